Background: an optimization exercise with open tools, aiming at small area. Do not read the settings as production practice.
Where RTL was checked, it was by simulation tests only, not by an equivalence proof against the original.
Order is by start time. A run may have started before the one above it ended, and the first run may already hold edits.
Some runs may be left out. An edit can pass the tests and still lose a function that they never use.
No functional check of the RTL was part of run 6.
The clock cells of runs 12, 13 and 15 to 17 come from the design's own scripts or RTL, not from TritonCTS.
The flow treats the clock pin as an ideal source. Dropping or thinning the clock tree relies on that and would not hold on a real chip.
Power and IR drop assume default switching activity.

==> design.v <==
module apwm (
    input  wire        clk,
    input  wire        rst_n,
    input  wire        op_cfg,
    input  wire        op_start,
    input  wire        op_setduty,
    input  wire        op_irqen,
    input  wire        op_irqclr,
    input  wire [31:0] op_data,
    output wire        pwm_out,
    output wire        irq
);
    localparam [1:0] UNINIT = 2'd0, CONFIGURED = 2'd1, RUNNING = 2'd2;
    reg [1:0]  pstate;
    reg [15:0] top, div, cc, cc_act, ctr, pre;
    reg        wrap_if, wrap_ie;
    reg [1:0]  pstate_n;
    reg [15:0] top_n, div_n, cc_n, cc_act_n, ctr_n, pre_n;
    reg        wrap_if_n, wrap_ie_n;
    always @* begin
        pstate_n  = pstate;
        top_n     = top;
        div_n     = div;
        cc_n      = cc;
        cc_act_n  = cc_act;
        ctr_n     = ctr;
        pre_n     = pre;
        wrap_if_n = wrap_if;
        wrap_ie_n = wrap_ie;
        if (op_cfg) begin
            if (pstate == UNINIT && op_data[15:0] != 16'd0 && op_data[31:16] != 16'd0) begin
                top_n    = op_data[15:0];
                div_n    = op_data[31:16];
                pstate_n = CONFIGURED;
            end
        end
        if (op_start) begin
            if (pstate == CONFIGURED) begin
                pstate_n = RUNNING;
                ctr_n    = 16'd0;
                pre_n    = 16'd0;
                cc_act_n = cc;
            end
        end
        if (op_irqen) begin
            if (pstate != UNINIT)
                wrap_ie_n = op_data[0];
        end
        if (op_irqclr)
            wrap_if_n = 1'b0;
        if (pstate_n == RUNNING) begin
            if (pre_n == div_n - 16'd1) begin
                pre_n = 16'd0;
                if (ctr_n == top_n - 16'd1) begin
                    ctr_n     = 16'd0;
                    cc_act_n  = cc;
                    wrap_if_n = 1'b1;
                end else begin
                    ctr_n = ctr_n + 16'd1;
                end
            end else begin
                pre_n = pre_n + 16'd1;
            end
        end
        if (op_setduty) begin
            if (pstate != UNINIT)
                cc_n = op_data[15:0];
        end
    end
    always @(posedge clk or negedge rst_n) begin
        if (!rst_n) begin
            pstate  <= UNINIT;
            top     <= 16'd0;
            div     <= 16'd0;
            cc      <= 16'd0;
            cc_act  <= 16'd0;
            ctr     <= 16'd0;
            pre     <= 16'd0;
            wrap_if <= 1'b0;
            wrap_ie <= 1'b0;
        end else begin
            pstate  <= pstate_n;
            top     <= top_n;
            div     <= div_n;
            cc      <= cc_n;
            cc_act  <= cc_act_n;
            ctr     <= ctr_n;
            pre     <= pre_n;
            wrap_if <= wrap_if_n;
            wrap_ie <= wrap_ie_n;
        end
    end
    assign pwm_out = (pstate == RUNNING) && (ctr < cc_act);
    assign irq     = wrap_if & wrap_ie;
endmodule
module btn #(
    parameter HAS_PLAY = 1
) (
    input  wire       clk,
    input  wire       rst_n,
    input  wire       sample,
    input  wire       pin_n,
    input  wire       clear,
    output wire       edge_o,
    output wire       level,
    output wire       pressed,
    output wire [1:0] play
);
    localparam [1:0] IDLE = 2'd0, PLAYING = 2'd1, PAUSED = 2'd2;
    reg       s1, s2;
    reg       level_r, was_down, pressed_r;
    reg [1:0] play_r;
    wire p   = ~s2;                   
    wire hit = sample & p & ~was_down;
    always @(posedge clk or negedge rst_n) begin
        if (!rst_n) begin
            s1        <= 1'b1;
            s2        <= 1'b1;
            level_r   <= 1'b0;
            was_down  <= 1'b0;
            pressed_r <= 1'b0;
            play_r    <= PLAYING;
        end else begin
            if (sample) begin
                s2       <= s1;
                s1       <= pin_n;
                level_r  <= p;
                was_down <= p;
            end
            if (hit)
                pressed_r <= 1'b1;
            else if (clear)
                pressed_r <= 1'b0;
            if (HAS_PLAY && hit) begin
                case (play_r)
                    PLAYING: play_r <= PAUSED;
                    PAUSED:  play_r <= PLAYING;
                    default: play_r <= play_r;
                endcase
            end
        end
    end
    assign edge_o  = hit;
    assign level   = level_r;
    assign pressed = pressed_r;
    assign play    = HAS_PLAY ? play_r : 2'd0;
endmodule
module core_irq (
    input  wire clk,
    input  wire rst_n,
    input  wire irq_in,
    input  wire op_wfi,
    input  wire op_csenter,
    input  wire op_csexit,
    input  wire cs_bit,
    input  wire op_irqret,
    output wire imask,
    output wire inh,
    output wire waiting
);
    reg imask_r, inh_r, waiting_r;
    wire entry = irq_in & ~imask_r & ~inh_r;
    always @(posedge clk or negedge rst_n) begin
        if (!rst_n) begin
            imask_r   <= 1'b0;
            inh_r     <= 1'b0;
            waiting_r <= 1'b0;
        end else begin
            if (op_csenter)
                imask_r <= 1'b1;
            else if (op_csexit)
                imask_r <= cs_bit;
            if (entry)
                inh_r <= 1'b1;
            else if (op_irqret && inh_r)
                inh_r <= 1'b0;
            if (op_wfi)
                waiting_r <= 1'b1;
            else if (op_irqret && inh_r)
                waiting_r <= 1'b0;
        end
    end
    assign imask   = imask_r;
    assign inh     = inh_r;
    assign waiting = waiting_r;
endmodule
module dropstick_corea (
    input  wire        clk,
    input  wire        rst_n,
    input  wire        op_cfg,
    input  wire        op_start,
    input  wire        op_setduty,
    input  wire        op_irqen,
    input  wire        op_irqclr,
    input  wire [31:0] op_data,
    output wire        pwm_out,
    output wire        irq,
    input  wire        btn0_pin_n,
    input  wire        btn0_sample,
    input  wire        btn0_clear,
    output wire        btn0_edge,
    output wire        btn0_level,
    output wire        btn0_pressed,
    output wire [1:0]  btn0_play,
    input  wire        btn1_pin_n,
    input  wire        btn1_sample,
    input  wire        btn1_clear,
    output wire        btn1_edge,
    output wire        btn1_level,
    output wire        btn1_pressed,
    input  wire        core_wfi,
    input  wire        core_csenter,
    input  wire        core_csexit,
    input  wire        core_cs_bit,
    input  wire        core_irqret,
    output wire        core_imask,
    output wire        core_inh,
    output wire        core_waiting
);
    wire [1:0] btn1_play_unused;
    apwm u_apwm (
        .clk(clk), .rst_n(rst_n),
        .op_cfg(op_cfg), .op_start(op_start), .op_setduty(op_setduty),
        .op_irqen(op_irqen), .op_irqclr(op_irqclr), .op_data(op_data),
        .pwm_out(pwm_out), .irq(irq)
    );
    btn #(.HAS_PLAY(1)) u_btn0 (
        .clk(clk), .rst_n(rst_n),
        .sample(btn0_sample), .pin_n(btn0_pin_n), .clear(btn0_clear),
        .edge_o(btn0_edge), .level(btn0_level), .pressed(btn0_pressed),
        .play(btn0_play)
    );
    btn #(.HAS_PLAY(0)) u_btn1 (
        .clk(clk), .rst_n(rst_n),
        .sample(btn1_sample), .pin_n(btn1_pin_n), .clear(btn1_clear),
        .edge_o(btn1_edge), .level(btn1_level), .pressed(btn1_pressed),
        .play(btn1_play_unused)
    );
    core_irq u_core (
        .clk(clk), .rst_n(rst_n), .irq_in(irq),
        .op_wfi(core_wfi), .op_csenter(core_csenter), .op_csexit(core_csexit),
        .cs_bit(core_cs_bit), .op_irqret(core_irqret),
        .imask(core_imask), .inh(core_inh), .waiting(core_waiting)
    );
endmodule
==> run.sh <==
#!/bin/bash
# synth_recipe.tcl (not shown) runs the flow's synth.tcl, then flattens the netlist and writes it again
# the make line also repeats each setting of config.mk as NAME=value (left out here)
make -C /OpenROAD-flow-scripts/flow DESIGN_CONFIG=/design/flow/config.mk WORK_HOME=/design/flow/orfs CLKGATE_MAP_FILE= SYNTH_SCRIPT=/design/flow/synth_recipe.tcl finish
==> config.mk <==
export PLATFORM = sky130hd
export DESIGN_NAME = dropstick_corea
export DESIGN_NICKNAME = dropstick_corea
export VERILOG_FILES = /design/flow/design.v
export SDC_FILE = /design/flow/constraint.sdc
export NUM_CORES = 4
export LEC_CHECK = 0
export CAP_MARGIN = 20
export CORE_MARGIN = 2
export CORE_UTILIZATION = 40
export SLEW_MARGIN = 20
==> constraint.sdc <==
create_clock -name core_clock -period 10.0 [get_ports {clk}]
set_input_delay 2.0000 -clock core_clock [delete_from_list [all_inputs] [get_ports {clk}]]
set_output_delay 2.0000 -clock core_clock [all_outputs]
set_load 0.01 [all_outputs]
==> results of run 1 <==
## layer usage
metal	wire (um)	vias to the layer above	part of all wire, %	GRT usage [%]
met5	0	-	0	0
met4	383	0	1.9	6.858
met2	9292	146	47	34.34
met1	9205	3059	47	27.86
met3	897	31	4.5	4.239
li1	-	3060	-	-
## cell usage in the layout (no fill, tap or decap), types with 5 or more instances in the layout
master / Yosys / routed
nor2b_1: 5 / 5
nor4_1: 25 / 25
a21o_1: 10 / 10
and3_1: 14 / 14
o21ai_0: 32 / 32
xor2_1: 37 / 37
o22ai_1: 10 / 10
or4_1: 8 / 8
nand3b_1: 5 / 5
nand3_1: 26 / 26
and2_1: 10 / 10
or3_1: 13 / 13
mux2_2: 26 / 26
clkbuf_16: 0 / 17
a21oi_1: 22 / 22
nor3b_1: 5 / 5
nand4_1: 18 / 18
dfrtp_1: 108 / 108
mux2i_1: 21 / 21
nand2_1: 127 / 127
nor3_1: 26 / 26
inv_1: 42 / 42
clkdlybuf4s50_1: 0 / 61
dfstp_2: 5 / 5
xnor2_1: 41 / 41
mux2_1: 14 / 14
nand2b_1: 10 / 10
nor2_1: 42 / 42
ha_1: 20 / 20
a31oi_1: 6 / 6
o211ai_1: 5 / 5
buf_4: 2 / 8
## cells by family (layout without fill, tap and decap cells)
kind of cell / after synthesis / count (layout)
muxes: 64 / 64
and+or+nand+nor: 353 / 353
xor gates and xnor gates: 78 / 78
adders and majority gates: 20 / 20
AOI/OAI and AO/OA: 122 / 122
DFF: 113 / 113
buffers and inverters: 73 / 143
## cells in the mapped netlist, types with 18 or more instances
master,instances,share of area (%)
nand4_1,18,1.5
ha_1,20,3.4
mux2_2,26,3.9
nand2_1,127,6.4
nor2_1,42,2.1
dfrtp_1,108,36
nor4_1,25,2.1
nor3_1,26,1.8
xor2_1,37,4.4
xnor2_1,41,4.8
o21ai_0,32,2.2
a21oi_1,22,1.5
inv_1,42,2.1
nand3_1,26,1.8
mux2i_1,21,2.8
## path summary, 6_finish.rpt
path                                     to             start  slack, ps
hold / removal             u_core.waiting_r  u_core.waiting_r        470
setup reg to reg           u_apwm.cc_act[2]  u_apwm.pstate[0]       4120
min in group asynchronous  u_core.waiting_r             rst_n       1620
hold reg to reg            u_core.waiting_r  u_core.waiting_r        470
max in group asynchronous    u_apwm.div[14]             rst_n       7150
setup / recovery           u_apwm.cc_act[2]       op_data[19]       2040
## state kept, by name (all words and copies together) (netlist names), 2 cells and up
register       count
u_apwm.pre        16
u_apwm.cc         16
u_apwm.pstate      2
u_apwm.ctr        16
u_apwm.cc_act     16
u_apwm.top        16
u_btn0.play_r      2
u_apwm.div        16
## metrics by stage
stage	util, %	setup WS [ps]	instances	hold WS [ps]
6_report	48.87	2039	1122	473.9
5_1_grt	48.87	1605	1122	497.2
4_1_cts	48.87	2027	1122	479.7
3_5_place_dp	45.49	1612	1090	468.4
3_3_place_gp	45.49	1705	1090	462.4
2_1_floorplan	-	2709	823	458.1
## power by group through the flow
stage	combinational, mW	sequential [mW]	clock, mW
global route	0.231	0.526	0.660
CTS	0.210	0.520	0.639
global placement	0.208	0.527	0
finish	0.209	0.520	0.626
detailed placement	0.209	0.527	0
floorplan	0.126	0.522	0
## cell type report
cell class	count	area, um2	share of cell area [%]
clock inverter	9	132.6	1.501
inverter	42	157.7	1.784
clock buffer	23	478.0	5.408
tap	229	286.5	3.242
multi-input combinational	637	4279	48.41
timing repair buffer	69	670.6	7.588
sequential	113	2834	32.06
==> metrics.cfg, run 1 <==
[power]
vdd_drop_max_mv=0.1292
leakagePower_nw=3.720
switching_share_pct=26.14
power_density_nw_per_um2=153.3
power_frac_seq_pct=38.4
power.total_mw=1.355
clockPowerShare_pct=46.2
p_sw_mw=0.3541
p_int_mw=1.000
pwr-share-comb_pct=15.4

[critical_path]
crit_cells=16
worst_path_most_repeated_cell=or4_1
cp_cell_sequence=clkdlybuf4s50_1 -> or4_1 -> or4_1 -> o211a_2 -> mux2i_1 -> ha_1 -> or4b_2 -> or2_2 -> xor2_1 -> nand4_1 -> nor4_1 -> a32oi_1 -> nor4_2 -> nand3_2 -> o21ai_4 -> mux2_2
cpPeakStageDelay_ps=710
start_kind=primary input
worstSetupEndpointType=flop
worst-path-buf-inv=1
reg2regPathDepth=14
critical-path-slowest-cell=or4_1
critical_path_class=primary input to flop
crit_path_max_fanout=16
critPathArrivalTime_ps=8270
cp.required_ps=10310
critPathTopFamily=simple AND/OR/NAND/NOR gates

[sta]
rsz0062_at_grt=false
skew_ps=10.89
setup_violations=0
drv_slew=0
tightest_slew_ps=842.4
finalSetupTns_ps=0
hold_viol_final=0
slew_headroom_pct=43.72
timing.final.crit_share_pct=79.61
fin_crit_ps=7961
max_freq_mhz=125.6

[clocking]
cts_tree=built
cts_resized=0
cts_buffers=17
clock_path_buffers=2
post_cts_buffers=0
clock_latency_ps=420
htree_num_levels=4
cts.sinks=113
clk_pin_slew_ps=60
root_buffer=clkbuf_16
postCtsHoldBufs=0

[logic_synthesis]
synth_simple_gate_area_share_pct=24.47
async_flop_share_pct=100.0
synth_area_per_cell_um2=9.020
seq_area_frac_synth_pct=38.18
synthesis.nets=893
synth-main-ff-cell=dfrtp_1
synth_seq_cells=113
synthCells=823
syn_area_um2=7423
synth_fa_ha_area_share_pct=3.371
yosysWarnings=4
synth-edff-count=0
synthDistinctLibCells=73
synthMuxAreaShare_pct=9.607
synth_comb_area_leader=simple AND/OR/NAND/NOR gates
synth-compound-area-share_pct=10.99
synth-xor-area-share_pct=9.203

[cells_and_area]
area_growth_pct=19.06
antenna_cells=0
fillers=1718
layout-drive-gt1-share_pct=9.630
final_area_um2=8838
fin_nets=950

[worst_hold_path]
hold_depth=1
hp-class=flop to flop

[die]
fp-row-count=49
die-width_um=140.2
coreArea_um2=18090
die_y_um=140.2
die_area_um2=19660
design.portCount=63
start_util_pct=41.04

[global_route]
grt_pass1_vias=6029
grt_max_degree=59
overflow=0
grt_util_all_layers_pct=20.94
antenna_found_initial=0
grt_pass1_wl_mm=32.23

[detailed_routing]
wl_mm=19.78
viasPerCell=5.611
first_pass_iters=5
antenna_left=0
drc=0
num_vias=6296
wl_per_cell_um=17.63
drt_iter0_drc=412

[flow_run]
maxCapViolations=0

[place]
gp_congestion=0.9348
place_hpwl_mm=14.45
placed_area_um2=8228
numPortBuffers=62

[run_status]
status=no timing/DRC/antenna violations

==> run 2, diff against run 1 <==
--- a/design.v
+++ b/design.v
@@ -12,68 +12,18 @@
 );
-    localparam [1:0] UNINIT = 2'd0, CONFIGURED = 2'd1, RUNNING = 2'd2;
-    reg [1:0]  pstate;
-    reg [15:0] top, div, cc, cc_act, ctr, pre;
+    reg        cfgd, run;            
     reg        wrap_if, wrap_ie;
-    reg [1:0]  pstate_n;
-    reg [15:0] top_n, div_n, cc_n, cc_act_n, ctr_n, pre_n;
-    reg        wrap_if_n, wrap_ie_n;
-    always @* begin
-        pstate_n  = pstate;
-        top_n     = top;
-        div_n     = div;
-        cc_n      = cc;
-        cc_act_n  = cc_act;
-        ctr_n     = ctr;
-        pre_n     = pre;
-        wrap_if_n = wrap_if;
-        wrap_ie_n = wrap_ie;
-        if (op_cfg) begin
-            if (pstate == UNINIT && op_data[15:0] != 16'd0 && op_data[31:16] != 16'd0) begin
-                top_n    = op_data[15:0];
-                div_n    = op_data[31:16];
-                pstate_n = CONFIGURED;
-            end
-        end
-        if (op_start) begin
-            if (pstate == CONFIGURED) begin
-                pstate_n = RUNNING;
-                ctr_n    = 16'd0;
-                pre_n    = 16'd0;
-                cc_act_n = cc;
-            end
-        end
-        if (op_irqen) begin
-            if (pstate != UNINIT)
-                wrap_ie_n = op_data[0];
-        end
-        if (op_irqclr)
-            wrap_if_n = 1'b0;
-        if (pstate_n == RUNNING) begin
-            if (pre_n == div_n - 16'd1) begin
-                pre_n = 16'd0;
-                if (ctr_n == top_n - 16'd1) begin
-                    ctr_n     = 16'd0;
-                    cc_act_n  = cc;
-                    wrap_if_n = 1'b1;
-                end else begin
-                    ctr_n = ctr_n + 16'd1;
-                end
-            end else begin
-                pre_n = pre_n + 16'd1;
-            end
-        end
-        if (op_setduty) begin
-            if (pstate != UNINIT)
-                cc_n = op_data[15:0];
-        end
-    end
+    reg [15:0] top, div, cc, pre_dn, ctr_dn, hi_dn;
+    wire uninit = ~cfgd;
+    wire run_n  = run | (cfgd & op_start);
+    wire pre_end = (pre_dn == 16'd1);
+    wire ctr_end = (ctr_dn == 16'd1);
+    wire wrap   = run_n & pre_end & ctr_end;
+    wire hi_nz  = (hi_dn != 16'd0);
+    wire [15:0] top_n = uninit ? op_data[15:0]  : top;
+    wire [15:0] div_n = uninit ? op_data[31:16] : div;
+    wire [15:0] cc_n  = uninit ? 16'd0 : (op_setduty ? op_data[15:0] : cc);
     always @(posedge clk or negedge rst_n) begin
         if (!rst_n) begin
-            pstate  <= UNINIT;
-            top     <= 16'd0;
-            div     <= 16'd0;
-            cc      <= 16'd0;
-            cc_act  <= 16'd0;
-            ctr     <= 16'd0;
-            pre     <= 16'd0;
+            cfgd    <= 1'b0;
+            run     <= 1'b0;
             wrap_if <= 1'b0;
@@ -81,14 +31,33 @@
         end else begin
-            pstate  <= pstate_n;
-            top     <= top_n;
-            div     <= div_n;
-            cc      <= cc_n;
-            cc_act  <= cc_act_n;
-            ctr     <= ctr_n;
-            pre     <= pre_n;
-            wrap_if <= wrap_if_n;
-            wrap_ie <= wrap_ie_n;
+            if (uninit && op_cfg && op_data[15:0] != 16'd0 && op_data[31:16] != 16'd0)
+                cfgd <= 1'b1;
+            run <= run_n;
+            if (op_irqen && cfgd)
+                wrap_ie <= op_data[0];
+            if (wrap)
+                wrap_if <= 1'b1;
+            else if (op_irqclr)
+                wrap_if <= 1'b0;
         end
     end
-    assign pwm_out = (pstate == RUNNING) && (ctr < cc_act);
+    always @(posedge clk) begin
+        top <= top_n;
+        div <= div_n;
+        cc  <= cc_n;
+        if (!run_n || pre_end)
+            pre_dn <= div_n;
+        else
+            pre_dn <= pre_dn - 16'd1;
+        if (!run_n || (pre_end && ctr_end))
+            ctr_dn <= top_n;
+        else if (pre_end)
+            ctr_dn <= ctr_dn - 16'd1;
+        if (!run_n)
+            hi_dn <= cc_n;
+        else if (wrap)
+            hi_dn <= cc;
+        else if (pre_end && hi_nz)
+            hi_dn <= hi_dn - 16'd1;
+    end
+    assign pwm_out = run & hi_nz;
     assign irq     = wrap_if & wrap_ie;
@@ -108,22 +77,16 @@
 );
-    localparam [1:0] IDLE = 2'd0, PLAYING = 2'd1, PAUSED = 2'd2;
-    reg       s1, s2;
-    reg       level_r, was_down, pressed_r;
-    reg [1:0] play_r;
-    wire p   = ~s2;                   
-    wire hit = sample & p & ~was_down;
+    reg s1, s2, level_r, pressed_r, paused;
+    wire hit = sample & s2 & ~level_r;
     always @(posedge clk or negedge rst_n) begin
         if (!rst_n) begin
-            s1        <= 1'b1;
-            s2        <= 1'b1;
+            s1        <= 1'b0;
+            s2        <= 1'b0;
             level_r   <= 1'b0;
-            was_down  <= 1'b0;
             pressed_r <= 1'b0;
-            play_r    <= PLAYING;
+            paused    <= 1'b0;
         end else begin
             if (sample) begin
-                s2       <= s1;
-                s1       <= pin_n;
-                level_r  <= p;
-                was_down <= p;
+                s2      <= s1;
+                s1      <= ~pin_n;
+                level_r <= s2;
             end
@@ -133,9 +96,4 @@
                 pressed_r <= 1'b0;
-            if (HAS_PLAY && hit) begin
-                case (play_r)
-                    PLAYING: play_r <= PAUSED;
-                    PAUSED:  play_r <= PLAYING;
-                    default: play_r <= play_r;
-                endcase
-            end
+            if (HAS_PLAY && hit)
+                paused <= ~paused;
         end
@@ -145,3 +103,3 @@
     assign pressed = pressed_r;
-    assign play    = HAS_PLAY ? play_r : 2'd0;
+    assign play    = HAS_PLAY ? {paused, ~paused} : 2'd0;
 endmodule
==> run 2 against run 1 <==
  * Worst hold slack better by 2.5 ps
  * Sequential share of layout area grew 11 points
  * Non-clock buffer count fell by 3
  * Critical path type is now primary input to output port
  * Flip-flop and latch count fell by 1
  * Largest cell class is now sequential cells
  * Clock skew is 4.8 ps lower
==> metrics.cfg, run 2 <==
[place]
numPortBuffers=62  ; unchanged
dp_cells=699  ; was 1090
place_hpwl_mm=7.503  ; was 14.45 mm
placed_area_um2=5887  ; was 8228 um2
gp_congestion=0.7518  ; was 0.9348

[critical_path]
timing.rr.end=u_apwm.hi_dn[3]  ; was u_apwm.cc_act[2]
critical_path_class=primary input to output port  ; was primary input to flop
r2r_setup_slack_ps=7260  ; was 4120 ps
start_kind=primary input  ; unchanged
cp_cell_sequence=clkdlybuf4s50_1 -> nand2_1 -> nor2_1 -> clkdlybuf4s50_1  ; was clkdlybuf4s50_1 -> or4_1 -> or4_1 -> o211a_2 -> mux2i_1 -> ha_1 -> or4b_2 -> or2_2 -> xor2_1 -> nand4_1 -> nor4_1 -> a32oi_1 -> nor4_2 -> nand3_2 -> o21ai_4 -> mux2_2
crit_path_max_fanout=4  ; was 16
reg2regPathDepth=7  ; was 14
worstSetupEndpointType=output port  ; was flop
critPathArrivalTime_ps=3350  ; was 8270 ps
critical-path-slowest-cell=clkdlybuf4s50_1  ; was or4_1
cp.required_ps=8000  ; was 10310 ps
cpPeakStageDelay_ps=560  ; was 710 ps
worst_path_most_repeated_cell=clkdlybuf4s50_1  ; was or4_1
reg2reg_from=u_apwm.ctr_dn[1]  ; was u_apwm.pstate[0]

[logic_synthesis]
synthDistinctLibCells=49  ; was 73
synth_simple_gate_area_share_pct=17.03  ; was 24.47%
synth-main-ff-cell=dfxtp_1  ; was dfrtp_1
syn_area_um2=5114  ; was 7423 um2
synth-xor-area-share_pct=6.851  ; was 9.203%
synth-compound-area-share_pct=7.071  ; was 10.99%
netlist_top_cells_area=dfxtp_1 (25%), edfxtp_1 (19%), dfrtp_1 (7.8%)  ; was dfrtp_1 (36%), nand2_1 (6.4%), xnor2_1 (4.8%)
synth_comb_area_leader=simple AND/OR/NAND/NOR gates  ; unchanged
yosysWarnings=4  ; unchanged
synth_seq_cells=112  ; was 113
async_flop_share_pct=14.29  ; was 100.0%
synth_fa_ha_area_share_pct=1.223  ; was 3.371%
synth-edff-count=32  ; was 0
seq_area_frac_synth_pct=51.68  ; was 38.18%
yosys-top-cells-count=dfxtp_1 (64), nor2_1 (57), mux2_2 (35), edfxtp_1 (32), a21oi_1 (31)  ; was nand2_1 (127), dfrtp_1 (108), inv_1 (42), nor2_1 (42), xnor2_1 (41)
synthesis.nets=538  ; was 893
synth_area_per_cell_um2=10.59  ; was 9.020 um2
synthCells=483  ; was 823
synth_top_area_share_pct=25.06  ; was 36.41%
yosys.cell_count.top_type=dfxtp_1  ; was nand2_1
synthMuxAreaShare_pct=12.80  ; was 9.607%
yosysTopAreaCell=dfxtp_1  ; was dfrtp_1

[sta]
max_freq_mhz=186.9  ; was 125.6 MHz
finalSetupTns_ps=0  ; unchanged
slew_headroom_pct=25.65  ; was 43.72%
rsz0062_at_grt=false  ; unchanged
hold_viol_final=0  ; unchanged
drv_slew=0  ; unchanged
skew_ps=6.138  ; was 10.89 ps
setup_violations=0  ; unchanged
timing.final.crit_share_pct=53.50  ; was 79.61%
tightest_slew_ps=1112  ; was 842.4 ps
fin_hold_ws_ps=476.4  ; was 473.9 ps
fin_crit_ps=5350  ; was 7961 ps

[cells_and_area]
final_cells=715  ; was 1122
final_cell_mix=dfxtp_1 (64), clkdlybuf4s50_1 (62), nor2_1 (57), mux2_2 (35), edfxtp_1 (32)  ; was nand2_1 (127), dfrtp_1 (108), clkdlybuf4s50_1 (61), nor2_1 (42), inv_1 (42)
final_area_um2=6153  ; was 8838 um2
fin_nets=593  ; was 950
final_common_cell=dfxtp_1  ; was nand2_1
area_growth_pct=20.33  ; was 19.06%
antenna_cells=0  ; unchanged
fillers=1172  ; was 1718
layout-drive-gt1-share_pct=12.15  ; was 9.630%

[global_route]
grt_pass1_wl_mm=17.56  ; was 32.23 mm
grt_pass1_vias=3592  ; was 6029
overflow=0  ; unchanged
grt_util_all_layers_pct=16.55  ; was 20.94%
antenna_found_initial=0  ; unchanged
grt_max_degree=52  ; was 59

[power]
power_frac_seq_pct=53.9  ; was 38.4%
pwr-share-comb_pct=13.9  ; was 15.4%
vdd_drop_max_mv=0.1094  ; was 0.1292 mV
clockPowerShare_pct=32.2  ; was 46.2%
p_int_mw=0.7829  ; was 1.000 mW
leakagePower_nw=2.288  ; was 3.720 nW
p_sw_mw=0.2520  ; was 0.3541 mW
switching_share_pct=24.35  ; was 26.14%
power_density_nw_per_um2=168.2  ; was 153.3 nW/um2

[die]
die_area_um2=13700  ; was 19660 um2
die_y_um=117.1  ; was 140.2 um
fp-row-count=41  ; was 49
die-width_um=117.1  ; was 140.2 um
start_util_pct=40.69  ; was 41.04%
design.portCount=63  ; unchanged
coreArea_um2=12570  ; was 18090 um2

[clocking]
cts_buffers=9  ; was 17
post_cts_buffers=0  ; unchanged
clk_pin_slew_ps=70  ; was 60 ps
root_buffer=clkbuf_16  ; unchanged
htree_num_levels=3  ; was 4
postCtsHoldBufs=0  ; unchanged
cts_resized=0  ; unchanged
cts_tree=built  ; unchanged
clock_path_buffers=2  ; unchanged
clock_latency_ps=350  ; was 420 ps
cts.sinks=112  ; was 113

[detailed_routing]
drt_iter0_drc=189  ; was 412
first_pass_iters=4  ; was 5
drc=0  ; unchanged
wl_per_cell_um=14.88  ; was 17.63 um
wl_mm=10.64  ; was 19.78 mm
viasPerCell=5.043  ; was 5.611
num_vias=3606  ; was 6296
antenna_left=0  ; unchanged

[flow_run]
maxCapViolations=0  ; unchanged

[worst_hold_path]
hp-class=flop to flop  ; unchanged
hold_depth=1  ; unchanged
hold_start=u_apwm.top[6]  ; was u_core.waiting_r
min_to=u_apwm.top[6]  ; was u_core.waiting_r

[run_status]
status=no timing/DRC/antenna violations  ; unchanged

==> run 2: cell count changes in the layout (fill, tap and decap cells not counted), moves of 25 or more <==
cell / previous run / this run
dfrtp_1: 108 / 15
dfxtp_1: 0 / 64
edfxtp_1: 0 / 32
inv_1: 42 / 17
nand2_1: 127 / 23
xor2_1: 37 / 10
==> run 2: worst max path at each step <==
stage | depth (start not counted) | slack [ps] | to | start
finish | 4 | 4650 | btn0_edge | btn0_sample
global route | 4 | 4580 | btn0_edge | btn0_sample
CTS | 4 | 4630 | btn0_edge | btn0_sample
detailed placement | 4 | 4630 | btn0_edge | btn0_sample
global placement | 4 | 4660 | btn0_edge | btn0_sample
floorplan | 2 | 5720 | btn0_edge | btn0_sample
==> run 2: metrics by stage <==
stage	setup slack [ps]	utilization, %	power (mW)
detailed placement	4631	46.84	0.7127
global placement	4663	46.84	0.7058
global route	4582	48.96	1.087
finish	4650	48.96	1.035
CTS	4631	48.96	1.049
floorplan	5718	-	0.6518
==> run 2: cell families (layout without fill, tap and decap cells) <==
logic type | count (synthesis) | count (layout)
compound gates | 62 | 62
xor+xnor | 40 | 40
fa+ha+maj | 5 | 5
buf+inv | 39 | 99
flops | 112 | 112
mux | 61 | 61
simple gates | 164 | 164
==> run 2: layout make-up <==
type | count | area (um2) | area share [%]
well taps | 172 | 215.2 | 3.497
clock inverters | 3 | 16.27 | 0.2643
flip-flops and latches | 112 | 2644 | 42.96
inverters | 17 | 63.81 | 1.037
clock buffers | 13 | 250.2 | 4.067
multi-input cells | 332 | 2313 | 37.60
repair buffers | 66 | 650.6 | 10.57
==> run 2: critical path: cells and delay by family <==
kind / cells / cell delay, ps
buffers and inverters: 2 / 1090
AND/OR/NAND/NOR: 2 / 260
==> run 2: power by group through the flow <==
stage	clock (mW)	sequential, mW	combinational (mW)
after global routing	0.363	0.565	0.159
after detailed placement	0	0.568	0.145
after CTS	0.345	0.558	0.146
after floorplan	0	0.561	0.0910
final	0.334	0.558	0.143
after global placement	0	0.565	0.141
==> run 2: per-layer routing <==
metal / up-vias / share of wire [%] / global-route usage [%]
met1: 1712 / 47 / 21.36
met3: 13 / 3.8 / 4.892
met2: 62 / 47 / 26.90
met4: 0 / 1.5 / 5.176
met5: - / 0 / 0
li1: 1819 / - / -
==> run 3, diff against run 2 <==
--- a/config.mk
+++ b/config.mk
@@ -10,2 +10,4 @@
 export CORE_UTILIZATION = 40
+export CTS_BUF_LIST = sky130_fd_sc_hd__clkbuf_8
+export CTS_CLUSTER_SIZE = 30
 export SLEW_MARGIN = 20
==> run 3 against run 2 <==
  * Register-to-register slack barely moved
  * Critical endpoint unchanged
  * Routed wire length fell by 0.68%
  * Cell area fell by 1.6%
==> metrics.cfg, run 3 <==
[run_status]
status=no timing/DRC/antenna violations  ; unchanged

[clocking]
clock_latency_ps=380  ; was 350 ps
cts_resized=0  ; unchanged
cts.sinks=112  ; unchanged
cts_buffers=9  ; unchanged
post_cts_buffers=0  ; unchanged
clk_pin_slew_ps=90  ; was 70 ps
htree_num_levels=3  ; unchanged
cts_tree=built  ; unchanged
clock_path_buffers=2  ; unchanged
postCtsHoldBufs=0  ; unchanged
root_buffer=clkbuf_8  ; was clkbuf_16

[critical_path]
cp.required_ps=8000  ; about the same
crit_path_max_fanout=4  ; unchanged
critical_path_class=primary input to output port  ; unchanged
worstSetupEndpointType=output port  ; unchanged
reg2reg_from=u_apwm.ctr_dn[1]  ; unchanged
cp-startpoint=btn0_sample  ; unchanged
r2r_setup_slack_ps=7250  ; was 7260 ps
reg2regPathDepth=7  ; unchanged
timing.rr.end=u_apwm.hi_dn[3]  ; unchanged
critPathArrivalTime_ps=3350  ; about the same
start_kind=primary input  ; unchanged
timing.critical_path.to=btn0_edge  ; unchanged

[power]
vdd_drop_max_mv=0.07927  ; was 0.1094 mV
power_density_nw_per_um2=155.6  ; was 168.2 nW/um2
leakagePower_nw=2.254  ; was 2.288 nW

[logic_synthesis]
seq_area_frac_synth_pct=51.68  ; unchanged
yosys-top-cells-count=dfxtp_1 (64), nor2_1 (57), mux2_2 (35), edfxtp_1 (32), a21oi_1 (31)  ; unchanged
syn_area_um2=5114  ; unchanged
netlist_top_cells_area=dfxtp_1 (25%), edfxtp_1 (19%), dfrtp_1 (7.8%)  ; unchanged
synth_seq_cells=112  ; unchanged
yosysTopAreaCell=dfxtp_1  ; unchanged
synth-edff-count=32  ; unchanged
yosysWarnings=4  ; unchanged
async_flop_share_pct=14.29  ; unchanged
synthDistinctLibCells=49  ; unchanged
synth-main-ff-cell=dfxtp_1  ; unchanged
synthCells=483  ; unchanged
synth_top_area_share_pct=25.06  ; unchanged
synthesis.nets=538  ; unchanged
synth_area_per_cell_um2=10.59  ; unchanged
yosys.cell_count.top_type=dfxtp_1  ; unchanged

[die]
start_util_pct=40.69  ; unchanged
fp-row-count=41  ; unchanged
design.portCount=63  ; unchanged
coreArea_um2=12570  ; unchanged
die_y_um=117.1  ; unchanged
die-width_um=117.1  ; unchanged
die_area_um2=13700  ; unchanged

[sta]
skew_ps=8.922  ; was 6.138 ps
fin_hold_ws_ps=482.0  ; was 476.4 ps
drv_slew=0  ; unchanged
max_freq_mhz=186.9  ; unchanged
tightest_slew_ps=1103  ; was 1112 ps
setup_violations=0  ; unchanged
slew_headroom_pct=26.20  ; was 25.65%
fin_crit_ps=5350  ; unchanged
rsz0062_at_grt=false  ; unchanged
timing.final.crit_share_pct=53.50  ; unchanged
hold_viol_final=0  ; unchanged
finalSetupTns_ps=0  ; unchanged

[global_route]
use_met2_pct=26.67  ; was 26.90%
overflow=0  ; unchanged
grt_max_degree=52  ; unchanged
use_met1_pct=21.14  ; was 21.36%
grt_util_all_layers_pct=16.34  ; was 16.55%
grt_pass1_wl_mm=17.39  ; was 17.56 mm
grt_pass1_vias=3571  ; was 3592
grt.met3_usage_pct=4.789  ; was 4.892%
busiest_layer=met2  ; unchanged
antenna_found_initial=0  ; unchanged

[detailed_routing]
viasPerCell=5.001  ; was 5.043
antenna_left=0  ; unchanged
wl_per_cell_um=14.78  ; was 14.88 um
drt_iter0_drc=204  ; was 189
first_pass_iters=4  ; unchanged
num_vias=3576  ; was 3606
drc=0  ; unchanged
wl_mm=10.57  ; was 10.64 mm

[worst_hold_path]
hp-class=flop to flop  ; unchanged

[cells_and_area]
fin_nets=593  ; unchanged
layout-drive-gt1-share_pct=12.15  ; unchanged
final_cell_mix=dfxtp_1 (64), clkdlybuf4s50_1 (62), nor2_1 (57), mux2_2 (35), edfxtp_1 (32)  ; unchanged
final_common_cell=dfxtp_1  ; unchanged
area_growth_pct=18.35  ; was 20.33%
antenna_cells=0  ; unchanged
final_cells=715  ; unchanged
post-route-util_pct=48.15  ; was 48.96%

[place]
place_hpwl_mm=7.503  ; unchanged
gp_congestion=0.7518  ; unchanged
dp_cells=699  ; unchanged
numPortBuffers=62  ; unchanged

[flow_run]
maxCapViolations=0  ; unchanged

## run 3: cell counts after synthesis
No cell type changed its count.
## run 3: cells by family (layout without fill, tap and decap cells)
| logic type | Yosys count | in the layout | synth area share, % |
|---|---|---|---|
| muxes | 61 | 61 | 12.80 |
| DFF | 112 | 112 | 51.68 |
| adders and majority gates | 5 | 5 | 1.223 |
| buffers and inverters | 39 | 99 | 3.352 |
| xor gates and xnor gates | 40 | 40 | 6.851 |
| AOI/OAI and AO/OA | 62 | 62 | 7.071 |
| and+or+nand+nor | 164 | 164 | 17.03 |
## run 3: area by class of cell
| type | count | area (um2) |
|---|---|---|
| fillers | 1179 | 6516 |
| flip-flops and latches | 112 | 2644 |
| multi-input cells | 332 | 2313 |
| repair buffers | 66 | 650.6 |
| well taps | 172 | 215.2 |
| clock buffers | 10 | 137.6 |
| inverters | 17 | 63.81 |
| clock inverters | 6 | 27.53 |
## run 3: per-layer routing
layer,vias to the layer above,routed length [um],part of all wire (%)
met5,-,0,0
met3,10,462,4.4
met2,66,4954,47
li1,1815,-,-
met1,1685,5007,47
met4,0,144,1.4
## run 3: stage by stage
| stage | setup slack [ps] | power, mW | instance area, um2 |
|---|---|---|---|
| 2_1_floorplan | 5718 | 0.6518 | 5114 |
| 3_3_place_gp | 4663 | 0.7058 | 5887 |
| 3_5_place_dp | 4631 | 0.7127 | 5887 |
| 4_1_cts | 4631 | 0.9561 | 6052 |
| 5_1_grt | 4582 | 0.9925 | 6052 |
| 6_report | 4650 | 0.9416 | 6052 |
## run 3: worst min-delay path by stage
stage,to,cells past startpoint,start
final,u_apwm.top[14],1,u_apwm.top[14]
after global routing,u_apwm.div[12],1,u_apwm.div[12]
after CTS,u_apwm.top[14],1,u_apwm.top[14]
after detailed placement,u_apwm.div[1],1,u_apwm.div[1]
after global placement,u_apwm.top[7],1,u_apwm.top[7]
after floorplan,u_apwm.div[14],1,u_apwm.div[14]
## run 3: worst max-delay path: stages
cell and delay (ps):
clkdlybuf4s50_1 530, nand2_1 100, nor2_1 160, clkdlybuf4s50_1 560
## run 3: where the power goes
group	total [mW]	switching (mW)	internal (mW)
logic	0.143	0.0592	0.0840
clock network	0.241	0.147	0.0944
registers	0.558	0.0347	0.523
==> run 4, diff against run 3 <==
--- a/config.mk
+++ b/config.mk
@@ -10,4 +10,3 @@
 export CORE_UTILIZATION = 40
-export CTS_BUF_LIST = sky130_fd_sc_hd__clkbuf_8
-export CTS_CLUSTER_SIZE = 30
+export CTS_BUF_LIST = sky130_fd_sc_hd__clkbuf_4 sky130_fd_sc_hd__clkbuf_8
 export SLEW_MARGIN = 20
==> run 4 against run 3 <==
  * Worst hold slack about the same
  * Highest routed layer unchanged
  * Routed wire length is 0.38% higher
  * Largest power group unchanged
  * Synthesized cell count unchanged
==> metrics.cfg, run 4 <==
[critical_path]
crit_path_max_fanout=4  ; unchanged
cp.required_ps=8000  ; about the same
cp-startpoint=btn0_sample  ; unchanged
reg2reg_from=u_apwm.ctr_dn[1]  ; unchanged
start_kind=primary input  ; unchanged
cp_cell_sequence=clkdlybuf4s50_1 -> nand2_1 -> nor2_1 -> clkdlybuf4s50_1  ; unchanged
worst_path_most_repeated_cell=clkdlybuf4s50_1  ; unchanged
worstSetupEndpointType=output port  ; unchanged
timing.rr.end=u_apwm.hi_dn[3]  ; unchanged
r2r_setup_slack_ps=7250  ; about the same
cpPeakStageDelay_ps=560  ; about the same
timing.critical_path.to=btn0_edge  ; unchanged
critical-path-slowest-cell=clkdlybuf4s50_1  ; unchanged
critPathArrivalTime_ps=3350  ; about the same
reg2regPathDepth=7  ; unchanged
critical_path_class=primary input to output port  ; unchanged

[logic_synthesis]
yosysWarnings=4  ; unchanged
yosys.cell_count.top_type=dfxtp_1  ; unchanged
yosys-top-cells-count=dfxtp_1 (64), nor2_1 (57), mux2_2 (35), edfxtp_1 (32), a21oi_1 (31)  ; unchanged
synth_area_per_cell_um2=10.59  ; unchanged
seq_area_frac_synth_pct=51.68  ; unchanged
synth-main-ff-cell=dfxtp_1  ; unchanged
async_flop_share_pct=14.29  ; unchanged
synthCells=483  ; unchanged
syn_area_um2=5114  ; unchanged
netlist_top_cells_area=dfxtp_1 (25%), edfxtp_1 (19%), dfrtp_1 (7.8%)  ; unchanged
yosysTopAreaCell=dfxtp_1  ; unchanged
synth_top_area_share_pct=25.06  ; unchanged
synthesis.nets=538  ; unchanged
synth-edff-count=32  ; unchanged
synth_seq_cells=112  ; unchanged
synthDistinctLibCells=49  ; unchanged

[die]
design.portCount=63  ; unchanged
die-width_um=117.1  ; unchanged
fp-row-count=41  ; unchanged
coreArea_um2=12570  ; unchanged
die_y_um=117.1  ; unchanged
start_util_pct=40.69  ; unchanged
die_area_um2=13700  ; unchanged

[detailed_routing]
viasPerCell=5.024  ; was 5.001
antenna_left=0  ; unchanged
wl_per_cell_um=14.84  ; was 14.78 um
wl_mm=10.61  ; was 10.57 mm
drc=0  ; unchanged
drt_iter0_drc=228  ; was 204
num_vias=3592  ; was 3576
first_pass_iters=4  ; unchanged

[clocking]
cts_resized=0  ; unchanged
clock_latency_ps=380  ; about the same
cts.sinks=112  ; unchanged
postCtsHoldBufs=0  ; unchanged
post_cts_buffers=0  ; unchanged
cts_buffers=9  ; unchanged
clk_pin_slew_ps=90  ; about the same
htree_num_levels=3  ; unchanged
cts_tree=built  ; unchanged
root_buffer=clkbuf_8  ; unchanged
clock_path_buffers=2  ; unchanged

[global_route]
grt_pass1_vias=3578  ; was 3571
antenna_found_initial=0  ; unchanged
grt_pass1_wl_mm=17.42  ; was 17.39 mm
overflow=0  ; unchanged
grt_util_all_layers_pct=16.36  ; was 16.34%
grt_max_degree=52  ; unchanged

[sta]
fin_crit_ps=5350  ; unchanged
slew_headroom_pct=25.62  ; was 26.20%
timing.final.crit_share_pct=53.50  ; unchanged
setup_violations=0  ; unchanged
worst_slack_ps=4650  ; unchanged
hold_viol_final=0  ; unchanged
skew_ps=10.39  ; was 8.922 ps
rsz0062_at_grt=false  ; unchanged
drv_slew=0  ; unchanged
finalSetupTns_ps=0  ; unchanged
max_freq_mhz=186.9  ; unchanged
tightest_slew_ps=1112  ; was 1103 ps

[place]
dp_slack_ps=4631  ; unchanged
gp_congestion=0.7518  ; unchanged
place_hpwl_mm=7.503  ; unchanged
numPortBuffers=62  ; unchanged

[cells_and_area]
final_cell_mix=dfxtp_1 (64), clkdlybuf4s50_1 (62), nor2_1 (57), mux2_2 (35), edfxtp_1 (32)  ; unchanged
fin_nets=593  ; unchanged
layout-drive-gt1-share_pct=12.71  ; was 12.15%
area_growth_pct=18.57  ; was 18.35%
final_common_cell=dfxtp_1  ; unchanged
antenna_cells=0  ; unchanged

[power]
vdd_drop_max_mv=0.1132  ; was 0.07927 mV
leakagePower_nw=2.252  ; was 2.254 nW
power_density_nw_per_um2=157.3  ; was 155.6 nW/um2

[run_status]
status=no timing/DRC/antenna violations  ; unchanged

[worst_hold_path]
hp-class=flop to flop  ; unchanged

[flow_run]
maxCapViolations=0  ; unchanged

-- run 4: cell counts after synthesis --
No cell type changed its count.
-- run 4: area by class of cell --
type / instances / area [um2]
Fill cell: 1177 / 6505
Sequential cell: 112 / 2644
Multi-Input combinational cell: 332 / 2313
Timing Repair Buffer: 66 / 650.6
Tap cell: 172 / 215.2
Clock buffer: 13 / 160.2
Inverter: 17 / 63.81
Clock inverter: 3 / 16.27
-- run 4: where the power goes --
part           total, mW  internal, mW  switching (mW)
combinational      0.143        0.0840          0.0593
clock              0.253         0.106           0.148
sequential         0.557         0.523          0.0345
total              0.954         0.712           0.241
-- run 4: cell families after synthesis --
family	share of synthesized area, %
fa+ha+maj	1.223
xor+xnor	6.851
compound gates	7.071
buf+inv	3.352
flops	51.68
simple gates	17.03
mux	12.80
-- run 4: layer usage --
layer  global-route usage [%]  up-vias  part of all wire, %
met4                    4.863        0                  1.3
met1                    21.13     1692                   47
li1                         -     1817                    -
met5                        0        -                    0
met3                    4.789       10                  4.4
met2                    26.74       73                   47
-- run 4: worst min-delay path by stage --
| stage | to | slack [ps] | startpoint | cells past startpoint |
|---|---|---|---|---|
| after detailed placement | u_apwm.div[1] | 460 | u_apwm.div[1] | 1 |
| after floorplan | u_apwm.div[14] | 450 | u_apwm.div[14] | 1 |
| final | u_apwm.top[14] | 480 | u_apwm.top[14] | 1 |
| after CTS | u_apwm.top[14] | 490 | u_apwm.top[14] | 1 |
| after global routing | u_apwm.div[12] | 500 | u_apwm.div[12] | 1 |
| after global placement | u_apwm.top[7] | 460 | u_apwm.top[7] | 1 |
-- run 4: stage by stage --
step                      util [%]  total power [mW]  std cells  hold slack (ps)  area [um2]
after floorplan                  -            0.6518        483            450.2        5114
after global placement       46.84            0.7058        699            455.1        5887
after detailed placement     46.84            0.7127        699            462.2        5887
after CTS                    48.24            0.9670        715            485.5        6063
after global routing         48.24             1.004        715            498.8        6063
final                        48.24            0.9537        715            482.0        6063
-- run 4: worst max-delay path: cells and delay by family --
kind / cells / cell delay [ps]
simple gates: 2 / 260
buf+inv: 2 / 1090
==> run 5, diff against run 4 <==
==> flow/run.sh (new file) <==
#!/bin/bash
# Own layout flow: the standard flow (standard.sh, which runs the standard
# synthesis unchanged), with
#  - the port buffers made of the smallest buffer cell instead of clkdlybuf4s50_1,
#  - a clock tree of clkbuf_8 without dummy loads,
#  - cells on paths with spare slack downsized after placement and after CTS.
# Each tool's full output goes to ORFS's own logs (orfs/logs/...) and to
# flow_standard.log in the work folder.
set -uo pipefail
here=$(cd "$(dirname "$0")" && pwd)
export BUFFER_PORTS_ARGS="-buffer_cell sky130_fd_sc_hd__buf_1"
export CTS_ARGS="-sink_clustering_enable -repair_clock_nets -buf_list sky130_fd_sc_hd__clkbuf_8 -dont_use_dummy_load"
export POST_RESIZE_TCL="$here/recover.tcl"
export POST_CTS_TCL="$here/recover.tcl"
bash standard.sh > flow_standard.log 2>&1
==> flow/recover.tcl (new file) <==
# Downsize cells on paths with spare setup slack (area/power recovery).
repair_timing -recover_power 100 -verbose
==> standard.sh (new file) <==
#!/bin/bash
# synth_recipe.tcl (not shown) runs the flow's synth.tcl, then flattens the netlist and writes it again
# the make line also repeats each setting of config.mk as NAME=value (left out here)
make -C /OpenROAD-flow-scripts/flow DESIGN_CONFIG=/design/flow/config.mk WORK_HOME=/design/flow/orfs CLKGATE_MAP_FILE= SYNTH_SCRIPT=/design/flow/synth_recipe.tcl "${@:-finish}"
--- a/config.mk
+++ b/config.mk
@@ -10,3 +10,2 @@
 export CORE_UTILIZATION = 40
-export CTS_BUF_LIST = sky130_fd_sc_hd__clkbuf_4 sky130_fd_sc_hd__clkbuf_8
 export SLEW_MARGIN = 20
removed: run.sh
==> run 5 against run 4 <==
  * Global-route usage is 0.34 points lower
  * Cell area shrank 7.6%
  * Non-clock buffer count increased by 1
  * First-iteration DRC count shrank 23%
  * Setup slack improved by 760 ps
  * Critical endpoint unchanged
  * Largest cell class unchanged
  * Largest power group unchanged
  * Highest routed layer unchanged
==> metrics.cfg, run 5 <==
[logic_synthesis]
syn_area_um2=5114  ; unchanged
synth_top_area_share_pct=25.06  ; unchanged
yosysWarnings=4  ; unchanged
yosys.cell_count.top_type=dfxtp_1  ; unchanged
synth_seq_cells=112  ; unchanged
synth_area_per_cell_um2=10.59  ; unchanged
synthesis.nets=538  ; unchanged
netlist_top_cells_area=dfxtp_1 (25%), edfxtp_1 (19%), dfrtp_1 (7.8%)  ; unchanged
async_flop_share_pct=14.29  ; unchanged
synth-edff-count=32  ; unchanged
synthDistinctLibCells=49  ; unchanged
synthCells=483  ; unchanged
seq_area_frac_synth_pct=51.68  ; unchanged
yosys-top-cells-count=dfxtp_1 (64), nor2_1 (57), mux2_2 (35), edfxtp_1 (32), a21oi_1 (31)  ; unchanged
yosysTopAreaCell=dfxtp_1  ; unchanged
synth-main-ff-cell=dfxtp_1  ; unchanged

[sta]
skew_ps=27.71  ; was 10.39 ps
setup_violations=0  ; unchanged
rsz0062_at_grt=false  ; unchanged
finalSetupTns_ps=0  ; unchanged
drv_slew=0  ; unchanged
timing.final.crit_share_pct=45.89  ; was 53.50%
max_freq_mhz=217.9  ; was 186.9 MHz
slew_headroom_pct=31.84  ; was 25.62%
tightest_slew_ps=1022  ; was 1112 ps
fin_crit_ps=4589  ; was 5350 ps
hold_viol_final=0  ; unchanged
fin_hold_ws_ps=477.8  ; was 482.0 ps

[die]
die-width_um=117.1  ; unchanged
die_area_um2=13700  ; unchanged
coreArea_um2=12570  ; unchanged
fp-row-count=41  ; unchanged
design.portCount=63  ; unchanged
die_y_um=117.1  ; unchanged
start_util_pct=40.69  ; unchanged

[power]
power_density_nw_per_um2=159.6  ; was 157.3 nW/um2
leakagePower_nw=2.043  ; was 2.252 nW
vdd_drop_max_mv=0.07973  ; was 0.1132 mV

[critical_path]
timing.rr.end=u_apwm.ctr_dn[3]  ; was u_apwm.hi_dn[3]
worstSetupEndpointType=output port  ; unchanged
r2r_setup_slack_ps=6820  ; was 7250 ps
cp-startpoint=btn0_sample  ; unchanged
crit_path_max_fanout=4  ; unchanged
cp.required_ps=8000  ; about the same
timing.critical_path.to=btn0_edge  ; unchanged
critPathArrivalTime_ps=2590  ; was 3350 ps
start_kind=primary input  ; unchanged
reg2regPathDepth=5  ; was 7
reg2reg_from=u_apwm.cfgd  ; was u_apwm.ctr_dn[1]
critical_path_class=primary input to output port  ; unchanged

[detailed_routing]
drt_iter0_drc=176  ; was 228
num_vias=3609  ; was 3592
wl_per_cell_um=14.84  ; about the same
wl_mm=10.52  ; was 10.61 mm
antenna_left=0  ; unchanged
drc=0  ; unchanged
first_pass_iters=4  ; unchanged
viasPerCell=5.090  ; was 5.024

[global_route]
grt_pass1_wl_mm=16.95  ; was 17.42 mm
overflow=0  ; unchanged
grt_util_all_layers_pct=16.02  ; was 16.36%
grt_pass1_vias=3483  ; was 3578
grt_max_degree=52  ; unchanged
antenna_found_initial=0  ; unchanged

[clocking]
cts.sinks=112  ; unchanged
clock_latency_ps=380  ; about the same
cts_tree=built  ; unchanged
clk_pin_slew_ps=80  ; was 90 ps

[cells_and_area]
fillers=1215  ; was 1177
final_common_cell=dfxtp_1  ; unchanged
fin_nets=594  ; was 593
final_cells=709  ; was 715
antenna_cells=0  ; unchanged
final_cell_mix=dfxtp_1 (64), buf_1 (59), nor2_1 (57), mux2_2 (35), edfxtp_1 (32)  ; was dfxtp_1 (64), clkdlybuf4s50_1 (62), nor2_1 (57), mux2_2 (35), edfxtp_1 (32)
layout-drive-gt1-share_pct=10.99  ; was 12.71%
area_growth_pct=9.567  ; was 18.57%

[run_status]
status=no timing/DRC/antenna violations  ; unchanged

[place]
place_hpwl_mm=7.565  ; was 7.503 mm
gp_congestion=0.8076  ; was 0.7518
numPortBuffers=62  ; unchanged
dp_cells=700  ; was 699

[flow_run]
maxCapViolations=0  ; unchanged

[worst_hold_path]
hp-class=flop to flop  ; unchanged

## run 5: cell types whose count changed in the layout (fill, tap and decap cells not counted), moves of 2 or more
cell	delta
clkdlybuf4s50_1	-62
buf_1	+59
buf_4	-4
clkbuf_1	+4
clkbuf_2	+4
clkbuf_4	-3
clkinv_2	-2
o21ai_0	+2
o21ai_1	-2
## run 5: worst min path at each step
stage               slack [ps]              to  cells after the start      startpoint
detailed placement         460  u_apwm.div[13]                      1  u_apwm.div[13]
floorplan                  450  u_apwm.div[14]                      1  u_apwm.div[14]
global placement           460  u_apwm.top[15]                      1  u_apwm.top[15]
global route               490   u_apwm.top[0]                      1   u_apwm.top[0]
finish                     480  u_apwm.top[15]                      1  u_apwm.top[15]
## run 5: where the power goes
part | leakage (nW) | switching, mW | total [mW] | internal (mW)
sequential | 1.01 | 0.0337 | 0.557 | 0.523
combinational | 0.967 | 0.0595 | 0.121 | 0.0615
clock | 0.0647 | 0.136 | 0.217 | 0.0813
total | 2.04 | 0.229 | 0.894 | 0.666
## run 5: routing by layer
layer / up-vias / track usage, % / wire length [um]
met2: 67 / 26.67 / 4978
met5: - / 0 / 0
met1: 1730 / 20.29 / 4901
met4: 0 / 4.000 / 114
met3: 9 / 5.201 / 525
li1: 1803 / - / -
## run 5: final cells by class
type / count / area (um2) / area share [%]
flip-flops and latches: 112 / 2644 / 47.19
multi-input cells: 332 / 2300 / 41.05
repair buffers: 67 / 256.5 / 4.578
well taps: 172 / 215.2 / 3.841
clock buffers: 9 / 123.9 / 2.211
inverters: 17 / 63.81 / 1.139
## run 5: kinds of logic (layout without fill, tap and decap cells)
kind of cell,Yosys count,in the layout,share of synthesized area (%)
AOI/OAI and AO/OA,62,62,7.071
DFF,112,112,51.68
and+or+nand+nor,164,164,17.03
xor gates and xnor gates,40,40,6.851
muxes,61,61,12.80
adders and majority gates,5,5,1.223
buffers and inverters,39,93,3.352
## run 5: critical path: stages
cell and delay, ps:
buf_1 160, nand2_1 110, nor2_1 150, buf_1 170
## run 5: stage by stage
stage | total power [mW] | area, um2 | setup slack (ps) | utilization, %
after floorplan | 0.6518 | 5114 | 5718 | -
after global placement | 0.6831 | 5507 | 5428 | 43.81
after detailed placement | 0.6895 | 5474 | 4885 | 43.55
after global routing | 0.9435 | 5603 | 5300 | 44.58
final | 0.8945 | 5603 | 5411 | 44.58
==> run 6, diff against run 5 <==
--- a/design.v
+++ b/design.v
@@ -21,2 +21,18 @@
     wire hi_nz  = (hi_dn != 16'd0);
+    wire [15:0] pre_dec, ctr_dec, hi_dec;
+    wire [16:0] bp, bc, bh;
+    assign bp[0] = 1'b1;
+    assign bc[0] = pre_end;
+    assign bh[0] = pre_end & hi_nz;
+    genvar i;
+    generate
+        for (i = 0; i < 16; i = i + 1) begin : g_dec
+            assign pre_dec[i] = pre_dn[i] ^ bp[i];
+            assign bp[i+1]    = bp[i] & ~pre_dn[i];
+            assign ctr_dec[i] = ctr_dn[i] ^ bc[i];
+            assign bc[i+1]    = bc[i] & ~ctr_dn[i];
+            assign hi_dec[i]  = hi_dn[i] ^ bh[i];
+            assign bh[i+1]    = bh[i] & ~hi_dn[i];
+        end
+    endgenerate
     wire [15:0] top_n = uninit ? op_data[15:0]  : top;
@@ -49,7 +65,7 @@
         else
-            pre_dn <= pre_dn - 16'd1;
+            pre_dn <= pre_dec;
         if (!run_n || (pre_end && ctr_end))
             ctr_dn <= top_n;
-        else if (pre_end)
-            ctr_dn <= ctr_dn - 16'd1;
+        else
+            ctr_dn <= ctr_dec;
         if (!run_n)
@@ -58,4 +74,4 @@
             hi_dn <= cc;
-        else if (pre_end && hi_nz)
-            hi_dn <= hi_dn - 16'd1;
+        else
+            hi_dn <= hi_dec;
     end
==> run 6 against run 5 <==
  * Worst hold slack got worse by 4.1 ps
  * Sequential share of layout area fell by 4.7 points
  * Register-to-register slack got worse by 1800 ps
  * Critical path depth grew 20
  * Routed wire length is 4.4% lower
  * Area after synthesis shrank 2.3%
  * Flip-flop and latch count unchanged
  * Clock power about the same
  * Synthesized cell count shrank 1.9%
  * Total power is 7.6% higher
  * Core utilization rose by 0.62 points
  * Critical path type is now flop to flop
==> metrics.cfg, run 6 <==
[run_status]
status=no timing/DRC/antenna violations  ; unchanged

[sta]
fin_crit_ps=4965  ; was 4589 ps
tightest_slew_ps=1073  ; was 1022 ps
worst_slack_ps=5035  ; was 5411 ps
rsz0062_at_grt=false  ; unchanged
drv_slew=0  ; unchanged
hold_viol_final=0  ; unchanged
skew_ps=33.21  ; was 27.71 ps
setup_violations=0  ; unchanged
slew_headroom_pct=28.45  ; was 31.84%
finalSetupTns_ps=0  ; unchanged
max_freq_mhz=201.4  ; was 217.9 MHz
timing.final.crit_share_pct=49.65  ; was 45.89%

[cells_and_area]
final_cell_mix=dfxtp_1 (96), inv_1 (71), buf_1 (59), mux2_2 (49), ha_1 (45)  ; was dfxtp_1 (64), buf_1 (59), nor2_1 (57), mux2_2 (35), edfxtp_1 (32)
post-route-util_pct=45.20  ; was 44.58%
final_area_um2=5474  ; was 5603 um2
fin_nets=622  ; was 594
final_common_cell=dfxtp_1  ; unchanged
layout-drive-gt1-share_pct=13.90  ; was 10.99%
fillers=1213  ; was 1215
multi_input_area_um2=2282  ; was 2300 um2
antenna_cells=0  ; unchanged
area_growth_pct=9.512  ; was 9.567%
regArea_um2=2323  ; was 2644 um2

[die]
design.portCount=63  ; unchanged
die_y_um=115.8  ; was 117.1 um
start_util_pct=41.27  ; was 40.69%
die_area_um2=13410  ; was 13700 um2
fp-row-count=40  ; was 41
die-width_um=115.8  ; was 117.1 um
coreArea_um2=12110  ; was 12570 um2

[power]
power.total_mw=0.9625  ; was 0.8945 mW
switching_share_pct=27.26  ; was 25.59%
pwr-share-comb_pct=17.8  ; was 13.5%
power_frac_seq_pct=59.9  ; was 62.2%
p_sw_mw=0.2623  ; was 0.2289 mW
p_int_mw=0.7001  ; was 0.6656 mW
vdd_drop_max_mv=0.07444  ; was 0.07973 mV
power_density_nw_per_um2=175.8  ; was 159.6 nW/um2
leakagePower_nw=2.481  ; was 2.043 nW
clockPowerShare_pct=22.3  ; was 24.3%

[critical_path]
crit_path_max_fanout=23  ; was 4
worst_path_most_repeated_cell=ha_1  ; was buf_1
timing.rr.end=u_apwm.hi_dn[15]  ; was u_apwm.ctr_dn[3]
reg2regPathDepth=24  ; was 5
cpPeakStageDelay_ps=330  ; was 170 ps
critPathArrivalTime_ps=5240  ; was 2590 ps
critical-path-slowest-cell=dfxtp_1  ; was buf_1
start_kind=flop  ; was primary input
r2r_setup_slack_ps=5030  ; was 6820 ps
critical_path_class=flop to flop  ; was primary input to output port
worstSetupEndpointType=flop  ; was output port
critPathTopFamily=adder cells  ; was buffers and inverters
cp.required_ps=10270  ; was 8000 ps
cp_cell_sequence=inv_1 -> ha_1 -> nor4b_2 -> nand4_2 -> buf_4 -> a41oi_1 -> ha_1 -> ha_1 -> ha_1 -> ha_1 -> ha_1 -> ha_1 -> ha_1 -> ha_1 -> ha_1 -> ha_1 -> ha_1 -> ha_1 -> ha_1 -> ha_1 -> ha_1 -> xnor2_1 -> o211ai_1 -> o311a_1  ; was buf_1 -> nand2_1 -> nor2_1 -> buf_1
reg2reg_from=u_apwm.pre_dn[1]  ; was u_apwm.cfgd
worst-path-buf-inv=2  ; unchanged

[logic_synthesis]
seq_area_frac_synth_pct=46.46  ; was 51.68%
synthesis.nets=569  ; was 538
yosys.cell_count.top_type=dfxtp_1  ; unchanged
async_flop_share_pct=14.29  ; unchanged
netlist_top_cells_area=dfxtp_1 (38%), ha_1 (11%), mux2_2 (11%)  ; was dfxtp_1 (25%), edfxtp_1 (19%), dfrtp_1 (7.8%)
yosysWarnings=4  ; unchanged
synth-edff-count=0  ; was 32
synthDistinctLibCells=41  ; was 49
synth_top_area_share_pct=38.45  ; was 25.06%
synth_area_per_cell_um2=10.55  ; was 10.59 um2
synth-main-ff-cell=dfxtp_1  ; unchanged
synth_seq_cells=112  ; unchanged
synthCells=474  ; was 483
yosysTopAreaCell=dfxtp_1  ; unchanged
yosys-top-cells-count=dfxtp_1 (96), inv_1 (71), mux2_2 (49), ha_1 (45), a21oi_1 (32)  ; was dfxtp_1 (64), nor2_1 (57), mux2_2 (35), edfxtp_1 (32), a21oi_1 (31)
syn_area_um2=4999  ; was 5114 um2

[detailed_routing]
drc=0  ; unchanged
viasPerCell=4.938  ; was 5.090
wl_mm=10.06  ; was 10.52 mm
wl_per_cell_um=14.52  ; was 14.84 um
drt_iter0_drc=102  ; was 176
num_vias=3422  ; was 3609
first_pass_iters=4  ; unchanged
antenna_left=0  ; unchanged

[place]
dp_slack_ps=3313  ; was 4885 ps
numPortBuffers=62  ; unchanged
place_hpwl_mm=7.582  ; was 7.565 mm
gp_congestion=0.8107  ; was 0.8076
placed_area_um2=5320  ; was 5474 um2

[clocking]
cts.sinks=112  ; unchanged
clock_latency_ps=390  ; was 380 ps
clk_pin_slew_ps=110  ; was 80 ps
cts_tree=built  ; unchanged

[global_route]
grt_max_degree=52  ; unchanged
grt_util_all_layers_pct=15.71  ; was 16.02%
overflow=0  ; unchanged
antenna_found_initial=0  ; unchanged
grt_pass1_vias=3391  ; was 3483
grt_pass1_wl_mm=16.34  ; was 16.95 mm

[worst_hold_path]
min_to=u_apwm.top[7]  ; was u_apwm.top[15]
hold_depth=1  ; unchanged
hold_start=u_apwm.top[7]  ; was u_apwm.top[15]
hp-class=flop to flop  ; unchanged

[flow_run]
maxCapViolations=0  ; unchanged

==> run 6: power by group through the flow <==
stage	logic, mW	registers, mW	clock network, mW
after floorplan	0.130	0.576	0
final	0.171	0.576	0.214
after global routing	0.203	0.587	0.241
after global placement	0.169	0.585	0
after detailed placement	0.175	0.587	0
==> run 6: how the worst max path moves through the flow <==
stage | start | cells after the start | end
2_1_floorplan | u_apwm.pre_dn[1] | 25 | u_apwm.hi_dn[15]
3_3_place_gp | op_start | 6 | u_apwm.ctr_dn[11]
3_5_place_dp | op_start | 6 | u_apwm.ctr_dn[7]
5_1_grt | u_apwm.pre_dn[1] | 24 | u_apwm.hi_dn[15]
6_report | u_apwm.pre_dn[1] | 24 | u_apwm.hi_dn[15]
==> run 6: area by class of cell <==
cell class | count | share of cell area, %
tap | 168 | 3.840
timing repair buffer | 66 | 4.823
clock buffer | 9 | 2.263
sequential | 112 | 42.45
multi-input combinational | 266 | 41.69
inverter | 72 | 4.937
==> run 6: through the flow <==
step,std cells,hold WS (ps)
2_1_floorplan,474,435.5
3_3_place_gp,683,450.8
3_5_place_dp,683,459.5
5_1_grt,693,485.5
6_report,693,473.7
==> run 6: cells by family (layout without fill, tap and decap cells) <==
logic type / Yosys count / after routing / synth area share [%]
adder cells (fa/ha/maj): 45 / 45 / 11.26
AO/OA/AOI/OAI: 66 / 66 / 8.786
flip-flops: 112 / 112 / 46.46
XOR/XNOR: 4 / 4 / 0.7010
multiplexers: 69 / 69 / 15.09
AND/OR/NAND/NOR: 82 / 82 / 9.762
buffers and inverters: 96 / 147 / 7.935
==> run 6: metal layers <==
metal | global-route usage, % | share of wire, % | up-vias
met4 | 5.635 | 1.2 | 0
met1 | 20.12 | 47 | 1635
met3 | 3.033 | 2.2 | 10
li1 | - | - | 1736
met2 | 26.51 | 50 | 41
met5 | 0 | 0 | -
==> run 7, diff against run 6 <==
--- a/design.v
+++ b/design.v
@@ -14,28 +14,25 @@
     reg        wrap_if, wrap_ie;
-    reg [15:0] top, div, cc, pre_dn, ctr_dn, hi_dn;
+    reg [15:0] top, div, cc, cc_act, pre, ctr;
     wire uninit = ~cfgd;
     wire run_n  = run | (cfgd & op_start);
-    wire pre_end = (pre_dn == 16'd1);
-    wire ctr_end = (ctr_dn == 16'd1);
-    wire wrap   = run_n & pre_end & ctr_end;
-    wire hi_nz  = (hi_dn != 16'd0);
-    wire [15:0] pre_dec, ctr_dec, hi_dec;
-    wire [16:0] bp, bc, bh;
-    assign bp[0] = 1'b1;
-    assign bc[0] = pre_end;
-    assign bh[0] = pre_end & hi_nz;
+    wire [15:0] pre_inc, ctr_inc, pre_ne, ctr_ne;
+    wire [16:0] cp, cc_c, lt;
+    wire pre_end;
+    assign cp[0]   = 1'b1;
+    assign cc_c[0] = pre_end;
+    assign lt[0]   = 1'b0;
     genvar i;
     generate
-        for (i = 0; i < 16; i = i + 1) begin : g_dec
-            assign pre_dec[i] = pre_dn[i] ^ bp[i];
-            assign bp[i+1]    = bp[i] & ~pre_dn[i];
-            assign ctr_dec[i] = ctr_dn[i] ^ bc[i];
-            assign bc[i+1]    = bc[i] & ~ctr_dn[i];
-            assign hi_dec[i]  = hi_dn[i] ^ bh[i];
-            assign bh[i+1]    = bh[i] & ~hi_dn[i];
+        for (i = 0; i < 16; i = i + 1) begin : g_bit
+            assign pre_inc[i] = pre[i] ^ cp[i];
+            assign cp[i+1]    = pre[i] & cp[i];
+            assign pre_ne[i]  = pre_inc[i] ^ div[i];
+            assign ctr_inc[i] = ctr[i] ^ cc_c[i];
+            assign cc_c[i+1]  = ctr[i] & cc_c[i];
+            assign ctr_ne[i]  = ctr_inc[i] ^ top[i];
+            assign lt[i+1]    = (~ctr[i] & cc_act[i]) | (~ctr[i] & lt[i]) | (cc_act[i] & lt[i]);
         end
     endgenerate
-    wire [15:0] top_n = uninit ? op_data[15:0]  : top;
-    wire [15:0] div_n = uninit ? op_data[31:16] : div;
-    wire [15:0] cc_n  = uninit ? 16'd0 : (op_setduty ? op_data[15:0] : cc);
+    assign pre_end = ~|pre_ne;
+    wire   wrap    = run_n & pre_end & ~|ctr_ne;
     always @(posedge clk or negedge rst_n) begin
@@ -59,21 +56,13 @@
     always @(posedge clk) begin
-        top <= top_n;
-        div <= div_n;
-        cc  <= cc_n;
-        if (!run_n || pre_end)
-            pre_dn <= div_n;
-        else
-            pre_dn <= pre_dec;
-        if (!run_n || (pre_end && ctr_end))
-            ctr_dn <= top_n;
-        else
-            ctr_dn <= ctr_dec;
-        if (!run_n)
-            hi_dn <= cc_n;
-        else if (wrap)
-            hi_dn <= cc;
-        else
-            hi_dn <= hi_dec;
-    end
-    assign pwm_out = run & hi_nz;
+        if (uninit) begin
+            top <= op_data[15:0];
+            div <= op_data[31:16];
+        end
+        cc  <= uninit ? 16'd0 : (op_setduty ? op_data[15:0] : cc);
+        pre <= (!run_n || pre_end) ? 16'd0 : pre_inc;
+        ctr <= (!run_n || wrap) ? 16'd0 : ctr_inc;
+        if (!run || wrap)
+            cc_act <= cc;
+    end
+    assign pwm_out = run & lt[16];
     assign irq     = wrap_if & wrap_ie;
==> run 7 against run 6 <==
  * First-iteration DRC count fell by 17%
  * Area after synthesis down 7.0%
  * Non-clock buffer count fell by 2
  * Critical endpoint is now u_apwm.cc_act[3]
  * Largest cell class unchanged
==> metrics.cfg, run 7 <==
[power]
p_sw_mw=0.1947  ; was 0.2623 mW
leakagePower_nw=1.991  ; was 2.481 nW
vdd_drop_max_mv=0.1007  ; was 0.07444 mV
power_frac_seq_pct=62.4  ; was 59.9%
clockPowerShare_pct=26.0  ; was 22.3%
switching_share_pct=23.47  ; was 27.26%
pwr-share-comb_pct=11.5  ; was 17.8%
p_int_mw=0.6350  ; was 0.7001 mW
power_density_nw_per_um2=162.4  ; was 175.8 nW/um2

[run_status]
status=no timing/DRC/antenna violations  ; unchanged

[die]
fp-row-count=39  ; was 40
die_area_um2=12500  ; was 13410 um2
coreArea_um2=11370  ; was 12110 um2
start_util_pct=40.89  ; was 41.27%
design.portCount=63  ; unchanged
die-width_um=111.8  ; was 115.8 um
die_y_um=111.8  ; was 115.8 um

[worst_hold_path]
hp-class=flop to flop  ; unchanged

[place]
gp_congestion=0.7582  ; was 0.8107
place_hpwl_mm=6.477  ; was 7.582 mm
dp_slack_ps=1513  ; was 3313 ps
numPortBuffers=62  ; unchanged

[critical_path]
worstSetupEndpointType=flop  ; unchanged
cpPeakStageDelay_ps=620  ; was 330 ps
worst_path_most_repeated_cell=ha_1  ; unchanged
worst-path-buf-inv=0  ; was 2
critical-path-slowest-cell=nand2_1  ; was dfxtp_1
critical_path_class=flop to flop  ; unchanged
cp.required_ps=10010  ; was 10270 ps
start_kind=flop  ; unchanged
crit_path_max_fanout=16  ; was 23
critPathArrivalTime_ps=8480  ; was 5240 ps
critPathTopFamily=adder cells  ; unchanged

[clocking]
clk_pin_slew_ps=80  ; was 110 ps
cts_tree=built  ; unchanged
clock_latency_ps=390  ; about the same
cts.sinks=112  ; unchanged

[logic_synthesis]
synthCells=357  ; was 474
synth_top_area_share_pct=31.00  ; was 38.45%
synth-edff-count=48  ; was 0
yosys-top-cells-count=dfxtp_1 (48), edfxtp_1 (48), xnor2_1 (34), ha_1 (29), nor2_1 (22)  ; was dfxtp_1 (96), inv_1 (71), mux2_2 (49), ha_1 (45), a21oi_1 (32)
yosysWarnings=4  ; unchanged
syn_area_um2=4649  ; was 4999 um2
seq_area_frac_synth_pct=60.28  ; was 46.46%
synthesis.nets=436  ; was 569
synth_area_per_cell_um2=13.02  ; was 10.55 um2
synth_seq_cells=112  ; unchanged
netlist_top_cells_area=edfxtp_1 (31%), dfxtp_1 (21%), dfrtp_1 (8.6%)  ; was dfxtp_1 (38%), ha_1 (11%), mux2_2 (11%)
yosysTopAreaCell=edfxtp_1  ; was dfxtp_1
async_flop_share_pct=14.29  ; unchanged
synth-main-ff-cell=edfxtp_1  ; was dfxtp_1
synthDistinctLibCells=47  ; was 41

[cells_and_area]
antenna_cells=0  ; unchanged
fillers=1075  ; was 1213
post-route-util_pct=44.94  ; was 45.20%
layout-drive-gt1-share_pct=6.604  ; was 13.90%
final_common_cell=buf_1  ; was dfxtp_1
area_growth_pct=9.903  ; was 9.512%
fin_nets=505  ; was 622
final_cell_mix=buf_1 (61), dfxtp_1 (48), edfxtp_1 (48), xnor2_1 (34), ha_1 (29)  ; was dfxtp_1 (96), inv_1 (71), buf_1 (59), mux2_2 (49), ha_1 (45)

[global_route]
antenna_found_initial=0  ; unchanged
grt_pass1_vias=2853  ; was 3391
grt_util_all_layers_pct=14.78  ; was 15.71%
overflow=0  ; unchanged
grt_max_degree=34  ; was 52
grt_pass1_wl_mm=14.17  ; was 16.34 mm

[sta]
fin_crit_ps=8466  ; was 4965 ps
drv_slew=0  ; unchanged
max_freq_mhz=118.1  ; was 201.4 MHz
slew_headroom_pct=41.73  ; was 28.45%
skew_ps=34.88  ; was 33.21 ps
finalSetupTns_ps=0  ; unchanged
hold_viol_final=0  ; unchanged
setup_violations=0  ; unchanged
fin_hold_ws_ps=439.5  ; was 473.7 ps
worst_slack_ps=1534  ; was 5035 ps
tightest_slew_ps=874.0  ; was 1073 ps
timing.final.crit_share_pct=84.66  ; was 49.65%
rsz0062_at_grt=false  ; unchanged

[detailed_routing]
antenna_left=0  ; unchanged
num_vias=2727  ; was 3422
drc=0  ; unchanged
wl_mm=8.596  ; was 10.06 mm
viasPerCell=4.810  ; was 4.938
first_pass_iters=4  ; unchanged
wl_per_cell_um=15.16  ; was 14.52 um
drt_iter0_drc=85  ; was 102

[flow_run]
maxCapViolations=0  ; unchanged

run 7: final cells by class:
class / count / area (um2) / area share [%]
tap: 143 / 178.9 / 3.501
inverter: 21 / 78.83 / 1.543
clock buffer: 9 / 123.9 / 2.424
timing repair buffer: 64 / 242.7 / 4.750
multi-input combinational: 218 / 1683 / 32.93
sequential: 112 / 2803 / 54.85
run 7: path summary, 6_finish.rpt:
check / start / to / slack (ps) / cells after the start
setup / recovery: u_apwm.pre[0] / u_apwm.cc_act[3] / 1530 / 38
hold / removal: u_apwm.cc[4] / u_apwm.cc_act[4] / 440 / 0
setup reg to reg: u_apwm.pre[0] / u_apwm.cc_act[3] / 1530 / 38
hold reg to reg: u_apwm.cc[4] / u_apwm.cc_act[4] / 440 / 0
max in group asynchronous: rst_n / u_core.imask_r / 7740 / 1
min in group asynchronous: rst_n / u_btn0.level_r / 1700 / 1
run 7: kinds of logic (layout without fill, tap and decap cells):
kind of cell	Yosys count	in the layout	share of synthesized area [%]
muxes	21	21	4.602
AOI/OAI and AO/OA	26	26	4.468
DFF	112	112	60.28
xor gates and xnor gates	35	35	6.593
and+or+nand+nor	105	105	13.35
buffers and inverters	27	94	2.476
adders and majority gates	31	31	8.235
run 7: power groups by stage:
stage                     combinational (mW)  sequential, mW  clock (mW)
after global routing                   0.110           0.521       0.242
after global placement                0.0965           0.528           0
final                                 0.0957           0.518       0.216
after detailed placement              0.0977           0.528           0
after floorplan                       0.0692           0.527           0
run 7: routing by layer:
| metal | global-route usage (%) | vias up | routed length (um) | share of wire [%] |
|---|---|---|---|---|
| li1 | - | 1389 | - | - |
| met1 | 17.87 | 1290 | 3912 | 46 |
| met2 | 24.61 | 41 | 4214 | 49 |
| met3 | 5.498 | 7 | 363 | 4.2 |
| met4 | 4.691 | 0 | 105 | 1.2 |
| met5 | 0 | - | 0 | 0 |
run 7: metrics by stage:
step	cell area, um2	total power [mW]	instances
detailed placement	4977	0.6257	558
floorplan	4649	0.5957	357
global placement	5040	0.6244	558
global route	5110	0.8734	567
finish	5110	0.8297	567
==> run 8, diff against run 7 <==
--- a/flow/run.sh
+++ b/flow/run.sh
@@ -11,3 +11,3 @@
 export BUFFER_PORTS_ARGS="-buffer_cell sky130_fd_sc_hd__buf_1"
-export CTS_ARGS="-sink_clustering_enable -repair_clock_nets -buf_list sky130_fd_sc_hd__clkbuf_8 -dont_use_dummy_load"
+export CTS_ARGS="-sink_clustering_enable -repair_clock_nets -buf_list sky130_fd_sc_hd__clkbuf_16 -sink_clustering_size 60 -sink_clustering_max_diameter 300 -dont_use_dummy_load"
 export POST_RESIZE_TCL="$here/recover.tcl"
==> run 8 against run 7 <==
  * Fmax shrank 0.24%
  * Clock skew shrank 15 ps
  * Clock-buffer cell count is the same
  * Cell area grew 2.0%
  * Register-to-register slack lost 20 ps
  * Setup slack lost 20 ps
  * Sequential power is essentially flat
  * Clock power grew about 40%
  * Via count grew 0.40%
  * Area after synthesis is the same
  * Total power grew 11%
  * Non-clock buffer count is the same
  * Largest cell class unchanged
==> metrics.cfg, run 8 <==
[sta]
fin_crit_ps=8487  ; was 8466 ps
skew_ps=19.67  ; was 34.88 ps
drv_slew=0  ; unchanged
finalSetupTns_ps=0  ; unchanged
setup_violations=0  ; unchanged
hold_viol_final=0  ; unchanged
worst_slack_ps=1513  ; was 1534 ps
slew_headroom_pct=41.53  ; was 41.73%
tightest_slew_ps=877.1  ; was 874.0 ps
timing.final.crit_share_pct=84.87  ; was 84.66%
max_freq_mhz=117.8  ; was 118.1 MHz
rsz0062_at_grt=false  ; unchanged

[place]
gp_congestion=0.7582  ; unchanged
place_hpwl_mm=6.477  ; unchanged
dp_slack_ps=1513  ; unchanged
numPortBuffers=62  ; unchanged

[critical_path]
start_kind=flop  ; unchanged
cp.required_ps=9980  ; was 10010 ps
critPathArrivalTime_ps=8460  ; was 8480 ps
cpPeakStageDelay_ps=620  ; about the same
worst_path_most_repeated_cell=ha_1  ; unchanged
worstSetupEndpointType=flop  ; unchanged
critical-path-slowest-cell=nand2_1  ; unchanged
critical_path_class=flop to flop  ; unchanged
crit_path_max_fanout=16  ; unchanged

[global_route]
grt_pass1_wl_mm=14.28  ; was 14.17 mm
grt_max_degree=34  ; unchanged
grt_pass1_vias=2885  ; was 2853
antenna_found_initial=0  ; unchanged
overflow=0  ; unchanged
grt_util_all_layers_pct=14.79  ; was 14.78%

[cells_and_area]
antenna_cells=0  ; unchanged
fillers=1057  ; was 1075
multi_input_area_um2=1683  ; unchanged
fin_nets=505  ; unchanged
final_cell_mix=buf_1 (61), dfxtp_1 (48), edfxtp_1 (48), xnor2_1 (34), ha_1 (29)  ; unchanged
regArea_um2=2803  ; unchanged
area_growth_pct=12.08  ; was 9.903%
post-route-util_pct=45.83  ; was 44.94%
final_common_cell=buf_1  ; unchanged
layout-drive-gt1-share_pct=6.604  ; unchanged

[logic_synthesis]
synth_seq_cells=112  ; unchanged
seq_area_frac_synth_pct=60.28  ; unchanged
synth_top_area_share_pct=31.00  ; unchanged
yosys-top-cells-count=dfxtp_1 (48), edfxtp_1 (48), xnor2_1 (34), ha_1 (29), nor2_1 (22)  ; unchanged
syn_area_um2=4649  ; unchanged
yosysWarnings=4  ; unchanged
synth-main-ff-cell=edfxtp_1  ; unchanged
synthCells=357  ; unchanged
synth-edff-count=48  ; unchanged
synthesis.nets=436  ; unchanged
synthDistinctLibCells=47  ; unchanged
async_flop_share_pct=14.29  ; unchanged
synth_area_per_cell_um2=13.02  ; unchanged
netlist_top_cells_area=edfxtp_1 (31%), dfxtp_1 (21%), dfrtp_1 (8.6%)  ; unchanged
yosysTopAreaCell=edfxtp_1  ; unchanged

[detailed_routing]
wl_per_cell_um=15.26  ; was 15.16 um
first_pass_iters=4  ; unchanged
wl_mm=8.653  ; was 8.596 mm
drc=0  ; unchanged
antenna_left=0  ; unchanged
drt_iter0_drc=85  ; unchanged
num_vias=2738  ; was 2727
viasPerCell=4.829  ; was 4.810

[flow_run]
maxCapViolations=0  ; unchanged

[die]
fp-row-count=39  ; unchanged
design.portCount=63  ; unchanged
start_util_pct=40.89  ; unchanged
die_area_um2=12500  ; unchanged
die-width_um=111.8  ; unchanged
coreArea_um2=11370  ; unchanged
die_y_um=111.8  ; unchanged

[run_status]
status=no timing/DRC/antenna violations  ; unchanged

[clocking]
cts.sinks=112  ; unchanged
clock_latency_ps=360  ; was 390 ps
cts_tree=built  ; unchanged
clk_pin_slew_ps=60  ; was 80 ps

[power]
leakagePower_nw=2.037  ; was 1.991 nW
power_density_nw_per_um2=176.0  ; was 162.4 nW/um2
power.total_mw=0.9171  ; was 0.8297 mW
vdd_drop_max_mv=0.1420  ; was 0.1007 mV

[worst_hold_path]
hp-class=flop to flop  ; unchanged

-- run 8: cell counts after synthesis --
No cell type changed its count.
-- run 8: final timing paths --
path | start | endpoint | slack, ps | cells after the start
max | u_apwm.pre[0] | u_apwm.cc_act[2] | 1510 | 38
min | u_apwm.cc[4] | u_apwm.cc_act[4] | 440 | 0
max reg2reg | u_apwm.pre[0] | u_apwm.cc_act[2] | 1510 | 38
min reg2reg | u_apwm.cc[4] | u_apwm.cc_act[4] | 440 | 0
max in group asynchronous | rst_n | u_core.imask_r | 7710 | 1
min in group asynchronous | rst_n | u_btn0.level_r | 1740 | 1
-- run 8: power by group --
group	switching [mW]	internal [mW]	leakage, nW	total [mW]
Sequential	0.0120	0.506	1.01	0.518
Clock	0.143	0.159	0.111	0.302
Combinational	0.0486	0.0479	0.916	0.0965
Total	0.204	0.713	2.04	0.917
-- run 8: area by class of cell --
class | count | area share, %
flip-flops and latches | 112 | 53.78
inverters | 21 | 1.513
clock buffers | 9 | 4.322
repair buffers | 64 | 4.658
well taps | 143 | 3.433
multi-input cells | 218 | 32.29
-- run 8: metrics by stage --
step	hold slack (ps)	instances	instance area, um2
after floorplan	407.6	357	4649
after global placement	417.2	558	5040
after detailed placement	417.5	558	4977
after global routing	444.3	567	5211
final	437.2	567	5211
-- run 8: critical path, delay by kind of cell (launching register included) --
family | cells | cell delay, ps
AND/OR/NAND/NOR | 6 | 1320
adder cells (fa/ha/maj) | 29 | 5880
XOR/XNOR | 3 | 590
flip-flops | 1 | 330
-- run 8: kinds of logic after synthesis --
| family | after synthesis | synth area share (%) |
|---|---|---|
| xor gates and xnor gates | 35 | 6.593 |
| buffers and inverters | 27 | 2.476 |
| DFF | 112 | 60.28 |
| adders and majority gates | 31 | 8.235 |
| AOI/OAI and AO/OA | 26 | 4.468 |
| and+or+nand+nor | 105 | 13.35 |
| muxes | 21 | 4.602 |
-- run 8: routing by layer --
layer	global-route usage [%]	vias to the layer above	share of wire [%]
met2	24.81	39	49
met3	5.063	13	4.1
met5	0	-	0
met4	5.021	0	1.7
met1	17.85	1294	45
li1	-	1392	-
==> run 9, diff against run 8 <==
--- a/design.v
+++ b/design.v
@@ -14,2 +14,3 @@
     reg        wrap_if, wrap_ie;
+    reg        pwm_lt;               
     reg [15:0] top, div, cc, cc_act, pre, ctr;
@@ -17,4 +18,4 @@
     wire run_n  = run | (cfgd & op_start);
-    wire [15:0] pre_inc, ctr_inc, pre_ne, ctr_ne;
-    wire [16:0] cp, cc_c, lt;
+    wire [15:0] pre_inc, ctr_inc, pre_ne, ctr_ne, act_ne;
+    wire [16:0] cp, cc_c;
     wire pre_end;
@@ -22,3 +23,2 @@
     assign cc_c[0] = pre_end;
-    assign lt[0]   = 1'b0;
     genvar i;
@@ -32,3 +32,3 @@
             assign ctr_ne[i]  = ctr_inc[i] ^ top[i];
-            assign lt[i+1]    = (~ctr[i] & cc_act[i]) | (~ctr[i] & lt[i]) | (cc_act[i] & lt[i]);
+            assign act_ne[i]  = ctr_inc[i] ^ cc_act[i];
         end
@@ -36,3 +36,6 @@
     assign pre_end = ~|pre_ne;
-    wire   wrap    = run_n & pre_end & ~|ctr_ne;
+    wire   ctr_end = ~|ctr_ne;
+    wire   wrap    = run_n & pre_end & ctr_end;
+    wire   cc_hi   = |cc[15:1];
+    wire   cc_nz   = cc_hi | cc[0];
     always @(posedge clk or negedge rst_n) begin
@@ -65,4 +68,8 @@
             cc_act <= cc;
-    end
-    assign pwm_out = run & lt[16];
+        if (!run || wrap)
+            pwm_lt <= cc_nz & ~(~run & pre_end & ~ctr_end & ~cc_hi);
+        else if (pre_end && !(|act_ne))
+            pwm_lt <= 1'b0;
+    end
+    assign pwm_out = run & pwm_lt;
     assign irq     = wrap_if & wrap_ie;
--- a/flow/run.sh
+++ b/flow/run.sh
@@ -11,3 +11,3 @@
 export BUFFER_PORTS_ARGS="-buffer_cell sky130_fd_sc_hd__buf_1"
-export CTS_ARGS="-sink_clustering_enable -repair_clock_nets -buf_list sky130_fd_sc_hd__clkbuf_16 -sink_clustering_size 60 -sink_clustering_max_diameter 300 -dont_use_dummy_load"
+export CTS_ARGS="-sink_clustering_enable -repair_clock_nets -buf_list sky130_fd_sc_hd__clkbuf_8 -dont_use_dummy_load"
 export POST_RESIZE_TCL="$here/recover.tcl"
--- a/config.mk
+++ b/config.mk
@@ -9,3 +9,3 @@
 export CORE_MARGIN = 2
-export CORE_UTILIZATION = 40
+export CORE_UTILIZATION = 65
 export SLEW_MARGIN = 20
==> run 9 against run 8 <==
  * Global-route usage rose by 8.4 points
  * Die area down 38%
  * Cell area decreased by 1.2%
  * Largest cell class unchanged
==> metrics.cfg, run 9 <==
[run_status]
status=no timing/DRC/antenna violations  ; unchanged

[logic_synthesis]
yosysTopAreaCell=edfxtp_1  ; unchanged
synth-edff-count=49  ; was 48
syn_area_um2=4614  ; was 4649 um2
synthCells=345  ; was 357
yosys-top-cells-count=edfxtp_1 (49), dfxtp_1 (48), xnor2_1 (39), ha_1 (29), nor2_1 (20)  ; was dfxtp_1 (48), edfxtp_1 (48), xnor2_1 (34), ha_1 (29), nor2_1 (22)
async_flop_share_pct=14.16  ; was 14.29%
synth-main-ff-cell=edfxtp_1  ; unchanged
yosys.cell_count.top_type=edfxtp_1
seq_area_frac_synth_pct=61.39  ; was 60.28%
synth_top_area_share_pct=31.89  ; was 31.00%
yosysWarnings=4  ; unchanged
synthDistinctLibCells=39  ; was 47
netlist_top_cells_area=edfxtp_1 (32%), dfxtp_1 (21%), dfrtp_1 (8.7%)  ; was edfxtp_1 (31%), dfxtp_1 (21%), dfrtp_1 (8.6%)
synth_area_per_cell_um2=13.38  ; was 13.02 um2
synthesis.nets=424  ; was 436
synth_seq_cells=113  ; was 112

[flow_run]
maxCapViolations=0  ; unchanged

[critical_path]
cp-startpoint=u_apwm.pre[0]  ; unchanged
cpPeakStageDelay_ps=710  ; was 620 ps
critical_path_class=flop to flop  ; unchanged
reg2reg_from=u_apwm.pre[0]  ; unchanged
r2r_setup_slack_ps=790  ; was 1510 ps
critical-path-slowest-cell=nand2_1  ; unchanged
worst_path_most_repeated_cell=ha_1  ; unchanged
reg2regPathDepth=37  ; was 38
cp.required_ps=10020  ; was 9980 ps
timing.rr.end=u_apwm.cc_act[15]  ; was u_apwm.cc_act[2]
critPathArrivalTime_ps=9240  ; was 8460 ps
worstSetupEndpointType=flop  ; unchanged
crit_path_max_fanout=19  ; was 16
start_kind=flop  ; unchanged
timing.critical_path.to=u_apwm.cc_act[15]  ; was u_apwm.cc_act[2]

[global_route]
grt_pass1_vias=2633  ; was 2885
antenna_found_initial=0  ; unchanged
grt.met3_usage_pct=6.903  ; was 5.063%
use_met2_pct=32.95  ; was 24.81%
use_met1_pct=34.30  ; was 17.85%
overflow=0  ; unchanged
grt_max_degree=33  ; was 34
grt_util_all_layers_pct=23.15  ; was 14.79%
grt_pass1_wl_mm=13.08  ; was 14.28 mm
busiest_layer=met1  ; was met2

[detailed_routing]
antenna_left=0  ; unchanged
wl_per_cell_um=16.20  ; was 15.26 um
drc=0  ; unchanged
drt_iter0_drc=162  ; was 85
num_vias=2812  ; was 2738
wl_mm=8.327  ; was 8.653 mm
first_pass_iters=4  ; unchanged
viasPerCell=5.471  ; was 4.829

[sta]
timing.final.crit_share_pct=92.14  ; was 84.87%
tightest_slew_ps=1122  ; was 877.1 ps
max_freq_mhz=108.5  ; was 117.8 MHz
slew_headroom_pct=25.18  ; was 41.53%
skew_ps=29.72  ; was 19.67 ps
finalSetupTns_ps=0  ; unchanged
setup_violations=0  ; unchanged
hold_viol_final=0  ; unchanged
rsz0062_at_grt=false  ; unchanged
fin_crit_ps=9214  ; was 8487 ps
drv_slew=0  ; unchanged

[clocking]
cts_tree=built  ; unchanged
cts.sinks=113  ; was 112
clk_pin_slew_ps=70  ; was 60 ps
clock_latency_ps=410  ; was 360 ps

[power]
vdd_drop_max_mv=0.1250  ; was 0.1420 mV
power_density_nw_per_um2=176.8  ; was 176.0 nW/um2
leakagePower_nw=2.084  ; was 2.037 nW
power.total_mw=0.9097  ; was 0.9171 mW

[cells_and_area]
multi_input_area_um2=1680  ; was 1683 um2
regArea_um2=2833  ; was 2803 um2
layout-drive-gt1-share_pct=5.742  ; was 6.604%
fillers=487  ; was 1057
final_cell_mix=buf_1 (60), edfxtp_1 (49), dfxtp_1 (48), xnor2_1 (39), ha_1 (29)  ; was buf_1 (61), dfxtp_1 (48), edfxtp_1 (48), xnor2_1 (34), ha_1 (29)
final_common_cell=buf_1  ; unchanged
fin_nets=499  ; was 505
antenna_cells=0  ; unchanged
area_growth_pct=11.52  ; was 12.08%

[die]
die_y_um=88.26  ; was 111.8 um
design.portCount=63  ; unchanged
fp-row-count=30  ; was 39
start_util_pct=67.55  ; was 40.89%
die_area_um2=7789  ; was 12500 um2
die-width_um=88.26  ; was 111.8 um
coreArea_um2=6832  ; was 11370 um2

[worst_hold_path]
hp-class=flop to flop  ; unchanged

[place]
numPortBuffers=62  ; unchanged
place_hpwl_mm=6.395  ; was 6.477 mm
gp_congestion=0.8189  ; was 0.7582

run 9: cell count changes after synthesis, moves of 3 or more:
| cell | before | now |
|---|---|---|
| and2_4 | 10 | 0 |
| nand2b_1 | 3 | 0 |
| inv_1 | 20 | 10 |
| nor4_1 | 8 | 14 |
| nor2b_1 | 10 | 1 |
| clkbuf_1 | 2 | 5 |
| xnor2_1 | 34 | 39 |
| and3_1 | 0 | 16 |
| nand4_1 | 14 | 9 |
| xor2_1 | 1 | 12 |
| and2_2 | 3 | 0 |
run 9: kinds of logic (layout without fill, tap and decap cells):
kind of cell	count (synthesis)	in the layout	share of synthesized area (%)
adders and majority gates	29	29	7.863
buffers and inverters	18	91	1.708
xor gates and xnor gates	51	51	9.680
and+or+nand+nor	99	99	12.42
AOI/OAI and AO/OA	14	14	2.305
DFF	113	113	61.39
muxes	21	21	4.637
run 9: through the flow:
stage          hold slack [ps]  worst slack (ps)  instance area, um2  util, %  std cells
6_report                 474.3             786.0                5146    75.33        514
5_1_grt                  476.6             171.9                5146    75.33        514
3_5_place_dp             447.9             728.1                4916    71.96        497
3_3_place_gp             449.7              1284                4937    72.27        497
2_1_floorplan            429.8              1849                4614        -        345
run 9: final cells by class:
type / instances / area share [%]
multi-input combinational: 214 / 32.65
inverter: 11 / 0.8023
sequential: 113 / 55.04
clock buffer: 17 / 4.547
tap: 96 / 2.334
timing repair buffer: 63 / 4.619
run 9: worst min path at each step:
stage,depth (start not counted),end,start,slack [ps]
floorplan,0,u_apwm.cc_act[1],u_apwm.cc[1],430
global placement,0,u_apwm.cc_act[13],u_apwm.cc[13],450
detailed placement,0,u_apwm.cc_act[13],u_apwm.cc[13],450
global route,0,u_apwm.cc_act[13],u_apwm.cc[13],480
finish,1,u_core.waiting_r,u_core.waiting_r,470
run 9: power breakdown:
part	switching, mW	internal [mW]
sequential	0.0154	0.512
clock	0.138	0.148
combinational	0.0497	0.0461
total	0.204	0.706
run 9: layer usage:
layer  vias up  routed length, um
met1      1351               4073
met5         -                  0
li1       1376                  -
met2        77               3758
met4         0                 90
met3         8                405
run 9: critical path, delay by kind of cell, from the launching register on:
family	cells	cell delay, ps
flops	1	330
simple gates	5	2040
fa+ha+maj	29	5820
xor+xnor	3	620
==> run 10, diff against run 9 <==
--- a/config.mk
+++ b/config.mk
@@ -9,3 +9,3 @@
 export CORE_MARGIN = 2
-export CORE_UTILIZATION = 65
+export CORE_UTILIZATION = 80
 export SLEW_MARGIN = 20
==> run 10 against run 9 <==
  * Critical path depth is the same
  * Critical endpoint is now u_apwm.cc_act[4]
  * First-iteration DRC count grew 71%
  * Setup slack lost 150 ps
  * Clock-buffer cell count stayed put
  * Worst hold slack worse by 5.9 ps
  * Cell count is 4.7% lower
  * Die area is 18% lower
  * Core utilization increased by 17 points
  * Register-to-register slack lost 150 ps
  * Still clean
==> metrics.cfg, run 10 <==
[global_route]
grt_max_degree=30  ; was 33
grt_pass1_wl_mm=16.25  ; was 13.08 mm
overflow=0  ; unchanged
grt_pass1_vias=3098  ; was 2633
antenna_found_initial=0  ; unchanged
grt_util_all_layers_pct=35.96  ; was 23.15%

[logic_synthesis]
synth_area_per_cell_um2=13.38  ; unchanged
syn_area_um2=4614  ; unchanged
yosysTopAreaCell=edfxtp_1  ; unchanged
async_flop_share_pct=14.16  ; unchanged
synthDistinctLibCells=39  ; unchanged
synth_seq_cells=113  ; unchanged
synth-edff-count=49  ; unchanged
synth_top_area_share_pct=31.89  ; unchanged
netlist_top_cells_area=edfxtp_1 (32%), dfxtp_1 (21%), dfrtp_1 (8.7%)  ; unchanged
synth-main-ff-cell=edfxtp_1  ; unchanged
synthCells=345  ; unchanged
yosysWarnings=4  ; unchanged
yosys-top-cells-count=edfxtp_1 (49), dfxtp_1 (48), xnor2_1 (39), ha_1 (29), nor2_1 (20)  ; unchanged
synthesis.nets=424  ; unchanged
seq_area_frac_synth_pct=61.39  ; unchanged
yosys.cell_count.top_type=edfxtp_1  ; unchanged

[detailed_routing]
antenna_left=0  ; unchanged
routed.top_layer=met4  ; unchanged
wl_met3_um=812  ; was 405 um
wl_met2_mm=5.075  ; was 3.758 mm
num_vias=3093  ; was 2812
first_pass_iters=5  ; was 4
wl_mm=10.35  ; was 8.327 mm
drc=0  ; unchanged
drt_iter0_drc=277  ; was 162
m1WireLength_mm=4.133  ; was 4.073 mm
wl_per_cell_um=21.12  ; was 16.20 um
viasPerCell=6.312  ; was 5.471

[critical_path]
critPathArrivalTime_ps=9430  ; was 9240 ps
crit_path_max_fanout=19  ; unchanged
critical_path_class=flop to flop  ; unchanged
cpPeakStageDelay_ps=710  ; about the same
reg2reg_from=u_apwm.pre[0]  ; unchanged
worstSetupEndpointType=flop  ; unchanged
cp-startpoint=u_apwm.pre[0]  ; unchanged
critical-path-slowest-cell=nand4_1  ; was nand2_1
worst_path_most_repeated_cell=ha_1  ; unchanged
start_kind=flop  ; unchanged
cp.required_ps=10060  ; was 10020 ps

[clocking]
clk_pin_slew_ps=60  ; was 70 ps
cts.sinks=113  ; unchanged
clock_latency_ps=420  ; was 410 ps
cts_tree=built  ; unchanged

[die]
start_util_pct=83.29  ; was 67.55%
coreArea_um2=5540  ; was 6832 um2
design.portCount=63  ; unchanged
die-width_um=79.95  ; was 88.26 um
die_area_um2=6391  ; was 7789 um2
die_y_um=79.95  ; was 88.26 um
fp-row-count=27  ; was 30

[sta]
finalSetupTns_ps=0  ; unchanged
hold_viol_final=0  ; unchanged
drv_slew=0  ; unchanged
skew_ps=19.30  ; was 29.72 ps
slew_headroom_pct=41.62  ; was 25.18%
setup_violations=0  ; unchanged
rsz0062_at_grt=false  ; unchanged
fin_crit_ps=9369  ; was 9214 ps
max_freq_mhz=106.7  ; was 108.5 MHz
tightest_slew_ps=875.7  ; was 1122 ps
timing.final.crit_share_pct=93.69  ; was 92.14%

[power]
leakagePower_nw=2.084  ; about the same
power_density_nw_per_um2=181.4  ; was 176.8 nW/um2
vdd_drop_max_mv=0.1293  ; was 0.1250 mV

[place]
gp_congestion=0.8467  ; was 0.8189
numPortBuffers=62  ; unchanged
place_hpwl_mm=7.094  ; was 6.395 mm

[cells_and_area]
layout-drive-gt1-share_pct=6.459  ; was 5.742%
final_common_cell=buf_1  ; unchanged
fin_nets=499  ; unchanged
area_growth_pct=11.06  ; was 11.52%
antenna_cells=0  ; unchanged
final_cell_mix=buf_1 (60), edfxtp_1 (49), dfxtp_1 (48), xnor2_1 (39), ha_1 (29)  ; unchanged
post-route-util_pct=92.50  ; was 75.33%

[worst_hold_path]
hp-class=flop to flop  ; unchanged
hold_start=u_apwm.cc[13]  ; was u_core.waiting_r

[flow_run]
maxCapViolations=0  ; unchanged

[run_status]
status=no timing/DRC/antenna violations  ; unchanged

==> run 10: cell count changes in the layout (fill, tap and decap cells not counted) <==
cell,before,now
and2_0,3,9
and2_1,14,8
a211oi_1,1,0
a211oi_2,0,1
clkbuf_2,1,2
nand2_2,0,1
nand2_1,7,6
clkbuf_1,2,1
==> run 10: layout make-up <==
cell class | instances | area (um2)
inverters | 11 | 41.29
clock buffers | 17 | 234.0
flip-flops and latches | 113 | 2833
fillers | 192 | 415.4
well taps | 72 | 90.09
multi-input cells | 214 | 1688
repair buffers | 63 | 239.0
==> run 10: where the power goes <==
part           internal (mW)  leakage, nW  total, mW  switching (mW)
Sequential             0.512         1.02      0.529          0.0172
Clock                  0.148        0.122      0.293           0.145
Combinational         0.0472        0.942      0.108          0.0603
Total                  0.707         2.08      0.930           0.222
==> run 10: path summary, 6_finish.rpt <==
check                                    endpoint  slack (ps)  depth (start not counted)
worst max-delay path             u_apwm.cc_act[4]         630                         37
worst min-delay path            u_apwm.cc_act[13]         470                          0
worst max register to register   u_apwm.cc_act[4]         630                         37
worst min register to register  u_apwm.cc_act[13]         470                          0
max in group asynchronous          u_apwm.wrap_ie        7800                          1
min in group asynchronous          u_btn0.level_r        1660                          1
==> run 10: per-stage QoR <==
stage          instance area, um2  cells  power (mW)  worst slack, ps  hold slack (ps)
6_report                     5125    490      0.9299            631.0            468.4
5_1_grt                      5125    490      0.9604            37.77            477.0
3_5_place_dp                 4886    473      0.6386            616.2            443.5
3_3_place_gp                 4907    473      0.6268             1363            448.5
2_1_floorplan                4614    345      0.6018             1849            429.8
==> run 10: cells by family after synthesis <==
family	Yosys count	share of synthesized area, %
AO/OA/AOI/OAI	14	2.305
multiplexers	21	4.637
XOR/XNOR	51	9.680
buffers and inverters	18	1.708
adder cells (fa/ha/maj)	29	7.863
flip-flops	113	61.39
AND/OR/NAND/NOR	99	12.42
==> run 10: per-layer routing <==
metal	track usage [%]	vias to the layer above
met3	11.65	35
met1	46.19	1492
li1	-	1383
met2	56.58	183
met4	15.08	0
met5	0	-
==> run 10: worst max-delay path: cells and delay by family (launching register included) <==
kind / cells / cell delay [ps]
fa+ha+maj: 29 / 6080
simple gates: 5 / 1980
xor+xnor: 3 / 660
flops: 1 / 330
==> run 11, diff against run 10 <==
--- a/config.mk
+++ b/config.mk
@@ -9,3 +9,3 @@
 export CORE_MARGIN = 2
-export CORE_UTILIZATION = 80
+export CORE_UTILIZATION = 40
 export SLEW_MARGIN = 20
==> run 11 against run 10 <==
  * Core utilization decreased by 47 points
  * Highest routed layer unchanged
  * Via count fell by 10%
  * Clock power rose by 1%
  * Cell area increased by 1.6%
  * Sequential share of layout area fell by 0.86 points
  * Clock-buffer cell count unchanged
  * Die area is 94% higher
  * Largest power group unchanged
  * Sequential power is essentially flat
  * Still clean on timing, DRC and antenna
  * Critical path depth did not move
  * Total power down 1.0%
  * Non-clock buffer count unchanged
==> metrics.cfg, run 11 <==
[logic_synthesis]
synth-main-ff-cell=edfxtp_1  ; unchanged
synth_area_per_cell_um2=13.38  ; unchanged
synthCells=345  ; unchanged
yosys.cell_count.top_type=edfxtp_1  ; unchanged
yosysWarnings=4  ; unchanged
netlist_top_cells_area=edfxtp_1 (32%), dfxtp_1 (21%), dfrtp_1 (8.7%)  ; unchanged
seq_area_frac_synth_pct=61.39  ; unchanged
syn_area_um2=4614  ; unchanged
async_flop_share_pct=14.16  ; unchanged
synth_top_area_share_pct=31.89  ; unchanged
yosysTopAreaCell=edfxtp_1  ; unchanged
yosys-top-cells-count=edfxtp_1 (49), dfxtp_1 (48), xnor2_1 (39), ha_1 (29), nor2_1 (20)  ; unchanged
synth_seq_cells=113  ; unchanged
synthDistinctLibCells=39  ; unchanged
synthesis.nets=424  ; unchanged
synth-edff-count=49  ; unchanged

[sta]
fin_crit_ps=9353  ; was 9369 ps
skew_ps=27.90  ; was 19.30 ps
finalSetupTns_ps=0  ; unchanged
rsz0062_at_grt=false  ; unchanged
hold_viol_final=0  ; unchanged
tightest_slew_ps=888.0  ; was 875.7 ps
slew_headroom_pct=40.80  ; was 41.62%
worst_slack_ps=647.3  ; was 631.0 ps
max_freq_mhz=106.9  ; was 106.7 MHz
timing.final.crit_share_pct=93.53  ; was 93.69%
drv_slew=0  ; unchanged
setup_violations=0  ; unchanged

[place]
gp_congestion=0.7862  ; was 0.8467
numPortBuffers=62  ; unchanged
place_hpwl_mm=6.501  ; was 7.094 mm
dp_slack_ps=611.5  ; was 616.2 ps

[global_route]
overflow=0  ; unchanged
grt_max_degree=34  ; was 30
grt_pass1_vias=2917  ; was 3098
grt_util_all_layers_pct=15.14  ; was 35.96%
grt_pass1_wl_mm=14.26  ; was 16.25 mm
antenna_found_initial=0  ; unchanged

[die]
fp-row-count=39  ; was 27
coreArea_um2=11320  ; was 5540 um2
design.portCount=63  ; unchanged
die_area_um2=12410  ; was 6391 um2
die_y_um=111.4  ; was 79.95 um
die-width_um=111.4  ; was 79.95 um
start_util_pct=40.76  ; was 83.29%

[critical_path]
critical-path-slowest-cell=nand2_1  ; was nand4_1
worstSetupEndpointType=flop  ; unchanged
critical_path_class=flop to flop  ; unchanged
critPathTopFamily=adder cells  ; unchanged
worst-path-buf-inv=0  ; unchanged
critPathArrivalTime_ps=9400  ; was 9430 ps
cpPeakStageDelay_ps=750  ; was 710 ps
cp.required_ps=10050  ; was 10060 ps
crit_path_max_fanout=19  ; unchanged
worst_path_most_repeated_cell=ha_1  ; unchanged
start_kind=flop  ; unchanged

[clocking]
cts.sinks=113  ; unchanged
clk_pin_slew_ps=60  ; about the same
clock_latency_ps=430  ; was 420 ps
cts_tree=built  ; unchanged

[power]
power_density_nw_per_um2=176.8  ; was 181.4 nW/um2
vdd_drop_max_mv=0.1241  ; was 0.1293 mV
leakagePower_nw=2.087  ; was 2.084 nW

[cells_and_area]
fillers=1051  ; was 192
regArea_um2=2833  ; unchanged
area_growth_pct=12.83  ; was 11.06%
fin_nets=499  ; unchanged
layout-drive-gt1-share_pct=5.981  ; was 6.459%
final_cell_mix=buf_1 (60), edfxtp_1 (49), dfxtp_1 (48), xnor2_1 (39), ha_1 (29)  ; unchanged
antenna_cells=0  ; unchanged
multi_input_area_um2=1680  ; was 1688 um2
final_common_cell=buf_1  ; unchanged
post-route-util_pct=45.99  ; was 92.50%

[detailed_routing]
drt_iter0_drc=136  ; was 277
antenna_left=0  ; unchanged
first_pass_iters=4  ; was 5
viasPerCell=4.952  ; was 6.312
wl_mm=8.495  ; was 10.35 mm
wl_per_cell_um=15.14  ; was 21.12 um
num_vias=2778  ; was 3093
drc=0  ; unchanged

[run_status]
status=no timing/DRC/antenna violations  ; unchanged

[worst_hold_path]
hp-class=flop to flop  ; unchanged

[flow_run]
maxCapViolations=0  ; unchanged

## run 11: report_power, final
part | internal, mW | switching, mW
registers | 0.512 | 0.0149
clock network | 0.148 | 0.149
logic | 0.0458 | 0.0508
total | 0.706 | 0.214
## run 11: metrics by stage
stage / instances / hold slack, ps / power [mW] / cell area, um2
floorplan: 345 / 429.8 / 0.6018 / 4614
global placement: 544 / 455.4 / 0.6320 / 4996
detailed placement: 544 / 453.4 / 0.6336 / 4970
global route: 561 / 494.6 / 0.9694 / 5206
finish: 561 / 466.2 / 0.9203 / 5206
## run 11: final cells by class
class,count,area share [%]
clock buffers,17,4.494
multi-input cells,214,32.28
well taps,143,3.437
inverters,11,0.7931
repair buffers,63,4.590
flip-flops and latches,113,54.41
## run 11: logic make-up after synthesis
kind of cell | synth area share, %
flops | 61.39
simple gates | 12.42
xor+xnor | 9.680
fa+ha+maj | 7.863
mux | 4.637
buf+inv | 1.708
compound gates | 2.305
## run 11: final timing paths
kind,from,end,slack [ps],cells after the start
max in group asynchronous,rst_n,u_apwm.cfgd,7800,1
min,u_apwm.cc[0],u_apwm.cc_act[0],470,0
max reg2reg,u_apwm.pre[0],u_apwm.cc_act[9],650,37
min reg2reg,u_apwm.cc[0],u_apwm.cc_act[0],470,0
max,u_apwm.pre[0],u_apwm.cc_act[9],650,37
min in group asynchronous,rst_n,u_core.waiting_r,1660,1
## run 11: routing by layer
layer,GRT usage (%),share of wire [%],up-vias
li1,-,-,1381
met1,18.81,47,1343
met2,23.66,48,41
met3,5.988,3.4,13
met4,6.420,1.9,0
met5,0,0,-
## run 11: worst reg2reg max path, delay by kind of cell, from the launching register on
family	cells	cell delay, ps
flip-flops	1	340
AND/OR/NAND/NOR	5	2150
XOR/XNOR	3	600
adder cells (fa/ha/maj)	29	5880
==> run 12, diff against run 11 <==
==> flow/run.sh (replaced) <==
#!/bin/bash
# Own layout flow: the standard flow (standard.sh, which runs the standard
# synthesis unchanged), with
#  - the port buffers made of the smallest buffer cell instead of clkdlybuf4s50_1,
#  - after CTS, the clock tree rebuilt as one clkbuf_4 root driving eight
#    clkbuf_8 leaves (post_cts.tcl, clock_tree.tcl),
#  - cells on paths with spare slack downsized after placement and after CTS
#    (recover.tcl).
# Each tool's full output goes to ORFS's own logs (orfs/logs/...), and
# standard.sh's output to flow_standard.log in the work folder.
set -uo pipefail
here=$(cd "$(dirname "$0")" && pwd)
export BUFFER_PORTS_ARGS="-buffer_cell sky130_fd_sc_hd__buf_1"
export CTS_ARGS="-sink_clustering_enable -repair_clock_nets -buf_list sky130_fd_sc_hd__clkbuf_8 -dont_use_dummy_load"
export POST_RESIZE_TCL="$here/recover.tcl"
export POST_CTS_TCL="$here/post_cts.tcl"
bash standard.sh > flow_standard.log 2>&1
==> flow/clock_tree.tcl (new file) <==
# Rebuild the clock tree after CTS: remove the clock buffers CTS made, split
# the clock sinks by recursive bisection of their positions into clk_nleaf
# groups, drive each group from a clk_leafbuf buffer at its centroid, and
# drive those from one clk_rootbuf buffer, which alone is on the clock port.
# Every sink is two equal buffers from the port, so the tree stays balanced.
set block [ord::get_db_block]
set db [ord::get_db]
set clknet [$block findNet clk]
# undo CTS: every clock buffer's output sinks go back onto clk
proc tree_bufs {net} {
  set r {}
  foreach it [$net getITerms] {
    set inst [$it getInst]
    if {[$it isInputSignal] && [string match *clkbuf* [[$inst getMaster] getName]]} {
      lappend r $inst
    }
  }
  return $r
}
set todo [tree_bufs $clknet]
while {[llength $todo]} {
  set inst [lindex $todo 0]; set todo [lrange $todo 1 end]
  set onet [[$inst findITerm X] getNet]
  lappend todo {*}[tree_bufs $onet]
  foreach it [$onet getITerms] {
    if {[$it getInst] ne $inst && ![string match *clkbuf* [[[$it getInst] getMaster] getName]]} {
      $it disconnect; $it connect $clknet
    }
  }
  odb::dbInst_destroy $inst
  odb::dbNet_destroy $onet
}
set sinks {}
foreach it [$clknet getITerms] { lappend sinks $it }
puts "clock sinks: [llength $sinks]"
proc center {it} {
  set bb [[$it getInst] getBBox]
  return [list [expr {([$bb xMin] + [$bb xMax]) / 2}] [expr {([$bb yMin] + [$bb yMax]) / 2}]]
}
# split the sinks into groups: recursive bisection along the longer side
proc bisect {sinks k} {
  if {$k <= 1} { return [list $sinks] }
  set xs {}; set ys {}
  foreach it $sinks { lassign [center $it] x y; lappend xs $x; lappend ys $y }
  set dx [expr {[tcl::mathfunc::max {*}$xs] - [tcl::mathfunc::min {*}$xs]}]
  set dy [expr {[tcl::mathfunc::max {*}$ys] - [tcl::mathfunc::min {*}$ys]}]
  set idx [expr {$dx >= $dy ? 0 : 1}]
  set keyed {}
  foreach it $sinks { lappend keyed [list [lindex [center $it] $idx] $it] }
  set keyed [lsort -integer -index 0 $keyed]
  set h [expr {[llength $keyed] / 2}]
  set a {}; set b {}
  foreach p [lrange $keyed 0 [expr {$h - 1}]] { lappend a [lindex $p 1] }
  foreach p [lrange $keyed $h end] { lappend b [lindex $p 1] }
  return [concat [bisect $a [expr {$k / 2}]] [bisect $b [expr {$k / 2}]]]
}
proc add_buf {name cell innet outnet x y} {
  set b [odb::dbInst_create [ord::get_db_block] [[ord::get_db] findMaster $cell] $name]
  [$b findITerm A] connect $innet
  [$b findITerm X] connect $outnet
  $b setLocation $x $y
  $b setPlacementStatus PLACED
  return $b
}
set rootnet [odb::dbNet_create $block clk_root]
$rootnet setSigType CLOCK
set gi 0; set rx 0; set ry 0
set groups [bisect $sinks $clk_nleaf]
foreach g $groups {
  set net [odb::dbNet_create $block clk_leaf_$gi]
  $net setSigType CLOCK
  set sx 0; set sy 0
  foreach it $g { lassign [center $it] x y; set sx [expr {$sx + $x}]; set sy [expr {$sy + $y}]; $it disconnect; $it connect $net }
  set x [expr {$sx / [llength $g]}]; set y [expr {$sy / [llength $g]}]
  add_buf clk_leaf_buf_$gi $clk_leafbuf $rootnet $net $x $y
  set rx [expr {$rx + $x}]; set ry [expr {$ry + $y}]
  incr gi
}
add_buf clk_root_buf $clk_rootbuf $clknet $rootnet [expr {$rx / $gi}] [expr {$ry / $gi}]
puts "clock tree: $clk_rootbuf root, $gi $clk_leafbuf leaves"
detailed_placement
==> flow/post_cts.tcl (new file) <==
# After CTS: replace the tree CTS built with a fixed two-level tree, then
# recover area on paths with spare slack.
set here [file dirname [info script]]
set clk_rootbuf sky130_fd_sc_hd__clkbuf_4
set clk_leafbuf sky130_fd_sc_hd__clkbuf_8
set clk_nleaf 8
source $here/clock_tree.tcl
estimate_parasitics -placement
report_clock_skew
source $here/recover.tcl
==> run 12 against run 11 <==
  * Die area is the same
  * Core utilization shrank 1.0 points
  * Largest power group unchanged
  * Register-to-register slack is essentially flat
  * Via count shrank 1.4%
  * Sequential share of layout area grew 1.2 points
  * Setup slack lost 12 ps
==> metrics.cfg, run 12 <==
[run_status]
status=no timing/DRC/antenna violations  ; unchanged

[detailed_routing]
drt_iter0_drc=138  ; was 136
first_pass_iters=5  ; was 4
num_vias=2739  ; was 2778
wl_met2_mm=4.154  ; was 4.090 mm
m1WireLength_mm=3.907  ; was 3.955 mm
routed.top_layer=met4  ; unchanged
wl_met3_um=312  ; was 289 um
wl_per_cell_um=15.33  ; was 15.14 um
drc=0  ; unchanged
viasPerCell=4.953  ; was 4.952
antenna_left=0  ; unchanged
wl_mm=8.475  ; was 8.495 mm

[cells_and_area]
layout-drive-gt1-share_pct=4.146  ; was 5.981%
fin_nets=491  ; was 499
final_cell_mix=buf_1 (60), edfxtp_1 (49), dfxtp_1 (48), xnor2_1 (39), ha_1 (29)  ; unchanged
final_common_cell=buf_1  ; unchanged
final_cells=553  ; was 561
area_growth_pct=10.30  ; was 12.83%
antenna_cells=0  ; unchanged

[sta]
fin_hold_ws_ps=486.5  ; was 466.2 ps
tightest_slew_ps=900.3  ; was 888.0 ps
drv_slew=0  ; unchanged
slew_headroom_pct=39.98  ; was 40.80%
setup_violations=0  ; unchanged
fin_crit_ps=9365  ; was 9353 ps
hold_viol_final=0  ; unchanged
skew_ps=10.92  ; was 27.90 ps
rsz0062_at_grt=false  ; unchanged
worst_slack_ps=635.1  ; was 647.3 ps
finalSetupTns_ps=0  ; unchanged
timing.final.crit_share_pct=93.65  ; was 93.53%
max_freq_mhz=106.8  ; was 106.9 MHz

[logic_synthesis]
seq_area_frac_synth_pct=61.39  ; unchanged
synthesis.nets=424  ; unchanged
synth_seq_cells=113  ; unchanged
synthDistinctLibCells=39  ; unchanged
yosys.cell_count.top_type=edfxtp_1  ; unchanged
synth-edff-count=49  ; unchanged
async_flop_share_pct=14.16  ; unchanged
yosys-top-cells-count=edfxtp_1 (49), dfxtp_1 (48), xnor2_1 (39), ha_1 (29), nor2_1 (20)  ; unchanged
yosysWarnings=4  ; unchanged
yosysTopAreaCell=edfxtp_1  ; unchanged
synth-main-ff-cell=edfxtp_1  ; unchanged
synth_top_area_share_pct=31.89  ; unchanged
synthCells=345  ; unchanged
syn_area_um2=4614  ; unchanged
synth_area_per_cell_um2=13.38  ; unchanged
netlist_top_cells_area=edfxtp_1 (32%), dfxtp_1 (21%), dfrtp_1 (8.7%)  ; unchanged

[global_route]
grt_max_degree=34  ; unchanged
antenna_found_initial=0  ; unchanged
grt_pass1_wl_mm=14.11  ; was 14.26 mm
grt_pass1_vias=2866  ; was 2917
overflow=0  ; unchanged
grt_util_all_layers_pct=13.86  ; was 15.14%

[clocking]
clk_pin_slew_ps=90  ; was 60 ps
clock_latency_ps=460  ; was 430 ps
cts.sinks=113  ; unchanged

[die]
die-width_um=111.4  ; unchanged
die_area_um2=12410  ; unchanged
design.portCount=63  ; unchanged
start_util_pct=40.76  ; unchanged
die_y_um=111.4  ; unchanged
coreArea_um2=11320  ; unchanged
fp-row-count=39  ; unchanged

[power]
leakagePower_nw=2.027  ; was 2.087 nW
power_density_nw_per_um2=163.7  ; was 176.8 nW/um2
vdd_drop_max_mv=0.09050  ; was 0.1241 mV

[place]
dp_slack_ps=611.5  ; unchanged
place_hpwl_mm=6.501  ; unchanged
numPortBuffers=62  ; unchanged
gp_congestion=0.7862  ; unchanged
dp_cells=544  ; unchanged

[critical_path]
critical_path_class=flop to flop  ; unchanged
start_kind=flop  ; unchanged
critPathTopFamily=adder cells  ; unchanged
cpPeakStageDelay_ps=750  ; about the same
worst_path_most_repeated_cell=ha_1  ; unchanged
worstSetupEndpointType=flop  ; unchanged
worst-path-buf-inv=0  ; unchanged
critical-path-slowest-cell=nand2_1  ; unchanged
crit_path_max_fanout=19  ; unchanged
cp.required_ps=10100  ; was 10050 ps
critPathArrivalTime_ps=9460  ; was 9400 ps

[flow_run]
maxCapViolations=0  ; unchanged

[worst_hold_path]
hp-class=flop to flop  ; unchanged

## run 12: cell counts after synthesis
No cell type changed its count.
## run 12: cell families after synthesis
logic type	synth area share, %
AO/OA/AOI/OAI	2.305
flip-flops	61.39
AND/OR/NAND/NOR	12.42
adder cells (fa/ha/maj)	7.863
XOR/XNOR	9.680
multiplexers	4.637
buffers and inverters	1.708
## run 12: power breakdown
group	switching [mW]	leakage, nW	total, mW	internal (mW)
clock	0.135	0.0621	0.211	0.0758
sequential	0.0149	1.02	0.525	0.510
combinational	0.0511	0.946	0.0970	0.0459
total	0.201	2.03	0.833	0.632
## run 12: stage by stage
step / total power, mW / area [um2] / util [%]
final: 0.8331 / 5090 / 44.96
after floorplan: 0.6018 / 4614 / -
after global routing: 0.8771 / 5090 / 44.96
after global placement: 0.6320 / 4996 / 44.13
after detailed placement: 0.6336 / 4970 / 43.90
## run 12: worst paths after layout
path                          startpoint                end  slack (ps)  cells past startpoint
hold reg to reg             u_apwm.cc[8]   u_apwm.cc_act[8]         490                      0
max in group asynchronous          rst_n     u_btn1.level_r        7850                      1
hold / removal              u_apwm.cc[8]   u_apwm.cc_act[8]         490                      0
min in group asynchronous          rst_n   u_core.waiting_r        1620                      1
setup reg to reg           u_apwm.pre[0]  u_apwm.cc_act[10]         640                     37
setup / recovery           u_apwm.pre[0]  u_apwm.cc_act[10]         640                     37
## run 12: final cells by class
| cell class | count | area, um2 |
|---|---|---|
| buffer | 9 | 117.6 |
| tap | 143 | 178.9 |
| timing repair buffer | 63 | 239.0 |
| inverter | 11 | 41.29 |
| sequential | 113 | 2833 |
| multi-input combinational | 214 | 1680 |
| fill | 1060 | 6231 |
## run 12: layer usage
metal,global-route usage (%),up-vias
met5,0,-
met4,2.305,0
met3,2.667,7
met2,23.58,38
met1,18.91,1329
li1,-,1365
==> run 13, diff against run 12 <==
--- a/flow/run.sh
+++ b/flow/run.sh
@@ -4,3 +4,3 @@
 #  - the port buffers made of the smallest buffer cell instead of clkdlybuf4s50_1,
-#  - after CTS, the clock tree rebuilt as one clkbuf_4 root driving eight
+#  - after CTS, the clock tree rebuilt as one clkbuf_4 root driving seven
 #    clkbuf_8 leaves (post_cts.tcl, clock_tree.tcl),
--- a/flow/clock_tree.tcl
+++ b/flow/clock_tree.tcl
@@ -1,3 +1,3 @@
 # Rebuild the clock tree after CTS: remove the clock buffers CTS made, split
-# the clock sinks by recursive bisection of their positions into clk_nleaf
+# the clock sinks by recursive bisection of their positions (in proportion to each side's share of the groups) into clk_nleaf
 # groups, drive each group from a clk_leafbuf buffer at its centroid, and
@@ -50,3 +50,5 @@
   set keyed [lsort -integer -index 0 $keyed]
-  set h [expr {[llength $keyed] / 2}]
+  set ka [expr {$k / 2}]
+  set kb [expr {$k - $ka}]
+  set h [expr {([llength $keyed] * $ka + $k / 2) / $k}]
   set a {}; set b {}
@@ -54,3 +56,3 @@
   foreach p [lrange $keyed $h end] { lappend b [lindex $p 1] }
-  return [concat [bisect $a [expr {$k / 2}]] [bisect $b [expr {$k / 2}]]]
+  return [concat [bisect $a $ka] [bisect $b $kb]]
 }
--- a/flow/post_cts.tcl
+++ b/flow/post_cts.tcl
@@ -5,3 +5,3 @@
 set clk_leafbuf sky130_fd_sc_hd__clkbuf_8
-set clk_nleaf 8
+set clk_nleaf 7
 source $here/clock_tree.tcl
==> run 13 against run 12 <==
  * Routed wire length fell by 0.77%
  * Critical path depth did not move
  * Total power is 1.4% lower
  * Combinational power is essentially flat
  * Area after synthesis unchanged
  * Critical path type unchanged
  * Critical endpoint is now u_apwm.cc_act[14]
  * Highest routed layer unchanged
==> metrics.cfg, run 13 <==
[run_status]
status=no timing/DRC/antenna violations  ; unchanged

[worst_hold_path]
hold_start=u_apwm.cc[9]  ; was u_apwm.cc[8]
min_to=u_apwm.cc_act[9]  ; was u_apwm.cc_act[8]
hp-class=flop to flop  ; unchanged
hold_depth=0  ; unchanged

[logic_synthesis]
async_flop_share_pct=14.16  ; unchanged
synth-main-ff-cell=edfxtp_1  ; unchanged
synthesis.nets=424  ; unchanged
synth-edff-count=49  ; unchanged
synthDistinctLibCells=39  ; unchanged
yosys.cell_count.top_type=edfxtp_1  ; unchanged
yosysTopAreaCell=edfxtp_1  ; unchanged
synth_seq_cells=113  ; unchanged
seq_area_frac_synth_pct=61.39  ; unchanged
synth_area_per_cell_um2=13.38  ; unchanged
synth_top_area_share_pct=31.89  ; unchanged
netlist_top_cells_area=edfxtp_1 (32%), dfxtp_1 (21%), dfrtp_1 (8.7%)  ; unchanged
yosysWarnings=4  ; unchanged
synthCells=345  ; unchanged
syn_area_um2=4614  ; unchanged
yosys-top-cells-count=edfxtp_1 (49), dfxtp_1 (48), xnor2_1 (39), ha_1 (29), nor2_1 (20)  ; unchanged

[detailed_routing]
m1WireLength_mm=3.889  ; was 3.907 mm
drt_iter0_drc=140  ; was 138
wl_mm=8.410  ; was 8.475 mm
wl_met3_um=293  ; was 312 um
viasPerCell=4.938  ; was 4.953
num_vias=2726  ; was 2739
wl_per_cell_um=15.24  ; was 15.33 um
antenna_left=0  ; unchanged
routed.top_layer=met4  ; unchanged
drc=0  ; unchanged
wl_met2_mm=4.095  ; was 4.154 mm
first_pass_iters=4  ; was 5

[die]
coreArea_um2=11320  ; unchanged
start_util_pct=40.76  ; unchanged
die-width_um=111.4  ; unchanged
die_area_um2=12410  ; unchanged
design.portCount=63  ; unchanged
fp-row-count=39  ; unchanged
die_y_um=111.4  ; unchanged

[place]
dp_cells=544  ; unchanged
numPortBuffers=62  ; unchanged
gp_congestion=0.7862  ; unchanged
place_hpwl_mm=6.501  ; unchanged
placed_area_um2=4970  ; unchanged

[critical_path]
worstSetupEndpointType=flop  ; unchanged
critical-path-slowest-cell=nand2_1  ; unchanged
critical_path_class=flop to flop  ; unchanged
timing.rr.end=u_apwm.cc_act[14]  ; was u_apwm.cc_act[10]
reg2regPathDepth=37  ; unchanged
critPathArrivalTime_ps=9480  ; was 9460 ps
worst_path_most_repeated_cell=ha_1  ; unchanged
cpPeakStageDelay_ps=750  ; about the same
r2r_setup_slack_ps=620  ; was 640 ps
crit_path_max_fanout=19  ; unchanged
cp.required_ps=10100  ; about the same
start_kind=flop  ; unchanged
critPathTopFamily=adder cells  ; unchanged
reg2reg_from=u_apwm.pre[0]  ; unchanged
worst-path-buf-inv=0  ; unchanged

[clocking]
cts.sinks=113  ; unchanged
clk_pin_slew_ps=100  ; was 90 ps
clock_latency_ps=460  ; about the same

[sta]
fin_crit_ps=9381  ; was 9365 ps
rsz0062_at_grt=false  ; unchanged
skew_ps=7.088  ; was 10.92 ps
max_freq_mhz=106.6  ; was 106.8 MHz
tightest_slew_ps=894.3  ; was 900.3 ps
setup_violations=0  ; unchanged
drv_slew=0  ; unchanged
slew_headroom_pct=40.38  ; was 39.98%
timing.final.crit_share_pct=93.81  ; was 93.65%
finalSetupTns_ps=0  ; unchanged
hold_viol_final=0  ; unchanged

[power]
power.total_mw=0.8215  ; was 0.8331 mW
vdd_drop_max_mv=0.09888  ; was 0.09050 mV
leakagePower_nw=2.020  ; was 2.027 nW
power_density_nw_per_um2=161.8  ; was 163.7 nW/um2

[global_route]
antenna_found_initial=0  ; unchanged
grt_util_all_layers_pct=13.80  ; was 13.86%
grt_max_degree=34  ; unchanged
grt_pass1_wl_mm=14.04  ; was 14.11 mm
overflow=0  ; unchanged
grt_pass1_vias=2864  ; was 2866

[cells_and_area]
layout-drive-gt1-share_pct=3.912  ; was 4.146%
antenna_cells=0  ; unchanged
final_cells=552  ; was 553
fin_nets=490  ; was 491
area_growth_pct=10.01  ; was 10.30%
final_area_um2=5076  ; was 5090 um2
fillers=1058  ; was 1060
final_cell_mix=buf_1 (60), edfxtp_1 (49), dfxtp_1 (48), xnor2_1 (39), ha_1 (29)  ; unchanged
post-route-util_pct=44.84  ; was 44.96%
final_common_cell=buf_1  ; unchanged

[flow_run]
maxCapViolations=0  ; unchanged

## run 13: worst register-to-register path: cells and delay by family (launching register included)
kind | cells | cell delay, ps
DFF | 1 | 360
xor gates and xnor gates | 3 | 610
and+or+nand+nor | 5 | 2150
adders and majority gates | 29 | 5880
## run 13: cell families after synthesis
logic type | share of synthesized area, %
buffers and inverters | 1.708
XOR/XNOR | 9.680
multiplexers | 4.637
AO/OA/AOI/OAI | 2.305
AND/OR/NAND/NOR | 12.42
adder cells (fa/ha/maj) | 7.863
flip-flops | 61.39
## run 13: cell type report
type                            count  area [um2]  area share (%)
Sequential cell                   113        2833           55.80
Multi-Input combinational cell    214        1680           33.10
Timing Repair Buffer               63       239.0           4.708
Tap cell                          143       178.9           3.525
Buffer                              8       103.9           2.046
Inverter                           11       41.29          0.8134
## run 13: metrics by stage
stage,setup slack (ps),hold slack [ps]
floorplan,1849,429.8
global placement,1211,455.4
detailed placement,611.5,453.4
global route,41.15,497.4
finish,619.0,484.5
## run 13: power by group
part | internal, mW | switching, mW
clock | 0.0673 | 0.132
sequential | 0.510 | 0.0147
combinational | 0.0459 | 0.0509
total | 0.624 | 0.198
## run 13: how the worst max path moves through the flow
| stage | start | endpoint | cells past startpoint |
|---|---|---|---|
| 3_5_place_dp | u_apwm.pre[0] | u_apwm.cc_act[14] | 37 |
| 3_3_place_gp | u_apwm.pre[0] | u_apwm.cc_act[12] | 37 |
| 5_1_grt | u_apwm.pre[0] | u_apwm.cc_act[14] | 37 |
| 2_1_floorplan | u_apwm.pre[0] | u_apwm.cc_act[0] | 38 |
| 6_report | u_apwm.pre[0] | u_apwm.cc_act[14] | 37 |
## run 13: layer usage
layer	global-route usage, %	vias to the layer above
li1	-	1362
met1	18.63	1314
met2	23.78	40
met3	2.395	10
met4	2.551	0
met5	0	-
==> run 14, diff against run 13 <==
--- a/flow/run.sh
+++ b/flow/run.sh
@@ -7,3 +7,4 @@
 #  - cells on paths with spare slack downsized after placement and after CTS
-#    (recover.tcl).
+#    (recover.tcl), and after CTS every cell of drive 2 or more swapped for its
+#    smallest version where timing allows (downsize.tcl).
 # Each tool's full output goes to ORFS's own logs (orfs/logs/...), and
==> flow/downsize.tcl (new file) <==
# Swap each combinational cell of drive strength 2 or more for the smallest
# cell with the same function (same name up to the drive suffix), and keep
# the swap only if the setup slack stays at least 0.2 ns and the counts of
# slew and capacitance violations do not grow. Clock buffers, port buffers
# and flip-flops are left alone.
estimate_parasitics -placement
set lib_cells {}
foreach lc [get_lib_cells sky130_fd_sc_hd__*] { lappend lib_cells [get_name $lc] }
proc smallest_same {m} {
  global lib_cells
  if {![regexp {^(sky130_fd_sc_hd__[a-z0-9]+)_([0-9]+)$} $m -> base drive]} { return "" }
  if {$drive < 2} { return "" }
  foreach d {0 1} {
    set c ${base}_$d
    if {[lsearch -exact $lib_cells $c] >= 0 && [lsearch -exact $::env(DONT_USE_CELLS) $c] < 0} { return $c }
  }
  return ""
}
# no worse than before the swaps: setup slack of at least 0.2 ns and no more
# slew or capacitance violations (as estimated from placement)
set slew0 [sta::max_slew_violation_count]
set cap0 [sta::max_capacitance_violation_count]
proc design_ok {} {
  global slew0 cap0
  if {[sta::worst_slack_cmd max] < 0.2e-9} { return 0 }
  if {[sta::max_slew_violation_count] > $slew0} { return 0 }
  if {[sta::max_capacitance_violation_count] > $cap0} { return 0 }
  return 1
}
set swapped 0
foreach inst [get_cells *] {
  set m [get_property $inst ref_name]
  if {[string match *clkbuf* $m] || [string match *df* $m] || [string match *buf_* $m]} { continue }
  set to [smallest_same $m]
  if {$to eq ""} { continue }
  replace_cell $inst $to
  estimate_parasitics -placement
  if {[design_ok]} { incr swapped } else { replace_cell $inst $m; estimate_parasitics -placement }
}
puts "downsize: swapped $swapped cells"
detailed_placement
--- a/flow/post_cts.tcl
+++ b/flow/post_cts.tcl
@@ -1,3 +1,3 @@
 # After CTS: replace the tree CTS built with a fixed two-level tree, then
-# recover area on paths with spare slack.
+# recover area on paths with spare slack and downsize cells (downsize.tcl).
 set here [file dirname [info script]]
@@ -10 +10,2 @@
 source $here/recover.tcl
+source $here/downsize.tcl
==> run 14 against run 13 <==
  * The flow now stops in clock tree synthesis
  * Synthesized cell count unchanged
  * Area after synthesis unchanged
==> metrics.cfg, run 14 <==
[run_status]
status=aborted with a tool error  ; was no timing/DRC/antenna violations
failed_stage=clock tree synthesis
first-error=Error: cts.tcl, 90 can't read "lib_cells": no such variable

[logic_synthesis]
synthesis.nets=424  ; unchanged
yosysWarnings=4  ; unchanged
async_flop_share_pct=14.16  ; unchanged
yosysTopAreaCell=edfxtp_1  ; unchanged
synth_area_per_cell_um2=13.38  ; unchanged
netlist_top_cells_area=edfxtp_1 (32%), dfxtp_1 (21%), dfrtp_1 (8.7%)  ; unchanged
synth-edff-count=49  ; unchanged
synth_top_area_share_pct=31.89  ; unchanged
yosys-top-cells-count=edfxtp_1 (49), dfxtp_1 (48), xnor2_1 (39), ha_1 (29), nor2_1 (20)  ; unchanged
synthCells=345  ; unchanged
yosys.cell_count.top_type=edfxtp_1  ; unchanged
syn_area_um2=4614  ; unchanged
synth-main-ff-cell=edfxtp_1  ; unchanged
synthDistinctLibCells=39  ; unchanged
synth_seq_cells=113  ; unchanged
seq_area_frac_synth_pct=61.39  ; unchanged

[die]
design.portCount=63  ; unchanged
fp-row-count=39  ; unchanged
start_util_pct=40.76  ; unchanged
die_y_um=111.4  ; unchanged
die-width_um=111.4  ; unchanged

[clocking]
cts.sinks=113  ; unchanged

[place]
numPortBuffers=62  ; unchanged
place_hpwl_mm=6.501  ; unchanged
gp_congestion=0.7862  ; unchanged

## run 14: power by group through the flow
| stage | logic (mW) | clock network, mW | registers, mW |
|---|---|---|---|
| after floorplan | 0.0693 | 0 | 0.532 |
| after global placement | 0.0969 | 0 | 0.535 |
| after detailed placement | 0.0981 | 0 | 0.536 |
## run 14: worst min-delay path by stage
stage | startpoint | endpoint
2_1_floorplan | u_apwm.cc[1] | u_apwm.cc_act[1]
3_3_place_gp | u_apwm.cc[8] | u_apwm.cc_act[8]
3_5_place_dp | u_apwm.cc[0] | u_apwm.cc_act[0]
## run 14: logic make-up after synthesis
| family | Yosys count | share of synthesized area [%] |
|---|---|---|
| flops | 113 | 61.39 |
| buf+inv | 18 | 1.708 |
| mux | 21 | 4.637 |
| simple gates | 99 | 12.42 |
| fa+ha+maj | 29 | 7.863 |
| compound gates | 14 | 2.305 |
| xor+xnor | 51 | 9.680 |
## run 14: through the flow
stage	instance area (um2)	total power [mW]	hold WS (ps)	worst slack (ps)	std cells
after detailed placement	4970	0.6336	453.4	611.5	544
after global placement	4996	0.6320	455.4	1211	544
after floorplan	4614	0.6018	429.8	1849	345
==> run 15, diff against run 14 <==
--- a/flow/downsize.tcl
+++ b/flow/downsize.tcl
@@ -6,6 +6,6 @@
 estimate_parasitics -placement
-set lib_cells {}
-foreach lc [get_lib_cells sky130_fd_sc_hd__*] { lappend lib_cells [get_name $lc] }
+set ::ds_lib_cells {}
+foreach lc [get_lib_cells sky130_fd_sc_hd__*] { lappend ::ds_lib_cells [get_name $lc] }
 proc smallest_same {m} {
-  global lib_cells
+
   if {![regexp {^(sky130_fd_sc_hd__[a-z0-9]+)_([0-9]+)$} $m -> base drive]} { return "" }
@@ -14,3 +14,3 @@
     set c ${base}_$d
-    if {[lsearch -exact $lib_cells $c] >= 0 && [lsearch -exact $::env(DONT_USE_CELLS) $c] < 0} { return $c }
+    if {[lsearch -exact $::ds_lib_cells $c] >= 0 && [lsearch -exact $::env(DONT_USE_CELLS) $c] < 0} { return $c }
   }
@@ -20,9 +20,9 @@
 # slew or capacitance violations (as estimated from placement)
-set slew0 [sta::max_slew_violation_count]
-set cap0 [sta::max_capacitance_violation_count]
+set ::ds_slew0 [sta::max_slew_violation_count]
+set ::ds_cap0 [sta::max_capacitance_violation_count]
 proc design_ok {} {
-  global slew0 cap0
+
   if {[sta::worst_slack_cmd max] < 0.2e-9} { return 0 }
-  if {[sta::max_slew_violation_count] > $slew0} { return 0 }
-  if {[sta::max_capacitance_violation_count] > $cap0} { return 0 }
+  if {[sta::max_slew_violation_count] > $::ds_slew0} { return 0 }
+  if {[sta::max_capacitance_violation_count] > $::ds_cap0} { return 0 }
   return 1
==> run 15 against run 14 <==
  * Now clean on timing, DRC and antenna
  * Synthesized cell count did not move
  * Area after synthesis did not move
==> metrics.cfg, run 15 <==
[clocking]
clk_pin_slew_ps=110
cts.sinks=113  ; unchanged
clock_latency_ps=460

[worst_hold_path]
hold_depth=0
min_to=u_apwm.cc_act[9]
hold_start=u_apwm.cc[9]
hp-class=flop to flop

[place]
placed_area_um2=4970  ; unchanged
gp_congestion=0.7862  ; unchanged
numPortBuffers=62  ; unchanged
dp_cells=544  ; unchanged
place_hpwl_mm=6.501  ; unchanged

[detailed_routing]
num_vias=2727
wl_met2_mm=4.082
drc=0
routed.top_layer=met4
antenna_left=0
first_pass_iters=4
wl_mm=8.393
viasPerCell=4.940
wl_met3_um=296
drt_iter0_drc=138
wl_per_cell_um=15.20
m1WireLength_mm=3.882

[global_route]
grt_max_degree=34
grt_pass1_wl_mm=14.06
antenna_found_initial=0
overflow=0
grt_pass1_vias=2868
grt_util_all_layers_pct=13.81

[cells_and_area]
antenna_cells=0
area_growth_pct=9.680
layout-drive-gt1-share_pct=2.445
multi_input_area_um2=1665
final_cells=552
regArea_um2=2833
final_common_cell=buf_1
fillers=1061
final_cell_mix=buf_1 (60), edfxtp_1 (49), dfxtp_1 (48), xnor2_1 (39), ha_1 (29)
post-route-util_pct=44.71
fin_nets=490
final_area_um2=5061

[critical_path]
r2r_setup_slack_ps=770
reg2reg_from=u_apwm.pre[0]
critical-path-slowest-cell=nand2_1
critical_path_class=flop to flop
critPathTopFamily=adder cells
critPathArrivalTime_ps=9330
start_kind=flop
worst-path-buf-inv=0
cp.required_ps=10100
cpPeakStageDelay_ps=750
cp-startpoint=u_apwm.pre[0]
reg2regPathDepth=37
timing.rr.end=u_apwm.cc_act[14]
worstSetupEndpointType=flop
crit_path_max_fanout=19
worst_path_most_repeated_cell=ha_1

[logic_synthesis]
syn_area_um2=4614  ; unchanged
yosysTopAreaCell=edfxtp_1  ; unchanged
synth_seq_cells=113  ; unchanged
synth-main-ff-cell=edfxtp_1  ; unchanged
synth-xor-area-share_pct=9.680  ; unchanged
synth-compound-area-share_pct=2.305  ; unchanged
synth_comb_area_leader=simple AND/OR/NAND/NOR gates  ; unchanged
synth-edff-count=49  ; unchanged
synthCells=345  ; unchanged
synth_top_area_share_pct=31.89  ; unchanged
yosys.cell_count.top_type=edfxtp_1  ; unchanged
async_flop_share_pct=14.16  ; unchanged
synth_simple_gate_area_share_pct=12.42  ; unchanged
synth_fa_ha_area_share_pct=7.863  ; unchanged
yosys-top-cells-count=edfxtp_1 (49), dfxtp_1 (48), xnor2_1 (39), ha_1 (29), nor2_1 (20)  ; unchanged
synth_area_per_cell_um2=13.38  ; unchanged
netlist_top_cells_area=edfxtp_1 (32%), dfxtp_1 (21%), dfrtp_1 (8.7%)  ; unchanged
synthMuxAreaShare_pct=4.637  ; unchanged
yosysWarnings=4  ; unchanged
seq_area_frac_synth_pct=61.39  ; unchanged
synthesis.nets=424  ; unchanged
synthDistinctLibCells=39  ; unchanged

[sta]
fin_hold_ws_ps=484.8
tightest_slew_ps=908.7
drv_slew=0
setup_violations=0
fin_crit_ps=9230
slew_headroom_pct=39.42
rsz0062_at_grt=false
timing.final.crit_share_pct=92.30
skew_ps=11.74
finalSetupTns_ps=0
hold_viol_final=0
max_freq_mhz=108.3

[die]
design.portCount=63  ; unchanged
coreArea_um2=11320
die_area_um2=12410
die-width_um=111.4  ; unchanged
fp-row-count=39  ; unchanged
die_y_um=111.4  ; unchanged
start_util_pct=40.76  ; unchanged

[power]
p_sw_mw=0.1982
pwr-share-comb_pct=11.6
power_density_nw_per_um2=162.2
power_frac_seq_pct=64.0
leakagePower_nw=2.017
vdd_drop_max_mv=0.09888
clockPowerShare_pct=24.4
p_int_mw=0.6228
switching_share_pct=24.14

[run_status]
status=no timing/DRC/antenna violations  ; was aborted with a tool error

[flow_run]
maxCapViolations=0

-- run 15: cell counts after synthesis --
No cell type changed its count.
-- run 15: how the worst max path moves through the flow --
stage	slack (ps)	depth (start not counted)	to
floorplan	1850	38	u_apwm.cc_act[0]
global placement	1210	37	u_apwm.cc_act[12]
detailed placement	610	37	u_apwm.cc_act[14]
global route	160	37	u_apwm.cc_act[14]
finish	770	37	u_apwm.cc_act[14]
-- run 15: area by class of cell --
cell class | instances | area share [%]
Multi-Input combinational cell | 214 | 32.90
Timing Repair Buffer | 63 | 4.722
Inverter | 11 | 0.8158
Sequential cell | 113 | 55.97
Tap cell | 143 | 3.535
Buffer | 8 | 2.052
-- run 15: logic make-up (layout without fill, tap and decap cells) --
family | Yosys count | count (layout)
buffers and inverters | 18 | 82
muxes | 21 | 21
DFF | 113 | 113
and+or+nand+nor | 99 | 99
AOI/OAI and AO/OA | 14 | 14
xor gates and xnor gates | 51 | 51
adders and majority gates | 29 | 29
-- run 15: power groups by stage --
stage          clock network (mW)  registers (mW)  logic (mW)
2_1_floorplan                   0           0.532      0.0693
3_3_place_gp                    0           0.535      0.0969
3_5_place_dp                    0           0.536      0.0981
5_1_grt                     0.225           0.528       0.110
6_report                    0.201           0.525      0.0953
-- run 15: worst reg2reg max path: cells and delay by family (launching register included) --
kind	cells	cell delay, ps
DFF	1	360
adders and majority gates	29	5900
and+or+nand+nor	5	2010
xor gates and xnor gates	3	600
-- run 15: per-layer routing --
| layer | up-vias | track usage, % |
|---|---|---|
| li1 | 1364 | - |
| met2 | 39 | 23.78 |
| met5 | - | 0 |
| met4 | 0 | 2.551 |
| met3 | 10 | 2.395 |
| met1 | 1314 | 18.66 |
-- run 15: per-stage QoR --
stage,worst slack (ps),power [mW]
3_5_place_dp,611.5,0.6336
3_3_place_gp,1211,0.6320
2_1_floorplan,1849,0.6018
6_report,770.0,0.8210
5_1_grt,161.0,0.8634
==> run 16, diff against run 15 <==
--- a/flow/downsize.tcl
+++ b/flow/downsize.tcl
@@ -9,3 +9,2 @@
 proc smallest_same {m} {
-
   if {![regexp {^(sky130_fd_sc_hd__[a-z0-9]+)_([0-9]+)$} $m -> base drive]} { return "" }
@@ -23,3 +22,2 @@
 proc design_ok {} {
-
   if {[sta::worst_slack_cmd max] < 0.2e-9} { return 0 }
==> run 16 against run 15 <==
  * Clock skew unchanged
  * Flip-flop and latch count unchanged
  * Critical path depth unchanged
  * First-iteration DRC count unchanged
  * Fmax unchanged
==> metrics.cfg, run 16 <==
[sta]
tightest_slew_ps=908.7  ; unchanged
setup_violations=0  ; unchanged
finalSetupTns_ps=0  ; unchanged
timing.final.crit_share_pct=92.30  ; unchanged
drv_slew=0  ; unchanged
fin_crit_ps=9230  ; unchanged
skew_ps=11.74  ; unchanged
rsz0062_at_grt=false  ; unchanged
fin_hold_ws_ps=484.8  ; unchanged
slew_headroom_pct=39.42  ; unchanged
hold_viol_final=0  ; unchanged
max_freq_mhz=108.3  ; unchanged

[logic_synthesis]
synth_seq_cells=113  ; unchanged
synth_area_per_cell_um2=13.38  ; unchanged
async_flop_share_pct=14.16  ; unchanged
synthCells=345  ; unchanged
synthesis.nets=424  ; unchanged
yosysWarnings=4  ; unchanged
seq_area_frac_synth_pct=61.39  ; unchanged
synthDistinctLibCells=39  ; unchanged
netlist_top_cells_area=edfxtp_1 (32%), dfxtp_1 (21%), dfrtp_1 (8.7%)  ; unchanged
synth-edff-count=49  ; unchanged
yosys-top-cells-count=edfxtp_1 (49), dfxtp_1 (48), xnor2_1 (39), ha_1 (29), nor2_1 (20)  ; unchanged
syn_area_um2=4614  ; unchanged
yosysTopAreaCell=edfxtp_1  ; unchanged
synth_top_area_share_pct=31.89  ; unchanged
yosys.cell_count.top_type=edfxtp_1  ; unchanged
synth-main-ff-cell=edfxtp_1  ; unchanged

[die]
fp-row-count=39  ; unchanged
coreArea_um2=11320  ; unchanged
design.portCount=63  ; unchanged
die_y_um=111.4  ; unchanged
die-width_um=111.4  ; unchanged
die_area_um2=12410  ; unchanged
start_util_pct=40.76  ; unchanged

[global_route]
grt_max_degree=34  ; unchanged
grt_util_all_layers_pct=13.81  ; unchanged
antenna_found_initial=0  ; unchanged
overflow=0  ; unchanged
grt_pass1_wl_mm=14.06  ; unchanged
grt_pass1_vias=2868  ; unchanged

[cells_and_area]
antenna_cells=0  ; unchanged
final_cell_mix=buf_1 (60), edfxtp_1 (49), dfxtp_1 (48), xnor2_1 (39), ha_1 (29)  ; unchanged
layout-drive-gt1-share_pct=2.445  ; unchanged
fillers=1061  ; unchanged
multi_input_area_um2=1665  ; unchanged
regArea_um2=2833  ; unchanged
area_growth_pct=9.680  ; unchanged
final_common_cell=buf_1  ; unchanged
fin_nets=490  ; unchanged

[power]
clockPowerShare_pct=24.4  ; about the same
pwr-share-comb_pct=11.6  ; about the same
vdd_drop_max_mv=0.09888  ; unchanged
p_sw_mw=0.1982  ; unchanged
p_int_mw=0.6228  ; unchanged
switching_share_pct=24.14  ; unchanged
power_frac_seq_pct=64.0  ; about the same
leakagePower_nw=2.017  ; unchanged
power_density_nw_per_um2=162.2  ; unchanged

[critical_path]
worst_path_most_repeated_cell=ha_1  ; unchanged
cp.required_ps=10100  ; about the same
critical-path-slowest-cell=nand2_1  ; unchanged
critical_path_class=flop to flop  ; unchanged
r2r_setup_slack_ps=770  ; about the same
crit_path_max_fanout=19  ; unchanged
start_kind=flop  ; unchanged
critPathArrivalTime_ps=9330  ; about the same
cpPeakStageDelay_ps=750  ; about the same
worstSetupEndpointType=flop  ; unchanged

[detailed_routing]
antenna_left=0  ; unchanged
wl_mm=8.393  ; unchanged
wl_per_cell_um=15.20  ; unchanged
first_pass_iters=4  ; unchanged
num_vias=2727  ; unchanged
viasPerCell=4.940  ; unchanged
drt_iter0_drc=138  ; unchanged
drc=0  ; unchanged

[clocking]
clock_latency_ps=460  ; about the same
cts.sinks=113  ; unchanged
clk_pin_slew_ps=110  ; about the same

[place]
gp_congestion=0.7862  ; unchanged
place_hpwl_mm=6.501  ; unchanged
numPortBuffers=62  ; unchanged

[worst_hold_path]
hp-class=flop to flop  ; unchanged

[run_status]
status=no timing/DRC/antenna violations  ; unchanged

[flow_run]
maxCapViolations=0  ; unchanged

-- run 16: cell counts after synthesis --
No cell type changed its count.
-- run 16: area by class of cell --
cell class / instances / share of cell area (%)
multi-input cells: 214 / 32.90
flip-flops and latches: 113 / 55.97
well taps: 143 / 3.535
repair buffers: 63 / 4.722
inverters: 11 / 0.8158
plain buffers: 8 / 2.052
-- run 16: final timing paths --
kind	startpoint	to	cells after the start
max	u_apwm.pre[0]	u_apwm.cc_act[14]	37
max reg2reg	u_apwm.pre[0]	u_apwm.cc_act[14]	37
min in group asynchronous	rst_n	u_core.waiting_r	1
min reg2reg	u_apwm.cc[9]	u_apwm.cc_act[9]	0
max in group asynchronous	rst_n	u_apwm.cfgd	1
min	u_apwm.cc[9]	u_apwm.cc_act[9]	0
-- run 16: per-layer routing --
metal | share of wire (%) | global-route usage [%] | vias up
met5 | 0 | 0 | -
met4 | 1.6 | 2.551 | 0
met3 | 3.5 | 2.395 | 10
met2 | 49 | 23.78 | 39
met1 | 46 | 18.66 | 1314
li1 | - | - | 1364
-- run 16: kinds of logic (layout without fill, tap and decap cells) --
logic type	Yosys count	after routing	share of synthesized area (%)
flops	113	113	61.39
simple gates	99	99	12.42
xor+xnor	51	51	9.680
fa+ha+maj	29	29	7.863
mux	21	21	4.637
buf+inv	18	82	1.708
compound gates	14	14	2.305
-- run 16: power groups by stage --
stage                     registers [mW]  clock network [mW]  logic, mW
after global placement             0.535                   0     0.0969
after detailed placement           0.536                   0     0.0981
final                              0.525               0.201     0.0953
after floorplan                    0.532                   0     0.0693
after global routing               0.528               0.225      0.110
-- run 16: critical path: cells and delay by family (launching register included) --
| family | cells | cell delay (ps) |
|---|---|---|
| DFF | 1 | 360 |
| adders and majority gates | 29 | 5900 |
| and+or+nand+nor | 5 | 2010 |
| xor gates and xnor gates | 3 | 600 |
-- run 16: through the flow --
| step | cell area, um2 | cells | util (%) | setup slack [ps] | power [mW] |
|---|---|---|---|---|---|
| floorplan | 4614 | 345 | - | 1849 | 0.6018 |
| global placement | 4996 | 544 | 44.13 | 1211 | 0.6320 |
| detailed placement | 4970 | 544 | 43.90 | 611.5 | 0.6336 |
| global route | 5061 | 552 | 44.71 | 161.0 | 0.8634 |
| finish | 5061 | 552 | 44.71 | 770.0 | 0.8210 |
==> run 17, diff against run 16 <==
--- a/flow/run.sh
+++ b/flow/run.sh
@@ -4,3 +4,3 @@
 #  - the port buffers made of the smallest buffer cell instead of clkdlybuf4s50_1,
-#  - after CTS, the clock tree rebuilt as one clkbuf_4 root driving seven
+#  - after CTS, the clock tree rebuilt as one clkbuf_4 root driving six
 #    clkbuf_8 leaves (post_cts.tcl, clock_tree.tcl),
--- a/flow/post_cts.tcl
+++ b/flow/post_cts.tcl
@@ -5,3 +5,3 @@
 set clk_leafbuf sky130_fd_sc_hd__clkbuf_8
-set clk_nleaf 7
+set clk_nleaf 6
 source $here/clock_tree.tcl
==> run 17 against run 16 <==
  * Sequential share of layout area rose by 0.15 points
  * Clock power fell by 6%
  * Cell area fell by 0.27%
  * Critical path depth did not move
  * Combinational power barely moved
  * Critical endpoint is now u_apwm.cc_act[7]
  * Largest cell class unchanged
  * Largest power group unchanged
==> metrics.cfg, run 17 <==
[worst_hold_path]
hp-class=flop to flop  ; unchanged
hold_start=u_apwm.cc[9]  ; unchanged
hold_depth=0  ; unchanged
min_to=u_apwm.cc_act[9]  ; unchanged

[place]
numPortBuffers=62  ; unchanged
place_hpwl_mm=6.501  ; unchanged
dp_cells=544  ; unchanged
dp_slack_ps=611.5  ; unchanged
gp_congestion=0.7862  ; unchanged

[logic_synthesis]
seq_area_frac_synth_pct=61.39  ; unchanged
yosysTopAreaCell=edfxtp_1  ; unchanged
synth-main-ff-cell=edfxtp_1  ; unchanged
synth_top_area_share_pct=31.89  ; unchanged
async_flop_share_pct=14.16  ; unchanged
yosysWarnings=4  ; unchanged
yosys.cell_count.top_type=edfxtp_1  ; unchanged
synthCells=345  ; unchanged
yosys-top-cells-count=edfxtp_1 (49), dfxtp_1 (48), xnor2_1 (39), ha_1 (29), nor2_1 (20)  ; unchanged
netlist_top_cells_area=edfxtp_1 (32%), dfxtp_1 (21%), dfrtp_1 (8.7%)  ; unchanged
synthesis.nets=424  ; unchanged
syn_area_um2=4614  ; unchanged
synth-edff-count=49  ; unchanged
synth_area_per_cell_um2=13.38  ; unchanged
synth_seq_cells=113  ; unchanged
synthDistinctLibCells=39  ; unchanged

[global_route]
use_met2_pct=23.62  ; was 23.78%
overflow=0  ; unchanged
busiest_layer=met2  ; unchanged
grt.met3_usage_pct=2.395  ; unchanged
use_met1_pct=18.88  ; was 18.66%
grt_max_degree=34  ; unchanged
antenna_found_initial=0  ; unchanged
grt_util_all_layers_pct=13.75  ; was 13.81%
grt_pass1_vias=2856  ; was 2868
grt_pass1_wl_mm=14.00  ; was 14.06 mm

[cells_and_area]
layout-drive-gt1-share_pct=2.206  ; was 2.445%
fin_nets=489  ; was 490
final_common_cell=buf_1  ; unchanged
final_cell_mix=buf_1 (60), edfxtp_1 (49), dfxtp_1 (48), xnor2_1 (39), ha_1 (29)  ; unchanged
final_cells=551  ; was 552
antenna_cells=0  ; unchanged
post-route-util_pct=44.58  ; was 44.71%
area_growth_pct=9.382  ; was 9.680%

[detailed_routing]
viasPerCell=4.946  ; was 4.940
num_vias=2725  ; was 2727
drc=0  ; unchanged
drt_iter0_drc=149  ; was 138
wl_per_cell_um=15.14  ; was 15.20 um
wl_mm=8.343  ; was 8.393 mm
antenna_left=0  ; unchanged
first_pass_iters=4  ; unchanged

[power]
power.total_mw=0.8081  ; was 0.8210 mW
leakagePower_nw=2.010  ; was 2.017 nW
power_density_nw_per_um2=160.1  ; was 162.2 nW/um2
vdd_drop_max_mv=0.1186  ; was 0.09888 mV

[clocking]
clk_pin_slew_ps=110  ; about the same
cts.sinks=113  ; unchanged
clock_latency_ps=430  ; was 460 ps

[run_status]
status=no timing/DRC/antenna violations  ; unchanged

[critical_path]
crit_path_max_fanout=19  ; unchanged
cp.required_ps=10070  ; was 10100 ps
critPathArrivalTime_ps=9290  ; was 9330 ps
start_kind=flop  ; unchanged
reg2reg_from=u_apwm.pre[0]  ; unchanged
critical_path_class=flop to flop  ; unchanged
critical-path-slowest-cell=nand2_1  ; unchanged
timing.rr.end=u_apwm.cc_act[7]  ; was u_apwm.cc_act[14]
worst_path_most_repeated_cell=ha_1  ; unchanged
reg2regPathDepth=37  ; unchanged
worstSetupEndpointType=flop  ; unchanged
cpPeakStageDelay_ps=750  ; about the same
r2r_setup_slack_ps=780  ; was 770 ps

[sta]
setup_violations=0  ; unchanged
tightest_slew_ps=897.6  ; was 908.7 ps
finalSetupTns_ps=0  ; unchanged
hold_viol_final=0  ; unchanged
rsz0062_at_grt=false  ; unchanged
skew_ps=5.286  ; was 11.74 ps
worst_slack_ps=780.2  ; was 770.0 ps
timing.final.crit_share_pct=92.20  ; was 92.30%
drv_slew=0  ; unchanged
slew_headroom_pct=40.16  ; was 39.42%
max_freq_mhz=108.5  ; was 108.3 MHz
fin_crit_ps=9220  ; was 9230 ps

[die]
coreArea_um2=11320  ; unchanged
start_util_pct=40.76  ; unchanged
die_y_um=111.4  ; unchanged
die-width_um=111.4  ; unchanged
design.portCount=63  ; unchanged
fp-row-count=39  ; unchanged
die_area_um2=12410  ; unchanged

[flow_run]
maxCapViolations=0  ; unchanged

[run 17: cell counts after synthesis]
No cell type changed its count.
[run 17: where the power goes]
part	internal (mW)	total [mW]	switching [mW]	leakage [nW]
clock	0.0591	0.188	0.129	0.0477
sequential	0.511	0.525	0.0147	1.02
combinational	0.0449	0.0950	0.0500	0.942
total	0.615	0.808	0.194	2.01
[run 17: how the worst max path moves through the flow]
| stage | endpoint | from | slack [ps] |
|---|---|---|---|
| after floorplan | u_apwm.cc_act[0] | u_apwm.pre[0] | 1850 |
| after global placement | u_apwm.cc_act[12] | u_apwm.pre[0] | 1210 |
| after detailed placement | u_apwm.cc_act[14] | u_apwm.pre[0] | 610 |
| after global routing | u_apwm.cc_act[7] | u_apwm.pre[0] | 160 |
| final | u_apwm.cc_act[7] | u_apwm.pre[0] | 780 |
[run 17: metal layers]
| metal | vias to the layer above | share of wire [%] |
|---|---|---|
| met3 | 5 | 3.6 |
| li1 | 1359 | - |
| met2 | 41 | 49 |
| met1 | 1320 | 47 |
| met5 | - | 0 |
| met4 | 0 | 0.97 |
[run 17: stage by stage]
stage               cell area, um2  hold slack (ps)
detailed placement            4970            453.4
global route                  5047            504.0
global placement              4996            455.4
finish                        5047            488.3
floorplan                     4614            429.8
[run 17: area by class of cell]
type                    instances  area [um2]
plain buffers                   7       90.09
fillers                      1065        6274
inverters                      11       41.29
multi-input cells             214        1665
flip-flops and latches        113        2833
well taps                     143       178.9
repair buffers                 63       239.0
[run 17: kinds of logic after synthesis]
family / count (synthesis) / synth area share [%]
buffers and inverters: 18 / 1.708
multiplexers: 21 / 4.637
AO/OA/AOI/OAI: 14 / 2.305
AND/OR/NAND/NOR: 99 / 12.42
XOR/XNOR: 51 / 9.680
flip-flops: 113 / 61.39
adder cells (fa/ha/maj): 29 / 7.863
[run 17: worst max-delay path: cells and delay by family, from the launching register on]
family / cells / cell delay (ps)
and+or+nand+nor: 5 / 2010
xor gates and xnor gates: 3 / 590
adders and majority gates: 29 / 5890
DFF: 1 / 360

afterwards: timing with drivers on the ports:
No port has a modelled driver above. Below, the same layouts with a new extraction and two added sets of constraints.
Step 1, drivers: a clkbuf_16 drives clk and a buf_2 each remaining input, both assumed.
Step 2 adds t to the input delays and takes it off the output delays; t is the mean of the earliest and latest rising clock arrival at the registers after step 1. Input paths then give back, and output paths get back, about the clock's delay inside the block.
Slacks: ideal ports / drivers / drivers and shift; pairs: ideal ports / drivers.
run | shift t [ns] | setup WS [ns] | cell pins on the clock port's net
run 1 | 0.460 | 2.039 / 2.056 / 1.597 | 1
run 2 | 0.385 | 4.650 / 4.629 / 4.629 | 1
run 3 | 0.408 | 4.650 / 4.629 / 4.629 | 1
run 4 | 0.410 | 4.650 / 4.629 / 4.629 | 1
run 5 | 0.404 | 5.411 / 5.389 / 5.389 | 1
run 6 | 0.398 | 5.035 / 5.035 / 5.035 | 1
run 7 | 0.412 | 1.534 / 1.534 / 1.534 | 1
run 8 | 0.382 | 1.513 / 1.513 / 1.513 | 1
run 9 | 0.421 | 0.786 / 0.786 / 0.786 | 1
run 10 | 0.442 | 0.631 / 0.631 / 0.631 | 1
run 11 | 0.446 | 0.647 / 0.647 / 0.647 | 1
run 12 | 0.489 | 0.635 / 0.635 / 0.635 | 1
run 13 | 0.485 | 0.619 / 0.619 / 0.619 | 1
run 15 | 0.489 | 0.770 / 0.770 / 0.770 | 1
run 16 | 0.489 | 0.770 / 0.770 / 0.770 | 1
run 17 | 0.456 | 0.780 / 0.780 / 0.780 | 1
After both steps every run listed still meets setup and hold. For run 1, which loses most, drivers alone change the setup slack by +0.017 ns; drivers and shift together by -0.442 ns.
